Context: an optimization exercise on an open-source flow, tuned for small area, a short achievable clock period and few clock cycles per item. The choices shown serve that exercise and are no tape-out recipe.
At most, simulation tests tie the RTL to the original design; equivalence was not proved.
Order is by start time. A run may have started before the one above it ended, and the first run may already hold edits.
The series may have gaps, and a smaller design here may also do less where the tests do not look.
Only the layout flow was run in runs 13 and 17; the RTL was not checked for function there.
Power figures rest on the tool's default switching activity, not on a simulated workload.

==> flow/design.v <==
module fmd_norm_fmul (
    input  wire [63:0] a,
    input  wire [63:0] b,
    output wire [63:0] y
);
    wire        sa = a[63];
    wire        sb = b[63];
    wire [10:0] ea = a[62:52];
    wire [10:0] eb = b[62:52];
    wire        sy = sa ^ sb;
    wire [52:0] ma = {(ea != 11'd0), a[51:0]};
    wire [52:0] mb = {(eb != 11'd0), b[51:0]};
    wire [11:0] ka = (ea == 11'd0) ? 12'd1 : {1'b0, ea};
    wire [11:0] kb = (eb == 11'd0) ? 12'd1 : {1'b0, eb};
    wire [105:0] prod = ma * mb;
    reg [6:0] lz;
    integer i;
    always @(*) begin
        lz = 7'd106;
        for (i = 0; i < 106; i = i + 1)
            if (prod[i]) lz = 7'd105 - i[6:0];
    end
    wire [105:0] norm = prod << lz;
    wire signed [14:0] ex = $signed({3'b0, ka}) + $signed({3'b0, kb})
                          - $signed({8'b0, lz}) - 15'sd1022;
    wire signed [14:0] dn  = 15'sd1 - ex;
    wire        subn = (ex < 15'sd1);
    wire [6:0]  dsh  = !subn ? 7'd0 : (dn > 15'sd107) ? 7'd107 : dn[6:0];
    wire [211:0] wide = {norm, 106'b0} >> dsh;
    wire [105:0] den  = wide[211:106];
    wire         lost = |wide[105:0];
    wire [52:0] mant  = den[105:53];
    wire        guard = den[52];
    wire        stick = (|den[51:0]) | lost;
    wire        inc   = guard & (stick | mant[0]);
    wire [10:0] efield = subn ? 11'd1 : ex[10:0];
    wire [62:0] pk = {efield - 11'd1, 52'b0} + {10'b0, mant};
    wire [62:0] rounded = pk + {62'b0, inc};
    wire        iszero = (prod == 106'd0);
    wire        ovf    = (ex > 15'sd2046);
    assign y = iszero ? {sy, 63'b0} :
               ovf    ? {sy, 11'h7FF, 52'b0} :
                        {sy, rounded};
endmodule
module fmd_norm_div (
    input  wire        clk,
    input  wire        rst_n,
    input  wire        start,
    input  wire [63:0] a,
    input  wire [63:0] b,
    input  wire        rnd,      
    output reg         done,
    output reg  [15:0] pcm
);
    localparam integer NBITS = 55;    
    wire [10:0] ea = a[62:52];
    wire [10:0] eb = b[62:52];
    wire [52:0] fa = {(ea != 11'd0), a[51:0]};
    wire [52:0] fb = {(eb != 11'd0), b[51:0]};
    function automatic [5:0] lzc53(input [52:0] v);
        integer i;
        begin
            lzc53 = 6'd53;
            for (i = 0; i < 53; i = i + 1)
                if (v[i]) lzc53 = 6'd52 - i[5:0];
        end
    endfunction
    wire [5:0]  lza = lzc53(fa);
    wire [5:0]  lzb = lzc53(fb);
    wire [52:0] na  = fa << lza;
    wire [52:0] nb  = fb << lzb;
    wire signed [13:0] xa = ((ea == 11'd0) ? 14'sd1 : $signed({3'b0, ea})) - $signed({8'b0, lza});
    wire signed [13:0] xb = ((eb == 11'd0) ? 14'sd1 : $signed({3'b0, eb})) - $signed({8'b0, lzb});
    reg        busy;
    reg [5:0]  cnt;
    reg        sgn;
    reg        rnd_r;
    reg        zero_r;      
    reg        inf_r;       
    reg signed [13:0] ex;   
    reg [53:0] rem;
    reg [52:0] div;
    reg [NBITS-1:0] q;
    reg        fin;         
    wire        q_int  = q[NBITS-1];
    wire [52:0] q_man  = q_int ? q[54:2] : q[53:1];
    wire        q_g    = q_int ? q[1] : q[0];
    wire        q_s    = (q_int ? q[0] : 1'b0) | (rem != 54'd0);
    wire signed [13:0] q_ex = q_int ? ex : ex - 14'sd1;
    wire        q_inc  = q_g & (q_s | q_man[0]);
    wire [53:0] q_sum  = {1'b0, q_man} + {53'd0, q_inc};
    wire [52:0] m_fin  = q_sum[53] ? q_sum[53:1] : q_sum[52:0];
    wire signed [13:0] e_fin = q_sum[53] ? q_ex + 14'sd1 : q_ex;
    wire signed [13:0] k     = e_fin - 14'sd1023;
    wire        huge_v   = (k > 14'sd15) || inf_r;        
    wire        tiny_v = (k < -14'sd1) || zero_r;       
    wire [4:0]  sh    = tiny_v ? 5'd0 : k[4:0] + 5'd1;  
    wire [68:0] xv    = {16'd0, m_fin} << sh;          
    wire [16:0] ipart = {1'b0, xv[68:53]};
    wire        half  = xv[52];
    wire        rest  = |xv[51:0];
    wire        rinc  = !rnd_r & half & (rest | ipart[0]);
    wire [16:0] mag   = ipart + {16'd0, rinc};
    wire [15:0] sat_v = huge_v   ? (sgn ? 16'h8000 : 16'h7FFF) :
                        tiny_v ? 16'h0000 :
                        sgn   ? ((mag > 17'd32768) ? 16'h8000 : 16'(17'd0 - mag)) :
                                ((mag > 17'd32767) ? 16'h7FFF : mag[15:0]);
    always @(posedge clk) begin
        if (!rst_n) begin
            busy <= 1'b0;
            fin  <= 1'b0;
            done <= 1'b0;
        end else begin
            done <= 1'b0;
            if (start) begin
                busy   <= 1'b1;
                fin    <= 1'b0;
                cnt    <= 6'd0;
                sgn    <= a[63] ^ b[63];
                rnd_r  <= rnd;
                zero_r <= (a[62:0] == 63'd0);
                inf_r  <= (ea == 11'h7FF);
                ex     <= xa - xb + 14'sd1023;
                rem    <= {1'b0, na};
                div    <= nb;
                q      <= {NBITS{1'b0}};
            end else if (busy && !fin) begin
                if (rem >= {1'b0, div}) begin
                    rem <= (rem - {1'b0, div}) << 1;
                    q   <= {q[NBITS-2:0], 1'b1};
                end else begin
                    rem <= rem << 1;
                    q   <= {q[NBITS-2:0], 1'b0};
                end
                cnt <= cnt + 6'd1;
                if (cnt == 6'(NBITS - 1)) fin <= 1'b1;
            end else if (busy && fin) begin
                pcm  <= sat_v;
                done <= 1'b1;
                busy <= 1'b0;
                fin  <= 1'b0;
            end
        end
    end
endmodule
module fmd_norm (
    input  wire        clk,
    input  wire        rst_n,
    input  wire        in_valid,
    output wire        in_ready,
    input  wire        in_first,
    input  wire [63:0] in_data,
    input  wire [63:0] in_peak,
    input  wire        in_rnd,
    output wire        out_valid,
    input  wire        out_ready,
    output wire [15:0] out_pcm
);
    localparam [63:0] TEN_THOUSAND = 64'h40C3880000000000;    
    localparam [2:0] S_IDLE = 3'd0,
                     S_MUL  = 3'd1,
                     S_DIV  = 3'd2,
                     S_WAIT = 3'd3,
                     S_OUT  = 3'd4;
    reg [2:0]  state;
    reg [63:0] w_r;
    reg [63:0] peak_r;
    reg        rnd_r;
    reg [63:0] scaled_r;
    reg [15:0] pcm_r;
    wire [63:0] scaled;
    fmd_norm_fmul u_mul (.a(w_r), .b(TEN_THOUSAND), .y(scaled));
    wire        silent = (peak_r[62:0] == 63'd0);
    wire        div_start = (state == S_DIV);
    wire        div_done;
    wire [15:0] div_pcm;
    fmd_norm_div u_div (
        .clk(clk), .rst_n(rst_n),
        .start(div_start), .a(scaled_r), .b(peak_r), .rnd(rnd_r),
        .done(div_done), .pcm(div_pcm)
    );
    assign in_ready  = (state == S_IDLE);
    assign out_valid = (state == S_OUT);
    assign out_pcm   = pcm_r;
    always @(posedge clk) begin
        if (!rst_n) begin
            state <= S_IDLE;
        end else begin
            case (state)
                S_IDLE: if (in_valid) begin
                    w_r <= in_data;
                    if (in_first) begin
                        peak_r <= in_peak;
                        rnd_r  <= in_rnd;
                    end
                    state <= S_MUL;
                end
                S_MUL: begin
                    scaled_r <= scaled;
                    state    <= S_DIV;
                end
                S_DIV: begin
                    if (silent) begin
                        pcm_r <= 16'd0;
                        state <= S_OUT;
                    end else begin
                        state <= S_WAIT;
                    end
                end
                S_WAIT: if (div_done) begin
                    pcm_r <= div_pcm;
                    state <= S_OUT;
                end
                S_OUT: if (out_ready) begin
                    state <= S_IDLE;
                end
                default: state <= S_IDLE;
            endcase
        end
    end
endmodule
==> flow/run.sh <==
#!/bin/bash
# synth_recipe.tcl (not shown) runs the flow's synth.tcl, then flattens the netlist and writes it again
# the make line also repeats each setting of config.mk as NAME=value (left out here)
make -C /OpenROAD-flow-scripts/flow DESIGN_CONFIG=/design/flow/config.mk WORK_HOME=/design/flow/orfs CLKGATE_MAP_FILE= SYNTH_SCRIPT=/design/flow/synth_recipe.tcl finish
==> flow/config.mk <==
export PLATFORM = sky130hd
export DESIGN_NAME = fmd_norm
export DESIGN_NICKNAME = fmd_norm
export VERILOG_FILES = /design/flow/design.v
export SDC_FILE = /design/flow/constraint.sdc
export NUM_CORES = 4
export LEC_CHECK = 0
export CAP_MARGIN = 20
export CORE_MARGIN = 2
export CORE_UTILIZATION = 40
export SLEW_MARGIN = 20
==> flow/constraint.sdc <==
create_clock -name core_clock -period 40.0 [get_ports {clk}]
set_input_delay 8.0000 -clock core_clock [delete_from_list [all_inputs] [get_ports {clk}]]
set_output_delay 8.0000 -clock core_clock [all_outputs]
set_load 0.01 [all_outputs]
==> results of run 1 <==
critical path, delay by kind of cell (launching register included):
family	cells	cell delay, ns
adder cells (fa/ha/maj)	9	3.21
AO/OA/AOI/OAI	20	5.67
multiplexers	3	1.00
buffers and inverters	13	2.82
XOR/XNOR	1	0.55
AND/OR/NAND/NOR	14	4.67
flip-flops	1	0.64
kinds of logic after synthesis:
logic type / synth area share (%)
adder cells (fa/ha/maj): 11.0
flip-flops: 20.0
multiplexers: 9.31
AND/OR/NAND/NOR: 22.5
XOR/XNOR: 4.30
buffers and inverters: 7.79
AO/OA/AOI/OAI: 25.1
per-stage QoR:
| stage | worst slack, ns | instance area, µm² | hold WS (ns) |
|---|---|---|---|
| after global routing | 20.22 | 67400 | 0.471 |
| after CTS | 21.22 | 67400 | 0.461 |
| final | 20.95 | 67400 | 0.445 |
| after floorplan | 25.57 | 62200 | 0.400 |
| after global placement | 20.43 | 65600 | 0.428 |
| after detailed placement | 21.36 | 65600 | 0.431 |
cells in the mapped netlist (37+ instances only):
library cell and instances:
sky130_fd_sc_hd__a21o_1 78, sky130_fd_sc_hd__edfxtp_1 411, sky130_fd_sc_hd__o21a_1 50, sky130_fd_sc_hd__and2_1 110, sky130_fd_sc_hd__mux2i_1 443, sky130_fd_sc_hd__clkbuf_1 293, sky130_fd_sc_hd__nor2b_1 66, sky130_fd_sc_hd__or3_1 67
sky130_fd_sc_hd__nand2b_1 55, sky130_fd_sc_hd__a22oi_1 48, sky130_fd_sc_hd__o221ai_1 39, sky130_fd_sc_hd__xor2_1 133, sky130_fd_sc_hd__o21ai_0 411, sky130_fd_sc_hd__and3_1 107, sky130_fd_sc_hd__o211ai_1 139, sky130_fd_sc_hd__buf_2 90
sky130_fd_sc_hd__xnor2_1 169, sky130_fd_sc_hd__a31oi_1 125, sky130_fd_sc_hd__a21oi_1 439, sky130_fd_sc_hd__o31ai_1 47, sky130_fd_sc_hd__o2111ai_1 43, sky130_fd_sc_hd__o22ai_1 154, sky130_fd_sc_hd__nor3_1 287, sky130_fd_sc_hd__buf_4 37
sky130_fd_sc_hd__nor4_1 114, sky130_fd_sc_hd__nand2_1 702, sky130_fd_sc_hd__ha_1 291, sky130_fd_sc_hd__inv_1 681, sky130_fd_sc_hd__nand3_1 277, sky130_fd_sc_hd__nand4_1 124, sky130_fd_sc_hd__a211oi_1 153, sky130_fd_sc_hd__nor2_1 722
sky130_fd_sc_hd__mux2_2 69, sky130_fd_sc_hd__buf_1 39, sky130_fd_sc_hd__fa_1 161, sky130_fd_sc_hd__a221oi_1 56
metal layers:
metal | vias up | share of wire [%] | global-route usage (%)
li1 | 29486 | - | -
met1 | 31426 | 40 | 41.6
met2 | 3643 | 43 | 49.9
met3 | 837 | 10 | 7.27
met4 | 16 | 6.6 | 17.7
met5 | - | 0.042 | 0
sequential cells by signal, indices dropped and copies added (netlist names), 3 cells and up:
register and count:
peak_r 64, scaled_r 64, w_r 64, u_div.q 55
u_div.rem 54, u_div.div 53, pcm_r 16, u_div.pcm 16
u_div.ex 14, u_div.cnt 6, state 3
final cells by class:
class,instances,area [µm²]
multi-input cells,6399,45200
clock buffers,61,1360
flip-flops and latches,417,12500
inverters,692,2600
diodes,2,5.00
fillers,15733,86800
clock inverters,39,405
repair buffers,319,2800
well taps,2044,2560
worst paths after layout:
kind         cells after the start           end
max                             60  scaled_r[55]
min                              0   u_div.rnd_r
max reg2reg                     60  scaled_r[55]
min reg2reg                      0   u_div.rnd_r
==> out/qor.yml, run 1 <==
run_status:
  run_status: "no timing/DRC/antenna violations"
floorplanning:
  die_width_um: 398
  start_util_pct: 40.3
  core-area_um2: 154000
  rows: 144
  design.die.area_um2: 159000
  ios: 152
  die_h_um: 398
detailed_routing:
  drt-wirelength-per-cell_um: 26.5
  vias_per_cell: 6.56
  detail-route-antenna-nets: 0
  drtIter0Drc: 8912
  vias: 65408
  postRouteWirelength_mm: 265
  drc: 0
  first_pass_iters: 9
global_route:
  first_global_vias: 61842
  first_pass_grt_wire_length_mm: 396
  grt-ovfl-total: 0
  maximum_number_of_pins_on_one_net_before_global_route_repair: 114
  grt_antenna_before_repair: 11
  total_global_route_track_usage_pct: 32.3
finish:
  layout-drive-gt1-share_pct: 7.08
  flow.area_growth_from_synthesis_pct: 8.36
  commonest_non_fill_non_tap_cells_in_the_layout: "716 x sky130_fd_sc_hd__nor2_1, 701 x sky130_fd_sc_hd__nand2_1, 680 x sky130_fd_sc_hd__inv_1, 443 x sky130_fd_sc_hd__mux2i_1, 437 x sky130_fd_sc_hd__a21oi_1"
  finish.cell_count_without_fillers: 9973
  design.final.nets: 8468
  post-route-util_pct: 43.7
  mostFrequentLayoutCell: "sky130_fd_sc_hd__nor2_1"
sta:
  setup_tns_ns: 0
  report.final.slew_viol_count: 0
  timing.final.setup_violations: 0
  tightest_slew_ns: 1.26
  worst_slew_margin_rel_pct: 14.8
  final.min_clock_period_ns: 19.05
  hold_violations: 0
  period_share_pct: 47.6
  rsz0062_at_grt: "no"
  timing.clock.skew_ns: 0.0402
  fmax_ghz: 0.0525
yosys:
  syn_area_per_cell_um2: 7.79
  netlist.area_leader.share_pct: 19.8
  netlist_top_cells_area: "sky130_fd_sc_hd__edfxtp_1 20%, sky130_fd_sc_hd__mux2i_1 7.1%, sky130_fd_sc_hd__ha_1 5.9%, sky130_fd_sc_hd__fa_1 5.2%, sky130_fd_sc_hd__nor2_1 4.4%"
  synth_edf_count: 411
  yosysWarningCount: 3
  synth_largest_area_cell: "sky130_fd_sc_hd__edfxtp_1"
  async_reset_ff_share_pct: 0
  synth_cell_type_count: 143
  synthFlopType: "sky130_fd_sc_hd__edfxtp_1"
  seq_area_frac_synth_pct: 20.0
  netlist_area_um2: 62200
  synth.ff_latch_count: 417
  syn-instance-count: 7991
  mapped_nets: 8577
worst_setup_path:
  worst_endpoint_data_arrival_time_ns: 19.41
  criticalPathCategory: "reg -> reg"
  timing.critical_path.from: "w_r[3]"
  setup.worst_path.start_class: "flip-flop"
  r2r_setup_slack_ns: 20.95
  critical_path.reg2reg.startpoint: "w_r[3]"
  critical_path.max_stage_delay_ns: 0.72
  cpMostUsedCell: "sky130_fd_sc_hd__inv_1"
  end_kind: "flip-flop"
  critical_path.slowest_cell: "sky130_fd_sc_hd__o41ai_4"
  cp_data_required_time_ns: 40.36
  path_max_fanout: 47
run:
  cap_violations: 0
clock_tree:
  cts_hold_repair.buffers: 0
  tritoncts_num_sinks: 417
  cts_resized: 0
  cts_setup_buffers: 0
  ctsRootBufferMaster: "sky130_fd_sc_hd__clkbuf_16"
  h-tree-depth: 2
  worst_setup_hold_path_clk_slew_ns: 0.07
  cts-root-to-sink-buffers: 3
  tritoncts: "built"
  cts_inserted_buffers: 53
  worstSkewPairLatency_ns: 0.67
hold_path:
  hold_path_startpoint: "rnd_r"
  min-delay-path-class: "reg -> reg"
placed_design:
  placed_cells: 9870
  globalplace.congestion: 1.09
  buffer_ports.inserted: 151
  dp.final_hpwl_mm: 203
Testbench counts, summed over its fixed seeds: cycles 374,784, items 6,144.
Power of run 1 is not shown: default switching activity piles up to over one toggle a cycle in this logic, so the estimate is an artifact.
==> inputs of run 2 (changes only) <==
==> flow/design.v (replaced) <==
module fmd_norm_fmul (
    input  wire [52:0]        mw,      
    input  wire signed [12:0] we,      
    output wire [51:0]        ma,      
    output wire signed [12:0] ea       
);
    wire [62:0] x0 = {mw, 9'b0} ;
    wire [62:0] x1 = {2'b0, mw, 7'b0};
    wire [62:0] x2 = {10'b0, mw};
    wire [62:0] x3 = ~{5'b0, mw, 4'b0};
    wire [62:0] s1 = x0 ^ x1 ^ x2;
    wire [62:0] c1 = {((x0 & x1) | (x0 & x2) | (x1 & x2)), 1'b0};
    wire [62:0] s2 = s1 ^ c1 ^ x3;
    wire [62:0] c2 = {((s1 & c1) | (s1 & x3) | (c1 & x3)), 1'b0};
    wire [62:0] p  = s2 + c2 + 63'd1;
    wire        top   = p[62];
    wire [52:0] mant  = top ? p[62:10] : p[61:9];
    wire        guard = top ? p[9] : p[8];
    wire        stick = top ? (|p[8:0]) : (|p[7:0]);
    wire        inc   = guard & (stick | mant[0]);
    wire [53:0] sum   = {1'b0, mant} + {53'd0, inc};
    wire        cy    = sum[53];
    assign ma = cy ? 52'd0 : sum[51:0];
    assign ea = we + 13'sd13 + {12'd0, top} + {12'd0, cy};
endmodule
module fmd_norm_div (
    input  wire [53:0]       r,        
    input  wire [52:0]       b,        
    input  wire              rnd,      
    input  wire signed [6:0] e,        
    input  wire signed [6:0] eg,       
    input  wire              fst,      
    input  wire [15:0]       i,
    input  wire              h,
    input  wire              dn,       
    input  wire              inc,      
    input  wire              stk,      
    input  wire              stq,      
    output wire [53:0]       r_o,
    output wire signed [6:0] e_o,
    output wire signed [6:0] eg_o,
    output wire [15:0]       i_o,
    output wire              h_o,
    output wire              dn_o,
    output wire              inc_o,
    output wire              stk_o,
    output wire              stq_o
);
    wire [54:0] t = {1'b0, r} - {2'b0, b};
    wire        q = ~t[54];
    wire [53:0] rs = q ? t[53:0] : r;
    assign r_o  = {rs[52:0], 1'b0};
    assign e_o  = e - 7'sd1;
    assign eg_o = (fst & ~q) ? eg - 7'sd1 : eg;
    wire live   = ~dn & ~stk;
    wire is_int = ~e[6];                        
    wire is_h   = (e == -7'sd1) & ~rnd;
    wire at_g   = (e == eg);
    wire brk    = (q == h);
    reg [15:0] i_n;
    reg        h_n, dn_n, inc_n, stk_n, stq_n;
    always @(*) begin
        i_n = i; h_n = h; dn_n = dn; inc_n = inc; stk_n = stk; stq_n = stq;
        if (live) begin
            if (is_int) begin
                i_n = {i[14:0], q};
            end else if (is_h) begin
                h_n = q;
                if (q == i[0]) begin
                    dn_n  = 1'b1;
                    inc_n = q;
                end
            end else if (brk) begin
                if (h & at_g) begin
                    stk_n = 1'b1;
                    stq_n = 1'b0;
                end else begin
                    dn_n  = 1'b1;
                    inc_n = h;
                end
            end else if (at_g) begin
                dn_n  = 1'b1;
                inc_n = ~h;
            end
        end else if (stk & ~dn) begin
            stq_n = stq | q;
        end
    end
    assign i_o = i_n; assign h_o = h_n; assign dn_o = dn_n;
    assign inc_o = inc_n; assign stk_o = stk_n; assign stq_o = stq_n;
endmodule
module fmd_norm (
    input  wire        clk,
    input  wire        rst_n,
    input  wire        in_valid,
    output wire        in_ready,
    input  wire        in_first,
    input  wire [63:0] in_data,
    input  wire [63:0] in_peak,
    input  wire        in_rnd,
    output wire        out_valid,
    input  wire        out_ready,
    output wire [15:0] out_pcm
);
    localparam integer K = 2;    
    reg               i_v;
    reg               i_first;
    reg               i_sw;
    reg [52:0]        i_wm;
    reg signed [12:0] i_we;
    reg [52:0]        i_pm;
    reg signed [12:0] i_pe;
    reg               i_rnd;
    wire i_wz   = ~|i_wm;
    wire i_pz   = ~|i_pm;
    wire w_ok   = i_wm[52] | i_wz;
    wire p_ok   = ~i_first | i_pm[52] | i_pz;
    reg               p_v;
    reg [51:0]        p_ma;
    reg [4:0]         p_d;       
    reg               p_zero;    
    reg               p_sat;     
    reg               p_sgn;
    reg [52:0]        a_pm;
    reg signed [12:0] a_pe;
    reg               a_pz;
    reg               a_rnd;
    reg               e_v;       
    reg               e_res;     
    reg [53:0]        e_r;
    reg signed [6:0]  e_e;
    reg signed [6:0]  e_eg;
    reg [15:0]        e_i;
    reg               e_h, e_inc, e_stk, e_stq, e_sgn, e_sat;
    reg               o_v0, o_v1;
    reg [15:0]        o_d0, o_d1;
    wire frz  = e_res & o_v1;                  
    wire cons = ~e_v & p_v & ~frz;             
    wire mv   = i_v & w_ok & p_ok & (i_first ? (~p_v & ~e_v) : (~p_v | cons));
    assign in_ready = ~i_v | mv;
    wire acc = in_valid & in_ready;
    always @(posedge clk) begin
        if (!rst_n) i_v <= 1'b0;
        else if (acc) i_v <= 1'b1;
        else if (mv) i_v <= 1'b0;
    end
    always @(posedge clk) begin
        if (acc) begin
            i_first <= in_first;
            i_sw    <= in_data[63];
            i_wm    <= {|in_data[62:52], in_data[51:0]};
            i_we    <= (in_data[62:52] == 11'd0) ? 13'sd1 : $signed({2'b0, in_data[62:52]});
            if (in_first) begin
                i_pm  <= {|in_peak[62:52], in_peak[51:0]};
                i_pe  <= (in_peak[62:52] == 11'd0) ? 13'sd1 : $signed({2'b0, in_peak[62:52]});
                i_rnd <= in_rnd;
            end
        end else begin
            if (i_v & ~w_ok) begin
                i_wm <= {i_wm[51:0], 1'b0};
                i_we <= i_we - 13'sd1;
            end
            if (i_v & i_first & ~p_ok) begin
                i_pm <= {i_pm[51:0], 1'b0};
                i_pe <= i_pe - 13'sd1;
            end
        end
    end
    wire [51:0]        pr_ma;
    wire signed [12:0] pr_ea;
    fmd_norm_fmul u_mul (.mw(i_wm), .we(i_we), .ma(pr_ma), .ea(pr_ea));
    wire signed [12:0] pr_eb  = i_first ? i_pe : a_pe;
    wire               pr_pz  = i_first ? i_pz : a_pz;
    wire signed [13:0] pr_dd  = {pr_ea[12], pr_ea} - {pr_eb[12], pr_eb};
    wire               pr_inf = (pr_ea >= 13'sd2047);
    wire               pr_lo  = (pr_dd <= -14'sd2);
    wire               pr_hi  = (pr_dd >= 14'sd16);
    wire               pr_zero = pr_pz | i_wz | (~pr_inf & pr_lo);
    wire               pr_sat  = ~pr_pz & ~i_wz & (pr_inf | pr_hi);
    always @(posedge clk) begin
        if (!rst_n) p_v <= 1'b0;
        else if (mv) p_v <= 1'b1;
        else if (cons) p_v <= 1'b0;
    end
    always @(posedge clk) begin
        if (mv) begin
            p_ma   <= pr_ma;
            p_d    <= pr_dd[4:0] + 5'd1;
            p_zero <= pr_zero;
            p_sat  <= pr_sat;
            p_sgn  <= i_sw;
        end
    end
    always @(posedge clk) begin
        if (mv & i_first) begin
            a_pm  <= i_pm;
            a_pe  <= i_pe;
            a_pz  <= i_pz;
            a_rnd <= i_rnd;
        end
    end
    wire               new_s = ~e_v;
    wire [53:0]        c_r   [0:K];
    wire signed [6:0]  c_e   [0:K];
    wire signed [6:0]  c_eg  [0:K];
    wire [15:0]        c_i   [0:K];
    wire [K:0]         c_h, c_dn, c_inc, c_stk, c_stq;
    wire signed [6:0]  pd_e = $signed({2'b0, p_d}) - 7'sd1;
    assign c_r[0]   = new_s ? {2'b01, p_ma} : e_r;
    assign c_e[0]   = new_s ? pd_e : e_e;
    assign c_eg[0]  = new_s ? pd_e - 7'sd53 : e_eg;
    assign c_i[0]   = new_s ? 16'd0 : e_i;
    assign c_h[0]   = new_s ? 1'b0 : e_h;
    assign c_dn[0]  = new_s ? (p_zero | p_sat) : e_stk;
    assign c_inc[0] = new_s ? 1'b0 : (e_stk ? (e_stq | (|e_r)) : e_inc);
    assign c_stk[0] = new_s ? 1'b0 : e_stk;
    assign c_stq[0] = new_s ? 1'b0 : e_stq;
    genvar gi;
    generate
        for (gi = 0; gi < K; gi = gi + 1) begin : g_step
            fmd_norm_div u_step (
                .r(c_r[gi]), .b(a_pm), .rnd(a_rnd), .e(c_e[gi]), .eg(c_eg[gi]),
                .fst(new_s && gi == 0),
                .i(c_i[gi]), .h(c_h[gi]), .dn(c_dn[gi]), .inc(c_inc[gi]),
                .stk(c_stk[gi]), .stq(c_stq[gi]),
                .r_o(c_r[gi+1]), .e_o(c_e[gi+1]), .eg_o(c_eg[gi+1]),
                .i_o(c_i[gi+1]), .h_o(c_h[gi+1]), .dn_o(c_dn[gi+1]),
                .inc_o(c_inc[gi+1]), .stk_o(c_stk[gi+1]), .stq_o(c_stq[gi+1])
            );
        end
    endgenerate
    wire act  = e_v | p_v;
    wire done = c_dn[K];
    always @(posedge clk) begin
        if (!rst_n) begin
            e_v   <= 1'b0;
            e_res <= 1'b0;
        end else if (~frz) begin
            e_v   <= act & ~done;
            e_res <= act & done;
        end
    end
    always @(posedge clk) begin
        if (~frz & act) begin
            e_r   <= c_r[K];
            e_e   <= c_e[K];
            e_eg  <= c_eg[K];
            e_i   <= c_i[K];
            e_h   <= c_h[K];
            e_inc <= c_inc[K];
            e_stk <= c_stk[K] & ~c_dn[K];
            e_stq <= c_stq[K];
            if (new_s) begin
                e_sgn <= p_sgn;
                e_sat <= p_sat;
            end
        end
    end
    wire [16:0] mag = {1'b0, e_i} + {16'd0, e_inc};
    wire [15:0] pcm = e_sat ? (e_sgn ? 16'h8000 : 16'h7FFF) :
                      e_sgn ? ((mag > 17'd32768) ? 16'h8000 : 16'(17'd0 - mag)) :
                              ((mag > 17'd32767) ? 16'h7FFF : mag[15:0]);
    wire push = e_res & ~o_v1;
    wire pop  = o_v0 & out_ready;
    always @(posedge clk) begin
        if (!rst_n) begin
            o_v0 <= 1'b0;
            o_v1 <= 1'b0;
        end else begin
            if (pop) begin
                if (o_v1) o_v1 <= push;
                else      o_v0 <= push;
            end else if (push) begin
                if (o_v0) o_v1 <= 1'b1;
                else      o_v0 <= 1'b1;
            end
        end
    end
    always @(posedge clk) begin
        if (pop) begin
            if (o_v1) begin
                o_d0 <= o_d1;
                o_d1 <= pcm;
            end else begin
                o_d0 <= pcm;
            end
        end else if (push) begin
            if (o_v0) o_d1 <= pcm;
            else      o_d0 <= pcm;
        end
    end
    assign out_valid = o_v0;
    assign out_pcm   = o_d0;
endmodule
==> run 2 against run 1 <==
Net effect:
- final area shrank 42%
- register-to-register slack gained 7.8 ns
- critical path depth shrank 53
- first-iteration DRC count shrank 77%
- core utilization grew 1.3 points
- worst hold slack lost 0.017 ns
- worst setup slack gained 6.1 ns
- synthesized cell count shrank 52%
- critical endpoint is now in_ready
==> out/qor.yml, run 2 <==
worst_setup_path:
  regToRegEndpoint: "p_zero"  # was scaled_r[55]
  timing.critical_path.cells: "nor4_1, nand4_1, nor4_1, nor3b_1, or3b_2, nand2_1, clkdlybuf4s50_1"
  end_kind: "primary output"  # was flip-flop
  critical_path.slowest_cell: "sky130_fd_sc_hd__nor4_1"  # was sky130_fd_sc_hd__o41ai_4
  cpMostUsedCell: "sky130_fd_sc_hd__nor4_1"  # was sky130_fd_sc_hd__inv_1
  crit_end: "in_ready"  # was scaled_r[55]
  r2r_setup_slack_ns: 28.78  # was 20.95 ns
  critical_path.reg2reg.startpoint: "i_wm[28]"  # was w_r[3]
  setup.worst_path.start_class: "flip-flop"  # unchanged
  critical_path.max_stage_delay_ns: 0.95  # was 0.72 ns
  cp_data_required_time_ns: 32.00  # was 40.36 ns
  criticalPathCategory: "reg -> out"  # was reg -> reg
  reg2reg_depth: 37  # was 60
  path_max_fanout: 5  # was 47
  timing.critical_path.from: "i_pm[22]"  # was w_r[3]
  worst_endpoint_data_arrival_time_ns: 4.97  # was 19.41 ns
global_route:
  total_global_route_track_usage_pct: 20.8  # was 32.3%
  grt-ovfl-total: 0  # unchanged
  maximum_number_of_pins_on_one_net_before_global_route_repair: 107  # was 114
  first_global_vias: 26773  # was 61842
  first_pass_grt_wire_length_mm: 149  # was 396 mm
  grt_antenna_before_repair: 3  # was 11
floorplanning:
  ios: 152  # unchanged
  core-area_um2: 86500  # was 154000 µm²
  die_h_um: 299  # was 398 µm
  die_width_um: 299  # was 398 µm
  start_util_pct: 40.3  # about the same
  design.die.area_um2: 89400  # was 159000 µm²
  rows: 108  # was 144
yosys:
  syn-instance-count: 3805  # was 7991
  netlist_top_cells_count: "479 x sky130_fd_sc_hd__nand2_1, 384 x sky130_fd_sc_hd__edfxtp_1, 281 x sky130_fd_sc_hd__a21oi_1"  # was 722 x sky130_fd_sc_hd__nor2_1, 702 x sky130_fd_sc_hd__nand2_1, 681 x sky130_fd_sc_hd__inv_1
  yosysWarningCount: 2  # was 3
  synth_cell_type_count: 116  # was 143
  mapped_nets: 4260  # was 8577
  post-synth-top-count-cell: "sky130_fd_sc_hd__nand2_1"  # was sky130_fd_sc_hd__nor2_1
  synth_largest_area_cell: "sky130_fd_sc_hd__edfxtp_1"  # unchanged
  netlist.area_leader.share_pct: 33.1  # was 19.8%
  netlist_area_um2: 34800  # was 62200 µm²
  synth_edf_count: 384  # was 411
  synth.ff_latch_count: 390  # was 417
  seq_area_frac_synth_pct: 33.5  # was 20.0%
  synthFlopType: "sky130_fd_sc_hd__edfxtp_1"  # unchanged
  syn_area_per_cell_um2: 9.15  # was 7.79 µm²
  netlist_top_cells_area: "sky130_fd_sc_hd__edfxtp_1 33%, sky130_fd_sc_hd__ha_1 8.0%, sky130_fd_sc_hd__fa_1 5.6%, sky130_fd_sc_hd__nand2_1 5.2%, sky130_fd_sc_hd__xnor2_1 4.7%"  # was sky130_fd_sc_hd__edfxtp_1 20%, sky130_fd_sc_hd__mux2i_1 7.1%, sky130_fd_sc_hd__ha_1 5.9%, sky130_fd_sc_hd__fa_1 5.2%, sky130_fd_sc_hd__nor2_1 4.4%
  async_reset_ff_share_pct: 0  # unchanged
detailed_routing:
  drc: 0  # unchanged
  detailroute.wirelength.met3_mm: 4.51  # was 27.3 mm
  metal2_wl_mm: 41.9  # was 115 mm
  highest_layer: "met5"  # unchanged
  detail-route-antenna-nets: 0  # unchanged
  drt-wirelength-per-cell_um: 18.7  # was 26.5 µm
  vias_per_cell: 5.55  # was 6.56
  drtIter0Drc: 2046  # was 8912
  postRouteWirelength_mm: 94.9  # was 265 mm
  vias: 28186  # was 65408
  first_pass_iters: 5  # was 9
  m1WireLength_mm: 45.1  # was 105 mm
finish:
  mostFrequentLayoutCell: "sky130_fd_sc_hd__nand2_1"  # was sky130_fd_sc_hd__nor2_1
  design.final.nets: 4334  # was 8468
  commonest_non_fill_non_tap_cells_in_the_layout: "477 x sky130_fd_sc_hd__nand2_1, 384 x sky130_fd_sc_hd__edfxtp_1, 280 x sky130_fd_sc_hd__a21oi_1, 257 x sky130_fd_sc_hd__nor2_1, 228 x sky130_fd_sc_hd__o21ai_0"  # was 716 x sky130_fd_sc_hd__nor2_1, 701 x sky130_fd_sc_hd__nand2_1, 680 x sky130_fd_sc_hd__inv_1, 443 x sky130_fd_sc_hd__mux2i_1, 437 x sky130_fd_sc_hd__a21oi_1
  layout-drive-gt1-share_pct: 7.61  # was 7.08%
  flow.area_growth_from_synthesis_pct: 11.9  # was 8.36%
sta:
  period_share_pct: 32.4  # was 47.6%
  final.min_clock_period_ns: 12.97  # was 19.05 ns
  setup_tns_ns: 0  # unchanged
  rsz0062_at_grt: "no"  # unchanged
  fmax_ghz: 0.0771  # was 0.0525 GHz
  report.final.slew_viol_count: 0  # unchanged
  hold_violations: 0  # unchanged
  timing.clock.skew_ns: 0.0417  # was 0.0402 ns
  timing.final.setup_violations: 0  # unchanged
  tightest_slew_ns: 1.14  # was 1.26 ns
  worst_slew_margin_rel_pct: 23.6  # was 14.8%
clock_tree:
  cts-root-to-sink-buffers: 3  # unchanged
  cts_resized: 0  # unchanged
  worst_setup_hold_path_clk_slew_ns: 0.06  # was 0.07 ns
  h-tree-depth: 2  # unchanged
  cts_inserted_buffers: 47  # was 53
  cts_setup_buffers: 0  # unchanged
  worstSkewPairLatency_ns: 0.63  # was 0.67 ns
  tritoncts_num_sinks: 390  # was 417
  ctsRootBufferMaster: "sky130_fd_sc_hd__clkbuf_16"  # unchanged
  tritoncts: "built"  # unchanged
  cts_hold_repair.buffers: 0  # unchanged
hold_path:
  holdPathStages: 0  # unchanged
  min-delay-path-class: "reg -> reg"  # unchanged
run:
  cap_violations: 0  # unchanged
power:
  p_per_area_nw_per_um2: 79.7
  vdd.ir_drop.worst_mv: 0.0418
  power_uw: 3100
  power.static_leakage_uw: 0.0151
run_status:
  run_status: "no timing/DRC/antenna violations"  # unchanged
placed_design:
  dp.final_hpwl_mm: 73.2  # was 203 mm
  buffer_ports.inserted: 150  # was 151
  globalplace.congestion: 0.914  # was 1.09
==> run 2: cell types whose count changed in the layout (fill, tap and decap cells not counted), sizes merged, moves of 210 or more <==
cell | previous run | this run
nand2 | 706 | 482
nor3 | 297 | 87
nor2 | 730 | 273
inv | 700 | 236
o21ai | 446 | 235
mux2i | 446 | 67
==> run 2: per-layer routing <==
metal	vias to the layer above	track usage [%]
li1	14035	-
met2	653	32.7
met3	148	2.31
met4	2	7.46
met1	13348	29.6
met5	-	0
==> run 2: cells by family after synthesis <==
kind of cell,Yosys count,synth area share (%)
compound gates,975,18.4
xor+xnor,282,7.25
fa+ha+maj,321,13.6
buf+inv,378,4.28
flops,390,33.5
mux,158,4.87
simple gates,1301,18.1
==> run 2: how the worst min path moves through the flow <==
stage / start / endpoint / slack, ns
3_5_place_dp: i_rnd / a_rnd / 0.41
5_1_grt: i_sw / p_sgn / 0.44
6_report: i_rnd / a_rnd / 0.43
4_1_cts: i_rnd / a_rnd / 0.43
3_3_place_gp: i_rnd / a_rnd / 0.43
2_1_floorplan: i_rnd / a_rnd / 0.40
==> run 2: power by group <==
group / internal [µW] / switching, µW
sequential: 559 / 46.3
clock: 257 / 189
combinational: 796 / 1260
==> run 2: worst max-delay path: cells and delay by family, from the launching register on <==
| family | cells | cell delay (ns) |
|---|---|---|
| buffers and inverters | 1 | 0.63 |
| flip-flops | 1 | 0.44 |
| AND/OR/NAND/NOR | 6 | 3.29 |
==> run 2: cell type report <==
type	count	area (µm²)
fillers	8474	47500
multi-input cells	3037	21700
flip-flops and latches	390	11700
repair buffers	171	1660
well taps	1155	1450
clock buffers	54	1200
inverters	232	876
clock inverters	34	380
diodes	1	2.50
==> run 2: per-stage QoR <==
step | instance area (µm²) | worst slack (ns) | utilization, % | instances | hold WS [ns]
finish | 39000 | 27.03 | 45.0 | 5074 | 0.429
global route | 39000 | 26.88 | 45.0 | 5073 | 0.442
CTS | 39000 | 26.84 | 45.0 | 5073 | 0.427
detailed placement | 37400 | 27.48 | 43.2 | 4985 | 0.414
global placement | 37400 | 27.55 | 43.2 | 4985 | 0.430
floorplan | 34800 | 28.25 | - | 3805 | 0.400
Testbench counts for the RTL of run 2, summed over its fixed seeds: cycles 27,438, items 6,144.
==> inputs of run 3 (changes only) <==
--- a/flow/design.v
+++ b/flow/design.v
@@ -103,5 +103,5 @@
     output wire [15:0] out_pcm
 );
-    localparam integer K = 2;    
+    localparam integer K = 3;    
     reg               i_v;
     reg               i_first;
==> run 3 against run 2 <==
Net effect:
- still clean
- worst hold slack improved by 0.0017 ns
- cell count increased by 13%
- count of clock-buffer cells in the layout decreased by 4
- fmax fell by 13%
- via count up 14%
- critical path type is now reg -> reg
- critical endpoint is now e_v
==> out/qor.yml, run 3 <==
run_status:
  run_status: "no timing/DRC/antenna violations"  # unchanged
sta:
  hold_violations: 0  # unchanged
  report.final.slew_viol_count: 0  # unchanged
  timing.final.setup_violations: 0  # unchanged
  rsz0062_at_grt: "no"  # unchanged
  fmax_ghz: 0.0674  # was 0.0771 GHz
  worst_slew_margin_rel_pct: 31.2  # was 23.6%
  timing.clock.skew_ns: 0.0245  # was 0.0417 ns
  period_share_pct: 37.1  # was 32.4%
  setup_tns_ns: 0  # unchanged
  final.min_clock_period_ns: 14.84  # was 12.97 ns
  hold_slack_ns: 0.430  # was 0.429 ns
  tightest_slew_ns: 1.03  # was 1.14 ns
worst_setup_path:
  criticalPathCategory: "reg -> reg"  # was reg -> out
  worst_endpoint_data_arrival_time_ns: 15.35  # was 4.97 ns
  critical_path.slowest_cell: "sky130_fd_sc_hd__dfxtp_4"  # was sky130_fd_sc_hd__nor4_1
  end_kind: "flip-flop"  # was primary output
  setup.worst_path.start_class: "flip-flop"  # unchanged
  critical_path.max_stage_delay_ns: 0.73  # was 0.95 ns
  cp_data_required_time_ns: 40.51  # was 32.00 ns
  cpMostUsedCell: "sky130_fd_sc_hd__a21oi_1"  # was sky130_fd_sc_hd__nor4_1
  reg2reg_depth: 40  # was 37
  path_max_fanout: 76  # was 5
detailed_routing:
  postRouteWirelength_mm: 109  # was 94.9 mm
  drt-wirelength-per-cell_um: 19.0  # was 18.7 µm
  detailroute.wirelength.met3_mm: 5.41  # was 4.51 mm
  drtIter0Drc: 2434  # was 2046
  vias_per_cell: 5.61  # was 5.55
  detail-route-antenna-nets: 0  # unchanged
  drc: 0  # unchanged
  metal2_wl_mm: 48.8  # was 41.9 mm
  vias: 32132  # was 28186
  m1WireLength_mm: 52.0  # was 45.1 mm
  first_pass_iters: 6  # was 5
  highest_layer: "met4"  # was met5
yosys:
  largest_family_of_logic_cells_by_synthesized_area: "compound AO/OA/AOI/OAI gates"  # unchanged
  netlist_top_cells_count: "611 x sky130_fd_sc_hd__nand2_1, 384 x sky130_fd_sc_hd__edfxtp_1, 336 x sky130_fd_sc_hd__o21ai_0"  # was 479 x sky130_fd_sc_hd__nand2_1, 384 x sky130_fd_sc_hd__edfxtp_1, 281 x sky130_fd_sc_hd__a21oi_1
  synth.ff_latch_count: 390  # unchanged
  netlist_area_um2: 38000  # was 34800 µm²
  async_reset_ff_share_pct: 0  # unchanged
  synth-simple-area-share_pct: 19.0  # was 18.1%
  yosysWarningCount: 2  # unchanged
  synth_cell_type_count: 103  # was 116
  synth_edf_count: 384  # unchanged
  syn_area_per_cell_um2: 8.72  # was 9.15 µm²
  yosys-mux-area-fraction_pct: 4.65  # was 4.87%
  synthFlopType: "sky130_fd_sc_hd__edfxtp_1"  # unchanged
  synth_compound_area_share_pct: 19.7  # was 18.4%
  syn-instance-count: 4360  # was 3805
  synth_adder_area_share_pct: 14.2  # was 13.6%
  synth_xor_area_share_pct: 7.87  # was 7.25%
  mapped_nets: 4867  # was 4260
  synth_largest_area_cell: "sky130_fd_sc_hd__edfxtp_1"  # unchanged
  post-synth-top-count-cell: "sky130_fd_sc_hd__nand2_1"  # unchanged
  netlist.area_leader.share_pct: 30.3  # was 33.1%
  seq_area_frac_synth_pct: 30.6  # was 33.5%
  netlist_top_cells_area: "sky130_fd_sc_hd__edfxtp_1 30%, sky130_fd_sc_hd__ha_1 9.1%, sky130_fd_sc_hd__nand2_1 6.0%, sky130_fd_sc_hd__fa_1 5.1%, sky130_fd_sc_hd__xnor2_1 4.7%"  # was sky130_fd_sc_hd__edfxtp_1 33%, sky130_fd_sc_hd__ha_1 8.0%, sky130_fd_sc_hd__fa_1 5.6%, sky130_fd_sc_hd__nand2_1 5.2%, sky130_fd_sc_hd__xnor2_1 4.7%
clock_tree:
  cts_setup_buffers: 0  # unchanged
  worstSkewPairLatency_ns: 0.63  # about the same
  h-tree-depth: 2  # unchanged
  tritoncts_num_sinks: 390  # unchanged
  ctsRootBufferMaster: "sky130_fd_sc_hd__clkbuf_16"  # unchanged
  tritoncts: "built"  # unchanged
  cts_hold_repair.buffers: 0  # unchanged
  cts_inserted_buffers: 47  # unchanged
  cts_resized: 0  # unchanged
  cts-root-to-sink-buffers: 3  # unchanged
  worst_setup_hold_path_clk_slew_ns: 0.06  # about the same
global_route:
  total_global_route_track_usage_pct: 21.9  # was 20.8%
  grt_antenna_before_repair: 2  # was 3
  first_global_vias: 30922  # was 26773
  grt-ovfl-total: 0  # unchanged
  first_pass_grt_wire_length_mm: 172  # was 149 mm
  maximum_number_of_pins_on_one_net_before_global_route_repair: 117  # was 107
run:
  cap_violations: 0  # unchanged
finish:
  finish.cell_count_without_fillers: 5730  # was 5074
  mostFrequentLayoutCell: "sky130_fd_sc_hd__nand2_1"  # unchanged
  multiInputGateArea_um2: 25000  # was 21700 µm²
  commonest_non_fill_non_tap_cells_in_the_layout: "609 x sky130_fd_sc_hd__nand2_1, 384 x sky130_fd_sc_hd__edfxtp_1, 334 x sky130_fd_sc_hd__o21ai_0, 326 x sky130_fd_sc_hd__a21oi_1, 291 x sky130_fd_sc_hd__nor2_1"  # was 477 x sky130_fd_sc_hd__nand2_1, 384 x sky130_fd_sc_hd__edfxtp_1, 280 x sky130_fd_sc_hd__a21oi_1, 257 x sky130_fd_sc_hd__nor2_1, 228 x sky130_fd_sc_hd__o21ai_0
  flow.area_growth_from_synthesis_pct: 11.3  # was 11.9%
  layout-drive-gt1-share_pct: 6.63  # was 7.61%
  register_area_um2: 11700  # unchanged
  design.final.nets: 4935  # was 4334
  diodes_inserted: 0  # was 1
  number_of_filler_cells_placed_in_the_layout: 9356  # was 8474
placed_design:
  buffer_ports.inserted: 150  # unchanged
  globalplace.congestion: 0.968  # was 0.914
  placed_cells: 5643  # was 4985
  dp.final_hpwl_mm: 86.0  # was 73.2 mm
floorplanning:
  core-area_um2: 94600  # was 86500 µm²
  rows: 113  # was 108
  ios: 152  # unchanged
  start_util_pct: 40.2  # was 40.3%
  die_width_um: 312  # was 299 µm
  design.die.area_um2: 97600  # was 89400 µm²
  die_h_um: 312  # was 299 µm
hold_path:
  holdPathStages: 0  # unchanged
  min-delay-path-class: "reg -> reg"  # unchanged
==> run 3: changes by cell type in the layout (fill, tap and decap cells not counted), moves of 16 or more <==
cell                       delta
sky130_fd_sc_hd__a211oi_1    +18
sky130_fd_sc_hd__a21oi_1     +46
sky130_fd_sc_hd__ha_1        +52
sky130_fd_sc_hd__mux2_2      +18
sky130_fd_sc_hd__nand2_1    +132
sky130_fd_sc_hd__nand2b_1    +16
sky130_fd_sc_hd__nand3_1     +21
sky130_fd_sc_hd__nor2_1      +34
sky130_fd_sc_hd__o21ai_0    +106
sky130_fd_sc_hd__xnor2_1     +20
sky130_fd_sc_hd__xor2_1      +42
==> run 3: per-layer routing <==
metal	global-route usage, %	up-vias
li1	-	16083
met1	30.7	15180
met2	35.5	744
met3	3.22	125
met4	5.43	0
met5	0	-
==> run 3: final cells by class <==
cell class	instances	share of cell area (%)
Clock buffer	50	2.80
Clock inverter	36	0.886
Inverter	234	2.09
Multi-Input combinational cell	3579	58.9
Sequential cell	390	27.5
Tap cell	1265	3.74
Timing Repair Buffer	176	4.02
==> run 3: cells by family (layout without fill, tap and decap cells) <==
family,after synthesis,count (layout)
xor+xnor,340,340
compound gates,1182,1182
mux,163,163
buf+inv,391,496
simple gates,1521,1521
fa+ha+maj,373,373
flops,390,390
==> run 3: worst paths after layout <==
kind	start	endpoint	slack, ns
worst max register to register	e_v	e_v	25.16
worst max-delay path	e_v	e_v	25.16
worst min register to register	i_rnd	a_rnd	0.43
worst min-delay path	i_rnd	a_rnd	0.43
==> run 3: through the flow <==
step | util [%] | cell area [µm²] | setup slack (ns)
floorplan | - | 38000 | 27.39
global placement | 43.1 | 40800 | 25.22
detailed placement | 43.1 | 40800 | 25.27
CTS | 44.8 | 42300 | 25.21
global route | 44.8 | 42300 | 24.20
finish | 44.8 | 42300 | 25.16
==> run 3: critical path: cells and delay by family (launching register included) <==
kind | cells | cell delay (ns)
buffers and inverters | 4 | 2.40
and+or+nand+nor | 4 | 1.32
AOI/OAI and AO/OA | 25 | 7.36
adders and majority gates | 3 | 1.04
DFF | 1 | 0.73
muxes | 4 | 1.71
Testbench counts for the RTL of run 3, summed over its fixed seeds: cycles 19,404, items 6,144.
Power of run 3 is not shown: the default activity estimate is doubtful for this run.
==> inputs of run 4 (changes only) <==
--- a/flow/design.v
+++ b/flow/design.v
@@ -1,7 +1,6 @@
 module fmd_norm_fmul (
     input  wire [52:0]        mw,      
-    input  wire signed [12:0] we,      
     output wire [51:0]        ma,      
-    output wire signed [12:0] ea       
+    output wire [1:0]         adj      
 );
     wire [62:0] x0 = {mw, 9'b0} ;
@@ -22,5 +21,5 @@
     wire        cy    = sum[53];
     assign ma = cy ? 52'd0 : sum[51:0];
-    assign ea = we + 13'sd13 + {12'd0, top} + {12'd0, cy};
+    assign adj = {1'b0, top} + {1'b0, cy};
 endmodule
 module fmd_norm_div (
@@ -103,5 +102,5 @@
     output wire [15:0] out_pcm
 );
-    localparam integer K = 3;    
+    localparam integer K = 2;    
     reg               i_v;
     reg               i_first;
@@ -112,8 +111,11 @@
     reg signed [12:0] i_pe;
     reg               i_rnd;
+    reg               i_wpd;     
+    reg               i_ppd;     
+    reg               i_rdy;     
     wire i_wz   = ~|i_wm;
     wire i_pz   = ~|i_pm;
-    wire w_ok   = i_wm[52] | i_wz;
-    wire p_ok   = ~i_first | i_pm[52] | i_pz;
+    wire w_ok   = ~i_wpd;
+    wire p_ok   = ~i_ppd;
     reg               p_v;
     reg [51:0]        p_ma;
@@ -138,10 +140,36 @@
     wire cons = ~e_v & p_v & ~frz;             
     wire mv   = i_v & w_ok & p_ok & (i_first ? (~p_v & ~e_v) : (~p_v | cons));
-    assign in_ready = ~i_v | mv;
-    wire acc = in_valid & in_ready;
+    wire acc  = in_valid & i_rdy;
+    wire act  = e_v | p_v;
+    wire done;
+    wire push = e_res & ~o_v1;
+    wire pop  = o_v0 & out_ready;
+    wire in_sub = (in_data[62:52] == 11'd0) & (|in_data[51:0]);
+    wire n_i_v   = acc | (i_v & ~mv);
+    wire n_first = acc ? in_first : i_first;
+    wire n_wpd   = acc ? in_sub : (i_wpd & ~(i_wm[52] | i_wz));
+    wire n_ppd   = acc ? (in_first & (in_peak[62:52] == 11'd0) & (|in_peak[51:0]))
+                       : (i_ppd & ~(i_pm[52] | i_pz));
+    wire n_p_v   = mv | (p_v & ~cons);
+    wire n_e_v   = frz ? e_v : (act & ~done);
+    wire n_e_res = frz ? e_res : (act & done);
+    wire n_o_v0  = pop ? (o_v1 | push) : (o_v0 | push);
+    wire n_o_v1  = pop ? (o_v1 & push) : (o_v1 | (push & o_v0));
+    wire n_frz   = n_e_res & n_o_v1;
+    wire n_cons  = ~n_e_v & n_p_v & ~n_frz;
+    wire n_mv    = n_i_v & ~n_wpd & ~n_ppd & (n_first ? (~n_p_v & ~n_e_v) : (~n_p_v | n_cons));
+    assign in_ready = i_rdy;
     always @(posedge clk) begin
-        if (!rst_n) i_v <= 1'b0;
-        else if (acc) i_v <= 1'b1;
-        else if (mv) i_v <= 1'b0;
+        if (!rst_n) begin
+            i_v   <= 1'b0;
+            i_rdy <= 1'b1;
+            i_wpd <= 1'b0;
+            i_ppd <= 1'b0;
+        end else begin
+            i_v   <= n_i_v;
+            i_rdy <= ~n_i_v | n_mv;
+            i_wpd <= n_wpd;
+            i_ppd <= n_ppd;
+        end
     end
     always @(posedge clk) begin
@@ -157,9 +185,9 @@
             end
         end else begin
-            if (i_v & ~w_ok) begin
+            if (i_wpd & ~i_wm[52]) begin
                 i_wm <= {i_wm[51:0], 1'b0};
                 i_we <= i_we - 13'sd1;
             end
-            if (i_v & i_first & ~p_ok) begin
+            if (i_ppd & ~i_pm[52]) begin
                 i_pm <= {i_pm[51:0], 1'b0};
                 i_pe <= i_pe - 13'sd1;
@@ -168,12 +196,18 @@
     end
     wire [51:0]        pr_ma;
-    wire signed [12:0] pr_ea;
-    fmd_norm_fmul u_mul (.mw(i_wm), .we(i_we), .ma(pr_ma), .ea(pr_ea));
+    wire [1:0]         pr_adj;
+    fmd_norm_fmul u_mul (.mw(i_wm), .ma(pr_ma), .adj(pr_adj));
     wire signed [12:0] pr_eb  = i_first ? i_pe : a_pe;
     wire               pr_pz  = i_first ? i_pz : a_pz;
-    wire signed [13:0] pr_dd  = {pr_ea[12], pr_ea} - {pr_eb[12], pr_eb};
-    wire               pr_inf = (pr_ea >= 13'sd2047);
-    wire               pr_lo  = (pr_dd <= -14'sd2);
-    wire               pr_hi  = (pr_dd >= 14'sd16);
+    wire signed [13:0] pr_d0  = {i_we[12], i_we} - {pr_eb[12], pr_eb} + 14'sd13;
+    reg                pr_inf, pr_lo, pr_hi;
+    always @(*) begin
+        case (pr_adj)
+            2'd0: begin pr_inf = (i_we >= 13'sd2034); pr_lo = (pr_d0 <= -14'sd2); pr_hi = (pr_d0 >= 14'sd16); end
+            2'd1: begin pr_inf = (i_we >= 13'sd2033); pr_lo = (pr_d0 <= -14'sd3); pr_hi = (pr_d0 >= 14'sd15); end
+            default: begin pr_inf = (i_we >= 13'sd2032); pr_lo = (pr_d0 <= -14'sd4); pr_hi = (pr_d0 >= 14'sd14); end
+        endcase
+    end
+    wire [4:0]         pr_d1   = pr_d0[4:0] + {3'd0, pr_adj} + 5'd1;     
     wire               pr_zero = pr_pz | i_wz | (~pr_inf & pr_lo);
     wire               pr_sat  = ~pr_pz & ~i_wz & (pr_inf | pr_hi);
@@ -186,5 +220,5 @@
         if (mv) begin
             p_ma   <= pr_ma;
-            p_d    <= pr_dd[4:0] + 5'd1;
+            p_d    <= pr_d1;
             p_zero <= pr_zero;
             p_sat  <= pr_sat;
@@ -230,6 +264,5 @@
         end
     endgenerate
-    wire act  = e_v | p_v;
-    wire done = c_dn[K];
+    assign done = c_dn[K];
     always @(posedge clk) begin
         if (!rst_n) begin
@@ -261,6 +294,4 @@
                       e_sgn ? ((mag > 17'd32768) ? 16'h8000 : 16'(17'd0 - mag)) :
                               ((mag > 17'd32767) ? 16'h7FFF : mag[15:0]);
-    wire push = e_res & ~o_v1;
-    wire pop  = o_v0 & out_ready;
     always @(posedge clk) begin
         if (!rst_n) begin
==> run 4 against run 3 <==
Net effect:
- largest cell class unchanged
- via count decreased by 8.8%
- fmax increased by 32%
- synthesized area decreased by 7.0%
- non-clock buffer count increased by 5
- global-route usage about the same
- synthesized cell count decreased by 10%
==> out/qor.yml, run 4 <==
clock_tree:
  h-tree-depth: 2  # unchanged
  cts_resized: 0  # unchanged
  worst_setup_hold_path_clk_slew_ns: 0.06  # about the same
  tritoncts_num_sinks: 393  # was 390
  tritoncts: "built"  # unchanged
  cts_inserted_buffers: 47  # unchanged
  ctsRootBufferMaster: "sky130_fd_sc_hd__clkbuf_16"  # unchanged
  cts_setup_buffers: 0  # unchanged
  cts_hold_repair.buffers: 0  # unchanged
  cts-root-to-sink-buffers: 3  # unchanged
  worstSkewPairLatency_ns: 0.64  # was 0.63 ns
hold_path:
  holdPathStages: 0  # unchanged
  min-delay-path-class: "reg -> reg"  # unchanged
yosys:
  mapped_nets: 4388  # was 4867
  synthFlopType: "sky130_fd_sc_hd__edfxtp_1"  # unchanged
  netlist_top_cells_count: "538 x sky130_fd_sc_hd__nand2_1, 383 x sky130_fd_sc_hd__edfxtp_1, 287 x sky130_fd_sc_hd__o21ai_0"  # was 611 x sky130_fd_sc_hd__nand2_1, 384 x sky130_fd_sc_hd__edfxtp_1, 336 x sky130_fd_sc_hd__o21ai_0
  netlist.area_leader.share_pct: 32.5  # was 30.3%
  netlist_top_cells_area: "sky130_fd_sc_hd__edfxtp_1 33%, sky130_fd_sc_hd__ha_1 8.3%, sky130_fd_sc_hd__nand2_1 5.7%, sky130_fd_sc_hd__fa_1 5.5%, sky130_fd_sc_hd__o21ai_0 4.1%"  # was sky130_fd_sc_hd__edfxtp_1 30%, sky130_fd_sc_hd__ha_1 9.1%, sky130_fd_sc_hd__nand2_1 6.0%, sky130_fd_sc_hd__fa_1 5.1%, sky130_fd_sc_hd__xnor2_1 4.7%
  synth.ff_latch_count: 393  # was 390
  netlist_area_um2: 35400  # was 38000 µm²
  synth_cell_type_count: 117  # was 103
  post-synth-top-count-cell: "sky130_fd_sc_hd__nand2_1"  # unchanged
  yosysWarningCount: 2  # unchanged
  seq_area_frac_synth_pct: 33.1  # was 30.6%
  syn-instance-count: 3923  # was 4360
  async_reset_ff_share_pct: 0  # unchanged
  syn_area_per_cell_um2: 9.02  # was 8.72 µm²
  synth_largest_area_cell: "sky130_fd_sc_hd__edfxtp_1"  # unchanged
  synth_edf_count: 383  # was 384
detailed_routing:
  drc: 0  # unchanged
  detail-route-antenna-nets: 0  # unchanged
  postRouteWirelength_mm: 101  # was 109 mm
  drtIter0Drc: 1927  # was 2434
  vias: 29292  # was 32132
  first_pass_iters: 6  # unchanged
  drt-wirelength-per-cell_um: 19.4  # was 19.0 µm
  vias_per_cell: 5.62  # was 5.61
sta:
  hold_violations: 0  # unchanged
  worst_slack_ns: 28.76  # was 25.16 ns
  final.min_clock_period_ns: 11.24  # was 14.84 ns
  worst_slew_margin_rel_pct: 31.1  # was 31.2%
  report.final.slew_viol_count: 0  # unchanged
  timing.clock.skew_ns: 0.0456  # was 0.0245 ns
  timing.final.setup_violations: 0  # unchanged
  rsz0062_at_grt: "no"  # unchanged
  tightest_slew_ns: 1.02  # was 1.03 ns
  period_share_pct: 28.1  # was 37.1%
  hold_slack_ns: 0.423  # was 0.430 ns
  fmax_ghz: 0.0889  # was 0.0674 GHz
  setup_tns_ns: 0  # unchanged
worst_setup_path:
  criticalPathCategory: "in -> reg"  # was reg -> reg
  end_kind: "flip-flop"  # unchanged
  setup.worst_path.start_class: "input port"  # was flip-flop
  worst_endpoint_data_arrival_time_ns: 11.75  # was 15.35 ns
  critical_path.slowest_cell: "sky130_fd_sc_hd__or4_1"  # was sky130_fd_sc_hd__dfxtp_4
  path_depth: 13  # was 40
  path_max_fanout: 53  # was 76
  cpMostUsedCell: "sky130_fd_sc_hd__buf_4"  # was sky130_fd_sc_hd__a21oi_1
  critical_path.max_stage_delay_ns: 0.66  # was 0.73 ns
  crit_buf_inv: 5  # was 4
  cp_data_required_time_ns: 40.51  # about the same
  timing.critical_path.cells: "clkdlybuf4s50_1, nand2_2, buf_4, inv_6, buf_4, buf_4, nand2_1, or4_1, nand3_1, a21oi_1, nor2_1, o21ai_0, o311ai_0"
  reg2reg_depth: 27  # was 40
  critical_path.top_delay_family: "buffers and inverters"  # was compound AO/OA/AOI/OAI gates
finish:
  post-route-util_pct: 45.0  # was 44.8%
  mostFrequentLayoutCell: "sky130_fd_sc_hd__nand2_1"  # unchanged
  number_of_filler_cells_placed_in_the_layout: 8559  # was 9356
  flow.area_growth_from_synthesis_pct: 11.8  # was 11.3%
  layout-drive-gt1-share_pct: 6.92  # was 6.63%
  design.final.nets: 4475  # was 4935
  commonest_non_fill_non_tap_cells_in_the_layout: "535 x sky130_fd_sc_hd__nand2_1, 383 x sky130_fd_sc_hd__edfxtp_1, 285 x sky130_fd_sc_hd__o21ai_0, 249 x sky130_fd_sc_hd__a21oi_1, 241 x sky130_fd_sc_hd__nor2_1"  # was 609 x sky130_fd_sc_hd__nand2_1, 384 x sky130_fd_sc_hd__edfxtp_1, 334 x sky130_fd_sc_hd__o21ai_0, 326 x sky130_fd_sc_hd__a21oi_1, 291 x sky130_fd_sc_hd__nor2_1
placed_design:
  post-place-ws_ns: 28.10  # was 25.27 ns
  dp.final_hpwl_mm: 79.9  # was 86.0 mm
  buffer_ports.inserted: 150  # unchanged
  globalplace.congestion: 0.946  # was 0.968
floorplanning:
  start_util_pct: 40.2  # about the same
  design.die.area_um2: 90900  # was 97600 µm²
  die_h_um: 301  # was 312 µm
  rows: 109  # was 113
  ios: 152  # unchanged
  die_width_um: 301  # was 312 µm
  core-area_um2: 88000  # was 94600 µm²
global_route:
  first_global_vias: 27600  # was 30922
  first_pass_grt_wire_length_mm: 158  # was 172 mm
  maximum_number_of_pins_on_one_net_before_global_route_repair: 82  # was 117
  grt_antenna_before_repair: 1  # was 2
  total_global_route_track_usage_pct: 21.9  # about the same
  grt-ovfl-total: 0  # unchanged
run:
  cap_violations: 0  # unchanged
run_status:
  run_status: "no timing/DRC/antenna violations"  # unchanged
## run 4: cell types whose count changed after synthesis, sizes merged, moves of 19 or more
cell / previous run / this run
a21oi: 327 / 250
nand2: 611 / 538
o21ai: 345 / 299
a211oi: 51 / 28
ha: 276 / 234
xnor2: 207 / 159
nor2: 293 / 245
nor4: 71 / 106
mux2: 109 / 90
clkbuf: 127 / 103
xor2: 133 / 103
## run 4: worst paths after layout
check	start	to	slack, ns
worst min register to register	i_sw	p_sgn	0.42
worst max-delay path	in_valid	i_rdy	28.76
worst min-delay path	i_sw	p_sgn	0.42
worst max register to register	e_v	e_inc	30.46
## run 4: final cells by class
| cell class | instances | area (µm²) | area share [%] |
|---|---|---|---|
| inverter | 227 | 857 | 2.17 |
| multi-input combinational | 3160 | 22300 | 56.4 |
| tap | 1165 | 1460 | 3.68 |
| antenna | 1 | 2.50 | 0.00632 |
| sequential | 393 | 11700 | 29.6 |
| timing repair buffer | 181 | 1730 | 4.38 |
| clock buffer | 58 | 1220 | 3.08 |
| clock inverter | 26 | 294 | 0.743 |
## run 4: routing by layer
layer	vias up	share of wire [%]	track usage (%)	wire length [µm]
li1	14576	-	-	-
met1	13826	50	32.3	50200
met2	762	43	33.6	43600
met3	126	4.3	2.32	4390
met4	2	2.9	6.49	2930
met5	-	0.011	0	11
## run 4: kinds of logic (layout without fill, tap and decap cells)
logic type / after synthesis / count (layout) / synth area share (%)
adders and majority gates: 331 / 331 / 13.8
DFF: 393 / 393 / 33.1
muxes: 131 / 131 / 4.02
AOI/OAI and AO/OA: 1022 / 1022 / 19.0
other: 0 / 1 / 0
and+or+nand+nor: 1414 / 1414 / 19.5
buffers and inverters: 370 / 492 / 4.08
xor gates and xnor gates: 262 / 262 / 6.55
## run 4: worst register-to-register path, cell delays in order, from the launching register on
cell and delay [ns]:
sky130_fd_sc_hd__dfxtp_4 0.62, sky130_fd_sc_hd__buf_4 0.72, sky130_fd_sc_hd__mux2_2 0.49, sky130_fd_sc_hd__ha_1 0.39
sky130_fd_sc_hd__nand2_1 0.18, sky130_fd_sc_hd__nor4_1 0.49, sky130_fd_sc_hd__nand3_1 0.29, sky130_fd_sc_hd__o21ba_2 0.32
sky130_fd_sc_hd__o21a_1 0.25, sky130_fd_sc_hd__o21ai_4 0.55, sky130_fd_sc_hd__buf_4 0.40, sky130_fd_sc_hd__nor2_1 0.10
sky130_fd_sc_hd__a21oi_1 0.24, sky130_fd_sc_hd__ha_1 0.35, sky130_fd_sc_hd__a21o_1 0.18, sky130_fd_sc_hd__a21o_1 0.17
sky130_fd_sc_hd__a21oi_1 0.17, sky130_fd_sc_hd__o21ai_0 0.12, sky130_fd_sc_hd__a21oi_1 0.52, sky130_fd_sc_hd__nor3_1 0.22
sky130_fd_sc_hd__o21ai_0 0.33, sky130_fd_sc_hd__a21oi_1 0.15, sky130_fd_sc_hd__o21ai_0 0.27, sky130_fd_sc_hd__a21boi_4 0.39
sky130_fd_sc_hd__clkinv_1 0.73, sky130_fd_sc_hd__o21a_1 0.40, sky130_fd_sc_hd__o21ai_0 0.14, sky130_fd_sc_hd__nand3_1 0.10
## run 4: through the flow
| step | instance area, µm² | std cells |
|---|---|---|
| after floorplan | 35400 | 3923 |
| after global placement | 38100 | 5126 |
| after detailed placement | 38100 | 5126 |
| after CTS | 39600 | 5210 |
| after global routing | 39600 | 5210 |
| final | 39600 | 5211 |
Testbench counts for the RTL of run 4, summed over its fixed seeds: cycles 27,438, items 6,144.
Power of run 4 is not shown: the default activity estimate is doubtful for this run.
==> inputs of run 5 (changes only) <==
--- a/flow/design.v
+++ b/flow/design.v
@@ -102,5 +102,5 @@
     output wire [15:0] out_pcm
 );
-    localparam integer K = 2;    
+    localparam integer K = 3;    
     reg               i_v;
     reg               i_first;
==> run 5 against run 4 <==
Net effect:
- fmax shrank 19%
- still clean on timing, DRC and antenna
- sequential share of layout area shrank 2.1 points
- critical path type is now reg -> reg
- critical path depth grew 26
- register-to-register slack lost 4.4 ns
- worst hold slack gained 0.00053 ns
- cell count grew 9.9%
- flip-flop and latch count is the same
- global-route usage grew 1.0 points
- wire length grew 13%
- via count grew 12%
- clock skew shrank 0.019 ns
- worst setup slack lost 2.7 ns
==> out/qor.yml, run 5 <==
run_status:
  run_status: "no timing/DRC/antenna violations"  # unchanged
floorplanning:
  die_h_um: 313  # was 301 µm
  design.die.area_um2: 98100  # was 90900 µm²
  rows: 113  # was 109
  ios: 152  # unchanged
  die_width_um: 313  # was 301 µm
  start_util_pct: 40.3  # was 40.2%
  core-area_um2: 94900  # was 88000 µm²
clock_tree:
  worst_setup_hold_path_clk_slew_ns: 0.06  # about the same
  tritoncts_num_sinks: 393  # unchanged
  cts_inserted_buffers: 47  # unchanged
  cts-root-to-sink-buffers: 3  # unchanged
  h-tree-depth: 2  # unchanged
  cts_setup_buffers: 0  # unchanged
  cts_resized: 0  # unchanged
  tritoncts: "built"  # unchanged
  worstSkewPairLatency_ns: 0.64  # about the same
  ctsRootBufferMaster: "sky130_fd_sc_hd__clkbuf_16"  # unchanged
  cts_hold_repair.buffers: 0  # unchanged
sta:
  final.min_clock_period_ns: 13.96  # was 11.24 ns
  period_share_pct: 34.9  # was 28.1%
  rsz0062_at_grt: "no"  # unchanged
  worst_slack_ns: 26.04  # was 28.76 ns
  report.final.slew_viol_count: 0  # unchanged
  timing.clock.skew_ns: 0.0265  # was 0.0456 ns
  fmax_ghz: 0.0716  # was 0.0889 GHz
  timing.final.setup_violations: 0  # unchanged
  tightest_slew_ns: 1.04  # was 1.02 ns
  worst_slew_margin_rel_pct: 29.0  # was 31.1%
  setup_tns_ns: 0  # unchanged
  hold_violations: 0  # unchanged
yosys:
  syn_area_per_cell_um2: 8.78  # was 9.02 µm²
  post-synth-top-count-cell: "sky130_fd_sc_hd__nand2_1"  # unchanged
  seq_area_frac_synth_pct: 30.6  # was 33.1%
  synth_largest_area_cell: "sky130_fd_sc_hd__edfxtp_1"  # unchanged
  synth.ff_latch_count: 393  # unchanged
  synth_cell_type_count: 114  # was 117
  synth_edf_count: 383  # unchanged
  syn-instance-count: 4355  # was 3923
  netlist_top_cells_area: "sky130_fd_sc_hd__edfxtp_1 30%, sky130_fd_sc_hd__ha_1 9.4%, sky130_fd_sc_hd__fa_1 5.1%, sky130_fd_sc_hd__nand2_1 5.1%, sky130_fd_sc_hd__xnor2_1 4.7%"  # was sky130_fd_sc_hd__edfxtp_1 33%, sky130_fd_sc_hd__ha_1 8.3%, sky130_fd_sc_hd__nand2_1 5.7%, sky130_fd_sc_hd__fa_1 5.5%, sky130_fd_sc_hd__o21ai_0 4.1%
  netlist_top_cells_count: "515 x sky130_fd_sc_hd__nand2_1, 383 x sky130_fd_sc_hd__edfxtp_1, 353 x sky130_fd_sc_hd__a21oi_1"  # was 538 x sky130_fd_sc_hd__nand2_1, 383 x sky130_fd_sc_hd__edfxtp_1, 287 x sky130_fd_sc_hd__o21ai_0
  yosysWarningCount: 2  # unchanged
  synthFlopType: "sky130_fd_sc_hd__edfxtp_1"  # unchanged
  netlist_area_um2: 38200  # was 35400 µm²
  mapped_nets: 4874  # was 4388
  async_reset_ff_share_pct: 0  # unchanged
  netlist.area_leader.share_pct: 30.1  # was 32.5%
worst_setup_path:
  path_max_fanout: 83  # was 53
  critical_path.max_stage_delay_ns: 0.83  # was 0.66 ns
  end_kind: "flip-flop"  # unchanged
  setup.worst_path.start_class: "flip-flop"  # was input port
  criticalPathCategory: "reg -> reg"  # was in -> reg
  critical_path.slowest_cell: "sky130_fd_sc_hd__a2111oi_1"  # was sky130_fd_sc_hd__or4_1
  cpMostUsedCell: "sky130_fd_sc_hd__buf_4"  # unchanged
  worst_endpoint_data_arrival_time_ns: 14.41  # was 11.75 ns
  cp_data_required_time_ns: 40.45  # was 40.51 ns
finish:
  register_area_um2: 11700  # unchanged
  multiInputGateArea_um2: 25100  # was 22300 µm²
  number_of_filler_cells_placed_in_the_layout: 9295  # was 8559
  design.final.nets: 4942  # was 4475
  layout-drive-gt1-share_pct: 6.10  # was 6.92%
  mostFrequentLayoutCell: "sky130_fd_sc_hd__nand2_1"  # unchanged
  diodes_inserted: 0  # was 1
  flow.area_growth_from_synthesis_pct: 11.4  # was 11.8%
  commonest_non_fill_non_tap_cells_in_the_layout: "512 x sky130_fd_sc_hd__nand2_1, 383 x sky130_fd_sc_hd__edfxtp_1, 352 x sky130_fd_sc_hd__nor2_1, 351 x sky130_fd_sc_hd__a21oi_1, 288 x sky130_fd_sc_hd__ha_1"  # was 535 x sky130_fd_sc_hd__nand2_1, 383 x sky130_fd_sc_hd__edfxtp_1, 285 x sky130_fd_sc_hd__o21ai_0, 249 x sky130_fd_sc_hd__a21oi_1, 241 x sky130_fd_sc_hd__nor2_1
detailed_routing:
  detail-route-antenna-nets: 0  # unchanged
  drc: 0  # unchanged
  drtIter0Drc: 2538  # was 1927
  vias: 32743  # was 29292
  postRouteWirelength_mm: 114  # was 101 mm
  vias_per_cell: 5.72  # was 5.62
  first_pass_iters: 5  # was 6
  drt-wirelength-per-cell_um: 19.9  # was 19.4 µm
placed_design:
  globalplace.congestion: 1.01  # was 0.946
  post-place-ws_ns: 26.03  # was 28.10 ns
  dp.final_hpwl_mm: 90.4  # was 79.9 mm
  buffer_ports.inserted: 150  # unchanged
global_route:
  total_global_route_track_usage_pct: 22.9  # was 21.9%
  first_global_vias: 30970  # was 27600
  first_pass_grt_wire_length_mm: 178  # was 158 mm
  grt-ovfl-total: 0  # unchanged
  grt_antenna_before_repair: 1  # unchanged
  maximum_number_of_pins_on_one_net_before_global_route_repair: 84  # was 82
run:
  cap_violations: 0  # unchanged
hold_path:
  min-delay-path-class: "reg -> reg"  # unchanged
==> run 5: routing by layer <==
metal	routed length [µm]	track usage, %	part of all wire (%)	vias to the layer above
li1	-	-	-	16171
met1	53500	32.7	47	15557
met2	51000	36.8	45	868
met3	5790	2.19	5.1	147
met4	3640	7.14	3.2	0
met5	0	0	0	-
==> run 5: path summary, 6_finish.rpt <==
kind | start | end | slack [ns] | cells past startpoint
setup / recovery | e_v | e_r[2] | 26.04 | 39
setup reg to reg | e_v | e_r[2] | 26.04 | 39
hold reg to reg | i_rnd | a_rnd | 0.42 | 0
hold / removal | i_rnd | a_rnd | 0.42 | 0
==> run 5: cell type report <==
class | instances | share of cell area (%)
clock buffers | 52 | 2.81
clock inverters | 35 | 0.946
inverters | 237 | 2.10
multi-input cells | 3562 | 58.9
flip-flops and latches | 393 | 27.5
well taps | 1265 | 3.72
repair buffers | 182 | 4.09
==> run 5: worst max-delay path: cells and delay by family, from the launching register on <==
kind	cells	cell delay (ns)
AND/OR/NAND/NOR	13	3.25
AO/OA/AOI/OAI	16	5.84
buffers and inverters	5	1.93
multiplexers	2	0.66
adder cells (fa/ha/maj)	3	1.07
flip-flops	1	0.76
==> run 5: per-stage QoR <==
stage / std cells / area (µm²) / hold WS [ns] / util [%]
6_report: 5726 / 42600 / 0.424 / 44.9
5_1_grt: 5726 / 42600 / 0.425 / 44.9
4_1_cts: 5726 / 42600 / 0.423 / 44.9
3_5_place_dp: 5639 / 41000 / 0.405 / 43.2
3_3_place_gp: 5638 / 41000 / 0.404 / 43.2
2_1_floorplan: 4355 / 38200 / 0.400 / -
==> run 5: cells by family (layout without fill, tap and decap cells) <==
| kind of cell | count (synthesis) | after routing | synth area share (%) |
|---|---|---|---|
| flip-flops | 393 | 393 | 30.6 |
| XOR/XNOR | 344 | 344 | 8.01 |
| buffers and inverters | 400 | 506 | 4.02 |
| AND/OR/NAND/NOR | 1469 | 1469 | 18.3 |
| AO/OA/AOI/OAI | 1221 | 1221 | 20.5 |
| multiplexers | 143 | 143 | 4.06 |
| adder cells (fa/ha/maj) | 385 | 385 | 14.5 |
Testbench counts for the RTL of run 5, summed over its fixed seeds: cycles 19,404, items 6,144.
Power of run 5 is not shown: the default activity estimate is doubtful for this run.
==> inputs of run 6 (changes only) <==
--- a/flow/design.v
+++ b/flow/design.v
@@ -1,2 +1,30 @@
+module fmd_norm_add #(parameter integer W = 64) (
+    input  wire [W-1:0] a,
+    input  wire [W-1:0] b,
+    input  wire         ci,
+    output wire [W-1:0] s
+);
+    localparam integer L = 6;    
+    wire [W-1:0] p0 = a ^ b;
+    wire [W-1:0] g0 = (a & b) | {{(W-1){1'b0}}, ci & p0[0]};
+    reg  [W-1:0] g, p;
+    integer lv, i;
+    always @(*) begin
+        g = g0; p = p0;
+        for (lv = 0; lv < L; lv = lv + 1)
+            for (i = 0; i < W; i = i + 1)
+                if (((i + 1) % (2 << lv)) == 0) begin
+                    g[i] = g[i] | (p[i] & g[i - (1 << lv)]);
+                    p[i] = p[i] & p[i - (1 << lv)];
+                end
+        for (lv = L - 2; lv >= 0; lv = lv - 1)
+            for (i = 0; i < W; i = i + 1)
+                if (((i + 1) % (2 << lv)) == (1 << lv) && i >= (2 << lv)) begin
+                    g[i] = g[i] | (p[i] & g[i - (1 << lv)]);
+                    p[i] = p[i] & p[i - (1 << lv)];
+                end
+    end
+    assign s = p0 ^ {g[W-2:0], ci};
+endmodule
 module fmd_norm_fmul (
     input  wire [52:0]        mw,      
@@ -12,14 +40,15 @@
     wire [62:0] s2 = s1 ^ c1 ^ x3;
     wire [62:0] c2 = {((s1 & c1) | (s1 & x3) | (c1 & x3)), 1'b0};
-    wire [62:0] p  = s2 + c2 + 63'd1;
-    wire        top   = p[62];
+    wire [62:0] p;
+    fmd_norm_add #(.W(63)) u_cpa (.a(s2), .b(c2), .ci(1'b1), .s(p));
+    wire        top   = (mw >= 53'd7378697629483821);
     wire [52:0] mant  = top ? p[62:10] : p[61:9];
     wire        guard = top ? p[9] : p[8];
     wire        stick = top ? (|p[8:0]) : (|p[7:0]);
     wire        inc   = guard & (stick | mant[0]);
-    wire [53:0] sum   = {1'b0, mant} + {53'd0, inc};
-    wire        cy    = sum[53];
-    assign ma = cy ? 52'd0 : sum[51:0];
-    assign adj = {1'b0, top} + {1'b0, cy};
+    wire [51:0] sum;
+    fmd_norm_add #(.W(52)) u_inc (.a(mant[51:0]), .b(52'd0), .ci(inc), .s(sum));
+    assign ma  = sum;
+    assign adj = {1'b0, top};
 endmodule
 module fmd_norm_div (
@@ -46,5 +75,6 @@
     output wire              stq_o
 );
-    wire [54:0] t = {1'b0, r} - {2'b0, b};
+    wire [54:0] t;
+    fmd_norm_add #(.W(55)) u_sub (.a({1'b0, r}), .b(~{2'b0, b}), .ci(1'b1), .s(t));
     wire        q = ~t[54];
     wire [53:0] rs = q ? t[53:0] : r;
@@ -102,5 +132,5 @@
     output wire [15:0] out_pcm
 );
-    localparam integer K = 3;    
+    localparam integer K = 2;    
     reg               i_v;
     reg               i_first;
@@ -145,9 +175,9 @@
     wire push = e_res & ~o_v1;
     wire pop  = o_v0 & out_ready;
-    wire in_sub = (in_data[62:52] == 11'd0) & (|in_data[51:0]);
+    wire in_sub = (in_data[62:52] == 11'd0);
     wire n_i_v   = acc | (i_v & ~mv);
     wire n_first = acc ? in_first : i_first;
     wire n_wpd   = acc ? in_sub : (i_wpd & ~(i_wm[52] | i_wz));
-    wire n_ppd   = acc ? (in_first & (in_peak[62:52] == 11'd0) & (|in_peak[51:0]))
+    wire n_ppd   = acc ? (in_first & (in_peak[62:52] == 11'd0))
                        : (i_ppd & ~(i_pm[52] | i_pz));
     wire n_p_v   = mv | (p_v & ~cons);
@@ -174,14 +204,12 @@
     end
     always @(posedge clk) begin
-        if (acc) begin
+        if (i_rdy) begin
             i_first <= in_first;
             i_sw    <= in_data[63];
             i_wm    <= {|in_data[62:52], in_data[51:0]};
             i_we    <= (in_data[62:52] == 11'd0) ? 13'sd1 : $signed({2'b0, in_data[62:52]});
-            if (in_first) begin
-                i_pm  <= {|in_peak[62:52], in_peak[51:0]};
-                i_pe  <= (in_peak[62:52] == 11'd0) ? 13'sd1 : $signed({2'b0, in_peak[62:52]});
-                i_rnd <= in_rnd;
-            end
+            i_pm    <= {|in_peak[62:52], in_peak[51:0]};
+            i_pe    <= (in_peak[62:52] == 11'd0) ? 13'sd1 : $signed({2'b0, in_peak[62:52]});
+            i_rnd   <= in_rnd;
         end else begin
             if (i_wpd & ~i_wm[52]) begin
@@ -275,13 +303,15 @@
     end
     always @(posedge clk) begin
-        if (~frz & act) begin
-            e_r   <= c_r[K];
-            e_e   <= c_e[K];
-            e_eg  <= c_eg[K];
+        e_r   <= c_r[K];
+        e_e   <= c_e[K];
+        e_eg  <= c_eg[K];
+        e_h   <= c_h[K];
+        e_stk <= c_stk[K] & ~c_dn[K];
+        e_stq <= c_stq[K];
+    end
+    always @(posedge clk) begin
+        if (~frz) begin
             e_i   <= c_i[K];
-            e_h   <= c_h[K];
             e_inc <= c_inc[K];
-            e_stk <= c_stk[K] & ~c_dn[K];
-            e_stq <= c_stq[K];
             if (new_s) begin
                 e_sgn <= p_sgn;
@@ -290,8 +320,14 @@
         end
     end
-    wire [16:0] mag = {1'b0, e_i} + {16'd0, e_inc};
+    wire [15:0] cv_x   = e_sgn ? ~e_i : e_i;
+    wire        cv_c   = e_sgn ^ e_inc;
+    wire [15:0] cv_sum = cv_x + {15'd0, cv_c};
+    wire        lo_all = &e_i[14:0];
+    wire        lo_nz  = |e_i[14:0];
+    wire        ovf_p  = e_i[15] | (lo_all & e_inc);               
+    wire        ovf_n  = e_i[15] & (lo_nz | e_inc);                
     wire [15:0] pcm = e_sat ? (e_sgn ? 16'h8000 : 16'h7FFF) :
-                      e_sgn ? ((mag > 17'd32768) ? 16'h8000 : 16'(17'd0 - mag)) :
-                              ((mag > 17'd32767) ? 16'h7FFF : mag[15:0]);
+                      e_sgn ? (ovf_n ? 16'h8000 : cv_sum) :
+                              (ovf_p ? 16'h7FFF : cv_sum);
     always @(posedge clk) begin
         if (!rst_n) begin
==> run 6 against run 5 <==
Net effect:
- critical path depth shrank 10
- synthesized cell count shrank 35%
- worst setup slack gained 3.4 ns
- sequential share of layout area grew 4.9 points
- register-to-register slack gained 3.4 ns
- die area shrank 22%
- global-route usage shrank 3.1 points
- flip-flop and latch count is the same
- fmax grew 32%
- worst hold slack gained 0.018 ns
- non-clock buffer count shrank 15
- critical path type unchanged
- critical endpoint is now e_stq
==> out/qor.yml, run 6 <==
worst_setup_path:
  path_depth: 29  # was 39
  worst_endpoint_data_arrival_time_ns: 11.01  # was 14.41 ns
  cp_data_required_time_ns: 40.45  # about the same
  criticalPathCategory: "reg -> reg"  # unchanged
  reg2reg_depth: 29  # was 39
  critical_path.max_stage_delay_ns: 0.80  # was 0.83 ns
  crit_buf_inv: 4  # was 5
  critical_path.slowest_cell: "sky130_fd_sc_hd__dfxtp_4"  # was sky130_fd_sc_hd__a2111oi_1
  critical_path.top_delay_family: "compound AO/OA/AOI/OAI gates"  # unchanged
  setup.worst_path.start_class: "flip-flop"  # unchanged
  end_kind: "flip-flop"  # unchanged
  path_max_fanout: 91  # was 83
detailed_routing:
  drt-wirelength-per-cell_um: 19.2  # was 19.9 µm
  drtIter0Drc: 1249  # was 2538
  first_pass_iters: 5  # unchanged
  detail-route-antenna-nets: 0  # unchanged
  vias: 21506  # was 32743
  vias_per_cell: 5.40  # was 5.72
  postRouteWirelength_mm: 76.4  # was 114 mm
  drc: 0  # unchanged
finish:
  mostFrequentLayoutCell: "sky130_fd_sc_hd__edfxtp_1"  # was sky130_fd_sc_hd__nand2_1
  finish.cell_count_without_fillers: 3981  # was 5726
  commonest_non_fill_non_tap_cells_in_the_layout: "314 x sky130_fd_sc_hd__edfxtp_1, 257 x sky130_fd_sc_hd__nand2_1, 251 x sky130_fd_sc_hd__inv_1, 251 x sky130_fd_sc_hd__ha_1, 202 x sky130_fd_sc_hd__o21ai_0"  # was 512 x sky130_fd_sc_hd__nand2_1, 383 x sky130_fd_sc_hd__edfxtp_1, 352 x sky130_fd_sc_hd__nor2_1, 351 x sky130_fd_sc_hd__a21oi_1, 288 x sky130_fd_sc_hd__ha_1
  number_of_filler_cells_placed_in_the_layout: 6844  # was 9295
  layout-drive-gt1-share_pct: 9.20  # was 6.10%
  flow.area_growth_from_synthesis_pct: 13.9  # was 11.4%
  multiInputGateArea_um2: 17600  # was 25100 µm²
  register_area_um2: 11000  # was 11700 µm²
  post-route-util_pct: 45.8  # was 44.9%
  design.final.nets: 3531  # was 4942
clock_tree:
  cts_resized: 0  # unchanged
  cts_setup_buffers: 0  # unchanged
  cts-root-to-sink-buffers: 3  # unchanged
  worstSkewPairLatency_ns: 0.62  # was 0.64 ns
  cts_inserted_buffers: 48  # was 47
  h-tree-depth: 2  # unchanged
  tritoncts: "built"  # unchanged
  ctsRootBufferMaster: "sky130_fd_sc_hd__clkbuf_16"  # unchanged
  tritoncts_num_sinks: 393  # unchanged
  cts_hold_repair.buffers: 0  # unchanged
  worst_setup_hold_path_clk_slew_ns: 0.06  # about the same
sta:
  final.min_clock_period_ns: 10.55  # was 13.96 ns
  worst_slew_margin_rel_pct: 27.9  # was 29.0%
  fmax_ghz: 0.0947  # was 0.0716 GHz
  hold_violations: 0  # unchanged
  timing.clock.skew_ns: 0.0271  # was 0.0265 ns
  period_share_pct: 26.4  # was 34.9%
  rsz0062_at_grt: "no"  # unchanged
  tightest_slew_ns: 1.08  # was 1.04 ns
  timing.final.setup_violations: 0  # unchanged
  report.final.slew_viol_count: 0  # unchanged
  setup_tns_ns: 0  # unchanged
yosys:
  synth_edf_count: 314  # was 383
  netlist_top_cells_count: "314 x sky130_fd_sc_hd__edfxtp_1, 257 x sky130_fd_sc_hd__nand2_1, 252 x sky130_fd_sc_hd__inv_1"  # was 515 x sky130_fd_sc_hd__nand2_1, 383 x sky130_fd_sc_hd__edfxtp_1, 353 x sky130_fd_sc_hd__a21oi_1
  netlist.area_leader.share_pct: 31.6  # was 30.1%
  netlist_top_cells_area: "sky130_fd_sc_hd__edfxtp_1 32%, sky130_fd_sc_hd__fa_1 12%, sky130_fd_sc_hd__ha_1 11%, sky130_fd_sc_hd__mux2_2 5.7%, sky130_fd_sc_hd__dfxtp_1 5.3%"  # was sky130_fd_sc_hd__edfxtp_1 30%, sky130_fd_sc_hd__ha_1 9.4%, sky130_fd_sc_hd__fa_1 5.1%, sky130_fd_sc_hd__nand2_1 5.1%, sky130_fd_sc_hd__xnor2_1 4.7%
  post-synth-top-count-cell: "sky130_fd_sc_hd__edfxtp_1"  # was sky130_fd_sc_hd__nand2_1
  synthFlopType: "sky130_fd_sc_hd__edfxtp_1"  # unchanged
  synth.ff_latch_count: 393  # unchanged
  netlist_area_um2: 29900  # was 38200 µm²
  mapped_nets: 3401  # was 4874
  syn_area_per_cell_um2: 10.5  # was 8.78 µm²
  yosysWarningCount: 5  # was 2
  synth_cell_type_count: 82  # was 114
  syn-instance-count: 2841  # was 4355
  synth_largest_area_cell: "sky130_fd_sc_hd__edfxtp_1"  # unchanged
  seq_area_frac_synth_pct: 36.9  # was 30.6%
  async_reset_ff_share_pct: 0  # unchanged
floorplanning:
  start_util_pct: 40.2  # was 40.3%
  design.die.area_um2: 76800  # was 98100 µm²
  die_width_um: 277  # was 313 µm
  ios: 152  # unchanged
  core-area_um2: 74200  # was 94900 µm²
  rows: 100  # was 113
  die_h_um: 277  # was 313 µm
global_route:
  first_pass_grt_wire_length_mm: 121  # was 178 mm
  grt-ovfl-total: 0  # unchanged
  total_global_route_track_usage_pct: 19.9  # was 22.9%
  maximum_number_of_pins_on_one_net_before_global_route_repair: 107  # was 84
  grt_antenna_before_repair: 2  # was 1
  first_global_vias: 22026  # was 30970
power:
  power_uw: 2250
  p_per_area_nw_per_um2: 66.2
  power.static_leakage_uw: 0.0143
  vdd.ir_drop.worst_mv: 0.0330
placed_design:
  dp.final_hpwl_mm: 60.0  # was 90.4 mm
  buffer_ports.inserted: 150  # unchanged
  placed_cells: 3890  # was 5639
  globalplace.congestion: 0.878  # was 1.01
hold_path:
  min-delay-path-class: "reg -> reg"  # unchanged
  holdPathStages: 0  # unchanged
run_status:
  run_status: "no timing/DRC/antenna violations"  # unchanged
run:
  cap_violations: 0  # unchanged
## run 6: changes by cell type after synthesis, sizes merged, moves of 62 or more
| cell | change |
|---|---|
| clkbuf | -62 |
| nand3 | -70 |
| dfxtp | +69 |
| edfxtp | -69 |
| fa | +78 |
| nor2 | -211 |
| a21o | -65 |
| nand2 | -258 |
| o21ai | -81 |
| xnor2 | -107 |
| a21oi | -202 |
## run 6: final timing paths
path	from	end	slack, ns
hold / removal	p_sgn	e_sgn	0.44
setup reg to reg	e_v	e_stq	29.45
setup / recovery	e_v	e_stq	29.45
hold reg to reg	p_sgn	e_sgn	0.44
## run 6: cells by family after synthesis
family          count (synthesis)  synth area share, %
xor+xnor                      190                 5.57
compound gates                569                 11.6
flops                         393                 36.9
simple gates                  704                 11.5
buf+inv                       342                 4.33
mux                           217                 7.90
fa+ha+maj                     426                 22.3
## run 6: metal layers
metal / share of wire, % / GRT usage (%) / up-vias
met2: 49 / 33.9 / 476
met4: 3.3 / 6.73 / 0
met3: 4.9 / 3.20 / 118
li1: - / - / 10391
met1: 43 / 25.5 / 10521
met5: 0 / 0 / -
## run 6: stage by stage
stage          hold WS [ns]  instance area [µm²]  setup slack [ns]
4_1_cts               0.443                34000             29.54
3_3_place_gp          0.402                32400             29.66
5_1_grt               0.443                34000             28.77
3_5_place_dp          0.429                32400             29.56
6_report              0.442                34000             29.45
2_1_floorplan         0.400                29900             30.24
## run 6: power by group
group	internal (µW)	switching, µW	leakage (µW)	total (µW)
clock network	255	187	0.000758	443
registers	551	73.7	0.00380	625
logic	513	668	0.00971	1180
total	1320	929	0.0143	2250
## run 6: cell type report
class / count / share of cell area [%]
multi-input combinational: 2106 / 51.7
sequential: 393 / 32.4
timing repair buffer: 167 / 4.79
clock buffer: 55 / 3.61
tap: 969 / 3.57
inverter: 255 / 2.82
clock inverter: 35 / 1.09
antenna: 1 / 0.00736
Testbench counts for the RTL of run 6, summed over its fixed seeds: cycles 27,440, items 6,144.
==> inputs of run 7 (changes only) <==
--- a/flow/design.v
+++ b/flow/design.v
@@ -132,5 +132,5 @@
     output wire [15:0] out_pcm
 );
-    localparam integer K = 2;    
+    localparam integer K = 3;    
     reg               i_v;
     reg               i_first;
==> run 7 against run 6 <==
Net effect:
- synthesized area grew 14%
- worst hold slack lost 0.0085 ns
- flip-flop and latch count is the same
- highest routed layer unchanged
- largest cell class unchanged
- first-iteration DRC count grew 20%
- critical path type unchanged
- critical endpoint is now e_r[21]
- worst setup slack lost 3.1 ns
- still clean on timing, DRC and antenna
- synthesized cell count grew 19%
- clock skew is essentially flat
==> out/qor.yml, run 7 <==
global_route:
  grt-ovfl-total: 0  # unchanged
  first_global_vias: 25358  # was 22026
  first_pass_grt_wire_length_mm: 141  # was 121 mm
  total_global_route_track_usage_pct: 20.4  # was 19.9%
  maximum_number_of_pins_on_one_net_before_global_route_repair: 102  # was 107
  grt_antenna_before_repair: 2  # unchanged
yosys:
  synthFlopType: "sky130_fd_sc_hd__edfxtp_1"  # unchanged
  async_reset_ff_share_pct: 0  # unchanged
  seq_area_frac_synth_pct: 32.4  # was 36.9%
  largest_family_of_logic_cells_by_synthesized_area: "adder cells"  # unchanged
  synth_cell_type_count: 93  # was 82
  synth_compound_area_share_pct: 13.9  # was 11.6%
  post-synth-top-count-cell: "sky130_fd_sc_hd__edfxtp_1"  # unchanged
  netlist.area_leader.share_pct: 27.7  # was 31.6%
  synth_xor_area_share_pct: 6.17  # was 5.57%
  synth-simple-area-share_pct: 12.1  # was 11.5%
  syn-instance-count: 3389  # was 2841
  synth_edf_count: 314  # unchanged
  synth_adder_area_share_pct: 22.9  # was 22.3%
  synth_largest_area_cell: "sky130_fd_sc_hd__edfxtp_1"  # unchanged
  netlist_area_um2: 34000  # was 29900 µm²
  syn_area_per_cell_um2: 10.0  # was 10.5 µm²
  netlist_top_cells_count: "314 x sky130_fd_sc_hd__edfxtp_1, 303 x sky130_fd_sc_hd__inv_1, 302 x sky130_fd_sc_hd__ha_1"  # was 314 x sky130_fd_sc_hd__edfxtp_1, 257 x sky130_fd_sc_hd__nand2_1, 252 x sky130_fd_sc_hd__inv_1
  netlist_top_cells_area: "sky130_fd_sc_hd__edfxtp_1 28%, sky130_fd_sc_hd__fa_1 12%, sky130_fd_sc_hd__ha_1 11%, sky130_fd_sc_hd__mux2_2 5.1%, sky130_fd_sc_hd__dfxtp_1 4.7%"  # was sky130_fd_sc_hd__edfxtp_1 32%, sky130_fd_sc_hd__fa_1 12%, sky130_fd_sc_hd__ha_1 11%, sky130_fd_sc_hd__mux2_2 5.7%, sky130_fd_sc_hd__dfxtp_1 5.3%
  yosysWarningCount: 5  # unchanged
  synth.ff_latch_count: 393  # unchanged
  mapped_nets: 4026  # was 3401
  yosys-mux-area-fraction_pct: 7.90  # about the same
finish:
  multiInputGateArea_um2: 21500  # was 17600 µm²
  number_of_filler_cells_placed_in_the_layout: 7986  # was 6844
  mostFrequentLayoutCell: "sky130_fd_sc_hd__edfxtp_1"  # unchanged
  finish.cell_count_without_fillers: 4670  # was 3981
  post-route-util_pct: 45.5  # was 45.8%
  layout-drive-gt1-share_pct: 8.40  # was 9.20%
  commonest_non_fill_non_tap_cells_in_the_layout: "314 x sky130_fd_sc_hd__edfxtp_1, 302 x sky130_fd_sc_hd__inv_1, 302 x sky130_fd_sc_hd__ha_1, 249 x sky130_fd_sc_hd__nand2_1, 241 x sky130_fd_sc_hd__a21oi_1"  # was 314 x sky130_fd_sc_hd__edfxtp_1, 257 x sky130_fd_sc_hd__nand2_1, 251 x sky130_fd_sc_hd__inv_1, 251 x sky130_fd_sc_hd__ha_1, 202 x sky130_fd_sc_hd__o21ai_0
  design.final.nets: 4136  # was 3531
  flow.area_growth_from_synthesis_pct: 12.2  # was 13.9%
  register_area_um2: 11000  # unchanged
detailed_routing:
  postRouteWirelength_mm: 88.7  # was 76.4 mm
  drtIter0Drc: 1499  # was 1249
  detail-route-antenna-nets: 0  # unchanged
  drc: 0  # unchanged
  vias_per_cell: 5.44  # was 5.40
  drt-wirelength-per-cell_um: 19.0  # was 19.2 µm
  vias: 25403  # was 21506
  first_pass_iters: 5  # unchanged
sta:
  setup_tns_ns: 0  # unchanged
  hold_violations: 0  # unchanged
  period_share_pct: 34.0  # was 26.4%
  worst_slew_margin_rel_pct: 27.9  # about the same
  timing.final.setup_violations: 0  # unchanged
  rsz0062_at_grt: "no"  # unchanged
  tightest_slew_ns: 1.08  # about the same
  timing.clock.skew_ns: 0.0276  # was 0.0271 ns
  fmax_ghz: 0.0734  # was 0.0947 GHz
  final.min_clock_period_ns: 13.62  # was 10.55 ns
  report.final.slew_viol_count: 0  # unchanged
worst_setup_path:
  reg2reg_depth: 36  # was 29
  regToRegEndpoint: "e_r[21]"  # was e_stq
  path_max_fanout: 61  # was 91
  r2r_setup_slack_ns: 26.38  # was 29.45 ns
  cp_data_required_time_ns: 40.46  # was 40.45 ns
  criticalPathCategory: "reg -> reg"  # unchanged
  worst_endpoint_data_arrival_time_ns: 14.07  # was 11.01 ns
  cpMostUsedCell: "sky130_fd_sc_hd__buf_4"
  critical_path.slowest_cell: "sky130_fd_sc_hd__dfxtp_4"  # unchanged
  timing.critical_path.from: "e_v"  # unchanged
  setup.worst_path.start_class: "flip-flop"  # unchanged
  crit_end: "e_r[21]"  # was e_stq
  end_kind: "flip-flop"  # unchanged
  critical_path.max_stage_delay_ns: 0.73  # was 0.80 ns
  critical_path.reg2reg.startpoint: "e_v"  # unchanged
clock_tree:
  cts_setup_buffers: 0  # unchanged
  cts_resized: 0  # unchanged
  cts_hold_repair.buffers: 0  # unchanged
  worst_setup_hold_path_clk_slew_ns: 0.06  # about the same
  h-tree-depth: 2  # unchanged
  tritoncts: "built"  # unchanged
  cts-root-to-sink-buffers: 3  # unchanged
  cts_inserted_buffers: 46  # was 48
  worstSkewPairLatency_ns: 0.60  # was 0.62 ns
  tritoncts_num_sinks: 393  # unchanged
  ctsRootBufferMaster: "sky130_fd_sc_hd__clkbuf_16"  # unchanged
run_status:
  run_status: "no timing/DRC/antenna violations"  # unchanged
floorplanning:
  ios: 152  # unchanged
  die_h_um: 296  # was 277 µm
  die_width_um: 296  # was 277 µm
  start_util_pct: 40.5  # was 40.2%
  core-area_um2: 84000  # was 74200 µm²
  rows: 106  # was 100
  design.die.area_um2: 87400  # was 76800 µm²
hold_path:
  min-delay-path-class: "reg -> reg"  # unchanged
placed_design:
  dp.final_hpwl_mm: 70.2  # was 60.0 mm
  buffer_ports.inserted: 150  # unchanged
  placed_cells: 4585  # was 3890
  globalplace.congestion: 0.889  # was 0.878
run:
  cap_violations: 0  # unchanged
## run 7: cell count changes in the layout (fill, tap and decap cells not counted), moves of 12 or more
cell	before	now
sky130_fd_sc_hd__a21oi_1	154	241
sky130_fd_sc_hd__a21o_1	72	84
sky130_fd_sc_hd__nand4_1	32	46
sky130_fd_sc_hd__fa_1	175	201
sky130_fd_sc_hd__ha_1	251	302
sky130_fd_sc_hd__nor2_1	141	206
sky130_fd_sc_hd__mux2i_1	67	90
sky130_fd_sc_hd__xnor2_1	101	126
sky130_fd_sc_hd__a2111oi_0	2	17
sky130_fd_sc_hd__xor2_1	89	104
sky130_fd_sc_hd__inv_1	251	302
sky130_fd_sc_hd__nor3_1	34	57
sky130_fd_sc_hd__nand3_1	40	52
## run 7: metrics by stage
stage / hold slack, ns / area, µm² / setup slack (ns)
floorplan: 0.400 / 34000 / 28.50
global placement: 0.402 / 36700 / 26.39
detailed placement: 0.423 / 36700 / 26.34
CTS: 0.436 / 38200 / 26.29
global route: 0.449 / 38200 / 25.49
finish: 0.434 / 38200 / 26.38
## run 7: critical path, delay by kind of cell (launching register included)
family                     cells  cell delay (ns)
AOI/OAI and AO/OA             19             5.64
buffers and inverters          5             2.45
and+or+nand+nor                5             1.81
muxes                          4             1.73
adders and majority gates      3             0.96
DFF                            1             0.73
## run 7: cell families after synthesis
| logic type | Yosys count |
|---|---|
| fa+ha+maj | 503 |
| flops | 393 |
| simple gates | 843 |
| compound gates | 757 |
| xor+xnor | 234 |
| mux | 247 |
| buf+inv | 412 |
## run 7: how the worst min path moves through the flow
stage | endpoint | startpoint | depth (start not counted)
after floorplan | a_rnd | i_rnd | 0
after global placement | e_sgn | p_sgn | 0
after detailed placement | e_sgn | p_sgn | 0
after CTS | a_rnd | i_rnd | 0
after global routing | e_sgn | p_sgn | 0
final | a_rnd | i_rnd | 0
## run 7: metal layers
metal | track usage, % | share of wire, % | wire, µm | vias up
li1 | - | - | - | 12426
met1 | 27.0 | 45 | 39500 | 12414
met2 | 35.8 | 49 | 43700 | 463
met3 | 2.23 | 3.9 | 3420 | 100
met4 | 5.03 | 2.3 | 2070 | 0
met5 | 0 | 0 | 0 | -
## run 7: cell type report
| cell class | count | area share [%] |
|---|---|---|
| Multi-Input combinational cell | 2584 | 56.2 |
| Clock buffer | 54 | 3.09 |
| Sequential cell | 393 | 28.9 |
| Antenna cell | 1 | 0.00656 |
| Timing Repair Buffer | 171 | 4.35 |
| Inverter | 303 | 2.98 |
| Clock inverter | 30 | 0.777 |
| Tap cell | 1134 | 3.72 |
Testbench counts for the RTL of run 7, summed over its fixed seeds: cycles 19,407, items 6,144.
Power of run 7 is left out: the tool's default activity adds up to more than one toggle a clock period on the data nets, which glitch-free logic cannot reach.
==> inputs of run 8 (changes only) <==
--- a/flow/design.v
+++ b/flow/design.v
@@ -32,6 +32,7 @@
     output wire [1:0]         adj      
 );
-    wire [62:0] x0 = {mw, 9'b0} ;
-    wire [62:0] x1 = {2'b0, mw, 7'b0};
+    wire        top = (mw >= 53'd7378697629483821);
+    wire [62:0] x0 = {mw, (top ? 9'h1FF : 9'h100)};
+    wire [62:0] x1 = {2'b0, mw, 6'b0, top};
     wire [62:0] x2 = {10'b0, mw};
     wire [62:0] x3 = ~{5'b0, mw, 4'b0};
@@ -42,12 +43,7 @@
     wire [62:0] p;
     fmd_norm_add #(.W(63)) u_cpa (.a(s2), .b(c2), .ci(1'b1), .s(p));
-    wire        top   = (mw >= 53'd7378697629483821);
-    wire [52:0] mant  = top ? p[62:10] : p[61:9];
-    wire        guard = top ? p[9] : p[8];
-    wire        stick = top ? (|p[8:0]) : (|p[7:0]);
-    wire        inc   = guard & (stick | mant[0]);
-    wire [51:0] sum;
-    fmd_norm_add #(.W(52)) u_inc (.a(mant[51:0]), .b(52'd0), .ci(inc), .s(sum));
-    assign ma  = sum;
+    wire [51:0] frac = top ? p[61:10] : p[60:9];
+    wire        tie  = top ? ~|p[9:0] : ~|p[8:0];
+    assign ma  = {frac[51:1], frac[0] & ~tie};
     assign adj = {1'b0, top};
 endmodule
@@ -132,5 +128,5 @@
     output wire [15:0] out_pcm
 );
-    localparam integer K = 3;    
+    localparam integer K = 2;    
     reg               i_v;
     reg               i_first;
==> run 8 against run 7 <==
Net effect:
- wire length decreased by 15%
- flip-flop and latch count unchanged
- highest routed layer unchanged
- clock skew grew 0.00064 ns
- worst setup slack improved by 3.6 ns
- sequential share of layout area up 4.3 points
- synthesized cell count shrank 20%
==> out/qor.yml, run 8 <==
run_status:
  run_status: "no timing/DRC/antenna violations"  # unchanged
clock_tree:
  tritoncts: "built"  # unchanged
  cts-root-to-sink-buffers: 3  # unchanged
  ctsRootBufferMaster: "sky130_fd_sc_hd__clkbuf_16"  # unchanged
  h-tree-depth: 2  # unchanged
  tritoncts_num_sinks: 393  # unchanged
  cts_setup_buffers: 0  # unchanged
  worstSkewPairLatency_ns: 0.59  # was 0.60 ns
  cts_hold_repair.buffers: 0  # unchanged
  worst_setup_hold_path_clk_slew_ns: 0.06  # about the same
  cts_inserted_buffers: 48  # was 46
  cts_resized: 0  # unchanged
global_route:
  first_global_vias: 21642  # was 25358
  grt_antenna_before_repair: 1  # was 2
  maximum_number_of_pins_on_one_net_before_global_route_repair: 110  # was 102
  total_global_route_track_usage_pct: 20.0  # was 20.4%
  first_pass_grt_wire_length_mm: 118  # was 141 mm
  grt-ovfl-total: 0  # unchanged
finish:
  multiInputGateArea_um2: 17100  # was 21500 µm²
  layout-drive-gt1-share_pct: 10.4  # was 8.40%
  post-route-util_pct: 45.7  # was 45.5%
  register_area_um2: 11000  # unchanged
  diodes_inserted: 0  # was 1
  number_of_filler_cells_placed_in_the_layout: 6716  # was 7986
  mostFrequentLayoutCell: "sky130_fd_sc_hd__edfxtp_1"  # unchanged
  flow.area_growth_from_synthesis_pct: 13.6  # was 12.2%
  commonest_non_fill_non_tap_cells_in_the_layout: "314 x sky130_fd_sc_hd__edfxtp_1, 242 x sky130_fd_sc_hd__nand2_1, 224 x sky130_fd_sc_hd__ha_1, 207 x sky130_fd_sc_hd__inv_1, 190 x sky130_fd_sc_hd__o21ai_0"  # was 314 x sky130_fd_sc_hd__edfxtp_1, 302 x sky130_fd_sc_hd__inv_1, 302 x sky130_fd_sc_hd__ha_1, 249 x sky130_fd_sc_hd__nand2_1, 241 x sky130_fd_sc_hd__a21oi_1
  design.final.nets: 3369  # was 4136
power:
  power_frac_clock_pct: 18.1
  switching_share_pct: 41.8
  switchingPower_uw: 984
  share_comb_of_total_power_pct: 54.6
  share_of_total_power_in_sequential_cells_pct: 27.4
  p_per_area_nw_per_um2: 70.7
  vdd.ir_drop.worst_mv: 0.0350
  cellInternalPower_uw: 1370
  power.static_leakage_uw: 0.0136
worst_setup_path:
  critical_path.max_stage_delay_ns: 0.75  # was 0.73 ns
  end_kind: "primary output"  # was flip-flop
  worst_endpoint_data_arrival_time_ns: 2.00  # was 14.07 ns
  criticalPathCategory: "reg -> out"  # was reg -> reg
  critical_path.top_delay_family: "flip-flops"  # was compound AO/OA/AOI/OAI gates
  timing.critical_path.cells: "clkdlybuf4s50_1"
  critical_path.reg2reg.startpoint: "e_v"  # unchanged
  regToRegEndpoint: "e_r[26]"  # was e_r[21]
  crit_buf_inv: 1  # was 5
  setup.worst_path.start_class: "flip-flop"  # unchanged
  critical_path.slowest_cell: "sky130_fd_sc_hd__dfxtp_4"  # unchanged
  reg2reg_depth: 31  # was 36
  cp_data_required_time_ns: 32.00  # was 40.46 ns
  r2r_setup_slack_ns: 31.08  # was 26.38 ns
  path_max_fanout: 61  # unchanged
detailed_routing:
  drc: 0  # unchanged
  first_pass_iters: 5  # unchanged
  drtIter0Drc: 1244  # was 1499
  detail-route-antenna-nets: 0  # unchanged
  vias: 20724  # was 25403
  drt-wirelength-per-cell_um: 19.6  # was 19.0 µm
  vias_per_cell: 5.41  # was 5.44
  postRouteWirelength_mm: 75.1  # was 88.7 mm
floorplanning:
  start_util_pct: 40.3  # was 40.5%
  die_width_um: 274  # was 296 µm
  core-area_um2: 72700  # was 84000 µm²
  rows: 99  # was 106
  design.die.area_um2: 75300  # was 87400 µm²
  ios: 152  # unchanged
  die_h_um: 274  # was 296 µm
yosys:
  mapped_nets: 3248  # was 4026
  netlist_top_cells_count: "314 x sky130_fd_sc_hd__edfxtp_1, 242 x sky130_fd_sc_hd__nand2_1, 224 x sky130_fd_sc_hd__ha_1"  # was 314 x sky130_fd_sc_hd__edfxtp_1, 303 x sky130_fd_sc_hd__inv_1, 302 x sky130_fd_sc_hd__ha_1
  post-synth-top-count-cell: "sky130_fd_sc_hd__edfxtp_1"  # unchanged
  netlist.area_leader.share_pct: 32.2  # was 27.7%
  seq_area_frac_synth_pct: 37.6  # was 32.4%
  synth_cell_type_count: 90  # was 93
  yosysWarningCount: 4  # was 5
  netlist_top_cells_area: "sky130_fd_sc_hd__edfxtp_1 32%, sky130_fd_sc_hd__fa_1 12%, sky130_fd_sc_hd__ha_1 9.6%, sky130_fd_sc_hd__mux2_2 5.8%, sky130_fd_sc_hd__dfxtp_1 5.4%"  # was sky130_fd_sc_hd__edfxtp_1 28%, sky130_fd_sc_hd__fa_1 12%, sky130_fd_sc_hd__ha_1 11%, sky130_fd_sc_hd__mux2_2 5.1%, sky130_fd_sc_hd__dfxtp_1 4.7%
  async_reset_ff_share_pct: 0  # unchanged
  synth_largest_area_cell: "sky130_fd_sc_hd__edfxtp_1"  # unchanged
  synth_edf_count: 314  # unchanged
  netlist_area_um2: 29300  # was 34000 µm²
  syn_area_per_cell_um2: 10.8  # was 10.0 µm²
  synth.ff_latch_count: 393  # unchanged
  synthFlopType: "sky130_fd_sc_hd__edfxtp_1"  # unchanged
  syn-instance-count: 2709  # was 3389
hold_path:
  whs_endpoint: "e_sgn"  # was a_rnd
  min-delay-path-class: "reg -> reg"  # unchanged
  holdPathStages: 0  # unchanged
  hold_path_startpoint: "p_sgn"  # was i_rnd
sta:
  report.final.slew_viol_count: 0  # unchanged
  timing.clock.skew_ns: 0.0282  # was 0.0276 ns
  setup_tns_ns: 0  # unchanged
  rsz0062_at_grt: "no"  # unchanged
  tightest_slew_ns: 1.04  # was 1.08 ns
  fmax_ghz: 0.100  # was 0.0734 GHz
  period_share_pct: 25.0  # was 34.0%
  timing.final.setup_violations: 0  # unchanged
  worst_slew_margin_rel_pct: 30.6  # was 27.9%
  hold_violations: 0  # unchanged
  final.min_clock_period_ns: 10.00  # was 13.62 ns
placed_design:
  dp.final_hpwl_mm: 59.0  # was 70.2 mm
  buffer_ports.inserted: 150  # unchanged
  globalplace.congestion: 0.894  # was 0.889
run:
  cap_violations: 0  # unchanged
-- run 8: cell families (layout without fill, tap and decap cells) --
group / count (synthesis) / count (layout) / share of synthesized area [%]
AND/OR/NAND/NOR: 630 / 630 / 10.4
buffers and inverters: 308 / 468 / 4.14
adder cells (fa/ha/maj): 405 / 405 / 22.0
multiplexers: 219 / 219 / 8.23
AO/OA/AOI/OAI: 585 / 585 / 12.5
XOR/XNOR: 169 / 169 / 5.16
flip-flops: 393 / 393 / 37.6
-- run 8: how the worst max path moves through the flow --
stage | start | depth (start not counted) | slack [ns] | to
2_1_floorplan | out_ready | 3 | 30.65 | o_d1[0]
3_3_place_gp | out_ready | 3 | 30.06 | o_d0[13]
3_5_place_dp | out_ready | 3 | 30.05 | o_d0[13]
4_1_cts | i_rdy | 1 | 29.92 | in_ready
5_1_grt | i_rdy | 1 | 29.88 | in_ready
6_report | i_rdy | 1 | 30.00 | in_ready
-- run 8: area by class of cell --
type                       count  share of cell area [%]
clock buffer                  56                    3.73
clock inverter                33                   0.862
inverter                     212                    2.39
multi-input combinational   2008                    51.3
sequential                   393                    33.1
tap                          959                    3.61
timing repair buffer         167                    4.92
-- run 8: power by group through the flow --
stage | combinational [µW] | clock (µW) | sequential, µW
finish | 1280 | 425 | 644
global route | 1440 | 449 | 651
CTS | 1290 | 435 | 645
detailed placement | 1280 | 0 | 652
global placement | 1240 | 0 | 651
floorplan | 961 | 0 | 602
-- run 8: metrics by stage --
step	worst slack [ns]	area [µm²]	total power (µW)	instances	hold slack (ns)
2_1_floorplan	30.65	29300	1560	2709	0.400
3_3_place_gp	30.06	31700	1890	3738	0.411
3_5_place_dp	30.05	31700	1930	3738	0.407
4_1_cts	29.92	33200	2370	3827	0.421
5_1_grt	29.88	33300	2540	3828	0.430
6_report	30.00	33300	2350	3828	0.421
-- run 8: routing by layer --
metal / vias to the layer above / share of wire (%) / global-route usage [%]
met1: 10226 / 42 / 24.6
met5: - / 0 / 0
met2: 418 / 50 / 35.5
met3: 120 / 4.4 / 2.71
met4: 0 / 3.7 / 7.42
li1: 9960 / - / -
Testbench counts for the RTL of run 8, summed over its fixed seeds: cycles 27,440, items 6,144.
==> inputs of run 9 (changes only) <==
--- a/flow/config.mk
+++ b/flow/config.mk
@@ -8,4 +8,5 @@
 export CAP_MARGIN = 20
 export CORE_MARGIN = 2
-export CORE_UTILIZATION = 40
+export CORE_UTILIZATION = 65
+export PLACE_DENSITY = 0.75
 export SLEW_MARGIN = 20
==> run 9 against run 8 <==
Net effect:
- worst setup slack gained 0.054 ns
- via count grew 2.1%
- first-iteration DRC count grew 39%
- non-clock buffer count grew 2
- final area shrank 1.5%
- critical path type unchanged
- largest power group unchanged
==> out/qor.yml, run 9 <==
sta:
  rsz0062_at_grt: "no"  # unchanged
  fmax_ghz: 0.101  # was 0.100 GHz
  worst_slew_margin_rel_pct: 31.4  # was 30.6%
  tightest_slew_ns: 1.03  # was 1.04 ns
  timing.clock.skew_ns: 0.0191  # was 0.0282 ns
  timing.final.setup_violations: 0  # unchanged
  setup_tns_ns: 0  # unchanged
  hold_violations: 0  # unchanged
  report.final.slew_viol_count: 0  # unchanged
  period_share_pct: 24.9  # was 25.0%
  final.min_clock_period_ns: 9.95  # was 10.00 ns
  worst_slack_ns: 30.05  # was 30.00 ns
yosys:
  synth_edf_count: 314  # unchanged
  seq_area_frac_synth_pct: 37.6  # unchanged
  netlist_area_um2: 29300  # unchanged
  syn-instance-count: 2709  # unchanged
  syn_area_per_cell_um2: 10.8  # unchanged
  async_reset_ff_share_pct: 0  # unchanged
  post-synth-top-count-cell: "sky130_fd_sc_hd__edfxtp_1"  # unchanged
  netlist_top_cells_area: "sky130_fd_sc_hd__edfxtp_1 32%, sky130_fd_sc_hd__fa_1 12%, sky130_fd_sc_hd__ha_1 9.6%, sky130_fd_sc_hd__mux2_2 5.8%, sky130_fd_sc_hd__dfxtp_1 5.4%"  # unchanged
  synth_cell_type_count: 90  # unchanged
  synthFlopType: "sky130_fd_sc_hd__edfxtp_1"  # unchanged
  synth_largest_area_cell: "sky130_fd_sc_hd__edfxtp_1"  # unchanged
  netlist_top_cells_count: "314 x sky130_fd_sc_hd__edfxtp_1, 242 x sky130_fd_sc_hd__nand2_1, 224 x sky130_fd_sc_hd__ha_1"  # unchanged
  synth.ff_latch_count: 393  # unchanged
  yosysWarningCount: 4  # unchanged
  netlist.area_leader.share_pct: 32.2  # unchanged
  mapped_nets: 3248  # unchanged
clock_tree:
  worstSkewPairLatency_ns: 0.60  # was 0.59 ns
  cts_setup_buffers: 0  # unchanged
  tritoncts: "built"  # unchanged
  cts-root-to-sink-buffers: 3  # unchanged
  cts_hold_repair.buffers: 0  # unchanged
  cts_inserted_buffers: 44  # was 48
  worst_setup_hold_path_clk_slew_ns: 0.06  # about the same
  tritoncts_num_sinks: 393  # unchanged
  ctsRootBufferMaster: "sky130_fd_sc_hd__clkbuf_16"  # unchanged
  h-tree-depth: 2  # unchanged
  cts_resized: 0  # unchanged
placed_design:
  dp.final_hpwl_mm: 56.1  # was 59.0 mm
  placed_inst_area_um2: 31300  # was 31700 µm²
  post-place-ws_ns: 30.00  # was 30.05 ns
  placed_cells: 3373  # was 3738
  buffer_ports.inserted: 150  # unchanged
  globalplace.congestion: 0.897  # was 0.894
hold_path:
  holdPathStages: 0  # unchanged
  whs_endpoint: "a_rnd"  # was e_sgn
  min-delay-path-class: "reg -> reg"  # unchanged
  hold_path_startpoint: "i_rnd"  # was p_sgn
worst_setup_path:
  end_kind: "primary output"  # unchanged
  critical_path.slowest_cell: "sky130_fd_sc_hd__dfxtp_4"  # unchanged
  cp_data_required_time_ns: 32.00  # about the same
  worst_endpoint_data_arrival_time_ns: 1.95  # was 2.00 ns
  criticalPathCategory: "reg -> out"  # unchanged
  path_max_fanout: 40  # was 61
  setup.worst_path.start_class: "flip-flop"  # unchanged
  critical_path.reg2reg.startpoint: "e_v"  # unchanged
  regToRegEndpoint: "e_r[2]"  # was e_r[26]
  critical_path.top_delay_family: "flip-flops"  # unchanged
  r2r_setup_slack_ns: 30.58  # was 31.08 ns
  timing.critical_path.cells: "clkdlybuf4s50_1"  # unchanged
  critical_path.max_stage_delay_ns: 0.70  # was 0.75 ns
  crit_buf_inv: 1  # unchanged
  reg2reg_depth: 32  # was 31
finish:
  post-route-util_pct: 73.9  # was 45.7%
  number_of_filler_cells_placed_in_the_layout: 3194  # was 6716
  layout-drive-gt1-share_pct: 10.3  # was 10.4%
  mostFrequentLayoutCell: "sky130_fd_sc_hd__edfxtp_1"  # unchanged
  register_area_um2: 11000  # unchanged
  multiInputGateArea_um2: 17100  # about the same
  flow.area_growth_from_synthesis_pct: 11.9  # was 13.6%
  finish.cell_count_without_fillers: 3457  # was 3828
  design.final.nets: 3367  # was 3369
  finalInstanceArea_um2: 32700  # was 33300 µm²
  commonest_non_fill_non_tap_cells_in_the_layout: "314 x sky130_fd_sc_hd__edfxtp_1, 242 x sky130_fd_sc_hd__nand2_1, 224 x sky130_fd_sc_hd__ha_1, 207 x sky130_fd_sc_hd__inv_1, 190 x sky130_fd_sc_hd__o21ai_0"  # unchanged
global_route:
  maximum_number_of_pins_on_one_net_before_global_route_repair: 98  # was 110
  first_pass_grt_wire_length_mm: 117  # was 118 mm
  total_global_route_track_usage_pct: 31.7  # was 20.0%
  grt_antenna_before_repair: 1  # unchanged
  globalRouteMet1Util_pct: 41.9  # was 24.6%
  first_global_vias: 21956  # was 21642
  global_route.peak_usage_layer: "met2"  # unchanged
  grt-ovfl-total: 0  # unchanged
  grt.met2_usage_pct: 53.8  # was 35.5%
  global_route.usage.met3_pct: 3.19  # was 2.71%
run:
  cap_violations: 0  # unchanged
power:
  p_per_area_nw_per_um2: 71.5  # was 70.7 nW/µm²
  share_comb_of_total_power_pct: 54.9  # was 54.6%
  switchingPower_uw: 982  # was 984 µW
  share_of_total_power_in_sequential_cells_pct: 27.4  # about the same
  vdd.ir_drop.worst_mv: 0.0479  # was 0.0350 mV
  cellInternalPower_uw: 1360  # was 1370 µW
  power_frac_clock_pct: 17.8  # was 18.1%
  switching_share_pct: 41.9  # was 41.8%
  power.static_leakage_uw: 0.0136  # about the same
floorplanning:
  ios: 152  # unchanged
  die_width_um: 216  # was 274 µm
  design.die.area_um2: 46700  # was 75300 µm²
  die_h_um: 216  # was 274 µm
  start_util_pct: 66.0  # was 40.3%
  rows: 77  # was 99
  core-area_um2: 44300  # was 72700 µm²
detailed_routing:
  postRouteWirelength_mm: 72.6  # was 75.1 mm
  first_pass_iters: 5  # unchanged
  detail-route-antenna-nets: 0  # unchanged
  drtIter0Drc: 1731  # was 1244
  vias: 21158  # was 20724
  drc: 0  # unchanged
  vias_per_cell: 6.12  # was 5.41
  drt-wirelength-per-cell_um: 21.0  # was 19.6 µm
run_status:
  run_status: "no timing/DRC/antenna violations"  # unchanged
==> run 9: changes by cell type in the layout (fill, tap and decap cells not counted), sizes merged <==
cell	change
inv	+3
bufinv	+1
clkbuf	-7
buf	+2
diode	+1
clkinv	-4
==> run 9: kinds of logic after synthesis <==
kind of cell             count (synthesis)  share of synthesized area, %
AND/OR/NAND/NOR                        630                          10.4
buffers and inverters                  308                          4.14
AO/OA/AOI/OAI                          585                          12.5
adder cells (fa/ha/maj)                405                          22.0
XOR/XNOR                               169                          5.16
flip-flops                             393                          37.6
multiplexers                           219                          8.23
==> run 9: metal layers <==
metal | vias to the layer above | wire, µm
li1 | 9972 | -
met1 | 10462 | 30300
met2 | 568 | 35600
met3 | 156 | 3640
met4 | 0 | 2970
met5 | - | 0
==> run 9: worst max-delay path by stage <==
stage,start,end,slack [ns],cells past startpoint
final,i_rdy,in_ready,30.05,1
after floorplan,out_ready,o_d1[0],30.65,3
after CTS,i_rdy,in_ready,30.01,1
after detailed placement,out_ready,o_d0[8],30.00,3
after global routing,i_rdy,in_ready,29.96,1
after global placement,out_ready,o_d0[3],30.06,3
==> run 9: cell type report <==
type,instances,share of cell area [%]
Multi-Input combinational cell,2008,52.1
Sequential cell,393,33.6
Timing Repair Buffer,169,5.04
Clock buffer,49,3.48
Inverter,212,2.43
Tap cell,592,2.26
Clock inverter,33,1.03
Antenna cell,1,0.00764
==> run 9: stage by stage <==
stage | power (µW) | hold WS, ns
4_1_cts | 2340 | 0.419
3_3_place_gp | 1860 | 0.401
5_1_grt | 2510 | 0.427
2_1_floorplan | 1560 | 0.400
6_report | 2340 | 0.423
3_5_place_dp | 1910 | 0.405
==> run 9: power groups by stage <==
| stage | logic (µW) | registers, µW | clock network (µW) |
|---|---|---|---|
| final | 1280 | 641 | 416 |
| after detailed placement | 1260 | 647 | 0 |
| after global routing | 1430 | 647 | 436 |
| after CTS | 1280 | 640 | 420 |
| after floorplan | 961 | 602 | 0 |
| after global placement | 1210 | 646 | 0 |
==> inputs of run 10 (changes only) <==
==> flow/flow/run.sh (new file) <==
#!/bin/bash
# Standard layout, with timing repair aiming at a larger setup margin so
# that the critical paths are sized and buffered for speed.
set -e
cp standard.sh standard.sh.txt
cp config.mk config.mk.txt
export SETUP_SLACK_MARGIN=${FLOW_MARGIN:-29}
bash standard.sh > standard.log 2>&1
==> flow/standard.sh (new file) <==
#!/bin/bash
# synth_recipe.tcl (not shown) runs the flow's synth.tcl, then flattens the netlist and writes it again
# the make line also repeats each setting of config.mk as NAME=value (left out here)
make -C /OpenROAD-flow-scripts/flow DESIGN_CONFIG=/design/flow/config.mk WORK_HOME=/design/flow/orfs CLKGATE_MAP_FILE= SYNTH_SCRIPT=/design/flow/synth_recipe.tcl "${@:-finish}"
--- a/flow/config.mk
+++ b/flow/config.mk
@@ -8,5 +8,4 @@
 export CAP_MARGIN = 20
 export CORE_MARGIN = 2
-export CORE_UTILIZATION = 65
-export PLACE_DENSITY = 0.75
+export CORE_UTILIZATION = 40
 export SLEW_MARGIN = 20
removed: flow/run.sh
==> run 10 against run 9 <==
Net effect:
- die area is 61% higher
- first-iteration DRC count is 28% lower
- still clean on timing, DRC and antenna
- cell count is 11% higher
- fmax is 0.54% lower
- largest power group unchanged
- sequential share of layout area is 0.51 points lower
- power is 0.44% higher
- highest routed layer unchanged
==> out/qor.yml, run 10 <==
run_status:
  run_status: "no timing/DRC/antenna violations"  # unchanged
worst_setup_path:
  reg2reg_depth: 31  # was 32
  worst_endpoint_data_arrival_time_ns: 2.00  # was 1.95 ns
  critical_path.slowest_cell: "sky130_fd_sc_hd__dfxtp_4"  # unchanged
  setup.worst_path.start_class: "flip-flop"  # unchanged
  crit_buf_inv: 1  # unchanged
  end_kind: "primary output"  # unchanged
  criticalPathCategory: "reg -> out"  # unchanged
  r2r_setup_slack_ns: 31.08  # was 30.58 ns
  regToRegEndpoint: "e_r[26]"  # was e_r[2]
  path_max_fanout: 61  # was 40
  timing.critical_path.cells: "clkdlybuf4s50_1"  # unchanged
  critical_path.max_stage_delay_ns: 0.75  # was 0.70 ns
  critical_path.top_delay_family: "flip-flops"  # unchanged
  cp_data_required_time_ns: 32.00  # about the same
  critical_path.reg2reg.startpoint: "e_v"  # unchanged
sta:
  timing.final.setup_violations: 0  # unchanged
  setup_tns_ns: 0  # unchanged
  worst_slack_ns: 30.00  # was 30.05 ns
  timing.clock.skew_ns: 0.0282  # was 0.0191 ns
  rsz0062_at_grt: "no"  # unchanged
  hold_slack_ns: 0.421  # was 0.423 ns
  period_share_pct: 25.0  # was 24.9%
  report.final.slew_viol_count: 0  # unchanged
  fmax_ghz: 0.100  # was 0.101 GHz
  tightest_slew_ns: 1.04  # was 1.03 ns
  hold_violations: 0  # unchanged
  worst_slew_margin_rel_pct: 30.6  # was 31.4%
  final.min_clock_period_ns: 10.00  # was 9.95 ns
clock_tree:
  h-tree-depth: 2  # unchanged
  cts_setup_buffers: 0  # unchanged
  worst_setup_hold_path_clk_slew_ns: 0.06  # about the same
  cts_resized: 0  # unchanged
  tritoncts: "built"  # unchanged
  ctsRootBufferMaster: "sky130_fd_sc_hd__clkbuf_16"  # unchanged
  tritoncts_num_sinks: 393  # unchanged
  worstSkewPairLatency_ns: 0.59  # was 0.60 ns
  cts-root-to-sink-buffers: 3  # unchanged
  cts_hold_repair.buffers: 0  # unchanged
  cts_inserted_buffers: 48  # was 44
power:
  power_frac_clock_pct: 18.1  # was 17.8%
  p_per_area_nw_per_um2: 70.7  # was 71.5 nW/µm²
  power_uw: 2350  # was 2340 µW
  switchingPower_uw: 984  # was 982 µW
  cellInternalPower_uw: 1370  # was 1360 µW
  vdd.ir_drop.worst_mv: 0.0350  # was 0.0479 mV
  share_of_total_power_in_sequential_cells_pct: 27.4  # about the same
  share_comb_of_total_power_pct: 54.6  # was 54.9%
  power.static_leakage_uw: 0.0136  # about the same
  switching_share_pct: 41.8  # was 41.9%
yosys:
  syn-instance-count: 2709  # unchanged
  synth_cell_type_count: 90  # unchanged
  post-synth-top-count-cell: "sky130_fd_sc_hd__edfxtp_1"  # unchanged
  synth_edf_count: 314  # unchanged
  netlist_area_um2: 29300  # unchanged
  synth_largest_area_cell: "sky130_fd_sc_hd__edfxtp_1"  # unchanged
  yosysWarningCount: 4  # unchanged
  netlist_top_cells_area: "sky130_fd_sc_hd__edfxtp_1 32%, sky130_fd_sc_hd__fa_1 12%, sky130_fd_sc_hd__ha_1 9.6%, sky130_fd_sc_hd__mux2_2 5.8%, sky130_fd_sc_hd__dfxtp_1 5.4%"  # unchanged
  synth.ff_latch_count: 393  # unchanged
  syn_area_per_cell_um2: 10.8  # unchanged
  mapped_nets: 3248  # unchanged
  async_reset_ff_share_pct: 0  # unchanged
  synthFlopType: "sky130_fd_sc_hd__edfxtp_1"  # unchanged
  netlist.area_leader.share_pct: 32.2  # unchanged
  seq_area_frac_synth_pct: 37.6  # unchanged
  netlist_top_cells_count: "314 x sky130_fd_sc_hd__edfxtp_1, 242 x sky130_fd_sc_hd__nand2_1, 224 x sky130_fd_sc_hd__ha_1"  # unchanged
placed_design:
  dp.final_hpwl_mm: 59.0  # was 56.1 mm
  placed_cells: 3738  # was 3373
  globalplace.congestion: 0.894  # was 0.897
  post-place-ws_ns: 30.05  # was 30.00 ns
  buffer_ports.inserted: 150  # unchanged
floorplanning:
  design.die.area_um2: 75300  # was 46700 µm²
  core-area_um2: 72700  # was 44300 µm²
  ios: 152  # unchanged
  rows: 99  # was 77
  start_util_pct: 40.3  # was 66.0%
  die_width_um: 274  # was 216 µm
  die_h_um: 274  # was 216 µm
detailed_routing:
  vias: 20724  # was 21158
  first_pass_iters: 5  # unchanged
  drt-wirelength-per-cell_um: 19.6  # was 21.0 µm
  vias_per_cell: 5.41  # was 6.12
  drtIter0Drc: 1244  # was 1731
  drc: 0  # unchanged
  postRouteWirelength_mm: 75.1  # was 72.6 mm
  detail-route-antenna-nets: 0  # unchanged
finish:
  mostFrequentLayoutCell: "sky130_fd_sc_hd__edfxtp_1"  # unchanged
  commonest_non_fill_non_tap_cells_in_the_layout: "314 x sky130_fd_sc_hd__edfxtp_1, 242 x sky130_fd_sc_hd__nand2_1, 224 x sky130_fd_sc_hd__ha_1, 207 x sky130_fd_sc_hd__inv_1, 190 x sky130_fd_sc_hd__o21ai_0"  # unchanged
  layout-drive-gt1-share_pct: 10.4  # was 10.3%
  diodes_inserted: 0  # was 1
  design.final.nets: 3369  # was 3367
  finish.cell_count_without_fillers: 3828  # was 3457
  flow.area_growth_from_synthesis_pct: 13.6  # was 11.9%
global_route:
  total_global_route_track_usage_pct: 20.0  # was 31.7%
  grt_antenna_before_repair: 1  # unchanged
  maximum_number_of_pins_on_one_net_before_global_route_repair: 110  # was 98
  first_pass_grt_wire_length_mm: 118  # was 117 mm
  grt-ovfl-total: 0  # unchanged
  first_global_vias: 21642  # was 21956
hold_path:
  min-delay-path-class: "reg -> reg"  # unchanged
  hold_path_startpoint: "p_sgn"  # was i_rnd
  holdPathStages: 0  # unchanged
  whs_endpoint: "e_sgn"  # was a_rnd
run:
  cap_violations: 0  # unchanged
==> run 10: cell count changes in the layout (fill, tap and decap cells not counted), moves of 2 or more <==
cell | before | now
sky130_fd_sc_hd__buf_4 | 18 | 16
sky130_fd_sc_hd__clkinv_2 | 6 | 10
sky130_fd_sc_hd__inv_6 | 5 | 2
sky130_fd_sc_hd__clkbuf_1 | 3 | 7
sky130_fd_sc_hd__clkbuf_16 | 44 | 48
==> run 10: logic make-up (layout without fill, tap and decap cells) <==
kind of cell               Yosys count  in the layout  share of synthesized area (%)
xor gates and xnor gates           169            169                           5.16
adders and majority gates          405            405                           22.0
buffers and inverters              308            468                           4.14
and+or+nand+nor                    630            630                           10.4
DFF                                393            393                           37.6
muxes                              219            219                           8.23
AOI/OAI and AO/OA                  585            585                           12.5
==> run 10: power by group through the flow <==
stage | Sequential (µW) | Combinational, µW | Clock [µW]
after floorplan | 602 | 961 | 0
after global placement | 651 | 1240 | 0
after detailed placement | 652 | 1280 | 0
after CTS | 645 | 1290 | 435
after global routing | 651 | 1440 | 449
final | 644 | 1280 | 425
==> run 10: stage by stage <==
stage,instance area [µm²],util [%]
3_5_place_dp,31700,43.6
2_1_floorplan,29300,-
4_1_cts,33200,45.7
3_3_place_gp,31700,43.6
6_report,33300,45.7
5_1_grt,33300,45.7
==> run 10: worst reg2reg max path: cells and delay by family, from the launching register on <==
kind | cells | cell delay (ns)
compound gates | 18 | 4.08
xor+xnor | 1 | 0.17
fa+ha+maj | 3 | 0.93
buf+inv | 3 | 1.47
flops | 1 | 0.67
mux | 1 | 0.51
simple gates | 5 | 0.88
==> run 10: final cells by class <==
| type | count | area [µm²] |
|---|---|---|
| well taps | 959 | 1200 |
| fillers | 6716 | 39500 |
| multi-input cells | 2008 | 17100 |
| clock buffers | 56 | 1240 |
| flip-flops and latches | 393 | 11000 |
| inverters | 212 | 796 |
| repair buffers | 167 | 1640 |
| clock inverters | 33 | 287 |
==> run 10: routing by layer <==
layer | global-route usage, % | share of wire, % | up-vias
li1 | - | - | 9960
met4 | 7.42 | 3.7 | 0
met3 | 2.71 | 4.4 | 120
met1 | 24.6 | 42 | 10226
met2 | 35.5 | 50 | 418
met5 | 0 | 0 | -
==> run 10: worst max path at each step <==
| stage | from | end | slack, ns | cells after the start |
|---|---|---|---|---|
| after CTS | i_rdy | in_ready | 29.92 | 1 |
| after detailed placement | out_ready | o_d0[13] | 30.05 | 3 |
| after global routing | i_rdy | in_ready | 29.88 | 1 |
| final | i_rdy | in_ready | 30.00 | 1 |
| after floorplan | out_ready | o_d1[0] | 30.65 | 3 |
| after global placement | out_ready | o_d0[13] | 30.06 | 3 |
==> inputs of run 11 (changes only) <==
--- a/flow/design.v
+++ b/flow/design.v
@@ -128,5 +128,5 @@
     output wire [15:0] out_pcm
 );
-    localparam integer K = 2;    
+    localparam integer K = 3;    
     reg               i_v;
     reg               i_first;
==> run 11 against run 10 <==
Net effect:
- still clean
- first-iteration DRC count rose by 26%
- sequential share of layout area shrank 3.7 points
- worst setup slack lost 0.55 ns
- cell count is 15% higher
- global-route usage rose by 0.59 points
- clock skew rose by 0.0097 ns
- critical endpoint is now e_inc
==> out/qor.yml, run 11 <==
run_status:
  run_status: "no timing/DRC/antenna violations"  # unchanged
finish:
  flow.area_growth_from_synthesis_pct: 15.1  # was 13.6%
  post-route-util_pct: 46.4  # was 45.7%
  design.final.nets: 3923  # was 3369
  finish.cell_count_without_fillers: 4406  # was 3828
  diodes_inserted: 0  # unchanged
  number_of_filler_cells_placed_in_the_layout: 7606  # was 6716
  multiInputGateArea_um2: 20400  # was 17100 µm²
  commonest_non_fill_non_tap_cells_in_the_layout: "314 x sky130_fd_sc_hd__edfxtp_1, 276 x sky130_fd_sc_hd__ha_1, 270 x sky130_fd_sc_hd__nand2_1, 252 x sky130_fd_sc_hd__inv_1, 207 x sky130_fd_sc_hd__o21ai_0"  # was 314 x sky130_fd_sc_hd__edfxtp_1, 242 x sky130_fd_sc_hd__nand2_1, 224 x sky130_fd_sc_hd__ha_1, 207 x sky130_fd_sc_hd__inv_1, 190 x sky130_fd_sc_hd__o21ai_0
  mostFrequentLayoutCell: "sky130_fd_sc_hd__edfxtp_1"  # unchanged
  register_area_um2: 11000  # unchanged
  layout-drive-gt1-share_pct: 10.6  # was 10.4%
detailed_routing:
  metal2_wl_mm: 42.9  # was 37.8 mm
  vias: 23956  # was 20724
  detail-route-antenna-nets: 0  # unchanged
  detailroute.wirelength.met3_mm: 3.80  # was 3.32 mm
  drtIter0Drc: 1568  # was 1244
  first_pass_iters: 7  # was 5
  vias_per_cell: 5.44  # was 5.41
  highest_layer: "met5"  # was met4
  drc: 0  # unchanged
  drt-wirelength-per-cell_um: 19.7  # was 19.6 µm
  m1WireLength_mm: 37.6  # was 31.2 mm
  postRouteWirelength_mm: 86.9  # was 75.1 mm
worst_setup_path:
  path_max_fanout: 26  # was 61
  worst_endpoint_data_arrival_time_ns: 10.86  # was 2.00 ns
  critical_path.slowest_cell: "sky130_fd_sc_hd__mux2_2"  # was sky130_fd_sc_hd__dfxtp_4
  end_kind: "flip-flop"  # was primary output
  r2r_setup_slack_ns: 29.45  # was 31.08 ns
  setup.worst_path.start_class: "flip-flop"  # unchanged
  criticalPathCategory: "reg -> reg"  # was reg -> out
  critical_path.max_stage_delay_ns: 0.41  # was 0.75 ns
  cpMostUsedCell: "sky130_fd_sc_hd__a21o_1"
  cp_data_required_time_ns: 40.31  # was 32.00 ns
placed_design:
  placed_cells: 4291  # was 3738
  globalplace.congestion: 0.896  # was 0.894
  buffer_ports.inserted: 150  # unchanged
  dp.final_hpwl_mm: 66.2  # was 59.0 mm
clock_tree:
  worst_setup_hold_path_clk_slew_ns: 0.06  # about the same
  tritoncts: "built"  # unchanged
  cts_inserted_buffers: 47  # was 48
  worstSkewPairLatency_ns: 0.61  # was 0.59 ns
  ctsRootBufferMaster: "sky130_fd_sc_hd__clkbuf_16"  # unchanged
  h-tree-depth: 2  # unchanged
  cts-root-to-sink-buffers: 3  # unchanged
  tritoncts_num_sinks: 393  # unchanged
yosys:
  netlist_top_cells_count: "314 x sky130_fd_sc_hd__edfxtp_1, 276 x sky130_fd_sc_hd__ha_1, 271 x sky130_fd_sc_hd__nand2_1"  # was 314 x sky130_fd_sc_hd__edfxtp_1, 242 x sky130_fd_sc_hd__nand2_1, 224 x sky130_fd_sc_hd__ha_1
  largest_family_of_logic_cells_by_synthesized_area: "adder cells"  # unchanged
  synth_cell_type_count: 92  # was 90
  syn-instance-count: 3171  # was 2709
  yosys-mux-area-fraction_pct: 7.20  # was 8.23%
  async_reset_ff_share_pct: 0  # unchanged
  synth_largest_area_cell: "sky130_fd_sc_hd__edfxtp_1"  # unchanged
  synth-simple-area-share_pct: 11.5  # was 10.4%
  synthFlopType: "sky130_fd_sc_hd__edfxtp_1"  # unchanged
  synth_xor_area_share_pct: 5.51  # was 5.16%
  yosysWarningCount: 4  # unchanged
  netlist_area_um2: 32500  # was 29300 µm²
  synth_edf_count: 314  # unchanged
  syn_area_per_cell_um2: 10.3  # was 10.8 µm²
  synth.ff_latch_count: 393  # unchanged
  netlist_top_cells_area: "sky130_fd_sc_hd__edfxtp_1 29%, sky130_fd_sc_hd__fa_1 13%, sky130_fd_sc_hd__ha_1 11%, sky130_fd_sc_hd__mux2_2 5.0%, sky130_fd_sc_hd__dfxtp_1 4.9%"  # was sky130_fd_sc_hd__edfxtp_1 32%, sky130_fd_sc_hd__fa_1 12%, sky130_fd_sc_hd__ha_1 9.6%, sky130_fd_sc_hd__mux2_2 5.8%, sky130_fd_sc_hd__dfxtp_1 5.4%
  synth_adder_area_share_pct: 23.3  # was 22.0%
  mapped_nets: 3787  # was 3248
  netlist.area_leader.share_pct: 29.0  # was 32.2%
  seq_area_frac_synth_pct: 33.9  # was 37.6%
  synth_compound_area_share_pct: 14.3  # was 12.5%
  post-synth-top-count-cell: "sky130_fd_sc_hd__edfxtp_1"  # unchanged
floorplanning:
  ios: 152  # unchanged
  rows: 104  # was 99
  start_util_pct: 40.4  # was 40.3%
  core-area_um2: 80500  # was 72700 µm²
  design.die.area_um2: 83600  # was 75300 µm²
  die_width_um: 289  # was 274 µm
  die_h_um: 289  # was 274 µm
global_route:
  first_pass_grt_wire_length_mm: 133  # was 118 mm
  grt_antenna_before_repair: 3  # was 1
  first_global_vias: 23676  # was 21642
  grt-ovfl-total: 0  # unchanged
  total_global_route_track_usage_pct: 20.6  # was 20.0%
  maximum_number_of_pins_on_one_net_before_global_route_repair: 100  # was 110
hold_path:
  min-delay-path-class: "reg -> reg"  # unchanged
sta:
  report.final.slew_viol_count: 0  # unchanged
  final.min_clock_period_ns: 10.55  # was 10.00 ns
  worst_slew_margin_rel_pct: 27.4  # was 30.6%
  rsz0062_at_grt: "yes"  # was no
  timing.final.setup_violations: 0  # unchanged
  timing.clock.skew_ns: 0.0379  # was 0.0282 ns
  period_share_pct: 26.4  # was 25.0%
  tightest_slew_ns: 1.09  # was 1.04 ns
  fmax_ghz: 0.0948  # was 0.100 GHz
  setup_tns_ns: 0  # unchanged
  hold_violations: 0  # unchanged
run:
  cap_violations: 0  # unchanged
==> run 11: final cells by class <==
cell class              count  share of cell area (%)
multi-input cells        2416                    54.5
flip-flops and latches    393                    29.5
repair buffers            194                    5.62
well taps                1060                    3.55
clock buffers              59                    3.49
inverters                 255                    2.56
clock inverters            29                   0.826
==> run 11: repair_timing <==
action	in CTS	in global routing
hold endpoints to repair	0	0
hold buffers	0	0
setup endpoints to repair	61	49
gates cloned	4	4
pin swaps	5	15
resized for setup	36	37
setup buffers	8	10
==> run 11: cell families (layout without fill, tap and decap cells) <==
family	after synthesis	after routing
AOI/OAI and AO/OA	746	746
xor gates and xnor gates	202	202
adders and majority gates	483	483
buffers and inverters	363	537
DFF	393	393
muxes	216	216
and+or+nand+nor	768	769
==> run 11: per-stage QoR <==
stage / hold slack (ns) / setup WS, ns / area [µm²]
2_1_floorplan: 0.400 / 29.10 / 32500
3_3_place_gp: 0.404 / 26.07 / 35100
3_5_place_dp: 0.408 / 25.95 / 35100
4_1_cts: 0.419 / 29.03 / 37000
5_1_grt: 0.426 / 28.98 / 37400
6_report: 0.419 / 29.45 / 37400
==> run 11: worst max-delay path, delay by kind of cell, from the launching register on <==
family	cells	cell delay, ns
compound gates	28	5.31
mux	2	0.65
flops	1	0.37
buf+inv	5	1.01
fa+ha+maj	4	1.10
simple gates	9	1.64
xor+xnor	1	0.16
==> run 11: worst paths after layout <==
kind	start	endpoint	cells past startpoint
hold reg to reg	p_sgn	e_sgn	0
hold / removal	p_sgn	e_sgn	0
setup / recovery	e_v	e_inc	49
setup reg to reg	e_v	e_inc	49
==> run 11: routing by layer <==
layer,global-route usage (%),vias to the layer above
met5,0,-
met4,6.37,2
met3,2.48,102
met2,35.9,505
met1,26.6,11626
li1,-,11721
Testbench counts for the RTL of run 11, summed over its fixed seeds: cycles 19,407, items 6,144.
Power of run 11 is not shown: the default activity estimate is doubtful for this run.
==> inputs of run 12 (changes only) <==
--- a/flow/flow/run.sh
+++ b/flow/flow/run.sh
@@ -5,4 +5,4 @@
 cp standard.sh standard.sh.txt
 cp config.mk config.mk.txt
-export SETUP_SLACK_MARGIN=${FLOW_MARGIN:-29}
+export SETUP_SLACK_MARGIN=${FLOW_MARGIN:-30.5}
 bash standard.sh > standard.log 2>&1
==> run 12 against run 11 <==
Net effect:
- global-route usage grew 1.2 points
- register-to-register slack improved by 0.71 ns
- worst hold slack better by 0.020 ns
- cell count rose by 3.5%
- final area grew 9.4%
- still clean
- sequential share of layout area is 2.5 points lower
- worst setup slack gained 0.71 ns
- fmax rose by 7.2%
- non-clock buffer count increased by 152
- critical path depth is 2 lower
- largest cell class unchanged
- via count is 5.6% higher
==> out/qor.yml, run 12 <==
run_status:
  run_status: "no timing/DRC/antenna violations"  # unchanged
worst_setup_path:
  path_max_fanout: 7  # was 26
  worst_endpoint_data_arrival_time_ns: 10.31  # was 10.86 ns
  cp_data_required_time_ns: 40.46  # was 40.31 ns
  setup.worst_path.start_class: "flip-flop"  # unchanged
  critical_path.slowest_cell: "sky130_fd_sc_hd__or4_4"  # was sky130_fd_sc_hd__mux2_2
  end_kind: "flip-flop"  # unchanged
  r2r_setup_slack_ns: 30.16  # was 29.45 ns
  cpMostUsedCell: "sky130_fd_sc_hd__buf_4"  # was sky130_fd_sc_hd__a21o_1
  critical_path.max_stage_delay_ns: 0.52  # was 0.41 ns
  criticalPathCategory: "reg -> reg"  # unchanged
yosys:
  syn-instance-count: 3171  # unchanged
  yosysWarningCount: 4  # unchanged
  synth_edf_count: 314  # unchanged
  synth_largest_area_cell: "sky130_fd_sc_hd__edfxtp_1"  # unchanged
  post-synth-top-count-cell: "sky130_fd_sc_hd__edfxtp_1"  # unchanged
  synth_cell_type_count: 92  # unchanged
  async_reset_ff_share_pct: 0  # unchanged
  netlist.area_leader.share_pct: 29.0  # unchanged
  synth-simple-area-share_pct: 11.5  # unchanged
  netlist_area_um2: 32500  # unchanged
  synth_adder_area_share_pct: 23.3  # unchanged
  syn_area_per_cell_um2: 10.3  # unchanged
  seq_area_frac_synth_pct: 33.9  # unchanged
  netlist_top_cells_area: "sky130_fd_sc_hd__edfxtp_1 29%, sky130_fd_sc_hd__fa_1 13%, sky130_fd_sc_hd__ha_1 11%, sky130_fd_sc_hd__mux2_2 5.0%, sky130_fd_sc_hd__dfxtp_1 4.9%"  # unchanged
  yosys-mux-area-fraction_pct: 7.20  # unchanged
  netlist_top_cells_count: "314 x sky130_fd_sc_hd__edfxtp_1, 276 x sky130_fd_sc_hd__ha_1, 271 x sky130_fd_sc_hd__nand2_1"  # unchanged
  synth_xor_area_share_pct: 5.51  # unchanged
  mapped_nets: 3787  # unchanged
  synth.ff_latch_count: 393  # unchanged
  synthFlopType: "sky130_fd_sc_hd__edfxtp_1"  # unchanged
  synth_compound_area_share_pct: 14.3  # unchanged
  largest_family_of_logic_cells_by_synthesized_area: "adder cells"  # unchanged
floorplanning:
  ios: 152  # unchanged
  die_h_um: 289  # unchanged
  rows: 104  # unchanged
  design.die.area_um2: 83600  # unchanged
  die_width_um: 289  # unchanged
  start_util_pct: 40.4  # unchanged
  core-area_um2: 80500  # unchanged
sta:
  timing.clock.skew_ns: 0.0278  # was 0.0379 ns
  final.min_clock_period_ns: 9.84  # was 10.55 ns
  hold_violations: 0  # unchanged
  timing.final.setup_violations: 0  # unchanged
  setup_tns_ns: 0  # unchanged
  rsz0062_at_grt: "yes"  # unchanged
  worst_slew_margin_rel_pct: 26.0  # was 27.4%
  fmax_ghz: 0.102  # was 0.0948 GHz
  period_share_pct: 24.6  # was 26.4%
  report.final.slew_viol_count: 0  # unchanged
  tightest_slew_ns: 1.11  # was 1.09 ns
clock_tree:
  worst_setup_hold_path_clk_slew_ns: 0.06  # about the same
  h-tree-depth: 2  # unchanged
  ctsRootBufferMaster: "sky130_fd_sc_hd__clkbuf_16"  # unchanged
  cts_inserted_buffers: 47  # unchanged
  worstSkewPairLatency_ns: 0.61  # about the same
  tritoncts_num_sinks: 393  # unchanged
  tritoncts: "built"  # unchanged
  cts-root-to-sink-buffers: 3  # unchanged
global_route:
  first_pass_grt_wire_length_mm: 141  # was 133 mm
  grt-ovfl-total: 0  # unchanged
  maximum_number_of_pins_on_one_net_before_global_route_repair: 101  # was 100
  total_global_route_track_usage_pct: 21.8  # was 20.6%
  first_global_vias: 24667  # was 23676
  grt_antenna_before_repair: 1  # was 3
detailed_routing:
  detail-route-antenna-nets: 0  # unchanged
  vias: 25300  # was 23956
  drtIter0Drc: 1775  # was 1568
  first_pass_iters: 6  # was 7
  drt-wirelength-per-cell_um: 20.5  # was 19.7 µm
  postRouteWirelength_mm: 93.6  # was 86.9 mm
  drc: 0  # unchanged
  vias_per_cell: 5.55  # was 5.44
hold_path:
  min-delay-path-class: "reg -> reg"  # unchanged
placed_design:
  dp.final_hpwl_mm: 66.4  # was 66.2 mm
  buffer_ports.inserted: 150  # unchanged
  globalplace.congestion: 0.893  # was 0.896
finish:
  commonest_non_fill_non_tap_cells_in_the_layout: "314 x sky130_fd_sc_hd__edfxtp_1, 251 x sky130_fd_sc_hd__nand2_1, 240 x sky130_fd_sc_hd__inv_1, 222 x sky130_fd_sc_hd__ha_1, 196 x sky130_fd_sc_hd__fa_1"  # was 314 x sky130_fd_sc_hd__edfxtp_1, 276 x sky130_fd_sc_hd__ha_1, 270 x sky130_fd_sc_hd__nand2_1, 252 x sky130_fd_sc_hd__inv_1, 207 x sky130_fd_sc_hd__o21ai_0
  diodes_inserted: 0  # unchanged
  number_of_filler_cells_placed_in_the_layout: 7079  # was 7606
  mostFrequentLayoutCell: "sky130_fd_sc_hd__edfxtp_1"  # unchanged
  flow.area_growth_from_synthesis_pct: 25.8  # was 15.1%
  design.final.nets: 4076  # was 3923
  layout-drive-gt1-share_pct: 21.1  # was 10.6%
run:
  cap_violations: 0  # unchanged
-- run 12: layout make-up --
class	count	area [µm²]	area share [%]
flip-flops and latches	393	11000	26.9
clock buffers	51	1250	3.07
inverters	255	963	2.36
repair buffers	346	3740	9.14
well taps	1060	1330	3.24
multi-input cells	2417	22200	54.3
clock inverters	37	374	0.915
-- run 12: worst paths after layout --
| path | end | depth (start not counted) | start |
|---|---|---|---|
| max | i_rdy | 47 | e_v |
| min | e_sgn | 0 | p_sgn |
| max reg2reg | i_rdy | 47 | e_v |
| min reg2reg | e_sgn | 0 | p_sgn |
-- run 12: metal layers --
metal | vias up | wire length, µm | track usage, %
li1 | 12036 | - | -
met1 | 12442 | 39900 | 28.4
met2 | 657 | 45100 | 36.9
met3 | 165 | 4520 | 2.43
met4 | 0 | 4170 | 8.94
met5 | - | 0 | 0
-- run 12: timing repair --
item,4_1_cts,5_1_grt
setup endpoints to repair,81,75
resized for setup,262,206
pin swaps,94,110
gates cloned,15,6
hold buffers,0,0
setup buffers,95,63
-- run 12: per-stage QoR --
stage	setup slack [ns]	utilization [%]	hold WS, ns	area, µm²	instances
2_1_floorplan	30.52	-	0.400	32700	3171
3_3_place_gp	26.79	43.7	0.429	35200	4292
3_5_place_dp	26.66	43.7	0.425	35200	4292
4_1_cts	30.33	48.8	0.439	39300	4490
5_1_grt	29.89	50.8	0.436	40900	4559
6_report	30.16	50.8	0.439	40900	4559
-- run 12: cell families after synthesis --
group,Yosys count
muxes,216
AOI/OAI and AO/OA,746
adders and majority gates,483
xor gates and xnor gates,202
and+or+nand+nor,768
buffers and inverters,363
DFF,393
-- run 12: worst max-delay path, delay by kind of cell (launching register included) --
kind | cells | cell delay, ns
multiplexers | 2 | 0.60
flip-flops | 1 | 0.42
AO/OA/AOI/OAI | 20 | 4.09
buffers and inverters | 12 | 1.66
AND/OR/NAND/NOR | 10 | 2.11
adder cells (fa/ha/maj) | 3 | 0.78
Power of run 12 is left out: the tool's default activity adds up to more than one toggle a clock period on the data nets, which glitch-free logic cannot reach.
==> inputs of run 13 (changes only) <==
--- a/flow/design.v
+++ b/flow/design.v
@@ -128,5 +128,5 @@
     output wire [15:0] out_pcm
 );
-    localparam integer K = 3;    
+    localparam integer K = 4;    
     reg               i_v;
     reg               i_first;
--- a/flow/flow/run.sh
+++ b/flow/flow/run.sh
@@ -5,4 +5,4 @@
 cp standard.sh standard.sh.txt
 cp config.mk config.mk.txt
-export SETUP_SLACK_MARGIN=${FLOW_MARGIN:-30.5}
+export SETUP_SLACK_MARGIN=${FLOW_MARGIN:-29.5}
 bash standard.sh > standard.log 2>&1
==> run 13 against run 12 <==
Net effect:
- core utilization decreased by 0.49 points
- worst hold slack got worse by 0.021 ns
- wire length increased by 15%
- critical path type unchanged
- largest cell class unchanged
==> out/qor.yml, run 13 <==
sta:
  worst_slew_margin_rel_pct: 8.62  # was 26.0%
  timing.final.setup_violations: 0  # unchanged
  report.final.slew_viol_count: 0  # unchanged
  rsz0062_at_grt: "yes"  # unchanged
  tightest_slew_ns: 1.36  # was 1.11 ns
  setup_tns_ns: 0  # unchanged
  timing.clock.skew_ns: 0.0197  # was 0.0278 ns
  final.min_clock_period_ns: 12.45  # was 9.84 ns
  period_share_pct: 31.1  # was 24.6%
  fmax_ghz: 0.0803  # was 0.102 GHz
  hold_violations: 0  # unchanged
detailed_routing:
  vias: 28523  # was 25300
  postRouteWirelength_mm: 108  # was 93.6 mm
  drc: 0  # unchanged
  vias_per_cell: 5.56  # was 5.55
  drtIter0Drc: 1987  # was 1775
  drt-wirelength-per-cell_um: 21.0  # was 20.5 µm
  detail-route-antenna-nets: 0  # unchanged
  first_pass_iters: 6  # unchanged
yosys:
  synth_largest_area_cell: "sky130_fd_sc_hd__edfxtp_1"  # unchanged
  post-synth-top-count-cell: "sky130_fd_sc_hd__ha_1"  # was sky130_fd_sc_hd__edfxtp_1
  netlist_area_um2: 36400  # was 32500 µm²
  async_reset_ff_share_pct: 0  # unchanged
  mapped_nets: 4286  # was 3787
  syn-instance-count: 3591  # was 3171
  syn_area_per_cell_um2: 10.1  # was 10.3 µm²
  synth_edf_count: 314  # unchanged
  netlist_top_cells_count: "330 x sky130_fd_sc_hd__ha_1, 314 x sky130_fd_sc_hd__edfxtp_1, 301 x sky130_fd_sc_hd__nand2_1"  # was 314 x sky130_fd_sc_hd__edfxtp_1, 276 x sky130_fd_sc_hd__ha_1, 271 x sky130_fd_sc_hd__nand2_1
  seq_area_frac_synth_pct: 30.3  # was 33.9%
  yosysWarningCount: 4  # unchanged
  synth_cell_type_count: 98  # was 92
  synthFlopType: "sky130_fd_sc_hd__edfxtp_1"  # unchanged
  netlist.area_leader.share_pct: 25.9  # was 29.0%
  synth.ff_latch_count: 393  # unchanged
  netlist_top_cells_area: "sky130_fd_sc_hd__edfxtp_1 26%, sky130_fd_sc_hd__fa_1 13%, sky130_fd_sc_hd__ha_1 11%, sky130_fd_sc_hd__mux2_2 6.1%, sky130_fd_sc_hd__dfxtp_1 4.3%"  # was sky130_fd_sc_hd__edfxtp_1 29%, sky130_fd_sc_hd__fa_1 13%, sky130_fd_sc_hd__ha_1 11%, sky130_fd_sc_hd__mux2_2 5.0%, sky130_fd_sc_hd__dfxtp_1 4.9%
floorplanning:
  start_util_pct: 40.4  # about the same
  ios: 152  # unchanged
  die_width_um: 306  # was 289 µm
  die_h_um: 306  # was 289 µm
  core-area_um2: 90000  # was 80500 µm²
  rows: 110  # was 104
  design.die.area_um2: 93300  # was 83600 µm²
clock_tree:
  worst_setup_hold_path_clk_slew_ns: 0.06  # about the same
  ctsRootBufferMaster: "sky130_fd_sc_hd__clkbuf_16"  # unchanged
  cts_hold_repair.buffers: 0  # unchanged
  tritoncts_num_sinks: 393  # unchanged
  cts_inserted_buffers: 50  # was 47
  h-tree-depth: 2  # unchanged
  tritoncts: "built"  # unchanged
  cts-root-to-sink-buffers: 3  # unchanged
  worstSkewPairLatency_ns: 0.62  # was 0.61 ns
finish:
  commonest_non_fill_non_tap_cells_in_the_layout: "314 x sky130_fd_sc_hd__edfxtp_1, 297 x sky130_fd_sc_hd__ha_1, 279 x sky130_fd_sc_hd__nand2_1, 278 x sky130_fd_sc_hd__inv_1, 228 x sky130_fd_sc_hd__fa_1"  # was 314 x sky130_fd_sc_hd__edfxtp_1, 251 x sky130_fd_sc_hd__nand2_1, 240 x sky130_fd_sc_hd__inv_1, 222 x sky130_fd_sc_hd__ha_1, 196 x sky130_fd_sc_hd__fa_1
  design.final.nets: 4609  # was 4076
  number_of_filler_cells_placed_in_the_layout: 8129  # was 7079
  mostFrequentLayoutCell: "sky130_fd_sc_hd__edfxtp_1"  # unchanged
  multiInputGateArea_um2: 25900  # was 22200 µm²
  diodes_inserted: 0  # unchanged
  layout-drive-gt1-share_pct: 20.9  # was 21.1%
  register_area_um2: 11000  # unchanged
  flow.area_growth_from_synthesis_pct: 24.5  # was 25.8%
global_route:
  grt_antenna_before_repair: 1  # unchanged
  total_global_route_track_usage_pct: 22.2  # was 21.8%
  globalRouteMet1Util_pct: 30.8  # was 28.4%
  maximum_number_of_pins_on_one_net_before_global_route_repair: 107  # was 101
  grt-ovfl-total: 0  # unchanged
  first_pass_grt_wire_length_mm: 163  # was 141 mm
  grt.met2_usage_pct: 36.1  # was 36.9%
  global_route.usage.met3_pct: 2.66  # was 2.43%
  global_route.peak_usage_layer: "met2"  # unchanged
  first_global_vias: 27835  # was 24667
worst_setup_path:
  cpMostUsedCell: "sky130_fd_sc_hd__a21o_1"  # was sky130_fd_sc_hd__buf_4
  setup.worst_path.start_class: "flip-flop"  # unchanged
  cp_data_required_time_ns: 40.49  # was 40.46 ns
  end_kind: "flip-flop"  # unchanged
  critical_path.slowest_cell: "sky130_fd_sc_hd__or4b_4"  # was sky130_fd_sc_hd__or4_4
  critical_path.max_stage_delay_ns: 0.49  # was 0.52 ns
  worst_endpoint_data_arrival_time_ns: 12.94  # was 10.31 ns
  criticalPathCategory: "reg -> reg"  # unchanged
  path_max_fanout: 14  # was 7
placed_design:
  globalplace.congestion: 0.903  # was 0.893
  buffer_ports.inserted: 150  # unchanged
  dp.final_hpwl_mm: 75.9  # was 66.4 mm
run:
  cap_violations: 0  # unchanged
run_status:
  run_status: "no timing/DRC/antenna violations"  # unchanged
hold_path:
  min-delay-path-class: "reg -> reg"  # unchanged
[run 13: cell count changes in the layout (fill, tap and decap cells not counted), sizes merged, moves of 24 or more]
cell,delta
ha,+54
mux2i,+44
xor2,+36
nand2,+31
fa,+25
buf,+26
a21o,+24
mux2,+57
inv,+33
[run 13: stage by stage]
| stage | setup slack [ns] | instance area (µm²) | hold slack (ns) | cells | utilization, % |
|---|---|---|---|---|---|
| 2_1_floorplan | 27.87 | 36800 | 0.400 | 3591 | - |
| 3_3_place_gp | 22.92 | 39300 | 0.404 | 4831 | 43.7 |
| 3_5_place_dp | 22.87 | 39300 | 0.405 | 4831 | 43.7 |
| 4_1_cts | 27.53 | 43700 | 0.419 | 5054 | 48.5 |
| 5_1_grt | 27.26 | 45300 | 0.425 | 5132 | 50.3 |
| 6_report | 27.55 | 45300 | 0.418 | 5132 | 50.3 |
[run 13: cell type report]
type	instances	area share [%]
clock inverter	27	0.674
clock buffer	67	3.10
timing repair buffer	377	9.04
multi-input combinational	2803	57.2
sequential	393	24.3
tap	1176	3.25
inverter	289	2.42
[run 13: path summary, 6_finish.rpt]
path | startpoint | end | slack [ns] | depth (start not counted)
min reg2reg | p_sgn | e_sgn | 0.42 | 0
min | p_sgn | e_sgn | 0.42 | 0
max | e_v | i_rdy | 27.55 | 57
max reg2reg | e_v | i_rdy | 27.55 | 57
[run 13: worst max-delay path, delay by kind of cell, from the launching register on]
kind,cells,cell delay [ns]
flops,1,0.41
mux,5,1.35
buf+inv,10,1.41
fa+ha+maj,5,1.43
compound gates,26,5.34
simple gates,11,2.30
[run 13: timing repair]
action / 4_1_cts / 5_1_grt
endpoints found under the setup margin: 76 / 76
setup buffers: 111 / 72
cloned: 18 / 6
pin swaps: 82 / 91
gates resized for setup: 288 / 184
[run 13: logic make-up after synthesis]
| kind of cell | count (synthesis) | share of synthesized area (%) |
|---|---|---|
| flops | 393 | 30.3 |
| fa+ha+maj | 561 | 24.1 |
| compound gates | 814 | 14.3 |
| xor+xnor | 238 | 5.83 |
| buf+inv | 401 | 4.28 |
| simple gates | 867 | 11.7 |
| mux | 317 | 9.48 |
[run 13: routing by layer]
layer / share of wire (%) / up-vias
li1: - / 13683
met1: 45 / 13856
met2: 46 / 797
met3: 5.6 / 185
met4: 3.8 / 2
met5: 0.0074 / -
Power of run 13 is left out for the same reason.
==> inputs of run 14 (changes only) <==
--- a/flow/design.v
+++ b/flow/design.v
@@ -128,5 +128,5 @@
     output wire [15:0] out_pcm
 );
-    localparam integer K = 4;    
+    localparam integer K = 3;    
     reg               i_v;
     reg               i_first;
==> flow/flow/run.sh (replaced) <==
#!/bin/bash
# Standard layout, with timing repair aiming at a larger setup margin so
# that the critical paths are sized and buffered for speed.
set -e
export SETUP_SLACK_MARGIN=${FLOW_MARGIN:-29}
bash standard.sh > standard.log 2>&1
==> run 14 against run 13 <==
Net effect:
- via count down 16%
- sequential share of layout area grew 5.1 points
- global-route usage is 1.6 points lower
- fmax grew 18%
- worst hold slack better by 0.0011 ns
- worst setup slack better by 1.9 ns
- critical path depth decreased by 8
- core utilization is 3.9 points lower
- synthesized area down 11%
- critical endpoint is now e_inc
==> out/qor.yml, run 14 <==
global_route:
  total_global_route_track_usage_pct: 20.6  # was 22.2%
  grt-ovfl-total: 0  # unchanged
  first_global_vias: 23676  # was 27835
  grt_antenna_before_repair: 3  # was 1
  maximum_number_of_pins_on_one_net_before_global_route_repair: 100  # was 107
  first_pass_grt_wire_length_mm: 133  # was 163 mm
sta:
  rsz0062_at_grt: "yes"  # unchanged
  setup_tns_ns: 0  # unchanged
  report.final.slew_viol_count: 0  # unchanged
  final.min_clock_period_ns: 10.55  # was 12.45 ns
  worst_slew_margin_rel_pct: 27.4  # was 8.62%
  timing.final.setup_violations: 0  # unchanged
  hold_violations: 0  # unchanged
  timing.clock.skew_ns: 0.0379  # was 0.0197 ns
  fmax_ghz: 0.0948  # was 0.0803 GHz
  tightest_slew_ns: 1.09  # was 1.36 ns
  period_share_pct: 26.4  # was 31.1%
finish:
  flow.area_growth_from_synthesis_pct: 15.1  # was 24.5%
  design.final.nets: 3923  # was 4609
  layout-drive-gt1-share_pct: 10.6  # was 20.9%
  commonest_non_fill_non_tap_cells_in_the_layout: "314 x sky130_fd_sc_hd__edfxtp_1, 276 x sky130_fd_sc_hd__ha_1, 270 x sky130_fd_sc_hd__nand2_1, 252 x sky130_fd_sc_hd__inv_1, 207 x sky130_fd_sc_hd__o21ai_0"  # was 314 x sky130_fd_sc_hd__edfxtp_1, 297 x sky130_fd_sc_hd__ha_1, 279 x sky130_fd_sc_hd__nand2_1, 278 x sky130_fd_sc_hd__inv_1, 228 x sky130_fd_sc_hd__fa_1
  diodes_inserted: 0  # unchanged
  mostFrequentLayoutCell: "sky130_fd_sc_hd__edfxtp_1"  # unchanged
yosys:
  netlist.area_leader.share_pct: 29.0  # was 25.9%
  seq_area_frac_synth_pct: 33.9  # was 30.3%
  mapped_nets: 3787  # was 4286
  synth.ff_latch_count: 393  # unchanged
  synth_largest_area_cell: "sky130_fd_sc_hd__edfxtp_1"  # unchanged
  synth_edf_count: 314  # unchanged
  synthFlopType: "sky130_fd_sc_hd__edfxtp_1"  # unchanged
  async_reset_ff_share_pct: 0  # unchanged
  syn_area_per_cell_um2: 10.3  # was 10.1 µm²
  yosysWarningCount: 4  # unchanged
  syn-instance-count: 3171  # was 3591
  netlist_top_cells_area: "sky130_fd_sc_hd__edfxtp_1 29%, sky130_fd_sc_hd__fa_1 13%, sky130_fd_sc_hd__ha_1 11%, sky130_fd_sc_hd__mux2_2 5.0%, sky130_fd_sc_hd__dfxtp_1 4.9%"  # was sky130_fd_sc_hd__edfxtp_1 26%, sky130_fd_sc_hd__fa_1 13%, sky130_fd_sc_hd__ha_1 11%, sky130_fd_sc_hd__mux2_2 6.1%, sky130_fd_sc_hd__dfxtp_1 4.3%
  post-synth-top-count-cell: "sky130_fd_sc_hd__edfxtp_1"  # was sky130_fd_sc_hd__ha_1
  netlist_top_cells_count: "314 x sky130_fd_sc_hd__edfxtp_1, 276 x sky130_fd_sc_hd__ha_1, 271 x sky130_fd_sc_hd__nand2_1"  # was 330 x sky130_fd_sc_hd__ha_1, 314 x sky130_fd_sc_hd__edfxtp_1, 301 x sky130_fd_sc_hd__nand2_1
  netlist_area_um2: 32500  # was 36400 µm²
  synth_cell_type_count: 92  # was 98
floorplanning:
  ios: 152  # unchanged
  rows: 104  # was 110
  core-area_um2: 80500  # was 90000 µm²
  die_width_um: 289  # was 306 µm
  die_h_um: 289  # was 306 µm
  design.die.area_um2: 83600  # was 93300 µm²
  start_util_pct: 40.4  # about the same
detailed_routing:
  postRouteWirelength_mm: 86.9  # was 108 mm
  drtIter0Drc: 1568  # was 1987
  first_pass_iters: 7  # was 6
  vias_per_cell: 5.44  # was 5.56
  drc: 0  # unchanged
  detail-route-antenna-nets: 0  # unchanged
  vias: 23956  # was 28523
  drt-wirelength-per-cell_um: 19.7  # was 21.0 µm
worst_setup_path:
  timing.critical_path.from: "e_v"  # unchanged
  worst_endpoint_data_arrival_time_ns: 10.86  # was 12.94 ns
  criticalPathCategory: "reg -> reg"  # unchanged
  path_max_fanout: 26  # was 14
  critical_path.max_stage_delay_ns: 0.41  # was 0.49 ns
  end_kind: "flip-flop"  # unchanged
  cp_data_required_time_ns: 40.31  # was 40.49 ns
  setup.worst_path.start_class: "flip-flop"  # unchanged
  critical_path.reg2reg.startpoint: "e_v"  # unchanged
  crit_buf_inv: 5  # was 10
  critical_path.top_delay_family: "compound AO/OA/AOI/OAI gates"  # unchanged
  critical_path.slowest_cell: "sky130_fd_sc_hd__mux2_2"  # was sky130_fd_sc_hd__or4b_4
  cpMostUsedCell: "sky130_fd_sc_hd__a21o_1"  # unchanged
clock_tree:
  worstSkewPairLatency_ns: 0.61  # was 0.62 ns
  tritoncts_num_sinks: 393  # unchanged
  worst_setup_hold_path_clk_slew_ns: 0.06  # about the same
  h-tree-depth: 2  # unchanged
  cts_inserted_buffers: 47  # was 50
  cts-root-to-sink-buffers: 3  # unchanged
  tritoncts: "built"  # unchanged
  ctsRootBufferMaster: "sky130_fd_sc_hd__clkbuf_16"  # unchanged
hold_path:
  hold_path_startpoint: "p_sgn"  # unchanged
  min-delay-path-class: "reg -> reg"  # unchanged
placed_design:
  buffer_ports.inserted: 150  # unchanged
  globalplace.congestion: 0.896  # was 0.903
  dp.final_hpwl_mm: 66.2  # was 75.9 mm
run_status:
  run_status: "no timing/DRC/antenna violations"  # unchanged
run:
  cap_violations: 0  # unchanged
run 14: cell type report:
cell class                      instances  area, µm²
Clock buffer                           59       1310
Clock inverter                         29        309
Fill cell                            7606      43200
Inverter                              255        957
Multi-Input combinational cell       2416      20400
Sequential cell                       393      11000
Tap cell                             1060       1330
Timing Repair Buffer                  194       2100
run 14: worst reg2reg max path: cells and delay by family, from the launching register on:
family	cells	cell delay, ns
AND/OR/NAND/NOR	9	1.64
AO/OA/AOI/OAI	28	5.34
adder cells (fa/ha/maj)	4	1.10
buffers and inverters	5	1.01
multiplexers	2	0.66
flip-flops	1	0.37
XOR/XNOR	1	0.16
run 14: timing repair:
| action | in CTS | in global routing |
|---|---|---|
| resized for setup | 36 | 37 |
| setup buffers | 8 | 10 |
| setup endpoints to repair | 61 | 49 |
| hold buffers | 0 | 0 |
| pin swaps | 5 | 15 |
| cloned | 4 | 4 |
run 14: cells by family (layout without fill, tap and decap cells):
kind of cell | count (synthesis) | in the layout | synth area share [%]
simple gates | 768 | 769 | 11.5
compound gates | 746 | 746 | 14.3
xor+xnor | 202 | 202 | 5.51
mux | 216 | 216 | 7.20
flops | 393 | 393 | 33.9
buf+inv | 363 | 537 | 4.28
fa+ha+maj | 483 | 483 | 23.3
run 14: routing by layer:
layer / track usage, % / vias up / part of all wire, %
li1: - / 11721 / -
met1: 26.6 / 11626 / 43
met2: 35.9 / 505 / 49
met3: 2.48 / 102 / 4.4
met4: 6.37 / 2 / 3.0
met5: 0 / - / 0.013
run 14: path summary, 6_finish.rpt:
path                              end  slack [ns]  cells after the start
worst min register to register  e_sgn        0.42                      0
worst max-delay path            e_inc       29.45                     49
worst max register to register  e_inc       29.45                     49
worst min-delay path            e_sgn        0.42                      0
run 14: metrics by stage:
step / instances / instance area, µm² / worst slack (ns) / hold WS (ns) / utilization (%)
after CTS: 4391 / 37000 / 29.03 / 0.419 / 46.0
after global placement: 4291 / 35100 / 26.07 / 0.404 / 43.6
after detailed placement: 4291 / 35100 / 25.95 / 0.408 / 43.6
final: 4406 / 37400 / 29.45 / 0.419 / 46.4
after global routing: 4406 / 37400 / 28.98 / 0.426 / 46.4
after floorplan: 3171 / 32500 / 29.10 / 0.400 / -
Testbench counts for the RTL of run 14, summed over its fixed seeds: cycles 19,407, items 6,144.
Power of run 14 is not shown: the default activity estimate is doubtful for this run.
==> inputs of run 15 (changes only) <==
==> flow/flow/run.sh (replaced) <==
#!/bin/bash
# Standard layout, with timing repair aiming at a larger setup margin so
# that the critical paths are sized and buffered for speed.
set -e
export SETUP_SLACK_MARGIN=${FLOW_MARGIN:-29.5}
bash standard.sh > standard.log 2>&1
==> run 15 against run 14 <==
Net effect:
- final area is 1.7% higher
- wire length up 1.4%
- fmax up 3.1%
- critical path depth fell by 6
- clock skew grew 0.0042 ns
- count of clock-buffer cells in the layout rose by 1
- flip-flop and latch count unchanged
==> out/qor.yml, run 15 <==
finish:
  layout-drive-gt1-share_pct: 13.1  # was 10.6%
  mostFrequentLayoutCell: "sky130_fd_sc_hd__edfxtp_1"  # unchanged
  design.final.nets: 3955  # was 3923
  commonest_non_fill_non_tap_cells_in_the_layout: "314 x sky130_fd_sc_hd__edfxtp_1, 268 x sky130_fd_sc_hd__nand2_1, 267 x sky130_fd_sc_hd__ha_1, 252 x sky130_fd_sc_hd__inv_1, 204 x sky130_fd_sc_hd__fa_1"  # was 314 x sky130_fd_sc_hd__edfxtp_1, 276 x sky130_fd_sc_hd__ha_1, 270 x sky130_fd_sc_hd__nand2_1, 252 x sky130_fd_sc_hd__inv_1, 207 x sky130_fd_sc_hd__o21ai_0
  flow.area_growth_from_synthesis_pct: 17.0  # was 15.1%
  diodes_inserted: 0  # unchanged
worst_setup_path:
  critical_path.top_delay_family: "compound AO/OA/AOI/OAI gates"  # unchanged
  criticalPathCategory: "reg -> reg"  # unchanged
  cp_data_required_time_ns: 40.49  # was 40.31 ns
  critical_path.slowest_cell: "sky130_fd_sc_hd__nor4_4"  # was sky130_fd_sc_hd__mux2_2
  crit_buf_inv: 7  # was 5
  path_max_fanout: 13  # was 26
  critical_path.max_stage_delay_ns: 0.47  # was 0.41 ns
  critical_path.reg2reg.startpoint: "e_v"  # unchanged
  setup.worst_path.start_class: "flip-flop"  # unchanged
  end_kind: "flip-flop"  # unchanged
  worst_endpoint_data_arrival_time_ns: 10.72  # was 10.86 ns
  reg2reg_depth: 43  # was 49
  regToRegEndpoint: "e_r[49]"  # was e_inc
  r2r_setup_slack_ns: 29.76  # was 29.45 ns
yosys:
  synth_largest_area_cell: "sky130_fd_sc_hd__edfxtp_1"  # unchanged
  yosysWarningCount: 4  # unchanged
  seq_area_frac_synth_pct: 33.9  # unchanged
  post-synth-top-count-cell: "sky130_fd_sc_hd__edfxtp_1"  # unchanged
  syn-instance-count: 3171  # unchanged
  synth_cell_type_count: 92  # unchanged
  netlist_top_cells_area: "sky130_fd_sc_hd__edfxtp_1 29%, sky130_fd_sc_hd__fa_1 13%, sky130_fd_sc_hd__ha_1 11%, sky130_fd_sc_hd__mux2_2 5.0%, sky130_fd_sc_hd__dfxtp_1 4.9%"  # unchanged
  synthFlopType: "sky130_fd_sc_hd__edfxtp_1"  # unchanged
  netlist_area_um2: 32500  # unchanged
  synth.ff_latch_count: 393  # unchanged
  synth_edf_count: 314  # unchanged
  syn_area_per_cell_um2: 10.3  # unchanged
  mapped_nets: 3787  # unchanged
  netlist.area_leader.share_pct: 29.0  # unchanged
  async_reset_ff_share_pct: 0  # unchanged
  netlist_top_cells_count: "314 x sky130_fd_sc_hd__edfxtp_1, 276 x sky130_fd_sc_hd__ha_1, 271 x sky130_fd_sc_hd__nand2_1"  # unchanged
clock_tree:
  h-tree-depth: 2  # unchanged
  cts-root-to-sink-buffers: 3  # unchanged
  worstSkewPairLatency_ns: 0.62  # was 0.61 ns
  tritoncts: "built"  # unchanged
  tritoncts_num_sinks: 393  # unchanged
  ctsRootBufferMaster: "sky130_fd_sc_hd__clkbuf_16"  # unchanged
  worst_setup_hold_path_clk_slew_ns: 0.06  # about the same
  cts_hold_repair.buffers: 0  # unchanged
  cts_inserted_buffers: 47  # unchanged
detailed_routing:
  vias: 24381  # was 23956
  vias_per_cell: 5.49  # was 5.44
  first_pass_iters: 8  # was 7
  detail-route-antenna-nets: 0  # unchanged
  drt-wirelength-per-cell_um: 19.8  # was 19.7 µm
  postRouteWirelength_mm: 88.1  # was 86.9 mm
  drc: 0  # unchanged
  drtIter0Drc: 1697  # was 1568
floorplanning:
  die_width_um: 289  # unchanged
  rows: 104  # unchanged
  core-area_um2: 80500  # unchanged
  die_h_um: 289  # unchanged
  design.die.area_um2: 83600  # unchanged
  start_util_pct: 40.4  # unchanged
  ios: 152  # unchanged
hold_path:
  whs_endpoint: "p_sgn"  # was e_sgn
  holdPathStages: 0  # unchanged
  hold_path_startpoint: "i_sw"  # was p_sgn
  min-delay-path-class: "reg -> reg"  # unchanged
run_status:
  run_status: "no timing/DRC/antenna violations"  # unchanged
placed_design:
  globalplace.congestion: 0.891  # was 0.896
  dp.final_hpwl_mm: 66.0  # was 66.2 mm
  buffer_ports.inserted: 150  # unchanged
  post-place-ws_ns: 25.96  # was 25.95 ns
sta:
  timing.clock.skew_ns: 0.0421  # was 0.0379 ns
  worst_slack_ns: 29.76  # was 29.45 ns
  rsz0062_at_grt: "no"  # was yes
  fmax_ghz: 0.0977  # was 0.0948 GHz
  period_share_pct: 25.6  # was 26.4%
  tightest_slew_ns: 1.12  # was 1.09 ns
  final.min_clock_period_ns: 10.24  # was 10.55 ns
  setup_tns_ns: 0  # unchanged
  hold_violations: 0  # unchanged
  report.final.slew_viol_count: 0  # unchanged
  timing.final.setup_violations: 0  # unchanged
  worst_slew_margin_rel_pct: 25.6  # was 27.4%
global_route:
  total_global_route_track_usage_pct: 20.8  # was 20.6%
  grt-ovfl-total: 0  # unchanged
  maximum_number_of_pins_on_one_net_before_global_route_repair: 74  # was 100
  first_pass_grt_wire_length_mm: 135  # was 133 mm
  grt_antenna_before_repair: 2  # was 3
  first_global_vias: 23902  # was 23676
run:
  cap_violations: 0  # unchanged
run 15: cell counts after synthesis:
Identical to the previous run, type by type.
run 15: routing by layer:
layer	track usage (%)	part of all wire, %	wire length, µm	vias up
li1	-	-	-	11773
met3	2.50	4.6	4080	125
met1	27.3	43	38000	11947
met2	35.4	49	42800	536
met4	7.01	3.6	3140	0
met5	0	0	0	-
run 15: cell type report:
class,instances,area (µm²)
Inverter,255,957
Fill cell,7461,42500
Clock inverter,27,205
Timing Repair Buffer,225,2450
Multi-Input combinational cell,2417,20800
Clock buffer,60,1300
Sequential cell,393,11000
Tap cell,1060,1330
run 15: worst register-to-register path: cells and delay by family, from the launching register on:
| kind | cells | cell delay, ns |
|---|---|---|
| AOI/OAI and AO/OA | 19 | 3.50 |
| DFF | 1 | 0.41 |
| adders and majority gates | 4 | 1.34 |
| buffers and inverters | 7 | 1.15 |
| and+or+nand+nor | 9 | 2.31 |
| muxes | 4 | 1.41 |
run 15: worst max-delay path by stage:
stage	start	slack, ns	depth (start not counted)	end
global route	e_v	29.35	52	e_r[49]
finish	e_v	29.76	43	e_r[49]
floorplan	e_v	29.53	57	e_r[47]
detailed placement	e_v	25.96	37	e_inc
CTS	e_v	29.50	39	e_inc
global placement	e_v	26.03	37	e_inc
run 15: cell families (layout without fill, tap and decap cells):
logic type | Yosys count | after routing | synth area share, %
multiplexers | 216 | 216 | 7.20
AND/OR/NAND/NOR | 768 | 770 | 11.5
adder cells (fa/ha/maj) | 483 | 483 | 23.3
XOR/XNOR | 202 | 202 | 5.51
flip-flops | 393 | 393 | 33.9
AO/OA/AOI/OAI | 746 | 746 | 14.3
buffers and inverters | 363 | 567 | 4.28
run 15: repair_timing:
| action | 4_1_cts | 5_1_grt |
|---|---|---|
| gates cloned | 8 | 6 |
| setup buffers | 21 | 22 |
| endpoints found under the hold margin | 0 | 0 |
| gates resized for setup | 63 | 106 |
| pin swaps | 16 | 36 |
| setup endpoints to repair | 72 | 58 |
run 15: metrics by stage:
step / utilization [%] / cells / area (µm²) / hold WS, ns
6_report: 47.2 / 4437 / 38000 / 0.421
4_1_cts: 46.3 / 4408 / 37300 / 0.420
2_1_floorplan: - / 3171 / 32500 / 0.400
3_3_place_gp: 43.6 / 4292 / 35100 / 0.402
5_1_grt: 47.2 / 4437 / 38000 / 0.427
3_5_place_dp: 43.6 / 4292 / 35100 / 0.405
Power of run 15 is not shown: the default activity estimate is doubtful for this run.
==> inputs of run 16 (changes only) <==
--- a/flow/design.v
+++ b/flow/design.v
@@ -128,5 +128,6 @@
     output wire [15:0] out_pcm
 );
-    localparam integer K = 3;    
+    localparam integer K  = 2;    
+    localparam integer NE = 3;    
     reg               i_v;
     reg               i_first;
@@ -154,20 +155,17 @@
     reg               a_pz;
     reg               a_rnd;
-    reg               e_v;       
-    reg               e_res;     
-    reg [53:0]        e_r;
-    reg signed [6:0]  e_e;
-    reg signed [6:0]  e_eg;
-    reg [15:0]        e_i;
-    reg               e_h, e_inc, e_stk, e_stq, e_sgn, e_sat;
+    reg  [2:0]        d_ptr;     
+    reg  [2:0]        r_ptr;     
+    wire [NE-1:0]     e_v_w, e_res_w, hold_w, mvs_w, free_w, pick_w, go_w, s_sel_w, idle_w;
+    wire [NE-1:0]     done_w;
+    wire [15:0]       s_i_w   [0:NE-1];
+    wire [NE-1:0]     s_inc_w, s_sgn_w, s_sat_w;
     reg               o_v0, o_v1;
     reg [15:0]        o_d0, o_d1;
-    wire frz  = e_res & o_v1;                  
-    wire cons = ~e_v & p_v & ~frz;             
-    wire mv   = i_v & w_ok & p_ok & (i_first ? (~p_v & ~e_v) : (~p_v | cons));
+    wire ret  = (|s_sel_w) & ~o_v1;            
+    wire cons = p_v & (|free_w);               
+    wire mv   = i_v & w_ok & p_ok & (i_first ? (~p_v & ~(|e_v_w)) : (~p_v | cons));
     wire acc  = in_valid & i_rdy;
-    wire act  = e_v | p_v;
-    wire done;
-    wire push = e_res & ~o_v1;
+    wire push = ret;
     wire pop  = o_v0 & out_ready;
     wire in_sub = (in_data[62:52] == 11'd0);
@@ -178,11 +176,8 @@
                        : (i_ppd & ~(i_pm[52] | i_pz));
     wire n_p_v   = mv | (p_v & ~cons);
-    wire n_e_v   = frz ? e_v : (act & ~done);
-    wire n_e_res = frz ? e_res : (act & done);
-    wire n_o_v0  = pop ? (o_v1 | push) : (o_v0 | push);
-    wire n_o_v1  = pop ? (o_v1 & push) : (o_v1 | (push & o_v0));
-    wire n_frz   = n_e_res & n_o_v1;
-    wire n_cons  = ~n_e_v & n_p_v & ~n_frz;
-    wire n_mv    = n_i_v & ~n_wpd & ~n_ppd & (n_first ? (~n_p_v & ~n_e_v) : (~n_p_v | n_cons));
+    wire n_free  = |idle_w;
+    wire n_idle  = &idle_w;
+    wire n_mv    = n_i_v & ~n_wpd & ~n_ppd &
+                   (n_first ? (~n_p_v & n_idle) : (~n_p_v | (n_p_v & n_free)));
     assign in_ready = i_rdy;
     always @(posedge clk) begin
@@ -258,71 +253,140 @@
         end
     end
-    wire               new_s = ~e_v;
-    wire [53:0]        c_r   [0:K];
-    wire signed [6:0]  c_e   [0:K];
-    wire signed [6:0]  c_eg  [0:K];
-    wire [15:0]        c_i   [0:K];
-    wire [K:0]         c_h, c_dn, c_inc, c_stk, c_stq;
-    wire signed [6:0]  pd_e = $signed({2'b0, p_d}) - 7'sd1;
-    assign c_r[0]   = new_s ? {2'b01, p_ma} : e_r;
-    assign c_e[0]   = new_s ? pd_e : e_e;
-    assign c_eg[0]  = new_s ? pd_e - 7'sd53 : e_eg;
-    assign c_i[0]   = new_s ? 16'd0 : e_i;
-    assign c_h[0]   = new_s ? 1'b0 : e_h;
-    assign c_dn[0]  = new_s ? (p_zero | p_sat) : e_stk;
-    assign c_inc[0] = new_s ? 1'b0 : (e_stk ? (e_stq | (|e_r)) : e_inc);
-    assign c_stk[0] = new_s ? 1'b0 : e_stk;
-    assign c_stq[0] = new_s ? 1'b0 : e_stq;
-    genvar gi;
-    generate
-        for (gi = 0; gi < K; gi = gi + 1) begin : g_step
-            fmd_norm_div u_step (
-                .r(c_r[gi]), .b(a_pm), .rnd(a_rnd), .e(c_e[gi]), .eg(c_eg[gi]),
-                .fst(new_s && gi == 0),
-                .i(c_i[gi]), .h(c_h[gi]), .dn(c_dn[gi]), .inc(c_inc[gi]),
-                .stk(c_stk[gi]), .stq(c_stq[gi]),
-                .r_o(c_r[gi+1]), .e_o(c_e[gi+1]), .eg_o(c_eg[gi+1]),
-                .i_o(c_i[gi+1]), .h_o(c_h[gi+1]), .dn_o(c_dn[gi+1]),
-                .inc_o(c_inc[gi+1]), .stk_o(c_stk[gi+1]), .stq_o(c_stq[gi+1])
-            );
-        end
-    endgenerate
-    assign done = c_dn[K];
+    assign pick_w = free_w & ~(free_w - 1'b1);
+    assign go_w   = pick_w & {NE{p_v}};
     always @(posedge clk) begin
         if (!rst_n) begin
-            e_v   <= 1'b0;
-            e_res <= 1'b0;
-        end else if (~frz) begin
-            e_v   <= act & ~done;
-            e_res <= act & done;
+            d_ptr <= 3'd0;
+            r_ptr <= 3'd0;
+        end else begin
+            if (cons) d_ptr <= d_ptr + 3'd1;
+            if (ret)  r_ptr <= r_ptr + 3'd1;
         end
     end
-    always @(posedge clk) begin
-        e_r   <= c_r[K];
-        e_e   <= c_e[K];
-        e_eg  <= c_eg[K];
-        e_h   <= c_h[K];
-        e_stk <= c_stk[K] & ~c_dn[K];
-        e_stq <= c_stq[K];
-    end
-    always @(posedge clk) begin
-        if (~frz) begin
-            e_i   <= c_i[K];
-            e_inc <= c_inc[K];
-            if (new_s) begin
-                e_sgn <= p_sgn;
-                e_sat <= p_sat;
+    wire signed [6:0] pd_e = $signed({2'b0, p_d}) - 7'sd1;
+    wire [15:0] zi = 16'd0;
+    genvar gj, gi;
+    generate
+        for (gj = 0; gj < NE; gj = gj + 1) begin : g_eng
+            reg               e_v;       
+            reg               e_res;     
+            reg [53:0]        e_r;
+            reg signed [6:0]  e_e;
+            reg signed [6:0]  e_eg;
+            reg [15:0]        e_i;
+            reg               e_h, e_inc, e_stk, e_stq, e_sgn, e_sat;
+            reg [2:0]         e_tag;
+            reg               s_v;       
+            reg [2:0]         s_tag;
+            reg [15:0]        s_i;
+            reg               s_inc, s_sgn, s_sat;
+            wire s_ret = s_v & (s_tag == r_ptr) & ~o_v1;
+            wire mvs   = e_res & (~s_v | s_ret);
+            wire hold  = e_res & ~mvs;
+            wire go    = go_w[gj];
+            wire run   = e_v | go;
+            assign e_v_w[gj]   = e_v;
+            assign e_res_w[gj] = e_res;
+            assign hold_w[gj]  = hold;
+            assign mvs_w[gj]   = mvs;
+            assign free_w[gj]  = ~e_v & ~hold;
+            assign idle_w[gj]  = ~e_v & ~go & (~e_res | mvs);
+            assign s_sel_w[gj] = s_v & (s_tag == r_ptr);
+            assign s_i_w[gj]   = s_i;
+            assign s_inc_w[gj] = s_inc;
+            assign s_sgn_w[gj] = s_sgn;
+            assign s_sat_w[gj] = s_sat;
+            wire               new_s = ~e_v;
+            wire [53:0]        c_r   [0:K];
+            wire signed [6:0]  c_e   [0:K];
+            wire signed [6:0]  c_eg  [0:K];
+            wire [15:0]        c_i   [0:K];
+            wire [K:0]         c_h, c_dn, c_inc, c_stk, c_stq;
+            assign c_r[0]   = new_s ? {2'b01, p_ma} : e_r;
+            assign c_e[0]   = new_s ? pd_e : e_e;
+            assign c_eg[0]  = new_s ? pd_e - 7'sd53 : e_eg;
+            assign c_i[0]   = new_s ? zi : e_i;
+            assign c_h[0]   = new_s ? 1'b0 : e_h;
+            assign c_dn[0]  = new_s ? (p_zero | p_sat) : e_stk;
+            assign c_inc[0] = new_s ? 1'b0 : (e_stk ? (e_stq | (|e_r)) : e_inc);
+            assign c_stk[0] = new_s ? 1'b0 : e_stk;
+            assign c_stq[0] = new_s ? 1'b0 : e_stq;
+            for (gi = 0; gi < K; gi = gi + 1) begin : g_step
+                fmd_norm_div u_step (
+                    .r(c_r[gi]), .b(a_pm), .rnd(a_rnd), .e(c_e[gi]), .eg(c_eg[gi]),
+                    .fst(new_s && gi == 0),
+                    .i(c_i[gi]), .h(c_h[gi]), .dn(c_dn[gi]), .inc(c_inc[gi]),
+                    .stk(c_stk[gi]), .stq(c_stq[gi]),
+                    .r_o(c_r[gi+1]), .e_o(c_e[gi+1]), .eg_o(c_eg[gi+1]),
+                    .i_o(c_i[gi+1]), .h_o(c_h[gi+1]), .dn_o(c_dn[gi+1]),
+                    .inc_o(c_inc[gi+1]), .stk_o(c_stk[gi+1]), .stq_o(c_stq[gi+1])
+                );
+            end
+            wire done = c_dn[K];
+            assign done_w[gj] = done;
+            always @(posedge clk) begin
+                if (!rst_n) begin
+                    e_v   <= 1'b0;
+                    e_res <= 1'b0;
+                    s_v   <= 1'b0;
+                end else begin
+                    if (~hold) begin
+                        e_v   <= run & ~done;
+                        e_res <= run & done;
+                    end
+                    if (mvs)        s_v <= 1'b1;
+                    else if (s_ret) s_v <= 1'b0;
+                end
+            end
+            always @(posedge clk) begin
+                e_r   <= c_r[K];
+                e_e   <= c_e[K];
+                e_eg  <= c_eg[K];
+                e_h   <= c_h[K];
+                e_stk <= c_stk[K] & ~c_dn[K];
+                e_stq <= c_stq[K];
+            end
+            always @(posedge clk) begin
+                if (~hold) begin
+                    e_i   <= c_i[K];
+                    e_inc <= c_inc[K];
+                end
+                if (go) begin
+                    e_tag <= d_ptr;
+                    e_sgn <= p_sgn;
+                    e_sat <= p_sat;
+                end
+                if (mvs) begin
+                    s_tag <= e_tag;
+                    s_i   <= e_i;
+                    s_inc <= e_inc;
+                    s_sgn <= e_sgn;
+                    s_sat <= e_sat;
+                end
             end
         end
+    endgenerate
+    reg [15:0] r_i;
+    reg        r_inc, r_sgn, r_sat;
+    integer    k;
+    always @(*) begin
+        r_i = 16'd0; r_inc = 1'b0; r_sgn = 1'b0; r_sat = 1'b0;
+        for (k = 0; k < NE; k = k + 1)
+            if (s_sel_w[k]) begin
+                r_i   = r_i   | s_i_w[k];
+                r_inc = r_inc | s_inc_w[k];
+                r_sgn = r_sgn | s_sgn_w[k];
+                r_sat = r_sat | s_sat_w[k];
+            end
     end
-    wire [15:0] cv_x   = e_sgn ? ~e_i : e_i;
-    wire        cv_c   = e_sgn ^ e_inc;
+    wire [15:0] cv_x   = r_sgn ? ~r_i : r_i;
+    wire        cv_c   = r_sgn ^ r_inc;
     wire [15:0] cv_sum = cv_x + {15'd0, cv_c};
-    wire        lo_all = &e_i[14:0];
-    wire        lo_nz  = |e_i[14:0];
-    wire        ovf_p  = e_i[15] | (lo_all & e_inc);               
-    wire        ovf_n  = e_i[15] & (lo_nz | e_inc);                
-    wire [15:0] pcm = e_sat ? (e_sgn ? 16'h8000 : 16'h7FFF) :
-                      e_sgn ? (ovf_n ? 16'h8000 : cv_sum) :
+    wire        lo_all = &r_i[14:0];
+    wire        lo_nz  = |r_i[14:0];
+    wire        ovf_p  = r_i[15] | (lo_all & r_inc);               
+    wire        ovf_n  = r_i[15] & (lo_nz | r_inc);                
+    wire [15:0] pcm = r_sat ? (r_sgn ? 16'h8000 : 16'h7FFF) :
+                      r_sgn ? (ovf_n ? 16'h8000 : cv_sum) :
                               (ovf_p ? 16'h7FFF : cv_sum);
     always @(posedge clk) begin
==> flow/run.sh (new file) <==
#!/bin/bash
# synth_recipe.tcl (not shown) runs the flow's synth.tcl, then flattens the netlist and writes it again
# the make line also repeats each setting of config.mk as NAME=value (left out here)
make -C /OpenROAD-flow-scripts/flow DESIGN_CONFIG=/design/flow/config.mk WORK_HOME=/design/flow/orfs CLKGATE_MAP_FILE= SYNTH_SCRIPT=/design/flow/synth_recipe.tcl finish
removed: flow/flow/run.sh
removed: flow/standard.sh
==> run 16 against run 15 <==
Net effect:
- wire length up 74%
- global-route usage up 2.1 points
- fmax down 5.8%
- critical endpoint is now g_eng[1].e_r[2]
- largest cell class unchanged
==> out/qor.yml, run 16 <==
sta:
  hold_violations: 0  # unchanged
  final.min_clock_period_ns: 10.87  # was 10.24 ns
  period_share_pct: 27.2  # was 25.6%
  rsz0062_at_grt: "no"  # unchanged
  worst_slew_margin_rel_pct: 21.8  # was 25.6%
  tightest_slew_ns: 1.16  # was 1.12 ns
  fmax_ghz: 0.0920  # was 0.0977 GHz
  timing.final.setup_violations: 0  # unchanged
  report.final.slew_viol_count: 0  # unchanged
  timing.clock.skew_ns: 0.0351  # was 0.0421 ns
  setup_tns_ns: 0  # unchanged
clock_tree:
  tritoncts: "built"  # unchanged
  cts_hold_repair.buffers: 0  # unchanged
  worstSkewPairLatency_ns: 0.70  # was 0.62 ns
  tritoncts_num_sinks: 659  # was 393
  cts_setup_buffers: 0  # was 21
  cts_inserted_buffers: 82  # was 47
  h-tree-depth: 3  # was 2
  cts_resized: 0  # was 63
  ctsRootBufferMaster: "sky130_fd_sc_hd__clkbuf_16"  # unchanged
  cts-root-to-sink-buffers: 3  # unchanged
  worst_setup_hold_path_clk_slew_ns: 0.06  # about the same
yosys:
  mapped_nets: 5966  # was 3787
  post-synth-top-count-cell: "sky130_fd_sc_hd__ha_1"  # was sky130_fd_sc_hd__edfxtp_1
  netlist_area_um2: 52000  # was 32500 µm²
  netlist_top_cells_area: "sky130_fd_sc_hd__edfxtp_1 25%, sky130_fd_sc_hd__fa_1 11%, sky130_fd_sc_hd__ha_1 11%, sky130_fd_sc_hd__dfxtp_1 8.9%, sky130_fd_sc_hd__mux2_2 7.1%"  # was sky130_fd_sc_hd__edfxtp_1 29%, sky130_fd_sc_hd__fa_1 13%, sky130_fd_sc_hd__ha_1 11%, sky130_fd_sc_hd__mux2_2 5.0%, sky130_fd_sc_hd__dfxtp_1 4.9%
  synth.ff_latch_count: 659  # was 393
  netlist.area_leader.share_pct: 24.6  # was 29.0%
  async_reset_ff_share_pct: 0  # unchanged
  syn-instance-count: 5105  # was 3171
  yosysWarningCount: 4  # unchanged
  syn_area_per_cell_um2: 10.2  # was 10.3 µm²
  seq_area_frac_synth_pct: 33.6  # was 33.9%
  synth_largest_area_cell: "sky130_fd_sc_hd__edfxtp_1"  # unchanged
  netlist_top_cells_count: "442 x sky130_fd_sc_hd__ha_1, 440 x sky130_fd_sc_hd__nand2_1, 427 x sky130_fd_sc_hd__edfxtp_1"  # was 314 x sky130_fd_sc_hd__edfxtp_1, 276 x sky130_fd_sc_hd__ha_1, 271 x sky130_fd_sc_hd__nand2_1
  synth_cell_type_count: 90  # was 92
  synth_edf_count: 427  # was 314
  synthFlopType: "sky130_fd_sc_hd__edfxtp_1"  # unchanged
power:
  power.static_leakage_uw: 0.0243
  vdd.ir_drop.worst_mv: 0.0358
  p_per_area_nw_per_um2: 76.2
  power_uw: 4450
floorplanning:
  die_width_um: 365  # was 289 µm
  start_util_pct: 40.2  # was 40.4%
  ios: 152  # unchanged
  design.die.area_um2: 133000  # was 83600 µm²
  rows: 132  # was 104
  core-area_um2: 129000  # was 80500 µm²
  die_h_um: 365  # was 289 µm
detailed_routing:
  postRouteWirelength_mm: 153  # was 88.1 mm
  first_pass_iters: 8  # unchanged
  detail-route-antenna-nets: 0  # unchanged
  drtIter0Drc: 3046  # was 1697
  vias_per_cell: 5.62  # was 5.49
  vias: 39558  # was 24381
  drc: 0  # unchanged
  drt-wirelength-per-cell_um: 21.8  # was 19.8 µm
worst_setup_path:
  path_max_fanout: 52  # was 13
  cp_data_required_time_ns: 40.58  # was 40.49 ns
  setup.worst_path.start_class: "flip-flop"  # unchanged
  r2r_setup_slack_ns: 29.13  # was 29.76 ns
  worst_endpoint_data_arrival_time_ns: 11.45  # was 10.72 ns
  criticalPathCategory: "reg -> reg"  # unchanged
  end_kind: "flip-flop"  # unchanged
placed_design:
  globalplace.congestion: 0.920  # was 0.891
  buffer_ports.inserted: 150  # unchanged
  dp.final_hpwl_mm: 120  # was 66.0 mm
finish:
  commonest_non_fill_non_tap_cells_in_the_layout: "442 x sky130_fd_sc_hd__ha_1, 440 x sky130_fd_sc_hd__nand2_1, 427 x sky130_fd_sc_hd__edfxtp_1, 366 x sky130_fd_sc_hd__a21oi_1, 328 x sky130_fd_sc_hd__mux2_2"  # was 314 x sky130_fd_sc_hd__edfxtp_1, 268 x sky130_fd_sc_hd__nand2_1, 267 x sky130_fd_sc_hd__ha_1, 252 x sky130_fd_sc_hd__inv_1, 204 x sky130_fd_sc_hd__fa_1
  mostFrequentLayoutCell: "sky130_fd_sc_hd__ha_1"  # was sky130_fd_sc_hd__edfxtp_1
  flow.area_growth_from_synthesis_pct: 12.1  # was 17.0%
  post-route-util_pct: 45.1  # was 47.2%
  design.final.nets: 6083  # was 3955
  layout-drive-gt1-share_pct: 10.8  # was 13.1%
  largest_register: "g_eng.e_r"
  largest_register_ff_count: 159
hold_path:
  min-delay-path-class: "reg -> reg"  # unchanged
global_route:
  grt_antenna_before_repair: 5  # was 2
  grt-ovfl-total: 0  # unchanged
  maximum_number_of_pins_on_one_net_before_global_route_repair: 82  # was 74
  first_pass_grt_wire_length_mm: 233  # was 135 mm
  total_global_route_track_usage_pct: 22.8  # was 20.8%
  first_global_vias: 38506  # was 23902
run:
  cap_violations: 0  # unchanged
run_status:
  run_status: "no timing/DRC/antenna violations"  # unchanged
==> run 16: metal layers <==
layer / global-route usage [%] / wire length, µm / vias to the layer above
li1: - / - / 18823
met1: 30.6 / 67900 / 19416
met2: 37.6 / 71400 / 1079
met3: 3.00 / 8000 / 238
met4: 8.36 / 6030 / 2
met5: 0 / 11 / -
==> run 16: report_power, final <==
group | leakage, µW | switching (µW) | internal (µW) | total (µW)
clock network | 0.00131 | 315 | 449 | 764
registers | 0.00620 | 176 | 930 | 1110
logic | 0.0168 | 1450 | 1130 | 2580
total | 0.0243 | 1940 | 2510 | 4450
==> run 16: cells by family after synthesis <==
kind of cell | count (synthesis) | share of synthesized area [%]
AND/OR/NAND/NOR | 1321 | 12.4
AO/OA/AOI/OAI | 1121 | 13.4
adder cells (fa/ha/maj) | 727 | 21.6
flip-flops | 659 | 33.6
multiplexers | 480 | 10.0
buffers and inverters | 469 | 3.42
XOR/XNOR | 328 | 5.60
==> run 16: area by class of cell <==
class | count | area, µm²
clock inverters | 42 | 437
multi-input cells | 3977 | 32900
well taps | 1742 | 2180
repair buffers | 205 | 1910
fillers | 12260 | 71000
clock buffers | 110 | 2290
diodes | 1 | 2.50
flip-flops and latches | 659 | 17500
inverters | 297 | 1110
==> run 16: path summary, 6_finish.rpt <==
kind                                startpoint               to  cells after the start
worst max register to register    g_eng[1].e_v  g_eng[1].e_r[2]                     25
worst min register to register  g_eng[2].e_sgn   g_eng[2].s_sgn                      0
worst min-delay path            g_eng[2].e_sgn   g_eng[2].s_sgn                      0
worst max-delay path              g_eng[1].e_v  g_eng[1].e_r[2]                     25
==> run 16: per-stage QoR <==
stage               instances  area [µm²]  worst slack (ns)  hold WS, ns
detailed placement       6879       55600             29.34        0.405
floorplan                5105       52000             30.74        0.400
CTS                      7031       58300             29.32        0.414
global placement         6879       55600             29.37        0.406
global route             7032       58300             28.91        0.427
finish                   7033       58300             29.13        0.409
==> run 16: worst max-delay path, cell delays in order (launching register included) <==
cell and delay [ns]:
sky130_fd_sc_hd__dfxtp_4 0.55, sky130_fd_sc_hd__buf_4 0.68, sky130_fd_sc_hd__mux2_2 0.43, sky130_fd_sc_hd__ha_1 0.33
sky130_fd_sc_hd__a21oi_1 0.22, sky130_fd_sc_hd__o21ai_0 0.18, sky130_fd_sc_hd__a221oi_1 0.60, sky130_fd_sc_hd__o221ai_1 0.52
sky130_fd_sc_hd__o21ai_1 0.70, sky130_fd_sc_hd__and3_2 0.66, sky130_fd_sc_hd__buf_4 0.42, sky130_fd_sc_hd__mux2i_1 0.34
sky130_fd_sc_hd__inv_1 0.11, sky130_fd_sc_hd__ha_1 0.31, sky130_fd_sc_hd__a211o_1 0.29, sky130_fd_sc_hd__a21oi_1 0.29
sky130_fd_sc_hd__a211oi_1 0.20, sky130_fd_sc_hd__o21ai_0 0.53, sky130_fd_sc_hd__a2111oi_0 0.23, sky130_fd_sc_hd__buf_4 0.22
sky130_fd_sc_hd__o2111a_1 0.33, sky130_fd_sc_hd__o211a_1 0.29, sky130_fd_sc_hd__o21a_1 0.28, sky130_fd_sc_hd__nor2_4 0.75
sky130_fd_sc_hd__buf_4 0.68, sky130_fd_sc_hd__mux2_2 0.40
Testbench counts for the RTL of run 16, summed over its fixed seeds: cycles 11,292, items 6,144.
==> inputs of run 17 (changes only) <==
--- a/flow/design.v
+++ b/flow/design.v
@@ -128,5 +128,5 @@
     output wire [15:0] out_pcm
 );
-    localparam integer K  = 2;    
+    localparam integer K  = 3;    
     localparam integer NE = 3;    
     reg               i_v;
@@ -158,5 +158,5 @@
     reg  [2:0]        r_ptr;     
     wire [NE-1:0]     e_v_w, e_res_w, hold_w, mvs_w, free_w, pick_w, go_w, s_sel_w, idle_w;
-    wire [NE-1:0]     done_w;
+    wire [NE-1:0]     done_w, efree_w;
     wire [15:0]       s_i_w   [0:NE-1];
     wire [NE-1:0]     s_inc_w, s_sgn_w, s_sat_w;
@@ -176,5 +176,5 @@
                        : (i_ppd & ~(i_pm[52] | i_pz));
     wire n_p_v   = mv | (p_v & ~cons);
-    wire n_free  = |idle_w;
+    wire n_free  = |(idle_w | efree_w);
     wire n_idle  = &idle_w;
     wire n_mv    = n_i_v & ~n_wpd & ~n_ppd &
@@ -324,5 +324,6 @@
             end
             wire done = c_dn[K];
-            assign done_w[gj] = done;
+            assign done_w[gj]  = done;
+            assign efree_w[gj] = run & ~hold & ~mvs & c_dn[K-1] & (~s_v | s_ret);
             always @(posedge clk) begin
                 if (!rst_n) begin
==> flow/flow/run.sh (new file) <==
#!/bin/bash
# Standard layout, with timing repair aiming at a larger setup margin so
# that the critical paths are sized and buffered for speed.
set -e
export SETUP_SLACK_MARGIN=${FLOW_MARGIN:-29.5}
bash standard.sh > standard.log 2>&1
==> flow/standard.sh (new file) <==
#!/bin/bash
# synth_recipe.tcl (not shown) runs the flow's synth.tcl, then flattens the netlist and writes it again
# the make line also repeats each setting of config.mk as NAME=value (left out here)
make -C /OpenROAD-flow-scripts/flow DESIGN_CONFIG=/design/flow/config.mk WORK_HOME=/design/flow/orfs CLKGATE_MAP_FILE= SYNTH_SCRIPT=/design/flow/synth_recipe.tcl "${@:-finish}"
removed: flow/run.sh
==> run 17 against run 16 <==
Net effect:
- still clean
- critical path depth grew 27
- worst hold slack gained 0.010 ns
- final area grew 31%
- register-to-register slack lost 1.3 ns
- synthesized cell count grew 24%
- count of clock-buffer cells in the layout shrank 18
- synthesized area grew 18%
- via count grew 30%
- core utilization grew 5.0 points
- critical endpoint is now g_eng[1].e_r[51]
==> out/qor.yml, run 17 <==
hold_path:
  hold_path_startpoint: "g_eng[0].e_sgn"  # was g_eng[2].e_sgn
  whs_endpoint: "g_eng[0].s_sgn"  # was g_eng[2].s_sgn
  min-delay-path-class: "reg -> reg"  # unchanged
  holdPathStages: 0  # unchanged
sta:
  tightest_slew_ns: 1.27  # was 1.16 ns
  hold_violations: 0  # unchanged
  fmax_ghz: 0.0821  # was 0.0920 GHz
  timing.final.setup_violations: 0  # unchanged
  rsz0062_at_grt: "yes"  # was no
  period_share_pct: 30.4  # was 27.2%
  worst_slew_margin_rel_pct: 14.8  # was 21.8%
  final.min_clock_period_ns: 12.17  # was 10.87 ns
  setup_tns_ns: 0  # unchanged
  report.final.slew_viol_count: 0  # unchanged
  timing.clock.skew_ns: 0.0339  # was 0.0351 ns
clock_tree:
  tritoncts: "built"  # unchanged
  h-tree-depth: 3  # unchanged
  cts-root-to-sink-buffers: 3  # unchanged
  worstSkewPairLatency_ns: 0.71  # was 0.70 ns
  cts_inserted_buffers: 81  # was 82
  ctsRootBufferMaster: "sky130_fd_sc_hd__clkbuf_16"  # unchanged
  cts_hold_repair.buffers: 0  # unchanged
  worst_setup_hold_path_clk_slew_ns: 0.06  # about the same
  tritoncts_num_sinks: 659  # unchanged
placed_design:
  globalplace.congestion: 0.944  # was 0.920
  dp.final_hpwl_mm: 147  # was 120 mm
  buffer_ports.inserted: 150  # unchanged
detailed_routing:
  drtIter0Drc: 4353  # was 3046
  drt-wirelength-per-cell_um: 23.7  # was 21.8 µm
  postRouteWirelength_mm: 210  # was 153 mm
  detail-route-antenna-nets: 0  # unchanged
  drc: 0  # unchanged
  vias: 51565  # was 39558
  first_pass_iters: 7  # was 8
  vias_per_cell: 5.81  # was 5.62
worst_setup_path:
  critical_path.reg2reg.startpoint: "g_eng[1].e_v"  # unchanged
  cp_data_required_time_ns: 40.58  # about the same
  regToRegEndpoint: "g_eng[1].e_r[51]"  # was g_eng[1].e_r[2]
  end_kind: "flip-flop"  # unchanged
  critical_path.slowest_cell: "sky130_fd_sc_hd__a311o_2"  # was sky130_fd_sc_hd__nor2_4
  critical_path.top_delay_family: "compound AO/OA/AOI/OAI gates"  # unchanged
  worst_endpoint_data_arrival_time_ns: 12.76  # was 11.45 ns
  criticalPathCategory: "reg -> reg"  # unchanged
  critical_path.max_stage_delay_ns: 0.48  # was 0.75 ns
  crit_buf_inv: 10  # was 5
  reg2reg_depth: 52  # was 25
  path_max_fanout: 7  # was 52
  setup.worst_path.start_class: "flip-flop"  # unchanged
  r2r_setup_slack_ns: 27.83  # was 29.13 ns
global_route:
  first_global_vias: 50330  # was 38506
  first_pass_grt_wire_length_mm: 307  # was 233 mm
  grt_antenna_before_repair: 6  # was 5
  total_global_route_track_usage_pct: 25.5  # was 22.8%
  maximum_number_of_pins_on_one_net_before_global_route_repair: 88  # was 82
  grt-ovfl-total: 0  # unchanged
yosys:
  synthFlopType: "sky130_fd_sc_hd__edfxtp_1"  # unchanged
  netlist_area_um2: 61400  # was 52000 µm²
  syn-instance-count: 6322  # was 5105
  synth_edf_count: 427  # unchanged
  syn_area_per_cell_um2: 9.72  # was 10.2 µm²
  post-synth-top-count-cell: "sky130_fd_sc_hd__ha_1"  # unchanged
  netlist_top_cells_area: "sky130_fd_sc_hd__edfxtp_1 21%, sky130_fd_sc_hd__ha_1 12%, sky130_fd_sc_hd__fa_1 12%, sky130_fd_sc_hd__dfxtp_1 7.6%, sky130_fd_sc_hd__mux2_2 5.5%"  # was sky130_fd_sc_hd__edfxtp_1 25%, sky130_fd_sc_hd__fa_1 11%, sky130_fd_sc_hd__ha_1 11%, sky130_fd_sc_hd__dfxtp_1 8.9%, sky130_fd_sc_hd__mux2_2 7.1%
  synth_cell_type_count: 99  # was 90
  netlist_top_cells_count: "608 x sky130_fd_sc_hd__ha_1, 481 x sky130_fd_sc_hd__a21oi_1, 451 x sky130_fd_sc_hd__nor2_1"  # was 442 x sky130_fd_sc_hd__ha_1, 440 x sky130_fd_sc_hd__nand2_1, 427 x sky130_fd_sc_hd__edfxtp_1
  mapped_nets: 7424  # was 5966
  netlist.area_leader.share_pct: 20.9  # was 24.6%
  async_reset_ff_share_pct: 0  # unchanged
  synth_largest_area_cell: "sky130_fd_sc_hd__edfxtp_1"  # unchanged
  synth.ff_latch_count: 659  # unchanged
  yosysWarningCount: 4  # unchanged
  seq_area_frac_synth_pct: 28.4  # was 33.6%
floorplanning:
  core-area_um2: 152000  # was 129000 µm²
  die_h_um: 396  # was 365 µm
  ios: 152  # unchanged
  die_width_um: 396  # was 365 µm
  design.die.area_um2: 157000  # was 133000 µm²
  rows: 143  # was 132
  start_util_pct: 40.4  # was 40.2%
finish:
  largest_register_ff_count: 159  # unchanged
  layout-drive-gt1-share_pct: 20.7  # was 10.8%
  design.final.nets: 7878  # was 6083
  flow.area_growth_from_synthesis_pct: 24.2  # was 12.1%
  commonest_non_fill_non_tap_cells_in_the_layout: "547 x sky130_fd_sc_hd__ha_1, 427 x sky130_fd_sc_hd__edfxtp_1, 408 x sky130_fd_sc_hd__inv_1, 390 x sky130_fd_sc_hd__nand2_1, 382 x sky130_fd_sc_hd__a21oi_1"  # was 442 x sky130_fd_sc_hd__ha_1, 440 x sky130_fd_sc_hd__nand2_1, 427 x sky130_fd_sc_hd__edfxtp_1, 366 x sky130_fd_sc_hd__a21oi_1, 328 x sky130_fd_sc_hd__mux2_2
  mostFrequentLayoutCell: "sky130_fd_sc_hd__ha_1"  # unchanged
  largest_register: "g_eng.e_r"  # unchanged
  number_of_filler_cells_placed_in_the_layout: 13590  # was 12260
run_status:
  run_status: "no timing/DRC/antenna violations"  # unchanged
run:
  cap_violations: 0  # unchanged
run 17: cell types whose count changed after synthesis, moves of 75 or more:
cell / delta
sky130_fd_sc_hd__fa_1: +75
sky130_fd_sc_hd__mux2i_1: +89
sky130_fd_sc_hd__a21o_1: +91
sky130_fd_sc_hd__ha_1: +166
sky130_fd_sc_hd__a21oi_1: +115
sky130_fd_sc_hd__inv_1: +134
sky130_fd_sc_hd__nor2_1: +157
run 17: kinds of logic after synthesis:
kind of cell	Yosys count	share of synthesized area [%]
buffers and inverters	627	3.89
multiplexers	544	9.48
flip-flops	659	28.4
adder cells (fa/ha/maj)	968	24.1
AO/OA/AOI/OAI	1555	15.9
AND/OR/NAND/NOR	1529	11.9
XOR/XNOR	440	6.31
run 17: repair_timing:
| action | 4_1_cts | 5_1_grt |
|---|---|---|
| pin swaps | 103 | 196 |
| endpoints found under the setup margin | 226 | 187 |
| setup buffers | 178 | 115 |
| gates resized for setup | 364 | 534 |
| cloned | 32 | 18 |
run 17: routing by layer:
metal  vias up  GRT usage [%]  part of all wire, %
met5         -              0               0.0095
met4         4           11.1                  5.4
met3       473           3.88                  7.9
met2      1819           40.8                   45
met1     25406           34.3                   42
li1      23863              -                    -
run 17: how the worst max path moves through the flow:
stage,startpoint,endpoint,slack (ns),cells after the start
detailed placement,g_eng[2].e_v,g_eng[2].e_r[33],24.19,44
floorplan,g_eng[1].e_v,g_eng[1].e_r[51],28.46,57
global placement,g_eng[1].e_v,g_eng[1].e_v,24.20,43
global route,g_eng[1].e_v,g_eng[1].e_r[51],27.65,52
CTS,g_eng[1].e_v,g_eng[1].e_r[51],28.07,55
finish,g_eng[1].e_v,g_eng[1].e_r[51],27.83,52
run 17: area by class of cell:
| type | instances | area (µm²) | share of cell area [%] |
|---|---|---|---|
| Antenna cell | 3 | 7.51 | 0.00984 |
| Clock buffer | 92 | 2110 | 2.77 |
| Clock inverter | 59 | 692 | 0.907 |
| Inverter | 434 | 1690 | 2.21 |
| Multi-Input combinational cell | 5041 | 45300 | 59.3 |
| Sequential cell | 659 | 17500 | 22.9 |
| Tap cell | 2030 | 2540 | 3.33 |
| Timing Repair Buffer | 559 | 6530 | 8.55 |
run 17: per-stage QoR:
step | utilization, % | area, µm² | hold WS, ns | worst slack, ns | instances
5_1_grt | 50.1 | 76300 | 0.436 | 27.65 | 8875
4_1_cts | 47.7 | 72600 | 0.420 | 28.07 | 8740
3_5_place_dp | 43.1 | 65600 | 0.405 | 24.19 | 8379
2_1_floorplan | - | 62000 | 0.400 | 28.46 | 6322
6_report | 50.1 | 76300 | 0.420 | 27.83 | 8877
3_3_place_gp | 43.1 | 65600 | 0.404 | 24.20 | 8379
Power of run 17 is left out: the tool's default activity adds up to more than one toggle a clock period on the data nets, which glitch-free logic cannot reach.
==> inputs of run 18 (changes only) <==
--- a/flow/design.v
+++ b/flow/design.v
@@ -129,5 +129,5 @@
 );
     localparam integer K  = 3;    
-    localparam integer NE = 3;    
+    localparam integer NE = 2;    
     reg               i_v;
     reg               i_first;
==> run 18 against run 17 <==
Net effect:
- sequential share of layout area grew 2.9 points
- die area shrank 21%
- global-route usage shrank 2.1 points
- fmax grew 17%
- critical path depth shrank 3
- non-clock buffer count shrank 238
- synthesized area shrank 21%
- wire length shrank 28%
- final area shrank 25%
- core utilization shrank 2.8 points
- critical path type unchanged
- critical endpoint is now g_eng[1].e_res
==> out/qor.yml, run 18 <==
placed_design:
  buffer_ports.inserted: 150  # unchanged
  dp.final_hpwl_mm: 111  # was 147 mm
  globalplace.congestion: 0.902  # was 0.944
sta:
  fmax_ghz: 0.0965  # was 0.0821 GHz
  setup_tns_ns: 0  # unchanged
  tightest_slew_ns: 1.12  # was 1.27 ns
  report.final.slew_viol_count: 0  # unchanged
  final.min_clock_period_ns: 10.36  # was 12.17 ns
  worst_slew_margin_rel_pct: 24.5  # was 14.8%
  timing.clock.skew_ns: 0.0532  # was 0.0339 ns
  hold_violations: 0  # unchanged
  rsz0062_at_grt: "no"  # was yes
  period_share_pct: 25.9  # was 30.4%
  timing.final.setup_violations: 0  # unchanged
detailed_routing:
  drc: 0  # unchanged
  detail-route-antenna-nets: 0  # unchanged
  drtIter0Drc: 3343  # was 4353
  first_pass_iters: 6  # was 7
  vias: 39204  # was 51565
  drt-wirelength-per-cell_um: 21.7  # was 23.7 µm
  postRouteWirelength_mm: 151  # was 210 mm
  vias_per_cell: 5.65  # was 5.81
clock_tree:
  tritoncts_num_sinks: 542  # was 659
  ctsRootBufferMaster: "sky130_fd_sc_hd__clkbuf_16"  # unchanged
  tritoncts: "built"  # unchanged
  cts_inserted_buffers: 68  # was 81
  worstSkewPairLatency_ns: 0.67  # was 0.71 ns
  h-tree-depth: 3  # unchanged
  cts_hold_repair.buffers: 0  # unchanged
  cts-root-to-sink-buffers: 3  # unchanged
  worst_setup_hold_path_clk_slew_ns: 0.06  # about the same
finish:
  largest_register_ff_count: 106  # was 159
  design.final.nets: 6132  # was 7878
  mostFrequentLayoutCell: "sky130_fd_sc_hd__ha_1"  # unchanged
  commonest_non_fill_non_tap_cells_in_the_layout: "438 x sky130_fd_sc_hd__ha_1, 431 x sky130_fd_sc_hd__nand2_1, 385 x sky130_fd_sc_hd__inv_1, 383 x sky130_fd_sc_hd__edfxtp_1, 357 x sky130_fd_sc_hd__nor2_1"  # was 547 x sky130_fd_sc_hd__ha_1, 427 x sky130_fd_sc_hd__edfxtp_1, 408 x sky130_fd_sc_hd__inv_1, 390 x sky130_fd_sc_hd__nand2_1, 382 x sky130_fd_sc_hd__a21oi_1
  layout-drive-gt1-share_pct: 12.5  # was 20.7%
  flow.area_growth_from_synthesis_pct: 17.3  # was 24.2%
  largest_register: "g_eng.e_r"  # unchanged
  diodes_inserted: 0  # was 3
  number_of_filler_cells_placed_in_the_layout: 11376  # was 13590
global_route:
  maximum_number_of_pins_on_one_net_before_global_route_repair: 88  # unchanged
  grt_antenna_before_repair: 3  # was 6
  first_global_vias: 38264  # was 50330
  grt-ovfl-total: 0  # unchanged
  total_global_route_track_usage_pct: 23.4  # was 25.5%
  first_pass_grt_wire_length_mm: 226  # was 307 mm
worst_setup_path:
  r2r_setup_slack_ns: 29.64  # was 27.83 ns
  criticalPathCategory: "reg -> reg"  # unchanged
  cp_data_required_time_ns: 40.54  # was 40.58 ns
  critical_path.reg2reg.startpoint: "g_eng[1].e_v"  # unchanged
  critical_path.max_stage_delay_ns: 0.41  # was 0.48 ns
  regToRegEndpoint: "g_eng[1].e_res"  # was g_eng[1].e_r[51]
  setup.worst_path.start_class: "flip-flop"  # unchanged
  critical_path.slowest_cell: "sky130_fd_sc_hd__or3_4"  # was sky130_fd_sc_hd__a311o_2
  worst_endpoint_data_arrival_time_ns: 10.91  # was 12.76 ns
  path_max_fanout: 12  # was 7
  end_kind: "flip-flop"  # unchanged
  reg2reg_depth: 49  # was 52
hold_path:
  min-delay-path-class: "reg -> reg"  # unchanged
  holdPathStages: 0  # unchanged
  whs_endpoint: "g_eng[1].s_tag[2]"  # was g_eng[0].s_sgn
  hold_path_startpoint: "g_eng[1].e_tag[2]"  # was g_eng[0].e_sgn
floorplanning:
  die_width_um: 352  # was 396 µm
  ios: 152  # unchanged
  die_h_um: 352  # was 396 µm
  design.die.area_um2: 124000  # was 157000 µm²
  core-area_um2: 120000  # was 152000 µm²
  rows: 127  # was 143
  start_util_pct: 40.4  # about the same
yosys:
  mapped_nets: 5894  # was 7424
  syn-instance-count: 5032  # was 6322
  synth.ff_latch_count: 542  # was 659
  synth_edf_count: 383  # was 427
  post-synth-top-count-cell: "sky130_fd_sc_hd__ha_1"  # unchanged
  netlist_area_um2: 48500  # was 61400 µm²
  yosysWarningCount: 4  # unchanged
  netlist_top_cells_area: "sky130_fd_sc_hd__edfxtp_1 24%, sky130_fd_sc_hd__fa_1 12%, sky130_fd_sc_hd__ha_1 11%, sky130_fd_sc_hd__dfxtp_1 6.6%, sky130_fd_sc_hd__a21oi_1 3.8%"  # was sky130_fd_sc_hd__edfxtp_1 21%, sky130_fd_sc_hd__ha_1 12%, sky130_fd_sc_hd__fa_1 12%, sky130_fd_sc_hd__dfxtp_1 7.6%, sky130_fd_sc_hd__mux2_2 5.5%
  synthFlopType: "sky130_fd_sc_hd__edfxtp_1"  # unchanged
  synth_largest_area_cell: "sky130_fd_sc_hd__edfxtp_1"  # unchanged
  seq_area_frac_synth_pct: 30.3  # was 28.4%
  netlist_top_cells_count: "445 x sky130_fd_sc_hd__ha_1, 435 x sky130_fd_sc_hd__nand2_1, 393 x sky130_fd_sc_hd__inv_1"  # was 608 x sky130_fd_sc_hd__ha_1, 481 x sky130_fd_sc_hd__a21oi_1, 451 x sky130_fd_sc_hd__nor2_1
  async_reset_ff_share_pct: 0  # unchanged
  netlist.area_leader.share_pct: 23.7  # was 20.9%
  syn_area_per_cell_um2: 9.64  # was 9.72 µm²
  synth_cell_type_count: 103  # was 99
run_status:
  run_status: "no timing/DRC/antenna violations"  # unchanged
run:
  cap_violations: 0  # unchanged
[run 18: cell types whose count changed after synthesis, moves of 34 or more]
cell / previous run / this run
sky130_fd_sc_hd__o21ai_0: 361 / 324
sky130_fd_sc_hd__nor3_1: 97 / 63
sky130_fd_sc_hd__a21oi_1: 481 / 365
sky130_fd_sc_hd__nor2_1: 451 / 365
sky130_fd_sc_hd__inv_1: 431 / 393
sky130_fd_sc_hd__a21o_1: 271 / 188
sky130_fd_sc_hd__fa_1: 360 / 283
sky130_fd_sc_hd__edfxtp_1: 427 / 383
sky130_fd_sc_hd__mux2i_1: 241 / 170
sky130_fd_sc_hd__ha_1: 608 / 445
sky130_fd_sc_hd__dfxtp_1: 232 / 159
sky130_fd_sc_hd__xnor2_1: 260 / 181
sky130_fd_sc_hd__mux2_2: 302 / 148
[run 18: timing repair]
item                                    in CTS  in global routing
setup buffers                               65                 57
resized for setup                          148                141
pin swaps                                   30                 66
gates cloned                                11                  7
endpoints found under the hold margin        0                  0
endpoints found under the setup margin     136                120
[run 18: how the worst max path moves through the flow]
stage	slack, ns	cells past startpoint	startpoint	to
2_1_floorplan	29.50	54	g_eng[1].e_v	g_eng[1].e_res
3_3_place_gp	24.92	48	g_eng[1].e_v	g_eng[1].e_res
3_5_place_dp	24.75	48	g_eng[1].e_v	g_eng[1].e_res
4_1_cts	29.45	47	g_eng[1].e_v	g_eng[1].e_res
5_1_grt	29.39	52	g_eng[1].e_v	g_eng[1].e_res
6_report	29.64	49	g_eng[1].e_v	g_eng[1].e_res
[run 18: stage by stage]
stage	cell area (µm²)	setup WS, ns	utilization (%)	hold WS (ns)	cells
after floorplan	48700	29.50	-	0.400	5032
after global placement	51900	24.92	43.2	0.403	6672
after detailed placement	51900	24.75	43.2	0.406	6672
after CTS	55800	29.45	46.4	0.419	6872
after global routing	56900	29.39	47.3	0.427	6936
final	56900	29.64	47.3	0.416	6936
[run 18: area by class of cell]
cell class | count | area (µm²) | area share (%)
flip-flops and latches | 542 | 14700 | 25.8
repair buffers | 321 | 3390 | 5.95
well taps | 1612 | 2020 | 3.55
clock inverters | 44 | 622 | 1.09
inverters | 394 | 1510 | 2.66
multi-input cells | 3943 | 32800 | 57.7
clock buffers | 80 | 1810 | 3.18
[run 18: logic make-up after synthesis]
kind of cell,count (synthesis),synth area share [%]
XOR/XNOR,331,6.09
flip-flops,542,30.3
adder cells (fa/ha/maj),728,23.2
AND/OR/NAND/NOR,1318,12.9
buffers and inverters,552,4.36
AO/OA/AOI/OAI,1241,16.1
multiplexers,320,7.01
[run 18: critical path, delay by kind of cell (launching register included)]
kind	cells	cell delay (ns)
adders and majority gates	3	0.95
DFF	1	0.35
muxes	2	0.56
and+or+nand+nor	4	0.79
AOI/OAI and AO/OA	25	5.29
buffers and inverters	15	2.25
[run 18: metal layers]
metal / wire, µm / global-route usage, % / vias up
met5: 27 / 0 / -
met4: 5640 / 8.18 / 4
met3: 8670 / 3.11 / 258
met2: 69700 / 38.3 / 1132
met1: 66700 / 31.7 / 19218
li1: - / - / 18592
Testbench counts for the RTL of run 18, summed over its fixed seeds: cycles 11,251, items 6,144.
Power of run 18 is not shown: the default activity estimate is doubtful for this run.

-- what the ideal ports hide --
No port has a modelled driver above. Below, the same layouts with a new extraction and two added sets of constraints.
Step 1 assumes that a clkbuf_16 drives the clock port and a buf_2 every other input.
Step 2, shift: input delay + t, output delay - t, t = (earliest + latest rising clock arrival at the registers) / 2. This alone moves slack from input paths to output paths.
a / b / c = no drivers / after step 1 / after step 2; a / b = the first two.
run	t, ns	slack for setup (ns)	clock arrival spread, ns
run 1	0.744	20.954 / 20.954 / 20.954	0.041 / 0.041
run 2	0.683	27.032 / 26.961 / 27.644	0.042 / 0.042
run 3	0.681	25.163 / 25.163 / 25.163	0.024 / 0.024
run 4	0.686	28.756 / 28.804 / 28.118	0.046 / 0.046
run 5	0.694	26.041 / 26.041 / 26.041	0.027 / 0.027
run 6	0.671	29.445 / 29.445 / 29.445	0.027 / 0.027
run 7	0.649	26.384 / 26.384 / 26.384	0.033 / 0.033
run 8	0.639	29.997 / 29.934 / 30.026	0.033 / 0.033
run 9	0.655	30.051 / 29.990 / 29.975	0.019 / 0.019
run 10	0.639	29.997 / 29.934 / 30.026	0.033 / 0.033
run 11	0.651	29.446 / 29.446 / 29.446	0.038 / 0.037
run 12	0.658	30.156 / 30.156 / 29.799	0.028 / 0.028
run 13	0.684	27.552 / 27.552 / 27.552	0.020 / 0.020
run 14	0.651	29.446 / 29.446 / 29.446	0.038 / 0.037
run 15	0.663	29.762 / 29.762 / 29.693	0.042 / 0.042
run 16	0.758	29.132 / 29.132 / 29.132	0.035 / 0.035
run 17	0.775	27.825 / 27.825 / 27.825	0.035 / 0.034
run 18	0.714	29.637 / 29.637 / 29.637	0.054 / 0.053
After both steps setup and hold are still met in every run listed. The setup slack of run 4, which loses most, moves by +0.048 ns with the drivers and by -0.638 ns with both steps.
